What follows belongs to an exercise in optimizing a design on an open flow for small area, a short achievable clock period and few clock cycles per item; a production flow would make more cautious choices. Where RTL was checked, it was by simulation tests only, not by an equivalence proof against the original. Order is by start time. A run may have started before the one above it ended, and the first run may already hold edits. Not every run is shown, and edits may drop behaviour that the tests do not exercise. For run 1, only the layout was checked, not whether the RTL still works.

File: flow/design.v
module fp_add (
  input  [31:0] a,
  input  [31:0] b,
  output [31:0] y
);
  wire [7:0]  ea_f = a[30:23];
  wire [7:0]  eb_f = b[30:23];
  wire [7:0]  ea   = (ea_f == 8'd0) ? 8'd1 : ea_f;
  wire [7:0]  eb   = (eb_f == 8'd0) ? 8'd1 : eb_f;
  wire [23:0] ma   = {ea_f != 8'd0, a[22:0]};
  wire [23:0] mb   = {eb_f != 8'd0, b[22:0]};
  wire        a_big = {ea, ma} >= {eb, mb};
  wire        s_l = a_big ? a[31] : b[31];
  wire        s_s = a_big ? b[31] : a[31];
  wire [7:0]  e_l = a_big ? ea : eb;
  wire [7:0]  e_s = a_big ? eb : ea;
  wire [23:0] m_l = a_big ? ma : mb;
  wire [23:0] m_s = a_big ? mb : ma;
  wire [7:0]  d   = e_l - e_s;
  wire [26:0] ms_x = {m_s, 3'b000};
  reg  [26:0] ms_al;
  reg  [26:0] lost;
  always @* begin
    lost = 27'd0;
    if (d >= 8'd27) begin
      ms_al = {26'd0, |m_s};
    end else begin
      lost  = ms_x & ~({27{1'b1}} << d);
      ms_al = ms_x >> d;
      ms_al[0] = ms_al[0] | (|lost);
    end
  end
  wire [27:0] sum = (s_l == s_s) ? ({1'b0, m_l, 3'b000} + {1'b0, ms_al})
                                 : ({1'b0, m_l, 3'b000} - {1'b0, ms_al});
  wire [26:0] v  = sum[27] ? {sum[27:2], sum[1] | sum[0]} : sum[26:0];
  wire [8:0]  e1 = sum[27] ? {1'b0, e_l} + 9'd1 : {1'b0, e_l};
  integer i;
  reg [4:0] lz;
  always @* begin
    lz = 5'd27;
    for (i = 0; i < 27; i = i + 1)
      if (v[i]) lz = 26 - i;
  end
  wire [8:0]  lim = e1 - 9'd1;
  wire [8:0]  k   = ({4'd0, lz} < lim) ? {4'd0, lz} : lim;
  wire [26:0] v2  = v << k;
  wire [8:0]  e2  = e1 - k;
  wire [23:0] m  = v2[26:3];
  wire        g  = v2[2];
  wire        rs = v2[1] | v2[0];
  wire        up = g & (rs | m[0]);
  wire [24:0] mr = {1'b0, m} + {24'd0, up};
  wire [8:0]  e_out = mr[24] ? e2 + 9'd1 : (mr[23] ? e2 : 9'd0);
  wire [22:0] m_out = mr[24] ? mr[23:1] : mr[22:0];
  wire        zero  = (v == 27'd0);
  assign y = zero ? {s_l & s_s, 31'd0} : {s_l, e_out[7:0], m_out};
endmodule
module fp_mul (
  input  [31:0] a,
  input  [31:0] b,
  output [31:0] y
);
  wire        s    = a[31] ^ b[31];
  wire [7:0]  ea_f = a[30:23];
  wire [7:0]  eb_f = b[30:23];
  wire [9:0]  ea   = (ea_f == 8'd0) ? 10'd1 : {2'b00, ea_f};
  wire [9:0]  eb   = (eb_f == 8'd0) ? 10'd1 : {2'b00, eb_f};
  wire [23:0] ma   = {ea_f != 8'd0, a[22:0]};
  wire [23:0] mb   = {eb_f != 8'd0, b[22:0]};
  wire [47:0] p = ma * mb;
  integer i;
  reg [5:0] lz;
  always @* begin
    lz = 6'd48;
    for (i = 0; i < 48; i = i + 1)
      if (p[i]) lz = 47 - i;
  end
  wire [47:0]        pn = p << lz;
  wire signed [11:0] e  = $signed({2'b00, ea}) + $signed({2'b00, eb}) - 12'sd126 - $signed({6'd0, lz});
  reg  [47:0] pd;
  reg         sticky;
  reg  [11:0] sh;
  always @* begin
    pd = pn;
    sticky = 1'b0;
    sh = 12'd0;
    if (e < 12'sd1) begin
      sh = 12'd1 - e;
      if (sh >= 12'd48) begin
        pd = 48'd0;
        sticky = |pn;
      end else begin
        pd = pn >> sh;
        sticky = |(pn & ~({48{1'b1}} << sh));
      end
    end
  end
  wire [9:0]  ef = (e < 12'sd1) ? 10'd1 : e[9:0];
  wire [23:0] m  = pd[47:24];
  wire        g  = pd[23];
  wire        st = (|pd[22:0]) | sticky;
  wire        up = g & (st | m[0]);
  wire [24:0] mr = {1'b0, m} + {24'd0, up};
  wire [9:0]  e_out = mr[24] ? ef + 10'd1 : (mr[23] ? ef : 10'd0);
  wire [22:0] m_out = mr[24] ? mr[23:1] : mr[22:0];
  wire        zero  = (p == 48'd0);
  assign y = zero ? {s, 31'd0} : {s, e_out[7:0], m_out};
endmodule
module wt_split #(
  parameter SCALE = 9
) (
  input  [31:0] x,
  output reg [9:0]  ipart,
  output reg [31:0] fpart
);
  wire [7:0]        e_f   = x[30:23];
  wire [23:0]       sig   = {e_f != 8'd0, x[22:0]};
  wire [9:0]        e_eff = (e_f == 8'd0) ? 10'd1 : {2'b00, e_f};
  wire signed [10:0] ep   = $signed({1'b0, e_eff}) - 11'sd127 + SCALE;
  reg  [23:0]       f;       
  reg  signed [10:0] fs;
  reg  [4:0]        sh;
  reg  [33:0]       wide;
  always @* begin
    f = 24'd0;
    fs = 11'sd0;
    sh = 5'd0;
    wide = 34'd0;
    ipart = 10'd0;
    if (ep >= 11'sd23) begin
      if (ep - 11'sd23 < 11'sd10) begin
        wide = {10'd0, sig} << (ep - 11'sd23);
        ipart = wide[9:0];
      end
    end else if (ep >= 11'sd0) begin
      sh = 5'd23 - ep[4:0];
      ipart = sig >> sh;
      f = sig & ~({24{1'b1}} << sh);
      fs = -$signed({6'd0, sh});
    end else begin
      f = sig;
      fs = ep - 11'sd23;
    end
  end
  integer i;
  reg [4:0] msb;
  always @* begin
    msb = 5'd0;
    for (i = 0; i < 24; i = i + 1)
      if (f[i]) msb = i;
  end
  wire signed [10:0] eb  = $signed({6'd0, msb}) + fs + 11'sd127;
  wire [23:0]        fn  = f << (5'd23 - msb);
  wire [10:0]        dsh = fs + 11'sd149;
  wire [23:0]        fd  = f << dsh;
  always @* begin
    if (f == 24'd0)
      fpart = 32'd0;
    else if (eb >= 11'sd1)
      fpart = {1'b0, eb[7:0], fn[22:0]};
    else
      fpart = {1'b0, 8'd0, fd[22:0]};
  end
endmodule
module wt_sine (
  input             clk,
  input             rst,
  input             in_valid,
  output            in_ready,
  input      [1:0]  in_op,
  input      [31:0] in_a,
  input      [31:0] in_b,
  output reg        out_valid,
  input             out_ready,
  output reg [31:0] out_data,
  output reg [1:0]  out_fault
);
  localparam OP_SINE   = 2'd0;
  localparam OP_SINENW = 2'd1;
  localparam OP_SINEPM = 2'd2;
  localparam OP_SINERAW = 2'd3;
  localparam F_NONE      = 2'd0;
  localparam F_NONFINITE = 2'd1;
  localparam F_CONTRACT  = 2'd2;
  localparam [31:0] ONE = 32'h3f800000;
  reg [31:0] rom [0:640];
  initial $readmemh("sine_table.hex", rom);
  wire a_nonfinite = &in_a[30:23];
  wire b_nonfinite = &in_b[30:23];
  wire a_neg       = in_a[31] && (in_a[30:0] != 31'd0);
  wire [31:0] f_abs;
  wire [31:0] w_neg;
  wt_split #(.SCALE(0)) u_frac (.x(in_a), .ipart(), .fpart(f_abs));
  fp_add u_wsub (.a(ONE), .b({1'b1, f_abs[30:0]}), .y(w_neg));
  wire [31:0] w = (w_neg == ONE) ? 32'd0 : w_neg;
  wire [31:0] sp_in = (in_op == OP_SINE && a_neg) ? w : in_a;
  wire [9:0]  sp_i;
  wire [31:0] sp_fr;
  wt_split #(.SCALE(9)) u_split (.x(sp_in), .ipart(sp_i), .fpart(sp_fr));
  wire nw_range_bad = a_neg || (in_a[30:0] >= 31'h3fa00000);
  wire [31:0] pm_a;
  fp_add u_pmadd (.a(in_b), .b(32'h42000000), .y(pm_a));
  wire pm_range_bad = (pm_a[31] && pm_a[30:0] != 31'd0) || (pm_a[30:0] >= 31'h42800000);
  wire [7:0]  pm_e   = pm_a[30:23];
  wire [23:0] pm_sig = {1'b1, pm_a[22:0]};
  reg  [31:0] pm_k;    
  always @* begin
    if (pm_e == 8'd0)
      pm_k = 32'd0;
    else if (pm_e >= 8'd124)
      pm_k = {8'd0, pm_sig} << (pm_e - 8'd124);
    else if (8'd124 - pm_e >= 8'd24)
      pm_k = 32'd0;
    else
      pm_k = {8'd0, pm_sig} >> (8'd124 - pm_e);
  end
  wire [31:0] pm_off = {pm_k[25:0], 6'd0};
  wire [31:0] ph     = in_a + pm_off;
  integer i;
  reg [4:0] r_msb;
  always @* begin
    r_msb = 5'd0;
    for (i = 0; i < 23; i = i + 1)
      if (ph[i]) r_msb = i;
  end
  wire [22:0] r_norm = ph[22:0] << (5'd23 - r_msb);
  wire [7:0]  r_exp  = {3'd0, r_msb} + 8'd104;
  wire [31:0] pm_fr  = (ph[22:0] == 23'd0) ? 32'd0 : {1'b0, r_exp, r_norm};
  reg [9:0]  idx;
  reg [31:0] fr;
  reg [1:0]  fault;
  always @* begin
    idx = 10'd0;
    fr = 32'd0;
    fault = F_NONE;
    case (in_op)
      OP_SINE: begin
        idx = {1'b0, sp_i[8:0]};
        fr = sp_fr;
        if (a_nonfinite) fault = F_NONFINITE;
      end
      OP_SINENW: begin
        idx = sp_i;
        fr = sp_fr;
        if (a_nonfinite) fault = F_NONFINITE;
        else if (nw_range_bad) fault = F_CONTRACT;
      end
      OP_SINEPM: begin
        idx = {1'b0, ph[31:23]};
        fr = pm_fr;
        if (b_nonfinite) fault = F_NONFINITE;
        else if (pm_range_bad) fault = F_CONTRACT;
      end
      default: begin
        idx = {1'b0, in_a[31:23]};
        fr = 32'd0;
      end
    endcase
  end
  wire [31:0] t_a = rom[idx];
  wire [31:0] t_b = rom[idx + 10'd1];
  wire [31:0] diff;
  wire [31:0] prod;
  wire [31:0] res;
  fp_add u_diff (.a(t_b), .b({~t_a[31], t_a[30:0]}), .y(diff));
  fp_mul u_prod (.a(diff), .b(fr), .y(prod));
  fp_add u_sum  (.a(t_a), .b(prod), .y(res));
  assign in_ready = !out_valid || out_ready;
  always @(posedge clk) begin
    if (rst) begin
      out_valid <= 1'b0;
    end else if (in_ready) begin
      out_valid <= in_valid;
      if (in_valid) begin
        out_fault <= fault;
        out_data <= (fault == F_NONE) ? res : 32'd0;
      end
    end
  end
endmodule
File: flow/sine_table.hex
00000000
3c490e90
3cc90ab0
3d16c32c
3d48fb30
3d7b2b74
3d96a905
3dafb680
3dc8bd36
3de1bc2e
3dfab273
3e09cf86
3e164083
3e22abb6
3e2f10a2
3e3b6ecf
3e47c5c2
3e541501
3e605c13
3e6c9a7f
3e78cfcc
3e827dc0
3e888e93
3e8e9a22
3e94a031
3e9aa086
3ea09ae5
3ea68f12
3eac7cd4
3eb263ef
3eb8442a
3ebe1d4a
3ec3ef15
3ec9b953
3ecf7bca
3ed53641
3edae880
3ee0924f
3ee63375
3eebcbbb
3ef15aea
3ef6e0cb
3efc5d27
3f00e7e4
3f039c3d
3f064b82
3f08f59b
3f0b9a6b
3f0e39da
3f10d3cd
3f13682a
3f15f6d9
3f187fc0
3f1b02c6
3f1d7fd1
3f1ff6cb
3f226799
3f24d225
3f273656
3f299415
3f2beb4a
3f2e3bde
3f3085bb
3f32c8c9
3f3504f3
3f373a23
3f396842
3f3b8f3b
3f3daef9
3f3fc767
3f41d870
3f43e200
3f45e403
3f47de65
3f49d112
3f4bbbf8
3f4d9f02
3f4f7a1f
3f514d3d
3f531849
3f54db31
3f5695e5
3f584853
3f59f26a
3f5b941a
3f5d2d53
3f5ebe05
3f604621
3f61c598
3f633c5a
3f64aa59
3f660f88
3f676bd8
3f68bf3c
3f6a09a7
3f6b4b0c
3f6c835e
3f6db293
3f6ed89e
3f6ff573
3f710908
3f721352
3f731447
3f740bdd
3f74fa0b
3f75dec6
3f76ba07
3f778bc5
3f7853f8
3f791298
3f79c79d
3f7a7302
3f7b14be
3f7baccd
3f7c3b28
3f7cbfc9
3f7d3aac
3f7dabcc
3f7e1324
3f7e70b0
3f7ec46d
3f7f0e58
3f7f4e6d
3f7f84ab
3f7fb10f
3f7fd397
3f7fec43
3f7ffb11
3f800000
3f7ffb11
3f7fec43
3f7fd397
3f7fb10f
3f7f84ab
3f7f4e6d
3f7f0e58
3f7ec46d
3f7e70b0
3f7e1324
3f7dabcc
3f7d3aac
3f7cbfc9
3f7c3b28
3f7baccd
3f7b14be
3f7a7302
3f79c79d
3f791298
3f7853f8
3f778bc5
3f76ba07
3f75dec6
3f74fa0b
3f740bdd
3f731447
3f721352
3f710908
3f6ff573
3f6ed89e
3f6db293
3f6c835e
3f6b4b0c
3f6a09a7
3f68bf3c
3f676bd8
3f660f88
3f64aa59
3f633c5a
3f61c598
3f604621
3f5ebe05
3f5d2d53
3f5b941a
3f59f26a
3f584853
3f5695e5
3f54db31
3f531849
3f514d3d
3f4f7a1f
3f4d9f02
3f4bbbf8
3f49d112
3f47de65
3f45e403
3f43e200
3f41d870
3f3fc767
3f3daef9
3f3b8f3b
3f396842
3f373a23
3f3504f3
3f32c8c9
3f3085bb
3f2e3bde
3f2beb4a
3f299415
3f273656
3f24d225
3f226799
3f1ff6cb
3f1d7fd1
3f1b02c6
3f187fc0
3f15f6d9
3f13682a
3f10d3cd
3f0e39da
3f0b9a6b
3f08f59b
3f064b82
3f039c3d
3f00e7e4
3efc5d27
3ef6e0cb
3ef15aea
3eebcbbb
3ee63375
3ee0924f
3edae880
3ed53641
3ecf7bca
3ec9b953
3ec3ef15
3ebe1d4a
3eb8442a
3eb263ef
3eac7cd4
3ea68f12
3ea09ae5
3e9aa086
3e94a031
3e8e9a22
3e888e93
3e827dc0
3e78cfcc
3e6c9a7f
3e605c13
3e541501
3e47c5c2
3e3b6ecf
3e2f10a2
3e22abb6
3e164083
3e09cf86
3dfab273
3de1bc2e
3dc8bd36
3dafb680
3d96a905
3d7b2b74
3d48fb30
3d16c32c
3cc90ab0
3c490e90
00000000
bc490e90
bcc90ab0
bd16c32c
bd48fb30
bd7b2b74
bd96a905
bdafb680
bdc8bd36
bde1bc2e
bdfab273
be09cf86
be164083
be22abb6
be2f10a2
be3b6ecf
be47c5c2
be541501
be605c13
be6c9a7f
be78cfcc
be827dc0
be888e93
be8e9a22
be94a031
be9aa086
bea09ae5
bea68f12
beac7cd4
beb263ef
beb8442a
bebe1d4a
bec3ef15
bec9b953
becf7bca
bed53641
bedae880
bee0924f
bee63375
beebcbbb
bef15aea
bef6e0cb
befc5d27
bf00e7e4
bf039c3d
bf064b82
bf08f59b
bf0b9a6b
bf0e39da
bf10d3cd
bf13682a
bf15f6d9
bf187fc0
bf1b02c6
bf1d7fd1
bf1ff6cb
bf226799
bf24d225
bf273656
bf299415
bf2beb4a
bf2e3bde
bf3085bb
bf32c8c9
bf3504f3
bf373a23
bf396842
bf3b8f3b
bf3daef9
bf3fc767
bf41d870
bf43e200
bf45e403
bf47de65
bf49d112
bf4bbbf8
bf4d9f02
bf4f7a1f
bf514d3d
bf531849
bf54db31
bf5695e5
bf584853
bf59f26a
bf5b941a
bf5d2d53
bf5ebe05
bf604621
bf61c598
bf633c5a
bf64aa59
bf660f88
bf676bd8
bf68bf3c
bf6a09a7
bf6b4b0c
bf6c835e
bf6db293
bf6ed89e
bf6ff573
bf710908
bf721352
bf731447
bf740bdd
bf74fa0b
bf75dec6
bf76ba07
bf778bc5
bf7853f8
bf791298
bf79c79d
bf7a7302
bf7b14be
bf7baccd
bf7c3b28
bf7cbfc9
bf7d3aac
bf7dabcc
bf7e1324
bf7e70b0
bf7ec46d
bf7f0e58
bf7f4e6d
bf7f84ab
bf7fb10f
bf7fd397
bf7fec43
bf7ffb11
bf800000
bf7ffb11
bf7fec43
bf7fd397
bf7fb10f
bf7f84ab
bf7f4e6d
bf7f0e58
bf7ec46d
bf7e70b0
bf7e1324
bf7dabcc
bf7d3aac
bf7cbfc9
bf7c3b28
bf7baccd
bf7b14be
bf7a7302
bf79c79d
bf791298
bf7853f8
bf778bc5
bf76ba07
bf75dec6
bf74fa0b
bf740bdd
bf731447
bf721352
bf710908
bf6ff573
bf6ed89e
bf6db293
bf6c835e
bf6b4b0c
bf6a09a7
bf68bf3c
bf676bd8
bf660f88
bf64aa59
bf633c5a
bf61c598
bf604621
bf5ebe05
bf5d2d53
bf5b941a
bf59f26a
bf584853
bf5695e5
bf54db31
bf531849
bf514d3d
bf4f7a1f
bf4d9f02
bf4bbbf8
bf49d112
bf47de65
bf45e403
bf43e200
bf41d870
bf3fc767
bf3daef9
bf3b8f3b
bf396842
bf373a23
bf3504f3
bf32c8c9
bf3085bb
bf2e3bde
bf2beb4a
bf299415
bf273656
bf24d225
bf226799
bf1ff6cb
bf1d7fd1
bf1b02c6
bf187fc0
bf15f6d9
bf13682a
bf10d3cd
bf0e39da
bf0b9a6b
bf08f59b
bf064b82
bf039c3d
bf00e7e4
befc5d27
bef6e0cb
bef15aea
beebcbbb
bee63375
bee0924f
bedae880
bed53641
becf7bca
bec9b953
bec3ef15
bebe1d4a
beb8442a
beb263ef
beac7cd4
bea68f12
bea09ae5
be9aa086
be94a031
be8e9a22
be888e93
be827dc0
be78cfcc
be6c9a7f
be605c13
be541501
be47c5c2
be3b6ecf
be2f10a2
be22abb6
be164083
be09cf86
bdfab273
bde1bc2e
bdc8bd36
bdafb680
bd96a905
bd7b2b74
bd48fb30
bd16c32c
bcc90ab0
bc490e90
00000000
3c490e90
3cc90ab0
3d16c32c
3d48fb30
3d7b2b74
3d96a905
3dafb680
3dc8bd36
3de1bc2e
3dfab273
3e09cf86
3e164083
3e22abb6
3e2f10a2
3e3b6ecf
3e47c5c2
3e541501
3e605c13
3e6c9a7f
3e78cfcc
3e827dc0
3e888e93
3e8e9a22
3e94a031
3e9aa086
3ea09ae5
3ea68f12
3eac7cd4
3eb263ef
3eb8442a
3ebe1d4a
3ec3ef15
3ec9b953
3ecf7bca
3ed53641
3edae880
3ee0924f
3ee63375
3eebcbbb
3ef15aea
3ef6e0cb
3efc5d27
3f00e7e4
3f039c3d
3f064b82
3f08f59b
3f0b9a6b
3f0e39da
3f10d3cd
3f13682a
3f15f6d9
3f187fc0
3f1b02c6
3f1d7fd1
3f1ff6cb
3f226799
3f24d225
3f273656
3f299415
3f2beb4a
3f2e3bde
3f3085bb
3f32c8c9
3f3504f3
3f373a23
3f396842
3f3b8f3b
3f3daef9
3f3fc767
3f41d870
3f43e200
3f45e403
3f47de65
3f49d112
3f4bbbf8
3f4d9f02
3f4f7a1f
3f514d3d
3f531849
3f54db31
3f5695e5
3f584853
3f59f26a
3f5b941a
3f5d2d53
3f5ebe05
3f604621
3f61c598
3f633c5a
3f64aa59
3f660f88
3f676bd8
3f68bf3c
3f6a09a7
3f6b4b0c
3f6c835e
3f6db293
3f6ed89e
3f6ff573
3f710908
3f721352
3f731447
3f740bdd
3f74fa0b
3f75dec6
3f76ba07
3f778bc5
3f7853f8
3f791298
3f79c79d
3f7a7302
3f7b14be
3f7baccd
3f7c3b28
3f7cbfc9
3f7d3aac
3f7dabcc
3f7e1324
3f7e70b0
3f7ec46d
3f7f0e58
3f7f4e6d
3f7f84ab
3f7fb10f
3f7fd397
3f7fec43
3f7ffb11
3f800000
File: flow/run.sh
#!/bin/bash
# synth_recipe.tcl (not shown) runs the flow's synth.tcl, then flattens the netlist and writes it again
# the make line also repeats each setting of config.mk as NAME=value (left out here)
make -C /OpenROAD-flow-scripts/flow DESIGN_CONFIG=/design/flow/config.mk WORK_HOME=/design/flow/orfs CLKGATE_MAP_FILE= SYNTH_SCRIPT=/design/flow/synth_recipe.tcl finish
File: flow/config.mk
export PLATFORM = sky130hd
export DESIGN_NAME = wt_sine
export DESIGN_NICKNAME = wt_sine
export VERILOG_FILES = /design/flow/design.v
export SDC_FILE = /design/flow/constraint.sdc
export NUM_CORES = 4
export LEC_CHECK = 0
export CAP_MARGIN = 20
export CORE_MARGIN = 2
export CORE_UTILIZATION = 25
export PLACE_DENSITY = 0.35
export SLEW_MARGIN = 20
export SYNTH_MEMORY_MAX_BITS = 65536
File: flow/constraint.sdc
create_clock -name core_clock -period 100.0 [get_ports {clk}]
set_input_delay 20.0000 -clock core_clock [delete_from_list [all_inputs] [get_ports {clk}]]
set_output_delay 20.0000 -clock core_clock [all_outputs]
set_load 0.01 [all_outputs]
==> out/metrics.yaml, run 1 <==
synth_area_per_cell_sq_um: 6.55
synth_top_area_share_pct: 9.80
nets: 16800
multi_input_area_sq_um: 94900
first_pass_iters: 6
rr_worst_depth: 3
tightest_slew_ns: 1.34
syn2layout_area_growth_pct: 16.0
routed_wl_microns: 764000
hold_depth: 3
synth.most_common_cell: "nand2_1"
final_cells: 21000
ys_types: 158
drv_slew: 0
clockRootBuffer: "clkbuf_16"
yosys_register_bits: 35
ys_top_cells_by_count: "1885 x nand2_1, 1542 x nor2_1, 1251 x a21oi_1"
path_max_fanout: 41
ant_nets: 0
fmax_mhz: 10.5
relSlewSlack_pct: 10.5
avgRoutedWirePerCell_microns: 36.5
period_share_pct: 95.3
cts.sinks: 35
worst_path_most_repeated_cell: "nor2_1"
wl_met1_microns: 334000
met3_wirelength_microns: 64600
die_h_microns: 639
die-area_sq_um: 409000
yosys-top-cells-area: "fa_1 9.8%, ha_1 7.5%, nand2_1 7.0%, a21oi_1 6.2%, nor2_1 5.7%"
synth_enable_flop_cells: 34
skew_ns: 0.0130
synth_top_area_cell: "fa_1"
htree_levels: 2
min_period_ns: 95.25
regArea_sq_um: 1040
syn_area_sq_um: 101000
drv_cap: 0
ctsHoldBuffers: 0
fill_cells: 45400
syn_inst: 15400
cts_made_buffers: 5
seq_area_frac_synth_pct: 1.03
place_congestion: 1.03
via_count: 134000
placed_cells: 20800
timing.hold.worst.class: "reg2reg"
ys.flop_type: "edfxtp_1"
cts_tree: "built"
cp.required_ns: 100.03
finalHoldViolCount: 0
met2_length_microns: 325000
drt_iter0_markers: 15900
cts_buffer_depth: 2
grt_max_degree: 102
core-area_sq_um: 402000
clk_pin_slew_worst_paths_ns: 0.07
status: "finished clean"
io_pins: 106
slowest_stage: "nor3_1"
start_kind: "input port"
drive_gt1_share_pct: 14.1
critPathKind: "in2reg"
finalSetupViolCount: 0
dieWidth_microns: 639
antenna_found_initial: 67
insertion_delay_ns: 0.30
async_flop_share_pct: 0
cp-end-kind: "flip-flop"
grt_pass1_vias: 129000
dr.max_layer_used: "met5"
place_hpwl_microns: 601000
cp.arrival_ns: 95.29
num_rows: 233
drc_errors: 0
slowest_delay_ns: 0.99
gr-total-overflow: 0
yosysWarnings: 5
track_usage_pct: 35.5
via_per_inst: 6.40
initial_core_util_pct: 25.1
port-buffer-count: 105
grt_first_pass_wirelength_microns: 1050000
[critical path, delay by kind of cell]
family,cells,cell delay [ns]
simple gates,144,23.66
mux,2,0.50
xor+xnor,6,1.24
compound gates,172,33.58
fa+ha+maj,27,9.16
buf+inv,38,6.80
[cell usage in the layout (no fill, tap or decap), drive strengths merged, types with 78 or more instances in the layout]
cell              n
a2111oi          78
a211o            85
a211oi          320
a21o            203
a21oi          1265
a221oi           98
a22oi           105
a311oi           83
a31oi           261
and2            193
and3            140
buf            1258
clkdlybuf4s50   100
fa              494
ha              606
inv             809
mux2             84
mux2i           342
nand2          1895
nand2b          162
nand3           552
nand4           192
nor2           1555
nor2b           121
nor3            531
nor4            177
o2111ai          84
o211ai          272
o21a            120
o21ai          1033
o21bai          143
o221ai          106
o22ai           193
o311ai           88
o31ai           150
o32ai            92
or3             122
xnor2           267
xor2            106
[path summary, 6_finish.rpt]
kind | slack, ns | from | to
max | 4.75 | in_a[27] | out_data[12]$_SDFFCE_PP0P_
min | 0.69 | out_valid$_SDFFE_PP0P_ | out_valid$_SDFFE_PP0P_
max reg2reg | 98.39 | out_valid$_SDFFE_PP0P_ | out_data[17]$_SDFFCE_PP0P_
min reg2reg | 0.69 | out_valid$_SDFFE_PP0P_ | out_valid$_SDFFE_PP0P_
[per-layer routing]
layer | vias up | GRT usage [%]
met1 | 66900 | 48.2
met4 | 38 | 15.1
met2 | 7408 | 54.4
met3 | 1750 | 6.95
met5 | - | 0
li1 | 58000 | -
[kinds of logic after synthesis]
| group | synth area share [%] |
|---|---|
| DFF | 1.03 |
| AOI/OAI and AO/OA | 37.6 |
| and+or+nand+nor | 27.7 |
| muxes | 5.06 |
| xor gates and xnor gates | 3.27 |
| other | 0.00372 |
| buffers and inverters | 8.00 |
| adders and majority gates | 17.3 |
[cell type report]
type / count / area share [%]
diodes: 47 / 0.100
clock buffers: 5 / 0.107
clock inverters: 3 / 0.0374
inverters: 821 / 2.66
multi-input cells: 13400 / 81.0
flip-flops and latches: 35 / 0.889
well taps: 5287 / 5.65
repair buffers: 1367 / 9.52
[repair_timing]
item	in CTS	in global routing
setup buffers	17	97
pin swaps	6	63
gates resized for setup	33	532
cloned	0	9
setup endpoints to repair	31	32
endpoints found under the hold margin	0	0
[through the flow]
step	cell area [sq um]	util [%]	TNS (ns)	setup WS (ns)	hold slack, ns
floorplan	101000	-	0	2.06	0.625
global placement	113000	28.1	-72.02	-2.53	0.721
detailed placement	113000	28.2	-66.02	-2.33	0.709
CTS	114000	28.3	0	0.0171	0.722
global route	117000	29.1	-2.29	-0.128	0.737
finish	117000	29.1	0	4.75	0.690
[flip-flops by register name (all words and copies together) (netlist names)]
name,count
out_data,32
out_fault,2
out_valid,1
Power of run 1 is left out: the tool's default activity adds up to more than one toggle a clock period on the data nets, which glitch-free logic cannot reach.
==> inputs of run 2 (changes only) <==
==> flow/design.v (replaced) <==
module wt_add (
  input  [2:0]        qe,
  input  [22:0]       qf,
  input               qz,
  input  [23:0]       pm,
  input               pg,
  input               ps,
  input  signed [9:0] pe,
  input               sub,
  input               neg,
  output [31:0]       y
);
  wire signed [9:0] ea = qz ? ((pe < 10'sd1) ? 10'sd1 : pe) : $signed({7'd15, qe});
  wire signed [9:0] dd = ea - pe;
  wire [23:0] ma = {!qz, qf};
  wire [26:0] px = {pm, pg, ps, 1'b0};
  reg  [26:0] pal;
  always @* begin
    if (dd > 10'sd26) begin
      pal = {26'd0, |px};
    end else begin
      pal = px >> dd[4:0];
      pal[0] = pal[0] | (|(px & ~({27{1'b1}} << dd[4:0])));
    end
  end
  wire [27:0] sum = sub ? ({1'b0, ma, 3'b000} - {1'b0, pal})
                        : ({1'b0, ma, 3'b000} + {1'b0, pal});
  wire [26:0] v  = sum[27] ? {sum[27:2], sum[1] | sum[0]} : sum[26:0];
  wire [7:0]  e1 = sum[27] ? ea[7:0] + 8'd1 : ea[7:0];
  integer i;
  reg [4:0] lz;
  always @* begin
    lz = 5'd0;
    for (i = 0; i < 27; i = i + 1)
      if (v[i]) lz = 5'd26 - i;
  end
  wire [4:0]  k  = sub ? lz : 5'd0;
  wire [26:0] v2 = v << k;
  wire [7:0]  e2 = e1 - {3'd0, k};
  wire [23:0] m  = v2[26:3];
  wire        gb = v2[2];
  wire        rs = v2[1] | v2[0];
  wire        up = gb & (rs | m[0]);
  wire [24:0] mr = {1'b0, m} + {24'd0, up};
  wire [7:0]  e_out = mr[24] ? e2 + 8'd1 : (mr[23] ? e2 : 8'd0);
  wire [22:0] m_out = mr[24] ? mr[23:1] : mr[22:0];
  wire        zero  = (v == 27'd0);
  assign y = zero ? 32'd0 : {neg, e_out, m_out};
endmodule
module wt_prod (
  input  [19:0]       df,
  input  [2:0]        de,
  input  [23:0]       g,
  input  signed [9:0] ef,
  output [23:0]       m,
  output              gb,
  output              sb,
  output signed [9:0] e0      
);
  wire [44:0] p = {1'b1, df} * g;
  assign m  = p[44] ? p[44:21] : p[43:20];
  assign gb = p[44] ? p[20] : p[19];
  assign sb = p[44] ? (|p[19:0]) : (|p[18:0]);
  assign e0 = $signed({7'd0, de}) + ef - (p[44] ? 10'sd4 : 10'sd5);
endmodule
module wt_pround (
  input  [23:0]       m,
  input               gb,
  input               sb,
  input  signed [9:0] e0,
  input               nr,
  output [23:0]       pm,
  output              pg,
  output              ps,
  output signed [9:0] pe
);
  wire        up = !nr & gb & (sb | m[0]);
  wire [24:0] mr = {1'b0, m} + {24'd0, up};
  assign pm = mr[24] ? 24'h800000 : mr[23:0];
  assign pe = mr[24] ? e0 + 10'sd1 : e0;
  assign pg = nr & gb;
  assign ps = nr & sb;
endmodule
module wt_front (
  input      [1:0]  op,
  input      [31:0] a,
  input      [31:0] b,
  output reg [1:0]  fault,
  output reg [8:0]  j,
  output reg [23:0] n,
  output reg [7:0]  bf
);
  wire        is_pm = (op == 2'd2);
  wire [31:0] x     = is_pm ? b : a;
  wire [7:0]  xe    = x[30:23];
  wire [7:0]  eeff  = (xe == 8'd0) ? 8'd1 : xe;
  wire [23:0] msig  = {xe != 8'd0, x[22:0]};
  wire [8:0]  sr    = 9'd150 - {1'b0, eeff};
  wire        sr_neg = sr[8];                  
  wire        sr_big = !sr[8] && (sr[7:0] > 8'd55);
  wire [55:0] zs    = {msig, 32'b0} >> sr[5:0];
  wire [32:0] v     = (sr_neg || sr_big) ? 33'd0 : zs[32:0];
  wire [8:0]  nl    = sr - 9'd32;
  wire [23:0] lmask = (sr_neg || sr[8:0] <= 9'd32) ? 24'd0 :
                      (nl >= 9'd24) ? 24'hffffff : ~(24'hffffff << nl[4:0]);
  wire        lost  = |(msig & lmask);
  wire        tiny  = (eeff <= 8'd117);       
  wire [23:0] st    = v[31:8];
  wire        sg    = v[7];
  wire        ss    = (|v[6:0]) | lost;
  wire        sround = sg & (ss | st[0]);
  wire [23:0] w     = ~st + {23'd0, ~sround};
  wire        pm_neg = b[31];
  wire        pg    = pm_neg ? v[12] : v[13];
  wire        ps    = (pm_neg ? (|v[11:0]) : (|v[12:0])) | lost;
  wire        plsb  = pm_neg ? v[13] : v[14];
  wire        pround = pg & (ps | plsb);
  wire [18:0] padd  = pm_neg ? ~v[31:13] : {v[31:14], pround};
  wire        pcin  = pm_neg ? ~pround : pround;
  wire [18:0] ph    = a[31:13] + padd + {18'd0, pcin};
  wire a_nonfinite = &a[30:23];
  wire b_nonfinite = &b[30:23];
  wire a_neg       = a[31] && (a[30:0] != 31'd0);
  wire nw_bad      = a_neg || (a[30:0] >= 31'h3fa00000);
  wire pm_bad      = (b[31] && (b[30:0] > 31'h42000000)) || (!b[31] && (b[30:0] >= 31'h41ffffff));
  always @* begin
    fault = 2'd0;
    j = v[31:23];
    n = {v[22:0], 1'b0};
    bf = 8'd117;
    case (op)
      2'd0, 2'd1: begin
        if (op == 2'd0 && a_neg) begin
          j = w[23:15];
          n = {w[14:0], 9'd0};
        end else if (tiny) begin
          j = 9'd0;
          n = msig;
          bf = eeff;
        end
        if (a_nonfinite) fault = 2'd1;
        else if (op == 2'd1 && nw_bad) fault = 2'd2;
      end
      2'd2: begin
        j = ph[18:10];
        n = {ph[9:0], a[12:0], 1'b0};
        if (b_nonfinite) fault = 2'd1;
        else if (pm_bad) fault = 2'd2;
      end
      default: begin
        j = a[31:23];
        n = 24'd0;
      end
    endcase
  end
endmodule
module wt_norm (
  input  [23:0]       n,
  input  [7:0]        bf,
  output [23:0]       g,
  output signed [9:0] ef
);
  integer i;
  reg [4:0] lz;
  always @* begin
    lz = 5'd0;
    for (i = 0; i < 24; i = i + 1)
      if (n[i]) lz = 5'd23 - i;
  end
  assign g  = n << lz;
  assign ef = $signed({2'b00, bf}) - $signed({5'd0, lz});
endmodule
module wt_sine (
  input             clk,
  input             rst,
  input             in_valid,
  output            in_ready,
  input      [1:0]  in_op,
  input      [31:0] in_a,
  input      [31:0] in_b,
  output reg        out_valid,
  input             out_ready,
  output reg [31:0] out_data,
  output reg [1:0]  out_fault
);
  reg        v1;
  reg [1:0]  op1;
  reg [31:0] a1, b1;
  reg        v2;
  reg [1:0]  f2;
  reg [8:0]  j2;
  reg [23:0] m2;
  reg        gb2, sb2;
  reg signed [9:0] e02;
  reg        sk_valid;
  reg [31:0] sk_data;
  reg [1:0]  sk_fault;
  reg        rdy;
  wire adv = !sk_valid;
  assign in_ready = rdy;
  wire [1:0]  f1;
  wire [8:0]  j1;
  wire [23:0] n1;
  wire [7:0]  bf1;
  wt_front u_front (.op(op1), .a(a1), .b(b1), .fault(f1), .j(j1), .n(n1), .bf(bf1));
  wire [23:0]       g1;
  wire signed [9:0] ef1;
  wt_norm u_norm (.n(n1), .bf(bf1), .g(g1), .ef(ef1));
  wire        odd1 = j1[7];
  wire [6:0]  m1i  = odd1 ? ~j1[6:0] : j1[6:0];
  wire [22:0] dv;
  wt_drom u_drom (.m(m1i), .d(dv));
  wire [23:0]       mm1;
  wire              gb1, sb1;
  wire signed [9:0] e01;
  wt_prod u_prod (.df(dv[19:0]), .de(dv[22:20]), .g(g1), .ef(ef1), .m(mm1), .gb(gb1), .sb(sb1), .e0(e01));
  wire        odd = j2[7];
  wire        neg = j2[8];
  wire [6:0]  m   = odd ? ~j2[6:0] : j2[6:0];
  wire [7:0]  k   = {1'b0, m} + {7'd0, odd};
  wire        qz  = (k == 8'd0);
  wire [25:0] qv;
  wt_qrom u_qrom (.k(k), .q(qv));
  wire [23:0]       pm;
  wire              pg, ps;
  wire signed [9:0] pe;
  wt_pround u_pround (.m(m2), .gb(gb2), .sb(sb2), .e0(e02), .nr(qz),
                      .pm(pm), .pg(pg), .ps(ps), .pe(pe));
  wire [31:0] r;
  wt_add u_add (.qe(qv[25:23]), .qf(qv[22:0]), .qz(qz), .pm(pm), .pg(pg), .ps(ps), .pe(pe),
                .sub(odd), .neg(neg), .y(r));
  wire [31:0] r2 = (f2 == 2'd0) ? r : 32'd0;
  wire take = out_valid && out_ready;
  wire hfree = !out_valid || out_ready;
  wire push = adv && v2;
  always @(posedge clk) begin
    if (adv) begin
      op1 <= in_op;
      a1 <= in_a;
      b1 <= in_b;
      f2 <= f1;
      j2 <= j1;
      m2 <= mm1;
      gb2 <= gb1;
      sb2 <= sb1;
      e02 <= e01;
      sk_data <= r2;
      sk_fault <= f2;
    end
    if (hfree) begin
      out_data <= sk_valid ? sk_data : r2;
      out_fault <= sk_valid ? sk_fault : f2;
    end
  end
  always @(posedge clk) begin
    if (rst) begin
      v1 <= 1'b0;
      v2 <= 1'b0;
      out_valid <= 1'b0;
      sk_valid <= 1'b0;
      rdy <= 1'b1;
    end else begin
      if (adv) begin
        v1 <= in_valid;
        v2 <= v1;
      end
      if (hfree)
        out_valid <= sk_valid || push;
      if (sk_valid) begin
        sk_valid <= !take;
        rdy <= take;
      end else begin
        sk_valid <= !hfree && push;
        rdy <= !(!hfree && push);
      end
    end
  end
endmodule
module wt_qrom (input [7:0] k, output reg [25:0] q);
  always @* begin
    case (k)
      8'd1: q = 26'h0490e90;
      8'd2: q = 26'h0c90ab0;
      8'd3: q = 26'h116c32c;
      8'd4: q = 26'h148fb30;
      8'd5: q = 26'h17b2b74;
      8'd6: q = 26'h196a905;
      8'd7: q = 26'h1afb680;
      8'd8: q = 26'h1c8bd36;
      8'd9: q = 26'h1e1bc2e;
      8'd10: q = 26'h1fab273;
      8'd11: q = 26'h209cf86;
      8'd12: q = 26'h2164083;
      8'd13: q = 26'h222abb6;
      8'd14: q = 26'h22f10a2;
      8'd15: q = 26'h23b6ecf;
      8'd16: q = 26'h247c5c2;
      8'd17: q = 26'h2541501;
      8'd18: q = 26'h2605c13;
      8'd19: q = 26'h26c9a7f;
      8'd20: q = 26'h278cfcc;
      8'd21: q = 26'h2827dc0;
      8'd22: q = 26'h2888e93;
      8'd23: q = 26'h28e9a22;
      8'd24: q = 26'h294a031;
      8'd25: q = 26'h29aa086;
      8'd26: q = 26'h2a09ae5;
      8'd27: q = 26'h2a68f12;
      8'd28: q = 26'h2ac7cd4;
      8'd29: q = 26'h2b263ef;
      8'd30: q = 26'h2b8442a;
      8'd31: q = 26'h2be1d4a;
      8'd32: q = 26'h2c3ef15;
      8'd33: q = 26'h2c9b953;
      8'd34: q = 26'h2cf7bca;
      8'd35: q = 26'h2d53641;
      8'd36: q = 26'h2dae880;
      8'd37: q = 26'h2e0924f;
      8'd38: q = 26'h2e63375;
      8'd39: q = 26'h2ebcbbb;
      8'd40: q = 26'h2f15aea;
      8'd41: q = 26'h2f6e0cb;
      8'd42: q = 26'h2fc5d27;
      8'd43: q = 26'h300e7e4;
      8'd44: q = 26'h3039c3d;
      8'd45: q = 26'h3064b82;
      8'd46: q = 26'h308f59b;
      8'd47: q = 26'h30b9a6b;
      8'd48: q = 26'h30e39da;
      8'd49: q = 26'h310d3cd;
      8'd50: q = 26'h313682a;
      8'd51: q = 26'h315f6d9;
      8'd52: q = 26'h3187fc0;
      8'd53: q = 26'h31b02c6;
      8'd54: q = 26'h31d7fd1;
      8'd55: q = 26'h31ff6cb;
      8'd56: q = 26'h3226799;
      8'd57: q = 26'h324d225;
      8'd58: q = 26'h3273656;
      8'd59: q = 26'h3299415;
      8'd60: q = 26'h32beb4a;
      8'd61: q = 26'h32e3bde;
      8'd62: q = 26'h33085bb;
      8'd63: q = 26'h332c8c9;
      8'd64: q = 26'h33504f3;
      8'd65: q = 26'h3373a23;
      8'd66: q = 26'h3396842;
      8'd67: q = 26'h33b8f3b;
      8'd68: q = 26'h33daef9;
      8'd69: q = 26'h33fc767;
      8'd70: q = 26'h341d870;
      8'd71: q = 26'h343e200;
      8'd72: q = 26'h345e403;
      8'd73: q = 26'h347de65;
      8'd74: q = 26'h349d112;
      8'd75: q = 26'h34bbbf8;
      8'd76: q = 26'h34d9f02;
      8'd77: q = 26'h34f7a1f;
      8'd78: q = 26'h3514d3d;
      8'd79: q = 26'h3531849;
      8'd80: q = 26'h354db31;
      8'd81: q = 26'h35695e5;
      8'd82: q = 26'h3584853;
      8'd83: q = 26'h359f26a;
      8'd84: q = 26'h35b941a;
      8'd85: q = 26'h35d2d53;
      8'd86: q = 26'h35ebe05;
      8'd87: q = 26'h3604621;
      8'd88: q = 26'h361c598;
      8'd89: q = 26'h3633c5a;
      8'd90: q = 26'h364aa59;
      8'd91: q = 26'h3660f88;
      8'd92: q = 26'h3676bd8;
      8'd93: q = 26'h368bf3c;
      8'd94: q = 26'h36a09a7;
      8'd95: q = 26'h36b4b0c;
      8'd96: q = 26'h36c835e;
      8'd97: q = 26'h36db293;
      8'd98: q = 26'h36ed89e;
      8'd99: q = 26'h36ff573;
      8'd100: q = 26'h3710908;
      8'd101: q = 26'h3721352;
      8'd102: q = 26'h3731447;
      8'd103: q = 26'h3740bdd;
      8'd104: q = 26'h374fa0b;
      8'd105: q = 26'h375dec6;
      8'd106: q = 26'h376ba07;
      8'd107: q = 26'h3778bc5;
      8'd108: q = 26'h37853f8;
      8'd109: q = 26'h3791298;
      8'd110: q = 26'h379c79d;
      8'd111: q = 26'h37a7302;
      8'd112: q = 26'h37b14be;
      8'd113: q = 26'h37baccd;
      8'd114: q = 26'h37c3b28;
      8'd115: q = 26'h37cbfc9;
      8'd116: q = 26'h37d3aac;
      8'd117: q = 26'h37dabcc;
      8'd118: q = 26'h37e1324;
      8'd119: q = 26'h37e70b0;
      8'd120: q = 26'h37ec46d;
      8'd121: q = 26'h37f0e58;
      8'd122: q = 26'h37f4e6d;
      8'd123: q = 26'h37f84ab;
      8'd124: q = 26'h37fb10f;
      8'd125: q = 26'h37fd397;
      8'd126: q = 26'h37fec43;
      8'd127: q = 26'h37ffb11;
      8'd128: q = 26'h3800000;
      default: q = 26'h0;
    endcase
  end
endmodule
module wt_drom (input [6:0] m, output reg [22:0] d);
  always @* begin
    case (m)
      7'd0: d = 23'h7921d2;
      7'd1: d = 23'h7920da;
      7'd2: d = 23'h791eea;
      7'd3: d = 23'h791c02;
      7'd4: d = 23'h791822;
      7'd5: d = 23'h79134b;
      7'd6: d = 23'h790d7b;
      7'd7: d = 23'h7906b6;
      7'd8: d = 23'h78fef8;
      7'd9: d = 23'h78f645;
      7'd10: d = 23'h78ec99;
      7'd11: d = 23'h78e1fa;
      7'd12: d = 23'h78d666;
      7'd13: d = 23'h78c9d8;
      7'd14: d = 23'h78bc5a;
      7'd15: d = 23'h78ade6;
      7'd16: d = 23'h789e7e;
      7'd17: d = 23'h788e24;
      7'd18: d = 23'h787cd8;
      7'd19: d = 23'h786a9a;
      7'd20: d = 23'h785768;
      7'd21: d = 23'h78434c;
      7'd22: d = 23'h782e3c;
      7'd23: d = 23'h78183c;
      7'd24: d = 23'h780154;
      7'd25: d = 23'h77e97c;
      7'd26: d = 23'h77d0b4;
      7'd27: d = 23'h77b708;
      7'd28: d = 23'h779c6c;
      7'd29: d = 23'h7780ec;
      7'd30: d = 23'h776480;
      7'd31: d = 23'h77472c;
      7'd32: d = 23'h7728f8;
      7'd33: d = 23'h7709dc;
      7'd34: d = 23'h76e9dc;
      7'd35: d = 23'h76c8fc;
      7'd36: d = 23'h76a73c;
      7'd37: d = 23'h768498;
      7'd38: d = 23'h766118;
      7'd39: d = 23'h763cbc;
      7'd40: d = 23'h761784;
      7'd41: d = 23'h75f170;
      7'd42: d = 23'h75ca84;
      7'd43: d = 23'h75a2c8;
      7'd44: d = 23'h757a28;
      7'd45: d = 23'h7550c8;
      7'd46: d = 23'h752680;
      7'd47: d = 23'h74fb78;
      7'd48: d = 23'h74cf98;
      7'd49: d = 23'h74a2e8;
      7'd50: d = 23'h747578;
      7'd51: d = 23'h744738;
      7'd52: d = 23'h741830;
      7'd53: d = 23'h73e858;
      7'd54: d = 23'h73b7d0;
      7'd55: d = 23'h738670;
      7'd56: d = 23'h735460;
      7'd57: d = 23'h732188;
      7'd58: d = 23'h72edf8;
      7'd59: d = 23'h72b9a8;
      7'd60: d = 23'h7284a0;
      7'd61: d = 23'h724ee8;
      7'd62: d = 23'h721870;
      7'd63: d = 23'h71e150;
      7'd64: d = 23'h71a980;
      7'd65: d = 23'h7170f8;
      7'd66: d = 23'h7137c8;
      7'd67: d = 23'h70fdf0;
      7'd68: d = 23'h70c370;
      7'd69: d = 23'h708848;
      7'd70: d = 23'h704c80;
      7'd71: d = 23'h701018;
      7'd72: d = 23'h6fa620;
      7'd73: d = 23'h6f2ad0;
      7'd74: d = 23'h6eae60;
      7'd75: d = 23'h6e30a0;
      7'd76: d = 23'h6db1d0;
      7'd77: d = 23'h6d31e0;
      7'd78: d = 23'h6cb0c0;
      7'd79: d = 23'h6c2e80;
      7'd80: d = 23'h6bab40;
      7'd81: d = 23'h6b26e0;
      7'd82: d = 23'h6aa170;
      7'd83: d = 23'h6a1b00;
      7'd84: d = 23'h699390;
      7'd85: d = 23'h690b20;
      7'd86: d = 23'h6881c0;
      7'd87: d = 23'h67f770;
      7'd88: d = 23'h676c20;
      7'd89: d = 23'h66dff0;
      7'd90: d = 23'h6652f0;
      7'd91: d = 23'h65c500;
      7'd92: d = 23'h653640;
      7'd93: d = 23'h64a6b0;
      7'd94: d = 23'h641650;
      7'd95: d = 23'h638520;
      7'd96: d = 23'h62f350;
      7'd97: d = 23'h6260b0;
      7'd98: d = 23'h61cd50;
      7'd99: d = 23'h613950;
      7'd100: d = 23'h60a4a0;
      7'd101: d = 23'h600f50;
      7'd102: d = 23'h5ef2c0;
      7'd103: d = 23'h5dc5c0;
      7'd104: d = 23'h5c9760;
      7'd105: d = 23'h5b6820;
      7'd106: d = 23'h5a37c0;
      7'd107: d = 23'h590660;
      7'd108: d = 23'h57d400;
      7'd109: d = 23'h56a0a0;
      7'd110: d = 23'h556ca0;
      7'd111: d = 23'h543780;
      7'd112: d = 23'h5301e0;
      7'd113: d = 23'h51cb60;
      7'd114: d = 23'h509420;
      7'd115: d = 23'h4eb8c0;
      7'd116: d = 23'h4c4800;
      7'd117: d = 23'h49d600;
      7'd118: d = 23'h476300;
      7'd119: d = 23'h44ef40;
      7'd120: d = 23'h427ac0;
      7'd121: d = 23'h400540;
      7'd122: d = 23'h3b1f00;
      7'd123: d = 23'h363200;
      7'd124: d = 23'h314400;
      7'd125: d = 23'h28ac00;
      7'd126: d = 23'h1d9c00;
      7'd127: d = 23'h03bc00;
    endcase
  end
endmodule
removed: flow/sine_table.hex
==> run 2 against run 1 <==
Wire length shrank 72%; clock-buffer cell count grew 14; synthesized cell count shrank 60%; sequential share of layout area grew 9.1 points; die area shrank 53%; maximum frequency grew to 3.9 times the previous value; area after synthesis shrank 53%; design area shrank 56%; largest cell class unchanged.
==> out/metrics.yaml, run 2 <==
cts_tree: "built"  # unchanged
first_pass_iters: 6  # unchanged
tightest_slew_ns: 1.15  # was 1.34 ns
clockRootBuffer: "clkbuf_16"  # unchanged
hold_end: "sk_data[5]$_DFF_P_"  # was out_valid$_SDFFE_PP0P_
yosys-top-cells-area: "fa_1 18%, edfxtp_1 9.4%, ha_1 8.1%, nand2_1 6.2%, inv_1 5.1%"  # was fa_1 9.8%, ha_1 7.5%, nand2_1 7.0%, a21oi_1 6.2%, nor2_1 5.7%
yosys_register_bits: 186  # was 35
ys.flop_type: "edfxtp_1"  # unchanged
syn_area_sq_um: 47200  # was 101000 sq um
routed_wl_microns: 216000  # was 764000 microns
drv_slew: 0  # unchanged
track_usage_pct: 22.2  # was 35.5%
critPathKind: "reg2reg"  # was in2reg
grt_max_degree: 71  # was 102
async_flop_share_pct: 0  # unchanged
ys_types: 130  # was 158
nets: 6880  # was 16.8k
ctsHoldBuffers: 0  # unchanged
synth_top_area_share_pct: 17.9  # was 9.80%
timing.hold.worst.class: "reg2reg"  # unchanged
core-area_sq_um: 188000  # was 402000 sq um
synth_area_per_cell_sq_um: 7.61  # was 6.55 sq um
grt_first_pass_wirelength_microns: 324000  # was 1050000 microns
num_rows: 159  # was 233
final_cell_mix: "779 x nand2_1, 641 x inv_1, 579 x nor2_1"  # was 1855 x nand2_1, 1497 x nor2_1, 1186 x buf_4
die_h_microns: 438  # was 639 microns
insertion_delay_ns: 0.54  # was 0.30 ns
cts_buffer_depth: 2  # unchanged
hold_depth: 2  # was 3
grt_setup_unrepaired: "no"
fill_cells: 20700  # was 45.4k
drive_gt1_share_pct: 7.40  # was 14.1%
synth_top_area_cell: "fa_1"  # unchanged
regArea_sq_um: 5200  # was 1040 sq um
cts_resized: 0  # was 33
cts_setup_buffers: 0  # was 17
ant_nets: 0  # unchanged
slowest_stage: "ha_1"  # was nor3_1
worst_path_most_repeated_cell: "a21oi_1"  # was nor2_1
port-buffer-count: 105  # unchanged
min_period_ns: 24.53  # was 95.25 ns
clk_pin_slew_worst_paths_ns: 0.09  # was 0.07 ns
seq_area_frac_synth_pct: 11.0  # was 1.03%
die-area_sq_um: 192000  # was 409000 sq um
final_cells: 8595  # was 21.0k
rr_startpoint: "op1[0]$_DFFE_PN_"  # was out_valid$_SDFFE_PP0P_
via_per_inst: 5.45  # was 6.40
hp-start: "sk_data[5]$_DFF_P_"  # was out_valid$_SDFFE_PP0P_
rrSetupSlack_ns: 75.47  # was 98.39 ns
cp.arrival_ns: 24.80  # was 95.29 ns
drv_cap: 0  # unchanged
cp.required_ns: 100.27  # was 100.03 ns
multi_input_area_sq_um: 38300  # was 94900 sq um
synth.most_common_cell: "nand2_1"  # unchanged
status: "finished clean"  # unchanged
fin_setup_tns_ns: 0  # unchanged
yosysWarnings: 6  # was 5
startpoint: "op1[0]$_DFFE_PN_"  # was in_a[27]
final_common_cell: "nand2_1"  # unchanged
drt_iter0_markers: 4288  # was 15.9k
skew_ns: 0.0349  # was 0.0130 ns
initial_core_util_pct: 25.2  # was 25.1%
fmax_mhz: 40.8  # was 10.5 MHz
synth_enable_flop_cells: 147  # was 34
rr_worst_depth: 93  # was 3
place_hpwl_microns: 167000  # was 601000 microns
place_congestion: 0.919  # was 1.03
ys_top_cells_by_count: "780 x nand2_1, 644 x inv_1, 581 x nor2_1"  # was 1885 x nand2_1, 1542 x nor2_1, 1251 x a21oi_1
start_kind: "flip-flop"  # was input port
htree_levels: 4  # was 2
cp-end-kind: "flip-flop"  # unchanged
cts_made_buffers: 17  # was 5
finalHoldViolCount: 0  # unchanged
hold_slack_ns: 0.472  # was 0.690 ns
dieWidth_microns: 438  # was 639 microns
io_pins: 106  # unchanged
syn2layout_area_growth_pct: 10.1  # was 16.0%
r2r_end: "e02[8]$_DFFE_PN_"  # was out_data[17]$_SDFFCE_PP0P_
slowest_delay_ns: 0.89  # was 0.99 ns
relSlewSlack_pct: 23.4  # was 10.5%
finalSetupViolCount: 0  # unchanged
drc_errors: 0  # unchanged
placed_cells: 8559  # was 20.8k
syn_inst: 6205  # was 15.4k
grt_pass1_vias: 46900  # was 129k
antenna_found_initial: 3  # was 67
via_count: 46800  # was 134k
avgRoutedWirePerCell_microns: 25.2  # was 36.5 microns
path_max_fanout: 28  # was 41
gr-total-overflow: 0  # unchanged
period_share_pct: 24.5  # was 95.3%
cts.sinks: 186  # was 35
run 2: changes by cell type in the layout (fill, tap and decap cells not counted), moves of 174 or more:
cell      change
o211ai_1    -175
a21oi_1     -795
nand2_1    -1076
o21ai_0     -530
nand3_1     -369
a31oi_1     -180
a211oi_1    -196
buf_4      -1029
nor2_1      -918
ha_1        -291
mux2i_1     -174
nor3_1      -322
run 2: critical path, delay by kind of cell, from the launching register on:
kind / cells / cell delay (ns)
AOI/OAI and AO/OA: 44 / 10.13
adders and majority gates: 13 / 5.33
and+or+nand+nor: 17 / 3.95
buffers and inverters: 13 / 3.30
muxes: 2 / 0.70
xor gates and xnor gates: 4 / 0.43
DFF: 1 / 0.34
run 2: through the flow:
step | area [sq um] | setup WS, ns | utilization [%]
final | 51900 | 75.47 | 27.7
after global placement | 51300 | 75.81 | 27.3
after CTS | 51900 | 75.67 | 27.7
after floorplan | 47200 | 78.72 | -
after detailed placement | 51300 | 75.87 | 27.3
after global routing | 51900 | 73.76 | 27.7
run 2: worst max path at each step:
stage	end	cells past startpoint
floorplan	out_data[0]$_DFFE_PP_	1
finish	e02[8]$_DFFE_PN_	93
global route	e02[8]$_DFFE_PN_	92
global placement	e02[8]$_DFFE_PN_	99
detailed placement	e02[8]$_DFFE_PN_	92
CTS	e02[8]$_DFFE_PN_	92
run 2: layout make-up:
type                            instances  share of cell area, %
Timing Repair Buffer                  263                   4.31
Inverter                              657                   4.75
Tap cell                             2495                   6.01
Sequential cell                       186                   10.0
Clock buffer                           19                  0.874
Clock inverter                         13                  0.356
Antenna cell                            3                 0.0145
Multi-Input combinational cell       4959                   73.7
run 2: cells by family after synthesis:
group	after synthesis	share of synthesized area (%)
buffers and inverters	1065	8.75
AOI/OAI and AO/OA	1602	23.0
xor gates and xnor gates	205	3.80
muxes	247	6.13
and+or+nand+nor	2170	21.3
other	2	0.0159
adders and majority gates	728	26.0
DFF	186	11.0
run 2: metal layers:
| metal | global-route usage [%] | share of wire [%] | vias to the layer above | routed length (microns) |
|---|---|---|---|---|
| li1 | - | - | 21600 | - |
| met1 | 30.4 | 46 | 23500 | 98800 |
| met4 | 5.62 | 2.5 | 0 | 5390 |
| met5 | 0 | 0 | - | 0 |
| met3 | 2.50 | 4.6 | 248 | 10000 |
| met2 | 37.0 | 47 | 1463 | 102000 |
Testbench counts for the RTL of run 2, summed over its fixed seeds: cycles 32,024, items 32,000.
Power of run 2 is left out for the same reason.
==> inputs of run 3 (changes only) <==
--- a/flow/design.v
+++ b/flow/design.v
@@ -1,50 +1,85 @@
-module wt_add (
-  input  [2:0]        qe,
-  input  [22:0]       qf,
-  input               qz,
-  input  [23:0]       pm,
-  input               pg,
-  input               ps,
-  input  signed [9:0] pe,
-  input               sub,
-  input               neg,
-  output [31:0]       y
+module wt_adder #(
+  parameter W = 8,
+  parameter B = 8
+) (
+  input  [W-1:0] a,
+  input  [W-1:0] b,
+  input          ci,
+  output [W-1:0] s,
+  output         co
 );
-  wire signed [9:0] ea = qz ? ((pe < 10'sd1) ? 10'sd1 : pe) : $signed({7'd15, qe});
-  wire signed [9:0] dd = ea - pe;
-  wire [23:0] ma = {!qz, qf};
-  wire [26:0] px = {pm, pg, ps, 1'b0};
-  reg  [26:0] pal;
-  always @* begin
-    if (dd > 10'sd26) begin
-      pal = {26'd0, |px};
-    end else begin
-      pal = px >> dd[4:0];
-      pal[0] = pal[0] | (|(px & ~({27{1'b1}} << dd[4:0])));
+  localparam NB = (W + B - 1) / B;
+  wire [NB:0] bc;
+  assign bc[0] = ci;
+  genvar k, i;
+  generate
+    for (k = 0; k < NB; k = k + 1) begin : blk
+      localparam LO = k * B;
+      localparam HI = (LO + B < W) ? LO + B : W;
+      localparam N  = HI - LO;
+      wire [N:0]   c0, c1;
+      wire [N-1:0] s0, s1;
+      assign c0[0] = (k == 0) ? ci : 1'b0;
+      assign c1[0] = 1'b1;
+      for (i = 0; i < N; i = i + 1) begin : bit_
+        assign s0[i]   = a[LO+i] ^ b[LO+i] ^ c0[i];
+        assign c0[i+1] = (a[LO+i] & b[LO+i]) | (a[LO+i] & c0[i]) | (b[LO+i] & c0[i]);
+        if (k > 0) begin : alt
+          assign s1[i]   = a[LO+i] ^ b[LO+i] ^ c1[i];
+          assign c1[i+1] = (a[LO+i] & b[LO+i]) | (a[LO+i] & c1[i]) | (b[LO+i] & c1[i]);
+        end
+      end
+      if (k == 0) begin : first
+        assign s[HI-1:LO] = s0;
+        assign bc[1] = c0[N];
+      end else begin : sel
+        assign s[HI-1:LO] = bc[k] ? s1 : s0;
+        assign bc[k+1] = bc[k] ? c1[N] : c0[N];
+      end
     end
-  end
-  wire [27:0] sum = sub ? ({1'b0, ma, 3'b000} - {1'b0, pal})
-                        : ({1'b0, ma, 3'b000} + {1'b0, pal});
-  wire [26:0] v  = sum[27] ? {sum[27:2], sum[1] | sum[0]} : sum[26:0];
-  wire [7:0]  e1 = sum[27] ? ea[7:0] + 8'd1 : ea[7:0];
+  endgenerate
+  assign co = bc[NB];
+endmodule
+module wt_add (
+  input  [22:0] qf,
+  input         qz,
+  input  [24:0] pm,
+  input         pg,
+  input         ps,
+  input  [4:0]  dd,
+  input         dbig,
+  input  [7:0]  ea,
+  input         sub,
+  input         neg,
+  output [31:0] y
+);
+  wire [27:0] px = {pm, pg, ps, 1'b0};
+  wire [27:0] s1 = dd[0] ? {1'b0, px[27:2], px[1] | px[0]} : px;
+  wire [27:0] s2 = dd[1] ? {2'b0, s1[27:3], |s1[2:0]} : s1;
+  wire [27:0] s4 = dd[2] ? {4'b0, s2[27:5], |s2[4:0]} : s2;
+  wire [27:0] s8 = dd[3] ? {8'b0, s4[27:9], |s4[8:0]} : s4;
+  wire [27:0] s16 = dd[4] ? {16'b0, s8[27:17], |s8[16:0]} : s8;
+  wire [27:0] pal = dbig ? {27'd0, |px} : s16;
+  wire [27:0] xa = {1'b0, !qz, qf, 3'b000};
+  wire [27:0] sum;
+  wt_adder #(.W(28), .B(14)) u_sum (.a(xa), .b(pal ^ {28{sub}}), .ci(sub), .s(sum), .co());
   integer i;
   reg [4:0] lz;
   always @* begin
     lz = 5'd0;
-    for (i = 0; i < 27; i = i + 1)
-      if (v[i]) lz = 5'd26 - i;
+    for (i = 0; i < 28; i = i + 1)
+      if (sum[i]) lz = 5'd27 - i;
   end
-  wire [4:0]  k  = sub ? lz : 5'd0;
-  wire [26:0] v2 = v << k;
-  wire [7:0]  e2 = e1 - {3'd0, k};
-  wire [23:0] m  = v2[26:3];
-  wire        gb = v2[2];
-  wire        rs = v2[1] | v2[0];
-  wire        up = gb & (rs | m[0]);
-  wire [24:0] mr = {1'b0, m} + {24'd0, up};
-  wire [7:0]  e_out = mr[24] ? e2 + 8'd1 : (mr[23] ? e2 : 8'd0);
-  wire [22:0] m_out = mr[24] ? mr[23:1] : mr[22:0];
-  wire        zero  = (v == 27'd0);
-  assign y = zero ? 32'd0 : {neg, e_out, m_out};
+  wire [4:0]  sh = qz ? {4'd0, !sum[27]} : lz;
+  wire [27:0] v  = sum << sh;
+  wire [7:0]  e  = ea + 8'd1 - {3'd0, sh};
+  wire [23:0] m  = v[27:4];
+  wire        up = v[3] & ((|v[2:0]) | m[0]);
+  wire [23:0] mr;
+  wire        mc;
+  wt_adder #(.W(24), .B(24)) u_rnd (.a(m), .b(24'd0), .ci(up), .s(mr), .co(mc));
+  wire [7:0]  e_out = mc ? e + 8'd1 : (mr[23] ? e : 8'd0);
+  wire        zero  = (sum == 28'd0);
+  assign y = zero ? 32'd0 : {neg, e_out, mr[22:0]};
 endmodule
 module wt_prod (
@@ -53,33 +88,835 @@
   input  [23:0]       g,
   input  signed [9:0] ef,
-  output [23:0]       m,
-  output              gb,
-  output              sb,
-  output signed [9:0] e0      
-);
-  wire [44:0] p = {1'b1, df} * g;
-  assign m  = p[44] ? p[44:21] : p[43:20];
-  assign gb = p[44] ? p[20] : p[19];
-  assign sb = p[44] ? (|p[19:0]) : (|p[18:0]);
-  assign e0 = $signed({7'd0, de}) + ef - (p[44] ? 10'sd4 : 10'sd5);
-endmodule
-module wt_pround (
-  input  [23:0]       m,
-  input               gb,
-  input               sb,
-  input  signed [9:0] e0,
   input               nr,
-  output [23:0]       pm,
+  output [24:0]       pm,
   output              pg,
   output              ps,
-  output signed [9:0] pe
+  output signed [9:0] e0
 );
-  wire        up = !nr & gb & (sb | m[0]);
-  wire [24:0] mr = {1'b0, m} + {24'd0, up};
-  assign pm = mr[24] ? 24'h800000 : mr[23:0];
-  assign pe = mr[24] ? e0 + 10'sd1 : e0;
+  wire [44:0] p;
+  wt_mulc u_mul (.a({1'b1, df}), .b(g), .p(p));
+  wire [23:0] m  = p[44] ? p[44:21] : p[43:20];
+  wire        gb = p[44] ? p[20] : p[19];
+  wire        sb = (|p[18:0]) | (p[44] & p[19]);
+  assign e0 = $signed({7'd0, de}) + ef - (p[44] ? 10'sd4 : 10'sd5);
+  wire up = !nr & gb & (sb | m[0]);
+  wt_adder #(.W(24), .B(12)) u_rnd (.a(m), .b(24'd0), .ci(up), .s(pm[23:0]), .co(pm[24]));
   assign pg = nr & gb;
   assign ps = nr & sb;
 endmodule
+module wt_mulc (input [20:0] a, input [23:0] b, output [44:0] p);
+  wire pp0_0, pp0_1, pp0_2, pp0_3, pp0_4, pp0_5, pp0_6, pp0_7, pp0_8, pp0_9, pp0_10, pp0_11, pp0_12, pp0_13, pp0_14, pp0_15, pp0_16, pp0_17, pp0_18, pp0_19, pp0_20, pp0_21, pp0_22, pp0_23, pp0_24, pp1_0, pp1_1, pp1_2, pp1_3, pp1_4, pp1_5, pp1_6, pp1_7, pp1_8, pp1_9, pp1_10, pp1_11, pp1_12, pp1_13, pp1_14, pp1_15, pp1_16, pp1_17, pp1_18, pp1_19, pp1_20, pp1_21, pp1_22, pp1_23, pp1_24, pp2_0, pp2_1, pp2_2, pp2_3, pp2_4, pp2_5, pp2_6, pp2_7, pp2_8, pp2_9, pp2_10, pp2_11, pp2_12, pp2_13, pp2_14, pp2_15, pp2_16, pp2_17, pp2_18, pp2_19, pp2_20, pp2_21, pp2_22, pp2_23, pp2_24, pp3_0, pp3_1, pp3_2, pp3_3, pp3_4, pp3_5, pp3_6, pp3_7, pp3_8, pp3_9, pp3_10, pp3_11, pp3_12, pp3_13, pp3_14, pp3_15, pp3_16, pp3_17, pp3_18, pp3_19, pp3_20, pp3_21, pp3_22, pp3_23, pp3_24, pp4_0, pp4_1, pp4_2, pp4_3, pp4_4, pp4_5, pp4_6, pp4_7, pp4_8, pp4_9, pp4_10, pp4_11, pp4_12, pp4_13, pp4_14, pp4_15, pp4_16, pp4_17, pp4_18, pp4_19, pp4_20, pp4_21, pp4_22, pp4_23, pp4_24, pp5_0, pp5_1, pp5_2, pp5_3, pp5_4, pp5_5, pp5_6, pp5_7, pp5_8, pp5_9, pp5_10, pp5_11, pp5_12, pp5_13, pp5_14, pp5_15, pp5_16, pp5_17, pp5_18, pp5_19, pp5_20, pp5_21, pp5_22, pp5_23, pp5_24, pp6_0, pp6_1, pp6_2, pp6_3, pp6_4, pp6_5, pp6_6, pp6_7, pp6_8, pp6_9, pp6_10, pp6_11, pp6_12, pp6_13, pp6_14, pp6_15, pp6_16, pp6_17, pp6_18, pp6_19, pp6_20, pp6_21, pp6_22, pp6_23, pp6_24, pp7_0, pp7_1, pp7_2, pp7_3, pp7_4, pp7_5, pp7_6, pp7_7, pp7_8, pp7_9, pp7_10, pp7_11, pp7_12, pp7_13, pp7_14, pp7_15, pp7_16, pp7_17, pp7_18, pp7_19, pp7_20, pp7_21, pp7_22, pp7_23, pp7_24, pp8_0, pp8_1, pp8_2, pp8_3, pp8_4, pp8_5, pp8_6, pp8_7, pp8_8, pp8_9, pp8_10, pp8_11, pp8_12, pp8_13, pp8_14, pp8_15, pp8_16, pp8_17, pp8_18, pp8_19, pp8_20, pp8_21, pp8_22, pp8_23, pp8_24, pp9_0, pp9_1, pp9_2, pp9_3, pp9_4, pp9_5, pp9_6, pp9_7, pp9_8, pp9_9, pp9_10, pp9_11, pp9_12, pp9_13, pp9_14, pp9_15, pp9_16, pp9_17, pp9_18, pp9_19, pp9_20, pp9_21, pp9_22, pp9_23, pp9_24, pp10_0, pp10_1, pp10_2, pp10_3, pp10_4, pp10_5, pp10_6, pp10_7, pp10_8, pp10_9, pp10_10, pp10_11, pp10_12, pp10_13, pp10_14, pp10_15, pp10_16, pp10_17, pp10_18, pp10_19, pp10_20, pp10_21, pp10_22, pp10_23, pp10_24, t1, t2, t3, t4, t5, t6, t7, t8, t9, t10, t11, t12, t13, t14, t15, t16, t17, t18, t19, t20, t21, t22, t23, t24, t25, t26, t27, t28, t29, t30, t31, t32, t33, t34, t35, t36, t37, t38, t39, t40, t41, t42, t43, t44, t45, t46, t47, t48, t49, t50, t51, t52, t53, t54, t55, t56, t57, t58, t59, t60, t61, t62, t63, t64, t65, t66, t67, t68, t69, t70, t71, t72, t73, t74, t75, t76, t77, t78, t79, t80, t81, t82, t83, t84, t85, t86, t87, t88, t89, t90, t91, t92, t93, t94, t95, t96, t97, t98, t99, t100, t101, t102, t103, t104, t105, t106, t107, t108, t109, t110, t111, t112, t113, t114, t115, t116, t117, t118, t119, t120, t121, t122, t123, t124, t125, t126, t127, t128, t129, t130, t131, t132, t133, t134, t135, t136, t137, t138, t139, t140, t141, t142, t143, t144, t145, t146, t147, t148, t149, t150, t151, t152, t153, t154, t155, t156, t157, t158, t159, t160, t161, t162, t163, t164, t165, t166, t167, t168, t169, t170, t171, t172, t173, t174, t175, t176, t177, t178, t179, t180, t181, t182, t183, t184, t185, t186, t187, t188, t189, t190, t191, t192, t193, t194, t195, t196, t197, t198, t199, t200, t201, t202, t203, t204, t205, t206, t207, t208, t209, t210, t211, t212, t213, t214, t215, t216, t217, t218, t219, t220, t221, t222, t223, t224, t225, t226, t227, t228, t229, t230, t231, t232, t233, t234, t235, t236, t237, t238, t239, t240, t241, t242, t243, t244, t245, t246, t247, t248, t249, t250, t251, t252, t253, t254, t255, t256, t257, t258, t259, t260, t261, t262, t263, t264, t265, t266, t267, t268, t269, t270, t271, t272, t273, t274, t275, t276, t277, t278, t279, t280, t281, t282, t283, t284, t285, t286, t287, t288, t289, t290, t291, t292, t293, t294, t295, t296, t297, t298, t299, t300, t301, t302, t303, t304, t305, t306, t307, t308, t309, t310, t311, t312, t313, t314, t315, t316, t317, t318, t319, t320, t321, t322, t323, t324, t325, t326, t327, t328, t329, t330, t331, t332, t333, t334, t335, t336, t337, t338, t339, t340, t341, t342, t343, t344, t345, t346, t347, t348, t349, t350, t351, t352, t353, t354, t355, t356, t357, t358, t359, t360, t361, t362, t363, t364, t365, t366, t367, t368, t369, t370, t371, t372, t373, t374, t375, t376, t377, t378, t379, t380, t381, t382, t383, t384, t385, t386, t387, t388, t389, t390, t391, t392, t393, t394, t395, t396, t397, t398, t399, t400, t401, t402, t403, t404, t405, t406, t407, t408, t409, t410, t411, t412, t413, t414, t415, t416, t417, t418, t419, t420, t421, t422, t423, t424, t425, t426, t427, t428, t429, t430, t431, t432, t433, t434, t435, t436, t437, t438, t439, t440, t441, t442, t443, t444, t445, t446, t447, t448, t449, t450, t451, t452, t453, t454, t455, t456, t457, t458, t459, t460, t461, t462, t463, t464, t465, t466, t467, t468, t469, t470, t471, t472, t473, t474, t475, t476, t477, t478, t479, t480, t481, t482, t483, t484, t485, t486, t487, t488, t489, t490, t491, t492, t493, t494, t495, t496, t497, t498, t499, t500;
+  wire one0 = a[0] ^ 1'b0;
+  wire two0 = (a[1] & ~a[0] & ~1'b0) | (~a[1] & a[0] & 1'b0);
+  wire neg0 = a[1];
+  assign pp0_0 = ((one0 & b[0]) | (two0 & 1'b0)) ^ neg0;
+  assign pp0_1 = ((one0 & b[1]) | (two0 & b[0])) ^ neg0;
+  assign pp0_2 = ((one0 & b[2]) | (two0 & b[1])) ^ neg0;
+  assign pp0_3 = ((one0 & b[3]) | (two0 & b[2])) ^ neg0;
+  assign pp0_4 = ((one0 & b[4]) | (two0 & b[3])) ^ neg0;
+  assign pp0_5 = ((one0 & b[5]) | (two0 & b[4])) ^ neg0;
+  assign pp0_6 = ((one0 & b[6]) | (two0 & b[5])) ^ neg0;
+  assign pp0_7 = ((one0 & b[7]) | (two0 & b[6])) ^ neg0;
+  assign pp0_8 = ((one0 & b[8]) | (two0 & b[7])) ^ neg0;
+  assign pp0_9 = ((one0 & b[9]) | (two0 & b[8])) ^ neg0;
+  assign pp0_10 = ((one0 & b[10]) | (two0 & b[9])) ^ neg0;
+  assign pp0_11 = ((one0 & b[11]) | (two0 & b[10])) ^ neg0;
+  assign pp0_12 = ((one0 & b[12]) | (two0 & b[11])) ^ neg0;
+  assign pp0_13 = ((one0 & b[13]) | (two0 & b[12])) ^ neg0;
+  assign pp0_14 = ((one0 & b[14]) | (two0 & b[13])) ^ neg0;
+  assign pp0_15 = ((one0 & b[15]) | (two0 & b[14])) ^ neg0;
+  assign pp0_16 = ((one0 & b[16]) | (two0 & b[15])) ^ neg0;
+  assign pp0_17 = ((one0 & b[17]) | (two0 & b[16])) ^ neg0;
+  assign pp0_18 = ((one0 & b[18]) | (two0 & b[17])) ^ neg0;
+  assign pp0_19 = ((one0 & b[19]) | (two0 & b[18])) ^ neg0;
+  assign pp0_20 = ((one0 & b[20]) | (two0 & b[19])) ^ neg0;
+  assign pp0_21 = ((one0 & b[21]) | (two0 & b[20])) ^ neg0;
+  assign pp0_22 = ((one0 & b[22]) | (two0 & b[21])) ^ neg0;
+  assign pp0_23 = ((one0 & b[23]) | (two0 & b[22])) ^ neg0;
+  assign pp0_24 = ((one0 & 1'b0) | (two0 & b[23])) ^ neg0;
+  wire one1 = a[2] ^ a[1];
+  wire two1 = (a[3] & ~a[2] & ~a[1]) | (~a[3] & a[2] & a[1]);
+  wire neg1 = a[3];
+  assign pp1_0 = ((one1 & b[0]) | (two1 & 1'b0)) ^ neg1;
+  assign pp1_1 = ((one1 & b[1]) | (two1 & b[0])) ^ neg1;
+  assign pp1_2 = ((one1 & b[2]) | (two1 & b[1])) ^ neg1;
+  assign pp1_3 = ((one1 & b[3]) | (two1 & b[2])) ^ neg1;
+  assign pp1_4 = ((one1 & b[4]) | (two1 & b[3])) ^ neg1;
+  assign pp1_5 = ((one1 & b[5]) | (two1 & b[4])) ^ neg1;
+  assign pp1_6 = ((one1 & b[6]) | (two1 & b[5])) ^ neg1;
+  assign pp1_7 = ((one1 & b[7]) | (two1 & b[6])) ^ neg1;
+  assign pp1_8 = ((one1 & b[8]) | (two1 & b[7])) ^ neg1;
+  assign pp1_9 = ((one1 & b[9]) | (two1 & b[8])) ^ neg1;
+  assign pp1_10 = ((one1 & b[10]) | (two1 & b[9])) ^ neg1;
+  assign pp1_11 = ((one1 & b[11]) | (two1 & b[10])) ^ neg1;
+  assign pp1_12 = ((one1 & b[12]) | (two1 & b[11])) ^ neg1;
+  assign pp1_13 = ((one1 & b[13]) | (two1 & b[12])) ^ neg1;
+  assign pp1_14 = ((one1 & b[14]) | (two1 & b[13])) ^ neg1;
+  assign pp1_15 = ((one1 & b[15]) | (two1 & b[14])) ^ neg1;
+  assign pp1_16 = ((one1 & b[16]) | (two1 & b[15])) ^ neg1;
+  assign pp1_17 = ((one1 & b[17]) | (two1 & b[16])) ^ neg1;
+  assign pp1_18 = ((one1 & b[18]) | (two1 & b[17])) ^ neg1;
+  assign pp1_19 = ((one1 & b[19]) | (two1 & b[18])) ^ neg1;
+  assign pp1_20 = ((one1 & b[20]) | (two1 & b[19])) ^ neg1;
+  assign pp1_21 = ((one1 & b[21]) | (two1 & b[20])) ^ neg1;
+  assign pp1_22 = ((one1 & b[22]) | (two1 & b[21])) ^ neg1;
+  assign pp1_23 = ((one1 & b[23]) | (two1 & b[22])) ^ neg1;
+  assign pp1_24 = ((one1 & 1'b0) | (two1 & b[23])) ^ neg1;
+  wire one2 = a[4] ^ a[3];
+  wire two2 = (a[5] & ~a[4] & ~a[3]) | (~a[5] & a[4] & a[3]);
+  wire neg2 = a[5];
+  assign pp2_0 = ((one2 & b[0]) | (two2 & 1'b0)) ^ neg2;
+  assign pp2_1 = ((one2 & b[1]) | (two2 & b[0])) ^ neg2;
+  assign pp2_2 = ((one2 & b[2]) | (two2 & b[1])) ^ neg2;
+  assign pp2_3 = ((one2 & b[3]) | (two2 & b[2])) ^ neg2;
+  assign pp2_4 = ((one2 & b[4]) | (two2 & b[3])) ^ neg2;
+  assign pp2_5 = ((one2 & b[5]) | (two2 & b[4])) ^ neg2;
+  assign pp2_6 = ((one2 & b[6]) | (two2 & b[5])) ^ neg2;
+  assign pp2_7 = ((one2 & b[7]) | (two2 & b[6])) ^ neg2;
+  assign pp2_8 = ((one2 & b[8]) | (two2 & b[7])) ^ neg2;
+  assign pp2_9 = ((one2 & b[9]) | (two2 & b[8])) ^ neg2;
+  assign pp2_10 = ((one2 & b[10]) | (two2 & b[9])) ^ neg2;
+  assign pp2_11 = ((one2 & b[11]) | (two2 & b[10])) ^ neg2;
+  assign pp2_12 = ((one2 & b[12]) | (two2 & b[11])) ^ neg2;
+  assign pp2_13 = ((one2 & b[13]) | (two2 & b[12])) ^ neg2;
+  assign pp2_14 = ((one2 & b[14]) | (two2 & b[13])) ^ neg2;
+  assign pp2_15 = ((one2 & b[15]) | (two2 & b[14])) ^ neg2;
+  assign pp2_16 = ((one2 & b[16]) | (two2 & b[15])) ^ neg2;
+  assign pp2_17 = ((one2 & b[17]) | (two2 & b[16])) ^ neg2;
+  assign pp2_18 = ((one2 & b[18]) | (two2 & b[17])) ^ neg2;
+  assign pp2_19 = ((one2 & b[19]) | (two2 & b[18])) ^ neg2;
+  assign pp2_20 = ((one2 & b[20]) | (two2 & b[19])) ^ neg2;
+  assign pp2_21 = ((one2 & b[21]) | (two2 & b[20])) ^ neg2;
+  assign pp2_22 = ((one2 & b[22]) | (two2 & b[21])) ^ neg2;
+  assign pp2_23 = ((one2 & b[23]) | (two2 & b[22])) ^ neg2;
+  assign pp2_24 = ((one2 & 1'b0) | (two2 & b[23])) ^ neg2;
+  wire one3 = a[6] ^ a[5];
+  wire two3 = (a[7] & ~a[6] & ~a[5]) | (~a[7] & a[6] & a[5]);
+  wire neg3 = a[7];
+  assign pp3_0 = ((one3 & b[0]) | (two3 & 1'b0)) ^ neg3;
+  assign pp3_1 = ((one3 & b[1]) | (two3 & b[0])) ^ neg3;
+  assign pp3_2 = ((one3 & b[2]) | (two3 & b[1])) ^ neg3;
+  assign pp3_3 = ((one3 & b[3]) | (two3 & b[2])) ^ neg3;
+  assign pp3_4 = ((one3 & b[4]) | (two3 & b[3])) ^ neg3;
+  assign pp3_5 = ((one3 & b[5]) | (two3 & b[4])) ^ neg3;
+  assign pp3_6 = ((one3 & b[6]) | (two3 & b[5])) ^ neg3;
+  assign pp3_7 = ((one3 & b[7]) | (two3 & b[6])) ^ neg3;
+  assign pp3_8 = ((one3 & b[8]) | (two3 & b[7])) ^ neg3;
+  assign pp3_9 = ((one3 & b[9]) | (two3 & b[8])) ^ neg3;
+  assign pp3_10 = ((one3 & b[10]) | (two3 & b[9])) ^ neg3;
+  assign pp3_11 = ((one3 & b[11]) | (two3 & b[10])) ^ neg3;
+  assign pp3_12 = ((one3 & b[12]) | (two3 & b[11])) ^ neg3;
+  assign pp3_13 = ((one3 & b[13]) | (two3 & b[12])) ^ neg3;
+  assign pp3_14 = ((one3 & b[14]) | (two3 & b[13])) ^ neg3;
+  assign pp3_15 = ((one3 & b[15]) | (two3 & b[14])) ^ neg3;
+  assign pp3_16 = ((one3 & b[16]) | (two3 & b[15])) ^ neg3;
+  assign pp3_17 = ((one3 & b[17]) | (two3 & b[16])) ^ neg3;
+  assign pp3_18 = ((one3 & b[18]) | (two3 & b[17])) ^ neg3;
+  assign pp3_19 = ((one3 & b[19]) | (two3 & b[18])) ^ neg3;
+  assign pp3_20 = ((one3 & b[20]) | (two3 & b[19])) ^ neg3;
+  assign pp3_21 = ((one3 & b[21]) | (two3 & b[20])) ^ neg3;
+  assign pp3_22 = ((one3 & b[22]) | (two3 & b[21])) ^ neg3;
+  assign pp3_23 = ((one3 & b[23]) | (two3 & b[22])) ^ neg3;
+  assign pp3_24 = ((one3 & 1'b0) | (two3 & b[23])) ^ neg3;
+  wire one4 = a[8] ^ a[7];
+  wire two4 = (a[9] & ~a[8] & ~a[7]) | (~a[9] & a[8] & a[7]);
+  wire neg4 = a[9];
+  assign pp4_0 = ((one4 & b[0]) | (two4 & 1'b0)) ^ neg4;
+  assign pp4_1 = ((one4 & b[1]) | (two4 & b[0])) ^ neg4;
+  assign pp4_2 = ((one4 & b[2]) | (two4 & b[1])) ^ neg4;
+  assign pp4_3 = ((one4 & b[3]) | (two4 & b[2])) ^ neg4;
+  assign pp4_4 = ((one4 & b[4]) | (two4 & b[3])) ^ neg4;
+  assign pp4_5 = ((one4 & b[5]) | (two4 & b[4])) ^ neg4;
+  assign pp4_6 = ((one4 & b[6]) | (two4 & b[5])) ^ neg4;
+  assign pp4_7 = ((one4 & b[7]) | (two4 & b[6])) ^ neg4;
+  assign pp4_8 = ((one4 & b[8]) | (two4 & b[7])) ^ neg4;
+  assign pp4_9 = ((one4 & b[9]) | (two4 & b[8])) ^ neg4;
+  assign pp4_10 = ((one4 & b[10]) | (two4 & b[9])) ^ neg4;
+  assign pp4_11 = ((one4 & b[11]) | (two4 & b[10])) ^ neg4;
+  assign pp4_12 = ((one4 & b[12]) | (two4 & b[11])) ^ neg4;
+  assign pp4_13 = ((one4 & b[13]) | (two4 & b[12])) ^ neg4;
+  assign pp4_14 = ((one4 & b[14]) | (two4 & b[13])) ^ neg4;
+  assign pp4_15 = ((one4 & b[15]) | (two4 & b[14])) ^ neg4;
+  assign pp4_16 = ((one4 & b[16]) | (two4 & b[15])) ^ neg4;
+  assign pp4_17 = ((one4 & b[17]) | (two4 & b[16])) ^ neg4;
+  assign pp4_18 = ((one4 & b[18]) | (two4 & b[17])) ^ neg4;
+  assign pp4_19 = ((one4 & b[19]) | (two4 & b[18])) ^ neg4;
+  assign pp4_20 = ((one4 & b[20]) | (two4 & b[19])) ^ neg4;
+  assign pp4_21 = ((one4 & b[21]) | (two4 & b[20])) ^ neg4;
+  assign pp4_22 = ((one4 & b[22]) | (two4 & b[21])) ^ neg4;
+  assign pp4_23 = ((one4 & b[23]) | (two4 & b[22])) ^ neg4;
+  assign pp4_24 = ((one4 & 1'b0) | (two4 & b[23])) ^ neg4;
+  wire one5 = a[10] ^ a[9];
+  wire two5 = (a[11] & ~a[10] & ~a[9]) | (~a[11] & a[10] & a[9]);
+  wire neg5 = a[11];
+  assign pp5_0 = ((one5 & b[0]) | (two5 & 1'b0)) ^ neg5;
+  assign pp5_1 = ((one5 & b[1]) | (two5 & b[0])) ^ neg5;
+  assign pp5_2 = ((one5 & b[2]) | (two5 & b[1])) ^ neg5;
+  assign pp5_3 = ((one5 & b[3]) | (two5 & b[2])) ^ neg5;
+  assign pp5_4 = ((one5 & b[4]) | (two5 & b[3])) ^ neg5;
+  assign pp5_5 = ((one5 & b[5]) | (two5 & b[4])) ^ neg5;
+  assign pp5_6 = ((one5 & b[6]) | (two5 & b[5])) ^ neg5;
+  assign pp5_7 = ((one5 & b[7]) | (two5 & b[6])) ^ neg5;
+  assign pp5_8 = ((one5 & b[8]) | (two5 & b[7])) ^ neg5;
+  assign pp5_9 = ((one5 & b[9]) | (two5 & b[8])) ^ neg5;
+  assign pp5_10 = ((one5 & b[10]) | (two5 & b[9])) ^ neg5;
+  assign pp5_11 = ((one5 & b[11]) | (two5 & b[10])) ^ neg5;
+  assign pp5_12 = ((one5 & b[12]) | (two5 & b[11])) ^ neg5;
+  assign pp5_13 = ((one5 & b[13]) | (two5 & b[12])) ^ neg5;
+  assign pp5_14 = ((one5 & b[14]) | (two5 & b[13])) ^ neg5;
+  assign pp5_15 = ((one5 & b[15]) | (two5 & b[14])) ^ neg5;
+  assign pp5_16 = ((one5 & b[16]) | (two5 & b[15])) ^ neg5;
+  assign pp5_17 = ((one5 & b[17]) | (two5 & b[16])) ^ neg5;
+  assign pp5_18 = ((one5 & b[18]) | (two5 & b[17])) ^ neg5;
+  assign pp5_19 = ((one5 & b[19]) | (two5 & b[18])) ^ neg5;
+  assign pp5_20 = ((one5 & b[20]) | (two5 & b[19])) ^ neg5;
+  assign pp5_21 = ((one5 & b[21]) | (two5 & b[20])) ^ neg5;
+  assign pp5_22 = ((one5 & b[22]) | (two5 & b[21])) ^ neg5;
+  assign pp5_23 = ((one5 & b[23]) | (two5 & b[22])) ^ neg5;
+  assign pp5_24 = ((one5 & 1'b0) | (two5 & b[23])) ^ neg5;
+  wire one6 = a[12] ^ a[11];
+  wire two6 = (a[13] & ~a[12] & ~a[11]) | (~a[13] & a[12] & a[11]);
+  wire neg6 = a[13];
+  assign pp6_0 = ((one6 & b[0]) | (two6 & 1'b0)) ^ neg6;
+  assign pp6_1 = ((one6 & b[1]) | (two6 & b[0])) ^ neg6;
+  assign pp6_2 = ((one6 & b[2]) | (two6 & b[1])) ^ neg6;
+  assign pp6_3 = ((one6 & b[3]) | (two6 & b[2])) ^ neg6;
+  assign pp6_4 = ((one6 & b[4]) | (two6 & b[3])) ^ neg6;
+  assign pp6_5 = ((one6 & b[5]) | (two6 & b[4])) ^ neg6;
+  assign pp6_6 = ((one6 & b[6]) | (two6 & b[5])) ^ neg6;
+  assign pp6_7 = ((one6 & b[7]) | (two6 & b[6])) ^ neg6;
+  assign pp6_8 = ((one6 & b[8]) | (two6 & b[7])) ^ neg6;
+  assign pp6_9 = ((one6 & b[9]) | (two6 & b[8])) ^ neg6;
+  assign pp6_10 = ((one6 & b[10]) | (two6 & b[9])) ^ neg6;
+  assign pp6_11 = ((one6 & b[11]) | (two6 & b[10])) ^ neg6;
+  assign pp6_12 = ((one6 & b[12]) | (two6 & b[11])) ^ neg6;
+  assign pp6_13 = ((one6 & b[13]) | (two6 & b[12])) ^ neg6;
+  assign pp6_14 = ((one6 & b[14]) | (two6 & b[13])) ^ neg6;
+  assign pp6_15 = ((one6 & b[15]) | (two6 & b[14])) ^ neg6;
+  assign pp6_16 = ((one6 & b[16]) | (two6 & b[15])) ^ neg6;
+  assign pp6_17 = ((one6 & b[17]) | (two6 & b[16])) ^ neg6;
+  assign pp6_18 = ((one6 & b[18]) | (two6 & b[17])) ^ neg6;
+  assign pp6_19 = ((one6 & b[19]) | (two6 & b[18])) ^ neg6;
+  assign pp6_20 = ((one6 & b[20]) | (two6 & b[19])) ^ neg6;
+  assign pp6_21 = ((one6 & b[21]) | (two6 & b[20])) ^ neg6;
+  assign pp6_22 = ((one6 & b[22]) | (two6 & b[21])) ^ neg6;
+  assign pp6_23 = ((one6 & b[23]) | (two6 & b[22])) ^ neg6;
+  assign pp6_24 = ((one6 & 1'b0) | (two6 & b[23])) ^ neg6;
+  wire one7 = a[14] ^ a[13];
+  wire two7 = (a[15] & ~a[14] & ~a[13]) | (~a[15] & a[14] & a[13]);
+  wire neg7 = a[15];
+  assign pp7_0 = ((one7 & b[0]) | (two7 & 1'b0)) ^ neg7;
+  assign pp7_1 = ((one7 & b[1]) | (two7 & b[0])) ^ neg7;
+  assign pp7_2 = ((one7 & b[2]) | (two7 & b[1])) ^ neg7;
+  assign pp7_3 = ((one7 & b[3]) | (two7 & b[2])) ^ neg7;
+  assign pp7_4 = ((one7 & b[4]) | (two7 & b[3])) ^ neg7;
+  assign pp7_5 = ((one7 & b[5]) | (two7 & b[4])) ^ neg7;
+  assign pp7_6 = ((one7 & b[6]) | (two7 & b[5])) ^ neg7;
+  assign pp7_7 = ((one7 & b[7]) | (two7 & b[6])) ^ neg7;
+  assign pp7_8 = ((one7 & b[8]) | (two7 & b[7])) ^ neg7;
+  assign pp7_9 = ((one7 & b[9]) | (two7 & b[8])) ^ neg7;
+  assign pp7_10 = ((one7 & b[10]) | (two7 & b[9])) ^ neg7;
+  assign pp7_11 = ((one7 & b[11]) | (two7 & b[10])) ^ neg7;
+  assign pp7_12 = ((one7 & b[12]) | (two7 & b[11])) ^ neg7;
+  assign pp7_13 = ((one7 & b[13]) | (two7 & b[12])) ^ neg7;
+  assign pp7_14 = ((one7 & b[14]) | (two7 & b[13])) ^ neg7;
+  assign pp7_15 = ((one7 & b[15]) | (two7 & b[14])) ^ neg7;
+  assign pp7_16 = ((one7 & b[16]) | (two7 & b[15])) ^ neg7;
+  assign pp7_17 = ((one7 & b[17]) | (two7 & b[16])) ^ neg7;
+  assign pp7_18 = ((one7 & b[18]) | (two7 & b[17])) ^ neg7;
+  assign pp7_19 = ((one7 & b[19]) | (two7 & b[18])) ^ neg7;
+  assign pp7_20 = ((one7 & b[20]) | (two7 & b[19])) ^ neg7;
+  assign pp7_21 = ((one7 & b[21]) | (two7 & b[20])) ^ neg7;
+  assign pp7_22 = ((one7 & b[22]) | (two7 & b[21])) ^ neg7;
+  assign pp7_23 = ((one7 & b[23]) | (two7 & b[22])) ^ neg7;
+  assign pp7_24 = ((one7 & 1'b0) | (two7 & b[23])) ^ neg7;
+  wire one8 = a[16] ^ a[15];
+  wire two8 = (a[17] & ~a[16] & ~a[15]) | (~a[17] & a[16] & a[15]);
+  wire neg8 = a[17];
+  assign pp8_0 = ((one8 & b[0]) | (two8 & 1'b0)) ^ neg8;
+  assign pp8_1 = ((one8 & b[1]) | (two8 & b[0])) ^ neg8;
+  assign pp8_2 = ((one8 & b[2]) | (two8 & b[1])) ^ neg8;
+  assign pp8_3 = ((one8 & b[3]) | (two8 & b[2])) ^ neg8;
+  assign pp8_4 = ((one8 & b[4]) | (two8 & b[3])) ^ neg8;
+  assign pp8_5 = ((one8 & b[5]) | (two8 & b[4])) ^ neg8;
+  assign pp8_6 = ((one8 & b[6]) | (two8 & b[5])) ^ neg8;
+  assign pp8_7 = ((one8 & b[7]) | (two8 & b[6])) ^ neg8;
+  assign pp8_8 = ((one8 & b[8]) | (two8 & b[7])) ^ neg8;
+  assign pp8_9 = ((one8 & b[9]) | (two8 & b[8])) ^ neg8;
+  assign pp8_10 = ((one8 & b[10]) | (two8 & b[9])) ^ neg8;
+  assign pp8_11 = ((one8 & b[11]) | (two8 & b[10])) ^ neg8;
+  assign pp8_12 = ((one8 & b[12]) | (two8 & b[11])) ^ neg8;
+  assign pp8_13 = ((one8 & b[13]) | (two8 & b[12])) ^ neg8;
+  assign pp8_14 = ((one8 & b[14]) | (two8 & b[13])) ^ neg8;
+  assign pp8_15 = ((one8 & b[15]) | (two8 & b[14])) ^ neg8;
+  assign pp8_16 = ((one8 & b[16]) | (two8 & b[15])) ^ neg8;
+  assign pp8_17 = ((one8 & b[17]) | (two8 & b[16])) ^ neg8;
+  assign pp8_18 = ((one8 & b[18]) | (two8 & b[17])) ^ neg8;
+  assign pp8_19 = ((one8 & b[19]) | (two8 & b[18])) ^ neg8;
+  assign pp8_20 = ((one8 & b[20]) | (two8 & b[19])) ^ neg8;
+  assign pp8_21 = ((one8 & b[21]) | (two8 & b[20])) ^ neg8;
+  assign pp8_22 = ((one8 & b[22]) | (two8 & b[21])) ^ neg8;
+  assign pp8_23 = ((one8 & b[23]) | (two8 & b[22])) ^ neg8;
+  assign pp8_24 = ((one8 & 1'b0) | (two8 & b[23])) ^ neg8;
+  wire one9 = a[18] ^ a[17];
+  wire two9 = (a[19] & ~a[18] & ~a[17]) | (~a[19] & a[18] & a[17]);
+  wire neg9 = a[19];
+  assign pp9_0 = ((one9 & b[0]) | (two9 & 1'b0)) ^ neg9;
+  assign pp9_1 = ((one9 & b[1]) | (two9 & b[0])) ^ neg9;
+  assign pp9_2 = ((one9 & b[2]) | (two9 & b[1])) ^ neg9;
+  assign pp9_3 = ((one9 & b[3]) | (two9 & b[2])) ^ neg9;
+  assign pp9_4 = ((one9 & b[4]) | (two9 & b[3])) ^ neg9;
+  assign pp9_5 = ((one9 & b[5]) | (two9 & b[4])) ^ neg9;
+  assign pp9_6 = ((one9 & b[6]) | (two9 & b[5])) ^ neg9;
+  assign pp9_7 = ((one9 & b[7]) | (two9 & b[6])) ^ neg9;
+  assign pp9_8 = ((one9 & b[8]) | (two9 & b[7])) ^ neg9;
+  assign pp9_9 = ((one9 & b[9]) | (two9 & b[8])) ^ neg9;
+  assign pp9_10 = ((one9 & b[10]) | (two9 & b[9])) ^ neg9;
+  assign pp9_11 = ((one9 & b[11]) | (two9 & b[10])) ^ neg9;
+  assign pp9_12 = ((one9 & b[12]) | (two9 & b[11])) ^ neg9;
+  assign pp9_13 = ((one9 & b[13]) | (two9 & b[12])) ^ neg9;
+  assign pp9_14 = ((one9 & b[14]) | (two9 & b[13])) ^ neg9;
+  assign pp9_15 = ((one9 & b[15]) | (two9 & b[14])) ^ neg9;
+  assign pp9_16 = ((one9 & b[16]) | (two9 & b[15])) ^ neg9;
+  assign pp9_17 = ((one9 & b[17]) | (two9 & b[16])) ^ neg9;
+  assign pp9_18 = ((one9 & b[18]) | (two9 & b[17])) ^ neg9;
+  assign pp9_19 = ((one9 & b[19]) | (two9 & b[18])) ^ neg9;
+  assign pp9_20 = ((one9 & b[20]) | (two9 & b[19])) ^ neg9;
+  assign pp9_21 = ((one9 & b[21]) | (two9 & b[20])) ^ neg9;
+  assign pp9_22 = ((one9 & b[22]) | (two9 & b[21])) ^ neg9;
+  assign pp9_23 = ((one9 & b[23]) | (two9 & b[22])) ^ neg9;
+  assign pp9_24 = ((one9 & 1'b0) | (two9 & b[23])) ^ neg9;
+  wire one10 = a[20] ^ a[19];
+  wire two10 = (1'b0 & ~a[20] & ~a[19]) | (~1'b0 & a[20] & a[19]);
+  wire neg10 = 1'b0;
+  assign pp10_0 = ((one10 & b[0]) | (two10 & 1'b0)) ^ neg10;
+  assign pp10_1 = ((one10 & b[1]) | (two10 & b[0])) ^ neg10;
+  assign pp10_2 = ((one10 & b[2]) | (two10 & b[1])) ^ neg10;
+  assign pp10_3 = ((one10 & b[3]) | (two10 & b[2])) ^ neg10;
+  assign pp10_4 = ((one10 & b[4]) | (two10 & b[3])) ^ neg10;
+  assign pp10_5 = ((one10 & b[5]) | (two10 & b[4])) ^ neg10;
+  assign pp10_6 = ((one10 & b[6]) | (two10 & b[5])) ^ neg10;
+  assign pp10_7 = ((one10 & b[7]) | (two10 & b[6])) ^ neg10;
+  assign pp10_8 = ((one10 & b[8]) | (two10 & b[7])) ^ neg10;
+  assign pp10_9 = ((one10 & b[9]) | (two10 & b[8])) ^ neg10;
+  assign pp10_10 = ((one10 & b[10]) | (two10 & b[9])) ^ neg10;
+  assign pp10_11 = ((one10 & b[11]) | (two10 & b[10])) ^ neg10;
+  assign pp10_12 = ((one10 & b[12]) | (two10 & b[11])) ^ neg10;
+  assign pp10_13 = ((one10 & b[13]) | (two10 & b[12])) ^ neg10;
+  assign pp10_14 = ((one10 & b[14]) | (two10 & b[13])) ^ neg10;
+  assign pp10_15 = ((one10 & b[15]) | (two10 & b[14])) ^ neg10;
+  assign pp10_16 = ((one10 & b[16]) | (two10 & b[15])) ^ neg10;
+  assign pp10_17 = ((one10 & b[17]) | (two10 & b[16])) ^ neg10;
+  assign pp10_18 = ((one10 & b[18]) | (two10 & b[17])) ^ neg10;
+  assign pp10_19 = ((one10 & b[19]) | (two10 & b[18])) ^ neg10;
+  assign pp10_20 = ((one10 & b[20]) | (two10 & b[19])) ^ neg10;
+  assign pp10_21 = ((one10 & b[21]) | (two10 & b[20])) ^ neg10;
+  assign pp10_22 = ((one10 & b[22]) | (two10 & b[21])) ^ neg10;
+  assign pp10_23 = ((one10 & b[23]) | (two10 & b[22])) ^ neg10;
+  assign pp10_24 = ((one10 & 1'b0) | (two10 & b[23])) ^ neg10;
+  assign t1 = pp0_16 ^ pp1_14;
+  assign t2 = pp0_16 & pp1_14;
+  assign t3 = pp0_17 ^ pp1_15;
+  assign t4 = pp0_17 & pp1_15;
+  assign t5 = pp0_18 ^ pp1_16 ^ pp2_14;
+  assign t6 = (pp0_18 & pp1_16) | (pp0_18 & pp2_14) | (pp1_16 & pp2_14);
+  assign t7 = pp3_12 ^ pp4_10;
+  assign t8 = pp3_12 & pp4_10;
+  assign t9 = pp0_19 ^ pp1_17 ^ pp2_15;
+  assign t10 = (pp0_19 & pp1_17) | (pp0_19 & pp2_15) | (pp1_17 & pp2_15);
+  assign t11 = pp3_13 ^ pp4_11;
+  assign t12 = pp3_13 & pp4_11;
+  assign t13 = pp0_20 ^ pp1_18 ^ pp2_16;
+  assign t14 = (pp0_20 & pp1_18) | (pp0_20 & pp2_16) | (pp1_18 & pp2_16);
+  assign t15 = pp3_14 ^ pp4_12 ^ pp5_10;
+  assign t16 = (pp3_14 & pp4_12) | (pp3_14 & pp5_10) | (pp4_12 & pp5_10);
+  assign t17 = pp6_8 ^ pp7_6;
+  assign t18 = pp6_8 & pp7_6;
+  assign t19 = pp0_21 ^ pp1_19 ^ pp2_17;
+  assign t20 = (pp0_21 & pp1_19) | (pp0_21 & pp2_17) | (pp1_19 & pp2_17);
+  assign t21 = pp3_15 ^ pp4_13 ^ pp5_11;
+  assign t22 = (pp3_15 & pp4_13) | (pp3_15 & pp5_11) | (pp4_13 & pp5_11);
+  assign t23 = pp6_9 ^ pp7_7;
+  assign t24 = pp6_9 & pp7_7;
+  assign t25 = pp0_22 ^ pp1_20 ^ pp2_18;
+  assign t26 = (pp0_22 & pp1_20) | (pp0_22 & pp2_18) | (pp1_20 & pp2_18);
+  assign t27 = pp3_16 ^ pp4_14 ^ pp5_12;
+  assign t28 = (pp3_16 & pp4_14) | (pp3_16 & pp5_12) | (pp4_14 & pp5_12);
+  assign t29 = pp6_10 ^ pp7_8;
+  assign t30 = pp6_10 & pp7_8;
+  assign t31 = pp0_23 ^ pp1_21 ^ pp2_19;
+  assign t32 = (pp0_23 & pp1_21) | (pp0_23 & pp2_19) | (pp1_21 & pp2_19);
+  assign t33 = pp3_17 ^ pp4_15 ^ pp5_13;
+  assign t34 = (pp3_17 & pp4_15) | (pp3_17 & pp5_13) | (pp4_15 & pp5_13);
+  assign t35 = pp6_11 ^ pp7_9;
+  assign t36 = pp6_11 & pp7_9;
+  assign t37 = pp0_24 ^ pp1_22 ^ pp2_20;
+  assign t38 = (pp0_24 & pp1_22) | (pp0_24 & pp2_20) | (pp1_22 & pp2_20);
+  assign t39 = pp3_18 ^ pp4_16 ^ pp5_14;
+  assign t40 = (pp3_18 & pp4_16) | (pp3_18 & pp5_14) | (pp4_16 & pp5_14);
+  assign t41 = pp6_12 ^ pp7_10;
+  assign t42 = pp6_12 & pp7_10;
+  assign t43 = ~neg0 ^ pp1_23 ^ pp2_21;
+  assign t44 = (~neg0 & pp1_23) | (~neg0 & pp2_21) | (pp1_23 & pp2_21);
+  assign t45 = pp3_19 ^ pp4_17 ^ pp5_15;
+  assign t46 = (pp3_19 & pp4_17) | (pp3_19 & pp5_15) | (pp4_17 & pp5_15);
+  assign t47 = pp6_13 ^ pp7_11 ^ pp8_9;
+  assign t48 = (pp6_13 & pp7_11) | (pp6_13 & pp8_9) | (pp7_11 & pp8_9);
+  assign t49 = pp1_24 ^ pp2_22 ^ pp3_20;
+  assign t50 = (pp1_24 & pp2_22) | (pp1_24 & pp3_20) | (pp2_22 & pp3_20);
+  assign t51 = pp4_18 ^ pp5_16 ^ pp6_14;
+  assign t52 = (pp4_18 & pp5_16) | (pp4_18 & pp6_14) | (pp5_16 & pp6_14);
+  assign t53 = pp7_12 ^ pp8_10;
+  assign t54 = pp7_12 & pp8_10;
+  assign t55 = ~neg1 ^ pp2_23 ^ pp3_21;
+  assign t56 = (~neg1 & pp2_23) | (~neg1 & pp3_21) | (pp2_23 & pp3_21);
+  assign t57 = pp4_19 ^ pp5_17 ^ pp6_15;
+  assign t58 = (pp4_19 & pp5_17) | (pp4_19 & pp6_15) | (pp5_17 & pp6_15);
+  assign t59 = pp2_24 ^ pp3_22 ^ pp4_20;
+  assign t60 = (pp2_24 & pp3_22) | (pp2_24 & pp4_20) | (pp3_22 & pp4_20);
+  assign t61 = pp5_18 ^ pp6_16;
+  assign t62 = pp5_18 & pp6_16;
+  assign t63 = ~neg2 ^ pp3_23 ^ pp4_21;
+  assign t64 = (~neg2 & pp3_23) | (~neg2 & pp4_21) | (pp3_23 & pp4_21);
+  assign t65 = pp3_24 ^ pp4_22;
+  assign t66 = pp3_24 & pp4_22;
+  assign t67 = pp0_10 ^ pp1_8;
+  assign t68 = pp0_10 & pp1_8;
+  assign t69 = pp0_11 ^ pp1_9;
+  assign t70 = pp0_11 & pp1_9;
+  assign t71 = pp0_12 ^ pp1_10 ^ pp2_8;
+  assign t72 = (pp0_12 & pp1_10) | (pp0_12 & pp2_8) | (pp1_10 & pp2_8);
+  assign t73 = pp3_6 ^ pp4_4;
+  assign t74 = pp3_6 & pp4_4;
+  assign t75 = pp0_13 ^ pp1_11 ^ pp2_9;
+  assign t76 = (pp0_13 & pp1_11) | (pp0_13 & pp2_9) | (pp1_11 & pp2_9);
+  assign t77 = pp3_7 ^ pp4_5;
+  assign t78 = pp3_7 & pp4_5;
+  assign t79 = pp0_14 ^ pp1_12 ^ pp2_10;
+  assign t80 = (pp0_14 & pp1_12) | (pp0_14 & pp2_10) | (pp1_12 & pp2_10);
+  assign t81 = pp3_8 ^ pp4_6 ^ pp5_4;
+  assign t82 = (pp3_8 & pp4_6) | (pp3_8 & pp5_4) | (pp4_6 & pp5_4);
+  assign t83 = pp6_2 ^ pp7_0;
+  assign t84 = pp6_2 & pp7_0;
+  assign t85 = pp0_15 ^ pp1_13 ^ pp2_11;
+  assign t86 = (pp0_15 & pp1_13) | (pp0_15 & pp2_11) | (pp1_13 & pp2_11);
+  assign t87 = pp3_9 ^ pp4_7 ^ pp5_5;
+  assign t88 = (pp3_9 & pp4_7) | (pp3_9 & pp5_5) | (pp4_7 & pp5_5);
+  assign t89 = pp6_3 ^ pp7_1;
+  assign t90 = pp6_3 & pp7_1;
+  assign t91 = t1 ^ pp2_12 ^ pp3_10;
+  assign t92 = (t1 & pp2_12) | (t1 & pp3_10) | (pp2_12 & pp3_10);
+  assign t93 = pp4_8 ^ pp5_6 ^ pp6_4;
+  assign t94 = (pp4_8 & pp5_6) | (pp4_8 & pp6_4) | (pp5_6 & pp6_4);
+  assign t95 = pp7_2 ^ pp8_0 ^ neg8;
+  assign t96 = (pp7_2 & pp8_0) | (pp7_2 & neg8) | (pp8_0 & neg8);
+  assign t97 = t2 ^ t3 ^ pp2_13;
+  assign t98 = (t2 & t3) | (t2 & pp2_13) | (t3 & pp2_13);
+  assign t99 = pp3_11 ^ pp4_9 ^ pp5_7;
+  assign t100 = (pp3_11 & pp4_9) | (pp3_11 & pp5_7) | (pp4_9 & pp5_7);
+  assign t101 = pp6_5 ^ pp7_3 ^ pp8_1;
+  assign t102 = (pp6_5 & pp7_3) | (pp6_5 & pp8_1) | (pp7_3 & pp8_1);
+  assign t103 = t4 ^ t5 ^ t7;
+  assign t104 = (t4 & t5) | (t4 & t7) | (t5 & t7);
+  assign t105 = pp5_8 ^ pp6_6 ^ pp7_4;
+  assign t106 = (pp5_8 & pp6_6) | (pp5_8 & pp7_4) | (pp6_6 & pp7_4);
+  assign t107 = pp8_2 ^ pp9_0 ^ neg9;
+  assign t108 = (pp8_2 & pp9_0) | (pp8_2 & neg9) | (pp9_0 & neg9);
+  assign t109 = t6 ^ t8 ^ t9;
+  assign t110 = (t6 & t8) | (t6 & t9) | (t8 & t9);
+  assign t111 = t11 ^ pp5_9 ^ pp6_7;
+  assign t112 = (t11 & pp5_9) | (t11 & pp6_7) | (pp5_9 & pp6_7);
+  assign t113 = pp7_5 ^ pp8_3 ^ pp9_1;
+  assign t114 = (pp7_5 & pp8_3) | (pp7_5 & pp9_1) | (pp8_3 & pp9_1);
+  assign t115 = t10 ^ t12 ^ t13;
+  assign t116 = (t10 & t12) | (t10 & t13) | (t12 & t13);
+  assign t117 = t15 ^ t17 ^ pp8_4;
+  assign t118 = (t15 & t17) | (t15 & pp8_4) | (t17 & pp8_4);
+  assign t119 = pp9_2 ^ pp10_0 ^ neg10;
+  assign t120 = (pp9_2 & pp10_0) | (pp9_2 & neg10) | (pp10_0 & neg10);
+  assign t121 = t14 ^ t16 ^ t18;
+  assign t122 = (t14 & t16) | (t14 & t18) | (t16 & t18);
+  assign t123 = t19 ^ t21 ^ t23;
+  assign t124 = (t19 & t21) | (t19 & t23) | (t21 & t23);
+  assign t125 = pp8_5 ^ pp9_3 ^ pp10_1;
+  assign t126 = (pp8_5 & pp9_3) | (pp8_5 & pp10_1) | (pp9_3 & pp10_1);
+  assign t127 = t20 ^ t22 ^ t24;
+  assign t128 = (t20 & t22) | (t20 & t24) | (t22 & t24);
+  assign t129 = t25 ^ t27 ^ t29;
+  assign t130 = (t25 & t27) | (t25 & t29) | (t27 & t29);
+  assign t131 = pp8_6 ^ pp9_4 ^ pp10_2;
+  assign t132 = (pp8_6 & pp9_4) | (pp8_6 & pp10_2) | (pp9_4 & pp10_2);
+  assign t133 = t26 ^ t28 ^ t30;
+  assign t134 = (t26 & t28) | (t26 & t30) | (t28 & t30);
+  assign t135 = t31 ^ t33 ^ t35;
+  assign t136 = (t31 & t33) | (t31 & t35) | (t33 & t35);
+  assign t137 = pp8_7 ^ pp9_5 ^ pp10_3;
+  assign t138 = (pp8_7 & pp9_5) | (pp8_7 & pp10_3) | (pp9_5 & pp10_3);
+  assign t139 = t32 ^ t34 ^ t36;
+  assign t140 = (t32 & t34) | (t32 & t36) | (t34 & t36);
+  assign t141 = t37 ^ t39 ^ t41;
+  assign t142 = (t37 & t39) | (t37 & t41) | (t39 & t41);
+  assign t143 = pp8_8 ^ pp9_6 ^ pp10_4;
+  assign t144 = (pp8_8 & pp9_6) | (pp8_8 & pp10_4) | (pp9_6 & pp10_4);
+  assign t145 = t38 ^ t40 ^ t42;
+  assign t146 = (t38 & t40) | (t38 & t42) | (t40 & t42);
+  assign t147 = t43 ^ t45 ^ t47;
+  assign t148 = (t43 & t45) | (t43 & t47) | (t45 & t47);
+  assign t149 = pp9_7 ^ pp10_5 ^ 1'b1;
+  assign t150 = (pp9_7 & pp10_5) | (pp9_7 & 1'b1) | (pp10_5 & 1'b1);
+  assign t151 = t44 ^ t46 ^ t48;
+  assign t152 = (t44 & t46) | (t44 & t48) | (t46 & t48);
+  assign t153 = t49 ^ t51 ^ t53;
+  assign t154 = (t49 & t51) | (t49 & t53) | (t51 & t53);
+  assign t155 = pp9_8 ^ pp10_6 ^ 1'b1;
+  assign t156 = (pp9_8 & pp10_6) | (pp9_8 & 1'b1) | (pp10_6 & 1'b1);
+  assign t157 = t50 ^ t52 ^ t54;
+  assign t158 = (t50 & t52) | (t50 & t54) | (t52 & t54);
+  assign t159 = t55 ^ t57 ^ pp7_13;
+  assign t160 = (t55 & t57) | (t55 & pp7_13) | (t57 & pp7_13);
+  assign t161 = pp8_11 ^ pp9_9 ^ pp10_7;
+  assign t162 = (pp8_11 & pp9_9) | (pp8_11 & pp10_7) | (pp9_9 & pp10_7);
+  assign t163 = t56 ^ t58 ^ t59;
+  assign t164 = (t56 & t58) | (t56 & t59) | (t58 & t59);
+  assign t165 = t61 ^ pp7_14 ^ pp8_12;
+  assign t166 = (t61 & pp7_14) | (t61 & pp8_12) | (pp7_14 & pp8_12);
+  assign t167 = pp9_10 ^ pp10_8 ^ 1'b1;
+  assign t168 = (pp9_10 & pp10_8) | (pp9_10 & 1'b1) | (pp10_8 & 1'b1);
+  assign t169 = t60 ^ t62 ^ t63;
+  assign t170 = (t60 & t62) | (t60 & t63) | (t62 & t63);
+  assign t171 = pp5_19 ^ pp6_17 ^ pp7_15;
+  assign t172 = (pp5_19 & pp6_17) | (pp5_19 & pp7_15) | (pp6_17 & pp7_15);
+  assign t173 = pp8_13 ^ pp9_11 ^ pp10_9;
+  assign t174 = (pp8_13 & pp9_11) | (pp8_13 & pp10_9) | (pp9_11 & pp10_9);
+  assign t175 = t64 ^ t65 ^ pp5_20;
+  assign t176 = (t64 & t65) | (t64 & pp5_20) | (t65 & pp5_20);
+  assign t177 = pp6_18 ^ pp7_16 ^ pp8_14;
+  assign t178 = (pp6_18 & pp7_16) | (pp6_18 & pp8_14) | (pp7_16 & pp8_14);
+  assign t179 = pp9_12 ^ pp10_10 ^ 1'b1;
+  assign t180 = (pp9_12 & pp10_10) | (pp9_12 & 1'b1) | (pp10_10 & 1'b1);
+  assign t181 = t66 ^ ~neg3 ^ pp4_23;
+  assign t182 = (t66 & ~neg3) | (t66 & pp4_23) | (~neg3 & pp4_23);
+  assign t183 = pp5_21 ^ pp6_19 ^ pp7_17;
+  assign t184 = (pp5_21 & pp6_19) | (pp5_21 & pp7_17) | (pp6_19 & pp7_17);
+  assign t185 = pp8_15 ^ pp9_13 ^ pp10_11;
+  assign t186 = (pp8_15 & pp9_13) | (pp8_15 & pp10_11) | (pp9_13 & pp10_11);
+  assign t187 = pp4_24 ^ pp5_22 ^ pp6_20;
+  assign t188 = (pp4_24 & pp5_22) | (pp4_24 & pp6_20) | (pp5_22 & pp6_20);
+  assign t189 = pp7_18 ^ pp8_16 ^ pp9_14;
+  assign t190 = (pp7_18 & pp8_16) | (pp7_18 & pp9_14) | (pp8_16 & pp9_14);
+  assign t191 = pp10_12 ^ 1'b1;
+  assign t192 = pp10_12 & 1'b1;
+  assign t193 = ~neg4 ^ pp5_23 ^ pp6_21;
+  assign t194 = (~neg4 & pp5_23) | (~neg4 & pp6_21) | (pp5_23 & pp6_21);
+  assign t195 = pp7_19 ^ pp8_17 ^ pp9_15;
+  assign t196 = (pp7_19 & pp8_17) | (pp7_19 & pp9_15) | (pp8_17 & pp9_15);
+  assign t197 = pp5_24 ^ pp6_22 ^ pp7_20;
+  assign t198 = (pp5_24 & pp6_22) | (pp5_24 & pp7_20) | (pp6_22 & pp7_20);
+  assign t199 = pp8_18 ^ pp9_16;
+  assign t200 = pp8_18 & pp9_16;
+  assign t201 = ~neg5 ^ pp6_23 ^ pp7_21;
+  assign t202 = (~neg5 & pp6_23) | (~neg5 & pp7_21) | (pp6_23 & pp7_21);
+  assign t203 = pp6_24 ^ pp7_22;
+  assign t204 = pp6_24 & pp7_22;
+  assign t205 = pp0_6 ^ pp1_4;
+  assign t206 = pp0_6 & pp1_4;
+  assign t207 = pp0_7 ^ pp1_5;
+  assign t208 = pp0_7 & pp1_5;
+  assign t209 = pp0_8 ^ pp1_6 ^ pp2_4;
+  assign t210 = (pp0_8 & pp1_6) | (pp0_8 & pp2_4) | (pp1_6 & pp2_4);
+  assign t211 = pp3_2 ^ pp4_0;
+  assign t212 = pp3_2 & pp4_0;
+  assign t213 = pp0_9 ^ pp1_7 ^ pp2_5;
+  assign t214 = (pp0_9 & pp1_7) | (pp0_9 & pp2_5) | (pp1_7 & pp2_5);
+  assign t215 = pp3_3 ^ pp4_1;
+  assign t216 = pp3_3 & pp4_1;
+  assign t217 = t67 ^ pp2_6 ^ pp3_4;
+  assign t218 = (t67 & pp2_6) | (t67 & pp3_4) | (pp2_6 & pp3_4);
+  assign t219 = pp4_2 ^ pp5_0 ^ neg5;
+  assign t220 = (pp4_2 & pp5_0) | (pp4_2 & neg5) | (pp5_0 & neg5);
+  assign t221 = t68 ^ t69 ^ pp2_7;
+  assign t222 = (t68 & t69) | (t68 & pp2_7) | (t69 & pp2_7);
+  assign t223 = pp3_5 ^ pp4_3 ^ pp5_1;
+  assign t224 = (pp3_5 & pp4_3) | (pp3_5 & pp5_1) | (pp4_3 & pp5_1);
+  assign t225 = t70 ^ t71 ^ t73;
+  assign t226 = (t70 & t71) | (t70 & t73) | (t71 & t73);
+  assign t227 = pp5_2 ^ pp6_0 ^ neg6;
+  assign t228 = (pp5_2 & pp6_0) | (pp5_2 & neg6) | (pp6_0 & neg6);
+  assign t229 = t72 ^ t74 ^ t75;
+  assign t230 = (t72 & t74) | (t72 & t75) | (t74 & t75);
+  assign t231 = t77 ^ pp5_3 ^ pp6_1;
+  assign t232 = (t77 & pp5_3) | (t77 & pp6_1) | (pp5_3 & pp6_1);
+  assign t233 = t76 ^ t78 ^ t79;
+  assign t234 = (t76 & t78) | (t76 & t79) | (t78 & t79);
+  assign t235 = t81 ^ t83 ^ neg7;
+  assign t236 = (t81 & t83) | (t81 & neg7) | (t83 & neg7);
+  assign t237 = t80 ^ t82 ^ t84;
+  assign t238 = (t80 & t82) | (t80 & t84) | (t82 & t84);
+  assign t239 = t85 ^ t87 ^ t89;
+  assign t240 = (t85 & t87) | (t85 & t89) | (t87 & t89);
+  assign t241 = t86 ^ t88 ^ t90;
+  assign t242 = (t86 & t88) | (t86 & t90) | (t88 & t90);
+  assign t243 = t91 ^ t93 ^ t95;
+  assign t244 = (t91 & t93) | (t91 & t95) | (t93 & t95);
+  assign t245 = t92 ^ t94 ^ t96;
+  assign t246 = (t92 & t94) | (t92 & t96) | (t94 & t96);
+  assign t247 = t97 ^ t99 ^ t101;
+  assign t248 = (t97 & t99) | (t97 & t101) | (t99 & t101);
+  assign t249 = t98 ^ t100 ^ t102;
+  assign t250 = (t98 & t100) | (t98 & t102) | (t100 & t102);
+  assign t251 = t103 ^ t105 ^ t107;
+  assign t252 = (t103 & t105) | (t103 & t107) | (t105 & t107);
+  assign t253 = t104 ^ t106 ^ t108;
+  assign t254 = (t104 & t106) | (t104 & t108) | (t106 & t108);
+  assign t255 = t109 ^ t111 ^ t113;
+  assign t256 = (t109 & t111) | (t109 & t113) | (t111 & t113);
+  assign t257 = t110 ^ t112 ^ t114;
+  assign t258 = (t110 & t112) | (t110 & t114) | (t112 & t114);
+  assign t259 = t115 ^ t117 ^ t119;
+  assign t260 = (t115 & t117) | (t115 & t119) | (t117 & t119);
+  assign t261 = t116 ^ t118 ^ t120;
+  assign t262 = (t116 & t118) | (t116 & t120) | (t118 & t120);
+  assign t263 = t121 ^ t123 ^ t125;
+  assign t264 = (t121 & t123) | (t121 & t125) | (t123 & t125);
+  assign t265 = t122 ^ t124 ^ t126;
+  assign t266 = (t122 & t124) | (t122 & t126) | (t124 & t126);
+  assign t267 = t127 ^ t129 ^ t131;
+  assign t268 = (t127 & t129) | (t127 & t131) | (t129 & t131);
+  assign t269 = t128 ^ t130 ^ t132;
+  assign t270 = (t128 & t130) | (t128 & t132) | (t130 & t132);
+  assign t271 = t133 ^ t135 ^ t137;
+  assign t272 = (t133 & t135) | (t133 & t137) | (t135 & t137);
+  assign t273 = t134 ^ t136 ^ t138;
+  assign t274 = (t134 & t136) | (t134 & t138) | (t136 & t138);
+  assign t275 = t139 ^ t141 ^ t143;
+  assign t276 = (t139 & t141) | (t139 & t143) | (t141 & t143);
+  assign t277 = t140 ^ t142 ^ t144;
+  assign t278 = (t140 & t142) | (t140 & t144) | (t142 & t144);
+  assign t279 = t145 ^ t147 ^ t149;
+  assign t280 = (t145 & t147) | (t145 & t149) | (t147 & t149);
+  assign t281 = t146 ^ t148 ^ t150;
+  assign t282 = (t146 & t148) | (t146 & t150) | (t148 & t150);
+  assign t283 = t151 ^ t153 ^ t155;
+  assign t284 = (t151 & t153) | (t151 & t155) | (t153 & t155);
+  assign t285 = t152 ^ t154 ^ t156;
+  assign t286 = (t152 & t154) | (t152 & t156) | (t154 & t156);
+  assign t287 = t157 ^ t159 ^ t161;
+  assign t288 = (t157 & t159) | (t157 & t161) | (t159 & t161);
+  assign t289 = t158 ^ t160 ^ t162;
+  assign t290 = (t158 & t160) | (t158 & t162) | (t160 & t162);
+  assign t291 = t163 ^ t165 ^ t167;
+  assign t292 = (t163 & t165) | (t163 & t167) | (t165 & t167);
+  assign t293 = t164 ^ t166 ^ t168;
+  assign t294 = (t164 & t166) | (t164 & t168) | (t166 & t168);
+  assign t295 = t169 ^ t171 ^ t173;
+  assign t296 = (t169 & t171) | (t169 & t173) | (t171 & t173);
+  assign t297 = t170 ^ t172 ^ t174;
+  assign t298 = (t170 & t172) | (t170 & t174) | (t172 & t174);
+  assign t299 = t175 ^ t177 ^ t179;
+  assign t300 = (t175 & t177) | (t175 & t179) | (t177 & t179);
+  assign t301 = t176 ^ t178 ^ t180;
+  assign t302 = (t176 & t178) | (t176 & t180) | (t178 & t180);
+  assign t303 = t181 ^ t183 ^ t185;
+  assign t304 = (t181 & t183) | (t181 & t185) | (t183 & t185);
+  assign t305 = t182 ^ t184 ^ t186;
+  assign t306 = (t182 & t184) | (t182 & t186) | (t184 & t186);
+  assign t307 = t187 ^ t189 ^ t191;
+  assign t308 = (t187 & t189) | (t187 & t191) | (t189 & t191);
+  assign t309 = t188 ^ t190 ^ t192;
+  assign t310 = (t188 & t190) | (t188 & t192) | (t190 & t192);
+  assign t311 = t193 ^ t195 ^ pp10_13;
+  assign t312 = (t193 & t195) | (t193 & pp10_13) | (t195 & pp10_13);
+  assign t313 = t194 ^ t196 ^ t197;
+  assign t314 = (t194 & t196) | (t194 & t197) | (t196 & t197);
+  assign t315 = t199 ^ pp10_14 ^ 1'b1;
+  assign t316 = (t199 & pp10_14) | (t199 & 1'b1) | (pp10_14 & 1'b1);
+  assign t317 = t198 ^ t200 ^ t201;
+  assign t318 = (t198 & t200) | (t198 & t201) | (t200 & t201);
+  assign t319 = pp8_19 ^ pp9_17 ^ pp10_15;
+  assign t320 = (pp8_19 & pp9_17) | (pp8_19 & pp10_15) | (pp9_17 & pp10_15);
+  assign t321 = t202 ^ t203 ^ pp8_20;
+  assign t322 = (t202 & t203) | (t202 & pp8_20) | (t203 & pp8_20);
+  assign t323 = pp9_18 ^ pp10_16 ^ 1'b1;
+  assign t324 = (pp9_18 & pp10_16) | (pp9_18 & 1'b1) | (pp10_16 & 1'b1);
+  assign t325 = t204 ^ ~neg6 ^ pp7_23;
+  assign t326 = (t204 & ~neg6) | (t204 & pp7_23) | (~neg6 & pp7_23);
+  assign t327 = pp8_21 ^ pp9_19 ^ pp10_17;
+  assign t328 = (pp8_21 & pp9_19) | (pp8_21 & pp10_17) | (pp9_19 & pp10_17);
+  assign t329 = pp7_24 ^ pp8_22 ^ pp9_20;
+  assign t330 = (pp7_24 & pp8_22) | (pp7_24 & pp9_20) | (pp8_22 & pp9_20);
+  assign t331 = pp10_18 ^ 1'b1;
+  assign t332 = pp10_18 & 1'b1;
+  assign t333 = ~neg7 ^ pp8_23 ^ pp9_21;
+  assign t334 = (~neg7 & pp8_23) | (~neg7 & pp9_21) | (pp8_23 & pp9_21);
+  assign t335 = pp8_24 ^ pp9_22;
+  assign t336 = pp8_24 & pp9_22;
+  assign t337 = pp0_4 ^ pp1_2;
+  assign t338 = pp0_4 & pp1_2;
+  assign t339 = pp0_5 ^ pp1_3;
+  assign t340 = pp0_5 & pp1_3;
+  assign t341 = t205 ^ pp2_2 ^ pp3_0;
+  assign t342 = (t205 & pp2_2) | (t205 & pp3_0) | (pp2_2 & pp3_0);
+  assign t343 = t206 ^ t207 ^ pp2_3;
+  assign t344 = (t206 & t207) | (t206 & pp2_3) | (t207 & pp2_3);
+  assign t345 = t208 ^ t209 ^ t211;
+  assign t346 = (t208 & t209) | (t208 & t211) | (t209 & t211);
+  assign t347 = t210 ^ t212 ^ t213;
+  assign t348 = (t210 & t212) | (t210 & t213) | (t212 & t213);
+  assign t349 = t214 ^ t216 ^ t217;
+  assign t350 = (t214 & t216) | (t214 & t217) | (t216 & t217);
+  assign t351 = t218 ^ t220 ^ t221;
+  assign t352 = (t218 & t220) | (t218 & t221) | (t220 & t221);
+  assign t353 = t222 ^ t224 ^ t225;
+  assign t354 = (t222 & t224) | (t222 & t225) | (t224 & t225);
+  assign t355 = t226 ^ t228 ^ t229;
+  assign t356 = (t226 & t228) | (t226 & t229) | (t228 & t229);
+  assign t357 = t230 ^ t232 ^ t233;
+  assign t358 = (t230 & t232) | (t230 & t233) | (t232 & t233);
+  assign t359 = t234 ^ t236 ^ t237;
+  assign t360 = (t234 & t236) | (t234 & t237) | (t236 & t237);
+  assign t361 = t238 ^ t240 ^ t241;
+  assign t362 = (t238 & t240) | (t238 & t241) | (t240 & t241);
+  assign t363 = t242 ^ t244 ^ t245;
+  assign t364 = (t242 & t244) | (t242 & t245) | (t244 & t245);
+  assign t365 = t246 ^ t248 ^ t249;
+  assign t366 = (t246 & t248) | (t246 & t249) | (t248 & t249);
+  assign t367 = t250 ^ t252 ^ t253;
+  assign t368 = (t250 & t252) | (t250 & t253) | (t252 & t253);
+  assign t369 = t254 ^ t256 ^ t257;
+  assign t370 = (t254 & t256) | (t254 & t257) | (t256 & t257);
+  assign t371 = t258 ^ t260 ^ t261;
+  assign t372 = (t258 & t260) | (t258 & t261) | (t260 & t261);
+  assign t373 = t262 ^ t264 ^ t265;
+  assign t374 = (t262 & t264) | (t262 & t265) | (t264 & t265);
+  assign t375 = t266 ^ t268 ^ t269;
+  assign t376 = (t266 & t268) | (t266 & t269) | (t268 & t269);
+  assign t377 = t270 ^ t272 ^ t273;
+  assign t378 = (t270 & t272) | (t270 & t273) | (t272 & t273);
+  assign t379 = t274 ^ t276 ^ t277;
+  assign t380 = (t274 & t276) | (t274 & t277) | (t276 & t277);
+  assign t381 = t278 ^ t280 ^ t281;
+  assign t382 = (t278 & t280) | (t278 & t281) | (t280 & t281);
+  assign t383 = t282 ^ t284 ^ t285;
+  assign t384 = (t282 & t284) | (t282 & t285) | (t284 & t285);
+  assign t385 = t286 ^ t288 ^ t289;
+  assign t386 = (t286 & t288) | (t286 & t289) | (t288 & t289);
+  assign t387 = t290 ^ t292 ^ t293;
+  assign t388 = (t290 & t292) | (t290 & t293) | (t292 & t293);
+  assign t389 = t294 ^ t296 ^ t297;
+  assign t390 = (t294 & t296) | (t294 & t297) | (t296 & t297);
+  assign t391 = t298 ^ t300 ^ t301;
+  assign t392 = (t298 & t300) | (t298 & t301) | (t300 & t301);
+  assign t393 = t302 ^ t304 ^ t305;
+  assign t394 = (t302 & t304) | (t302 & t305) | (t304 & t305);
+  assign t395 = t306 ^ t308 ^ t309;
+  assign t396 = (t306 & t308) | (t306 & t309) | (t308 & t309);
+  assign t397 = t310 ^ t312 ^ t313;
+  assign t398 = (t310 & t312) | (t310 & t313) | (t312 & t313);
+  assign t399 = t314 ^ t316 ^ t317;
+  assign t400 = (t314 & t316) | (t314 & t317) | (t316 & t317);
+  assign t401 = t318 ^ t320 ^ t321;
+  assign t402 = (t318 & t320) | (t318 & t321) | (t320 & t321);
+  assign t403 = t322 ^ t324 ^ t325;
+  assign t404 = (t322 & t324) | (t322 & t325) | (t324 & t325);
+  assign t405 = t326 ^ t328 ^ t329;
+  assign t406 = (t326 & t328) | (t326 & t329) | (t328 & t329);
+  assign t407 = t330 ^ t332 ^ t333;
+  assign t408 = (t330 & t332) | (t330 & t333) | (t332 & t333);
+  assign t409 = t334 ^ t335 ^ pp10_20;
+  assign t410 = (t334 & t335) | (t334 & pp10_20) | (t335 & pp10_20);
+  assign t411 = t336 ^ ~neg8 ^ pp9_23;
+  assign t412 = (t336 & ~neg8) | (t336 & pp9_23) | (~neg8 & pp9_23);
+  assign t413 = pp9_24 ^ pp10_22;
+  assign t414 = pp9_24 & pp10_22;
+  assign t415 = pp0_2 ^ pp1_0;
+  assign t416 = pp0_2 & pp1_0;
+  assign t417 = pp0_3 ^ pp1_1;
+  assign t418 = pp0_3 & pp1_1;
+  assign t419 = t337 ^ pp2_0 ^ neg2;
+  assign t420 = (t337 & pp2_0) | (t337 & neg2) | (pp2_0 & neg2);
+  assign t421 = t338 ^ t339 ^ pp2_1;
+  assign t422 = (t338 & t339) | (t338 & pp2_1) | (t339 & pp2_1);
+  assign t423 = t340 ^ t341 ^ neg3;
+  assign t424 = (t340 & t341) | (t340 & neg3) | (t341 & neg3);
+  assign t425 = t342 ^ t343 ^ pp3_1;
+  assign t426 = (t342 & t343) | (t342 & pp3_1) | (t343 & pp3_1);
+  assign t427 = t344 ^ t345 ^ neg4;
+  assign t428 = (t344 & t345) | (t344 & neg4) | (t345 & neg4);
+  assign t429 = t346 ^ t347 ^ t215;
+  assign t430 = (t346 & t347) | (t346 & t215) | (t347 & t215);
+  assign t431 = t348 ^ t349 ^ t219;
+  assign t432 = (t348 & t349) | (t348 & t219) | (t349 & t219);
+  assign t433 = t350 ^ t351 ^ t223;
+  assign t434 = (t350 & t351) | (t350 & t223) | (t351 & t223);
+  assign t435 = t352 ^ t353 ^ t227;
+  assign t436 = (t352 & t353) | (t352 & t227) | (t353 & t227);
+  assign t437 = t354 ^ t355 ^ t231;
+  assign t438 = (t354 & t355) | (t354 & t231) | (t355 & t231);
+  assign t439 = t356 ^ t357 ^ t235;
+  assign t440 = (t356 & t357) | (t356 & t235) | (t357 & t235);
+  assign t441 = t358 ^ t359 ^ t239;
+  assign t442 = (t358 & t359) | (t358 & t239) | (t359 & t239);
+  assign t443 = t360 ^ t361 ^ t243;
+  assign t444 = (t360 & t361) | (t360 & t243) | (t361 & t243);
+  assign t445 = t362 ^ t363 ^ t247;
+  assign t446 = (t362 & t363) | (t362 & t247) | (t363 & t247);
+  assign t447 = t364 ^ t365 ^ t251;
+  assign t448 = (t364 & t365) | (t364 & t251) | (t365 & t251);
+  assign t449 = t366 ^ t367 ^ t255;
+  assign t450 = (t366 & t367) | (t366 & t255) | (t367 & t255);
+  assign t451 = t368 ^ t369 ^ t259;
+  assign t452 = (t368 & t369) | (t368 & t259) | (t369 & t259);
+  assign t453 = t370 ^ t371 ^ t263;
+  assign t454 = (t370 & t371) | (t370 & t263) | (t371 & t263);
+  assign t455 = t372 ^ t373 ^ t267;
+  assign t456 = (t372 & t373) | (t372 & t267) | (t373 & t267);
+  assign t457 = t374 ^ t375 ^ t271;
+  assign t458 = (t374 & t375) | (t374 & t271) | (t375 & t271);
+  assign t459 = t376 ^ t377 ^ t275;
+  assign t460 = (t376 & t377) | (t376 & t275) | (t377 & t275);
+  assign t461 = t378 ^ t379 ^ t279;
+  assign t462 = (t378 & t379) | (t378 & t279) | (t379 & t279);
+  assign t463 = t380 ^ t381 ^ t283;
+  assign t464 = (t380 & t381) | (t380 & t283) | (t381 & t283);
+  assign t465 = t382 ^ t383 ^ t287;
+  assign t466 = (t382 & t383) | (t382 & t287) | (t383 & t287);
+  assign t467 = t384 ^ t385 ^ t291;
+  assign t468 = (t384 & t385) | (t384 & t291) | (t385 & t291);
+  assign t469 = t386 ^ t387 ^ t295;
+  assign t470 = (t386 & t387) | (t386 & t295) | (t387 & t295);
+  assign t471 = t388 ^ t389 ^ t299;
+  assign t472 = (t388 & t389) | (t388 & t299) | (t389 & t299);
+  assign t473 = t390 ^ t391 ^ t303;
+  assign t474 = (t390 & t391) | (t390 & t303) | (t391 & t303);
+  assign t475 = t392 ^ t393 ^ t307;
+  assign t476 = (t392 & t393) | (t392 & t307) | (t393 & t307);
+  assign t477 = t394 ^ t395 ^ t311;
+  assign t478 = (t394 & t395) | (t394 & t311) | (t395 & t311);
+  assign t479 = t396 ^ t397 ^ t315;
+  assign t480 = (t396 & t397) | (t396 & t315) | (t397 & t315);
+  assign t481 = t398 ^ t399 ^ t319;
+  assign t482 = (t398 & t399) | (t398 & t319) | (t399 & t319);
+  assign t483 = t400 ^ t401 ^ t323;
+  assign t484 = (t400 & t401) | (t400 & t323) | (t401 & t323);
+  assign t485 = t402 ^ t403 ^ t327;
+  assign t486 = (t402 & t403) | (t402 & t327) | (t403 & t327);
+  assign t487 = t404 ^ t405 ^ t331;
+  assign t488 = (t404 & t405) | (t404 & t331) | (t405 & t331);
+  assign t489 = t406 ^ t407 ^ pp10_19;
+  assign t490 = (t406 & t407) | (t406 & pp10_19) | (t407 & pp10_19);
+  assign t491 = t408 ^ t409 ^ 1'b1;
+  assign t492 = (t408 & t409) | (t408 & 1'b1) | (t409 & 1'b1);
+  assign t493 = t410 ^ t411 ^ pp10_21;
+  assign t494 = (t410 & t411) | (t410 & pp10_21) | (t411 & pp10_21);
+  assign t495 = t412 ^ t413 ^ 1'b1;
+  assign t496 = (t412 & t413) | (t412 & 1'b1) | (t413 & 1'b1);
+  assign t497 = t414 ^ ~neg9 ^ pp10_23;
+  assign t498 = (t414 & ~neg9) | (t414 & pp10_23) | (~neg9 & pp10_23);
+  assign t499 = pp10_24 ^ 1'b1;
+  assign t500 = pp10_24 & 1'b1;
+  wire [44:0] x = {t498, t496, t494, t492, t490, t488, t486, t484, t482, t480, t478, t476, t474, t472, t470, t468, t466, t464, t462, t460, t458, t456, t454, t452, t450, t448, t446, t444, t442, t440, t438, t436, t434, t432, t430, t428, t426, t424, t422, t420, t418, t416, t415, pp0_1, pp0_0};
+  wire [44:0] y = {t499, t497, t495, t493, t491, t489, t487, t485, t483, t481, t479, t477, t475, t473, t471, t469, t467, t465, t463, t461, t459, t457, t455, t453, t451, t449, t447, t445, t443, t441, t439, t437, t435, t433, t431, t429, t427, t425, t423, t421, t419, t417, neg1, 1'b0, neg0};
+  wt_adder #(.W(45), .B(12)) u_cpa (.a(x), .b(y), .ci(1'b0), .s(p), .co());
+endmodule
 module wt_front (
   input      [1:0]  op,
@@ -94,21 +931,20 @@
   wire [31:0] x     = is_pm ? b : a;
   wire [7:0]  xe    = x[30:23];
-  wire [7:0]  eeff  = (xe == 8'd0) ? 8'd1 : xe;
-  wire [23:0] msig  = {xe != 8'd0, x[22:0]};
+  wire        xnz   = (xe != 8'd0);
+  wire [7:0]  eeff  = {xe[7:1], xe[0] | !xnz};
+  wire [23:0] msig  = {xnz, x[22:0]};
   wire [8:0]  sr    = 9'd150 - {1'b0, eeff};
   wire        sr_neg = sr[8];                  
-  wire        sr_big = !sr[8] && (sr[7:0] > 8'd55);
+  wire        sr_big = !sr[8] && (sr[7:6] != 2'b00);
   wire [55:0] zs    = {msig, 32'b0} >> sr[5:0];
-  wire [32:0] v     = (sr_neg || sr_big) ? 33'd0 : zs[32:0];
-  wire [8:0]  nl    = sr - 9'd32;
-  wire [23:0] lmask = (sr_neg || sr[8:0] <= 9'd32) ? 24'd0 :
-                      (nl >= 9'd24) ? 24'hffffff : ~(24'hffffff << nl[4:0]);
+  wire [31:0] v     = (sr_neg || sr_big) ? 32'd0 : zs[31:0];
+  wire [23:0] lmask = sr_neg ? 24'd0 : sr_big ? 24'hffffff :
+                      sr[5] ? ~(24'hffffff << sr[4:0]) : 24'd0;
   wire        lost  = |(msig & lmask);
   wire        tiny  = (eeff <= 8'd117);       
   wire [23:0] st    = v[31:8];
-  wire        sg    = v[7];
-  wire        ss    = (|v[6:0]) | lost;
-  wire        sround = sg & (ss | st[0]);
-  wire [23:0] w     = ~st + {23'd0, ~sround};
+  wire        sround = v[7] & ((|v[6:0]) | lost | st[0]);
+  wire [23:0] w;
+  wt_adder #(.W(24), .B(24)) u_w (.a(~st), .b(24'd0), .ci(!sround), .s(w), .co());
   wire        pm_neg = b[31];
   wire        pg    = pm_neg ? v[12] : v[13];
@@ -117,6 +953,7 @@
   wire        pround = pg & (ps | plsb);
   wire [18:0] padd  = pm_neg ? ~v[31:13] : {v[31:14], pround};
-  wire        pcin  = pm_neg ? ~pround : pround;
-  wire [18:0] ph    = a[31:13] + padd + {18'd0, pcin};
+  wire        pcin  = pm_neg ? !pround : pround;
+  wire [18:0] ph;
+  wt_adder #(.W(19), .B(19)) u_ph (.a(a[31:13]), .b(padd), .ci(pcin), .s(ph), .co());
   wire a_nonfinite = &a[30:23];
   wire b_nonfinite = &b[30:23];
@@ -190,7 +1027,14 @@
   reg [1:0]  f2;
   reg [8:0]  j2;
-  reg [23:0] m2;
-  reg        gb2, sb2;
-  reg signed [9:0] e02;
+  reg [23:0] g2;
+  reg signed [9:0] ef2;
+  reg        v3;
+  reg [1:0]  f3;
+  reg [8:0]  j3;
+  reg [24:0] pm3;
+  reg        pg3, ps3;
+  reg [4:0]  dd3;
+  reg        dbig3;
+  reg [7:0]  ea3;
   reg        sk_valid;
   reg [31:0] sk_data;
@@ -207,31 +1051,32 @@
   wire signed [9:0] ef1;
   wt_norm u_norm (.n(n1), .bf(bf1), .g(g1), .ef(ef1));
-  wire        odd1 = j1[7];
-  wire [6:0]  m1i  = odd1 ? ~j1[6:0] : j1[6:0];
+  wire        odd2 = j2[7];
+  wire [6:0]  m2   = odd2 ? ~j2[6:0] : j2[6:0];
+  wire [7:0]  k2   = {1'b0, m2} + {7'd0, odd2};
+  wire        qz2  = !odd2 && (j2[6:0] == 7'd0);
   wire [22:0] dv;
-  wt_drom u_drom (.m(m1i), .d(dv));
-  wire [23:0]       mm1;
-  wire              gb1, sb1;
-  wire signed [9:0] e01;
-  wt_prod u_prod (.df(dv[19:0]), .de(dv[22:20]), .g(g1), .ef(ef1), .m(mm1), .gb(gb1), .sb(sb1), .e0(e01));
-  wire        odd = j2[7];
-  wire        neg = j2[8];
-  wire [6:0]  m   = odd ? ~j2[6:0] : j2[6:0];
-  wire [7:0]  k   = {1'b0, m} + {7'd0, odd};
-  wire        qz  = (k == 8'd0);
-  wire [25:0] qv;
-  wt_qrom u_qrom (.k(k), .q(qv));
-  wire [23:0]       pm;
-  wire              pg, ps;
-  wire signed [9:0] pe;
-  wt_pround u_pround (.m(m2), .gb(gb2), .sb(sb2), .e0(e02), .nr(qz),
-                      .pm(pm), .pg(pg), .ps(ps), .pe(pe));
+  wt_drom u_drom (.m(m2), .d(dv));
+  wire [25:0] qv2;
+  wt_qrom u_qrom2 (.k(k2), .q(qv2));
+  wire [24:0]       pm2;
+  wire              pg2, ps2;
+  wire signed [9:0] e02;
+  wt_prod u_prod (.df(dv[19:0]), .de(dv[22:20]), .g(g2), .ef(ef2), .nr(qz2),
+                  .pm(pm2), .pg(pg2), .ps(ps2), .e0(e02));
+  wire signed [9:0] ea2 = qz2 ? ((e02 < 10'sd1) ? 10'sd1 : e02) : $signed({7'd15, qv2[25:23]});
+  wire signed [9:0] dd2 = ea2 - e02;
+  wire        odd3 = j3[7];
+  wire [6:0]  m3   = odd3 ? ~j3[6:0] : j3[6:0];
+  wire [7:0]  k3   = {1'b0, m3} + {7'd0, odd3};
+  wire        qz3  = !odd3 && (j3[6:0] == 7'd0);
+  wire [25:0] qv3;
+  wt_qrom u_qrom3 (.k(k3), .q(qv3));
   wire [31:0] r;
-  wt_add u_add (.qe(qv[25:23]), .qf(qv[22:0]), .qz(qz), .pm(pm), .pg(pg), .ps(ps), .pe(pe),
-                .sub(odd), .neg(neg), .y(r));
-  wire [31:0] r2 = (f2 == 2'd0) ? r : 32'd0;
-  wire take = out_valid && out_ready;
+  wt_add u_add (.qf(qv3[22:0]), .qz(qz3), .pm(pm3), .pg(pg3), .ps(ps3), .dd(dd3), .dbig(dbig3),
+                .ea(ea3), .sub(odd3), .neg(j3[8]), .y(r));
+  wire [31:0] r3 = (f3 == 2'd0) ? r : 32'd0;
+  wire take  = out_valid && out_ready;
   wire hfree = !out_valid || out_ready;
-  wire push = adv && v2;
+  wire push  = adv && v3;
   always @(posedge clk) begin
     if (adv) begin
@@ -241,14 +1086,20 @@
       f2 <= f1;
       j2 <= j1;
-      m2 <= mm1;
-      gb2 <= gb1;
-      sb2 <= sb1;
-      e02 <= e01;
-      sk_data <= r2;
-      sk_fault <= f2;
+      g2 <= g1;
+      ef2 <= ef1;
+      f3 <= f2;
+      j3 <= j2;
+      pm3 <= pm2;
+      pg3 <= pg2;
+      ps3 <= ps2;
+      dd3 <= dd2[4:0];
+      dbig3 <= (dd2 > 10'sd27);
+      ea3 <= ea2[7:0];
+      sk_data <= r3;
+      sk_fault <= f3;
     end
     if (hfree) begin
-      out_data <= sk_valid ? sk_data : r2;
-      out_fault <= sk_valid ? sk_fault : f2;
+      out_data <= sk_valid ? sk_data : r3;
+      out_fault <= sk_valid ? sk_fault : f3;
     end
   end
@@ -257,4 +1108,5 @@
       v1 <= 1'b0;
       v2 <= 1'b0;
+      v3 <= 1'b0;
       out_valid <= 1'b0;
       sk_valid <= 1'b0;
@@ -264,4 +1116,5 @@
         v1 <= in_valid;
         v2 <= v1;
+        v3 <= v2;
       end
       if (hfree)
--- a/flow/config.mk
+++ b/flow/config.mk
@@ -6,8 +6,9 @@
 export NUM_CORES = 4
 export LEC_CHECK = 0
+export ABC_AREA = 1
 export CAP_MARGIN = 20
 export CORE_MARGIN = 2
-export CORE_UTILIZATION = 25
-export PLACE_DENSITY = 0.35
+export CORE_UTILIZATION = 40
+export PLACE_DENSITY = 0.55
 export SLEW_MARGIN = 20
 export SYNTH_MEMORY_MAX_BITS = 65536
==> run 3 against run 2 <==
Area after synthesis is 17% lower; maximum frequency up 14%; wire length is 28% lower; clock skew is 0.0052 ns higher; sequential cell count up 50; non-clock buffer count shrank 59; hold slack got worse by 0.014 ns; worst setup slack improved by 3.1 ns; still clean; sequential share of layout area grew 5.8 points; register-to-register slack improved by 5.8 ns; core utilization grew 16 points; critical path depth down 92.
==> out/metrics.yaml, run 3 <==
clk_pin_slew_worst_paths_ns: 0.07  # was 0.09 ns
syn_area_sq_um: 39300  # was 47200 sq um
yosysWarnings: 6  # unchanged
cts_resized: 0  # unchanged
die_h_microns: 317  # was 438 microns
crit_chain: "clkdlybuf4s50_1"
cp.arrival_ns: 1.47  # was 24.80 ns
min_period_ns: 21.47  # was 24.53 ns
synth.most_common_cell: "nand2_1"  # unchanged
seq_area_frac_synth_pct: 17.0  # was 11.0%
htree_levels: 1  # was 4
r2r_end: "dbig3$_DFFE_PN_"  # was e02[8]$_DFFE_PN_
drv_slew: 0  # unchanged
grt_max_degree: 106  # was 71
die-area_sq_um: 101000  # was 192000 sq um
num_rows: 114  # was 159
place_hpwl_microns: 118000  # was 167000 microns
path_max_fanout: 3  # was 28
cts_tree: "built"  # unchanged
grt_first_pass_wirelength_microns: 236000  # was 324000 microns
via_count: 40000  # was 46.8k
track_usage_pct: 30.0  # was 22.2%
antenna_found_initial: 0  # was 3
gr-total-overflow: 0  # unchanged
finalSetupViolCount: 0  # unchanged
synth_area_per_cell_sq_um: 6.97  # was 7.61 sq um
critPathKind: "reg2out"  # was reg2reg
synth_enable_flop_cells: 196  # was 147
timing.hold.worst.class: "reg2reg"  # unchanged
yosys-top-cells-area: "edfxtp_1 15%, fa_1 12%, nand2_1 11%, ha_1 7.6%, inv_1 7.4%"  # was fa_1 18%, edfxtp_1 9.4%, ha_1 8.1%, nand2_1 6.2%, inv_1 5.1%
endpoint: "out_valid"  # was e02[8]$_DFFE_PN_
insertion_delay_ns: 0.60  # was 0.54 ns
yosys_register_bits: 236  # was 186
status: "finished clean"  # unchanged
synth_top_area_share_pct: 15.0  # was 17.9%
finalHoldViolCount: 0  # unchanged
final_common_cell: "nand2_1"  # unchanged
crit_family: "buffers and inverters"  # was compound AO/OA/AOI/OAI gates
cts_made_buffers: 28  # was 17
rr_startpoint: "j2[7]$_DFFE_PN_"  # was op1[0]$_DFFE_PN_
core-area_sq_um: 97000  # was 188000 sq um
skew_ns: 0.0401  # was 0.0349 ns
ys_types: 76  # was 130
slowest_delay_ns: 0.56  # was 0.89 ns
startpoint: "out_valid$_SDFFE_PP0P_"  # was op1[0]$_DFFE_PN_
dieWidth_microns: 317  # was 438 microns
final_cell_mix: "1188 x nand2_1, 773 x inv_1, 424 x nand3_1"  # was 779 x nand2_1, 641 x inv_1, 579 x nor2_1
slowest_stage: "clkdlybuf4s50_1"  # was ha_1
clockRootBuffer: "clkbuf_16"  # unchanged
grt_pass1_vias: 38500  # was 46.9k
io_pins: 106  # unchanged
ys.flop_type: "edfxtp_1"  # unchanged
crit_buf_inv: 1  # was 13
via_per_inst: 5.83  # was 5.45
place_congestion: 1.00  # was 0.919
async_flop_share_pct: 0  # unchanged
rrSetupSlack_ns: 81.27  # was 75.47 ns
ctsHoldBuffers: 0  # unchanged
cts_setup_buffers: 0  # unchanged
first_pass_iters: 7  # was 6
fill_cells: 10200  # was 20.7k
drv_cap: 0  # unchanged
grt_setup_unrepaired: "no"  # unchanged
nets: 6112  # was 6880
avgRoutedWirePerCell_microns: 22.6  # was 25.2 microns
tightest_slew_ns: 1.23  # was 1.15 ns
synth_top_area_cell: "edfxtp_1"  # was fa_1
drive_gt1_share_pct: 5.05  # was 7.40%
cts_buffer_depth: 3  # was 2
period_share_pct: 21.5  # was 24.5%
relSlewSlack_pct: 17.1  # was 23.4%
drt_iter0_markers: 4054  # was 4288
drc_errors: 0  # unchanged
initial_core_util_pct: 40.5  # was 25.2%
routed_wl_microns: 155000  # was 216000 microns
cp.depth: 1  # was 93
rr_worst_depth: 86  # was 93
cp-end-kind: "output pin"  # was flip-flop
syn_inst: 5639  # was 6205
ys_top_cells_by_count: "1190 x nand2_1, 773 x inv_1, 424 x nand3_1"  # was 780 x nand2_1, 644 x inv_1, 581 x nor2_1
port-buffer-count: 105  # unchanged
ant_nets: 0  # unchanged
fin_setup_tns_ns: 0  # unchanged
start_kind: "flip-flop"  # unchanged
fmax_mhz: 46.6  # was 40.8 MHz
cts.sinks: 236  # was 186
syn2layout_area_growth_pct: 7.43  # was 10.1%
cp.required_ns: 80.00  # was 100.27 ns
-- run 3: worst register-to-register path, delay by kind of cell (launching register included) --
family                   cells  cell delay, ns
flip-flops                   1            0.60
adder cells (fa/ha/maj)     12            4.45
AND/OR/NAND/NOR             21            4.02
buffers and inverters       22            3.58
AO/OA/AOI/OAI               28            5.23
XOR/XNOR                     3            0.59
-- run 3: area by class of cell --
type	instances	area [sq um]	area share (%)
inverters	820	3090	7.31
clock buffers	35	778	1.84
multi-input cells	4270	28200	66.7
well taps	1276	1600	3.78
flip-flops and latches	236	6690	15.8
diodes	1	2.50	0.00593
repair buffers	204	1790	4.25
clock inverters	16	124	0.293
-- run 3: worst min path at each step --
stage / cells after the start / start / to
2_1_floorplan: 0 / f2[0]$_SDFFCE_PP0N_ / f3[0]$_DFFE_PN_
3_3_place_gp: 2 / sk_fault[1]$_DFF_P_ / sk_fault[1]$_DFF_P_
3_5_place_dp: 2 / sk_fault[1]$_DFF_P_ / sk_fault[1]$_DFF_P_
4_1_cts: 2 / sk_fault[1]$_DFF_P_ / sk_fault[1]$_DFF_P_
5_1_grt: 2 / sk_fault[1]$_DFF_P_ / sk_fault[1]$_DFF_P_
6_report: 2 / sk_fault[1]$_DFF_P_ / sk_fault[1]$_DFF_P_
-- run 3: per-stage QoR --
stage,utilization (%),cells,hold WS (ns),cell area (sq um),setup slack [ns]
finish,43.5,6858,0.457,42200,78.53
global route,43.5,6857,0.483,42200,78.47
CTS,43.5,6857,0.462,42200,78.48
detailed placement,42.6,6806,0.445,41300,78.62
global placement,42.6,6806,0.443,41300,78.62
floorplan,-,5639,0.400,39300,78.89
-- run 3: cells by family (layout without fill, tap and decap cells) --
kind of cell	after synthesis	in the layout	share of synthesized area, %
buffers and inverters	1133	1075	11.4
DFF	236	236	17.0
other	0	1	0
AOI/OAI and AO/OA	1197	1197	18.6
and+or+nand+nor	2207	2207	24.2
adders and majority gates	484	484	20.0
xor gates and xnor gates	364	364	8.20
muxes	18	18	0.458
-- run 3: per-layer routing --
metal / up-vias / wire (microns) / global-route usage (%) / share of wire [%]
met3: 369 / 12900 / 4.56 / 8.4
met1: 18900 / 66800 / 41.3 / 43
met2: 1901 / 68000 / 47.0 / 44
met4: 0 / 7110 / 12.4 / 4.6
met5: - / 0 / 0 / 0
li1: 18800 / - / - / -
Testbench counts for the RTL of run 3, summed over its fixed seeds: cycles 32,032, items 32,000.
Power of run 3 is left out for the same reason.
==> inputs of run 4 (changes only) <==
--- a/flow/design.v
+++ b/flow/design.v
@@ -44,5 +44,6 @@
   input  [22:0] qf,
   input         qz,
-  input  [24:0] pm,
+  input  [23:0] pm,
+  input         up,
   input         pg,
   input         ps,
@@ -54,5 +55,5 @@
   output [31:0] y
 );
-  wire [27:0] px = {pm, pg, ps, 1'b0};
+  wire [27:0] px = {1'b0, pm, pg, ps, 1'b0};
   wire [27:0] s1 = dd[0] ? {1'b0, px[27:2], px[1] | px[0]} : px;
   wire [27:0] s2 = dd[1] ? {2'b0, s1[27:3], |s1[2:0]} : s1;
@@ -61,8 +62,21 @@
   wire [27:0] s16 = dd[4] ? {16'b0, s8[27:17], |s8[16:0]} : s8;
   wire [27:0] pal = dbig ? {27'd0, |px} : s16;
+  wire        near = !dbig && (dd[4:2] == 3'd0);           
+  wire [2:0]  mask = !near ? 3'b000 : (dd[1:0] == 2'd0) ? 3'b111 :
+                     (dd[1:0] == 2'd1) ? 3'b011 : (dd[1:0] == 2'd2) ? 3'b001 : 3'b000;
+  integer i;
+  reg [4:0] t1;                                             
+  always @* begin
+    t1 = 5'd24;
+    for (i = 23; i >= 0; i = i - 1)
+      if (!pm[i]) t1 = i;
+  end
+  wire        extra = up && !near && !dbig && ({1'b0, t1} + 6'd2 >= {1'b0, dd});
+  wire [27:0] pfx = {pal[27:1], pal[0] | (up & !near)};
+  wire [27:0] addend = pfx ^ {28{sub}} ^ {25'd0, mask & {3{up}}};
+  wire        cin = sub ^ (near ? up : extra);
   wire [27:0] xa = {1'b0, !qz, qf, 3'b000};
   wire [27:0] sum;
-  wt_adder #(.W(28), .B(14)) u_sum (.a(xa), .b(pal ^ {28{sub}}), .ci(sub), .s(sum), .co());
-  integer i;
+  wt_adder #(.W(28), .B(14)) u_sum (.a(xa), .b(addend), .ci(cin), .s(sum), .co());
   reg [4:0] lz;
   always @* begin
@@ -75,8 +89,8 @@
   wire [7:0]  e  = ea + 8'd1 - {3'd0, sh};
   wire [23:0] m  = v[27:4];
-  wire        up = v[3] & ((|v[2:0]) | m[0]);
+  wire        rup = v[3] & ((|v[2:0]) | m[0]);
   wire [23:0] mr;
   wire        mc;
-  wt_adder #(.W(24), .B(24)) u_rnd (.a(m), .b(24'd0), .ci(up), .s(mr), .co(mc));
+  wt_adder #(.W(24), .B(24)) u_rnd (.a(m), .b(24'd0), .ci(rup), .s(mr), .co(mc));
   wire [7:0]  e_out = mc ? e + 8'd1 : (mr[23] ? e : 8'd0);
   wire        zero  = (sum == 28'd0);
@@ -89,5 +103,6 @@
   input  signed [9:0] ef,
   input               nr,
-  output [24:0]       pm,
+  output [23:0]       m,
+  output              up,
   output              pg,
   output              ps,
@@ -96,10 +111,9 @@
   wire [44:0] p;
   wt_mulc u_mul (.a({1'b1, df}), .b(g), .p(p));
-  wire [23:0] m  = p[44] ? p[44:21] : p[43:20];
-  wire        gb = p[44] ? p[20] : p[19];
-  wire        sb = (|p[18:0]) | (p[44] & p[19]);
+  assign m = p[44] ? p[44:21] : p[43:20];
+  wire   gb = p[44] ? p[20] : p[19];
+  wire   sb = (|p[18:0]) | (p[44] & p[19]);
   assign e0 = $signed({7'd0, de}) + ef - (p[44] ? 10'sd4 : 10'sd5);
-  wire up = !nr & gb & (sb | m[0]);
-  wt_adder #(.W(24), .B(12)) u_rnd (.a(m), .b(24'd0), .ci(up), .s(pm[23:0]), .co(pm[24]));
+  assign up = !nr & gb & (sb | m[0]);
   assign pg = nr & gb;
   assign ps = nr & sb;
@@ -917,5 +931,5 @@
   wire [44:0] x = {t498, t496, t494, t492, t490, t488, t486, t484, t482, t480, t478, t476, t474, t472, t470, t468, t466, t464, t462, t460, t458, t456, t454, t452, t450, t448, t446, t444, t442, t440, t438, t436, t434, t432, t430, t428, t426, t424, t422, t420, t418, t416, t415, pp0_1, pp0_0};
   wire [44:0] y = {t499, t497, t495, t493, t491, t489, t487, t485, t483, t481, t479, t477, t475, t473, t471, t469, t467, t465, t463, t461, t459, t457, t455, t453, t451, t449, t447, t445, t443, t441, t439, t437, t435, t433, t431, t429, t427, t425, t423, t421, t419, t417, neg1, 1'b0, neg0};
-  wt_adder #(.W(45), .B(12)) u_cpa (.a(x), .b(y), .ci(1'b0), .s(p), .co());
+  wt_adder #(.W(45), .B(15)) u_cpa (.a(x), .b(y), .ci(1'b0), .s(p), .co());
 endmodule
 module wt_front (
@@ -1032,6 +1046,6 @@
   reg [1:0]  f3;
   reg [8:0]  j3;
-  reg [24:0] pm3;
-  reg        pg3, ps3;
+  reg [23:0] pm3;
+  reg        up3, pg3, ps3;
   reg [4:0]  dd3;
   reg        dbig3;
@@ -1059,9 +1073,9 @@
   wire [25:0] qv2;
   wt_qrom u_qrom2 (.k(k2), .q(qv2));
-  wire [24:0]       pm2;
-  wire              pg2, ps2;
+  wire [23:0]       pm2;
+  wire              up2, pg2, ps2;
   wire signed [9:0] e02;
   wt_prod u_prod (.df(dv[19:0]), .de(dv[22:20]), .g(g2), .ef(ef2), .nr(qz2),
-                  .pm(pm2), .pg(pg2), .ps(ps2), .e0(e02));
+                  .m(pm2), .up(up2), .pg(pg2), .ps(ps2), .e0(e02));
   wire signed [9:0] ea2 = qz2 ? ((e02 < 10'sd1) ? 10'sd1 : e02) : $signed({7'd15, qv2[25:23]});
   wire signed [9:0] dd2 = ea2 - e02;
@@ -1073,5 +1087,5 @@
   wt_qrom u_qrom3 (.k(k3), .q(qv3));
   wire [31:0] r;
-  wt_add u_add (.qf(qv3[22:0]), .qz(qz3), .pm(pm3), .pg(pg3), .ps(ps3), .dd(dd3), .dbig(dbig3),
+  wt_add u_add (.qf(qv3[22:0]), .qz(qz3), .pm(pm3), .up(up3), .pg(pg3), .ps(ps3), .dd(dd3), .dbig(dbig3),
                 .ea(ea3), .sub(odd3), .neg(j3[8]), .y(r));
   wire [31:0] r3 = (f3 == 2'd0) ? r : 32'd0;
@@ -1091,4 +1105,5 @@
       j3 <= j2;
       pm3 <= pm2;
+      up3 <= up2;
       pg3 <= pg2;
       ps3 <= ps2;
==> run 4 against run 3 <==
Die area shrank 1.1%; final cell count increased by 0.41%; wire length rose by 1.5%; clock skew decreased by 0.016 ns.
==> out/metrics.yaml, run 4 <==
seq_area_frac_synth_pct: 17.2  # was 17.0%
cts_made_buffers: 29  # was 28
grt_first_pass_wirelength_microns: 239000  # was 236000 microns
initial_core_util_pct: 40.3  # was 40.5%
start_kind: "flip-flop"  # unchanged
drt_iter0_markers: 4264  # was 4054
syn_area_sq_um: 38900  # was 39300 sq um
timing.hold.worst.class: "reg2reg"  # unchanged
hp-start: "f2[1]$_SDFFCE_PP0N_"  # was sk_fault[1]$_DFF_P_
nets: 6121  # was 6112
regArea_sq_um: 6690  # unchanged
first_pass_iters: 6  # was 7
cp.required_ns: 80.00  # about the same
cts_setup_buffers: 0  # unchanged
fin_setup_tns_ns: 0  # unchanged
synth.most_common_cell: "nand2_1"  # unchanged
antenna_found_initial: 1  # was 0
drive_gt1_share_pct: 4.89  # was 5.05%
ant_nets: 0  # unchanged
crit_buf_inv: 1  # unchanged
drv_cap: 0  # unchanged
rr_worst_depth: 80  # was 86
relSlewSlack_pct: 28.8  # was 17.1%
clockRootBuffer: "clkbuf_16"  # unchanged
drv_slew: 0  # unchanged
yosysWarnings: 6  # unchanged
synth_top_area_share_pct: 15.1  # was 15.0%
core-area_sq_um: 96400  # was 97000 sq um
grt_max_degree: 99  # was 106
cts_tree: "built"  # unchanged
routed_wl_microns: 157000  # was 155000 microns
final_common_cell: "nand2_1"  # unchanged
period_share_pct: 21.5  # about the same
io_pins: 106  # unchanged
fmax_mhz: 46.5  # was 46.6 MHz
slowest_delay_ns: 0.54  # was 0.56 ns
place_congestion: 1.02  # was 1.00
critPathKind: "reg2out"  # unchanged
crit_family: "buffers and inverters"  # unchanged
skew_ns: 0.0244  # was 0.0401 ns
num_rows: 114  # unchanged
async_flop_share_pct: 0  # unchanged
via_per_inst: 5.80  # was 5.83
syn2layout_area_growth_pct: 8.36  # was 7.43%
startpoint: "out_valid$_SDFFE_PP0P_"  # unchanged
insertion_delay_ns: 0.62  # was 0.60 ns
tightest_slew_ns: 1.06  # was 1.23 ns
finalSetupViolCount: 0  # unchanged
cp.depth: 1  # unchanged
finalHoldViolCount: 0  # unchanged
grt_setup_unrepaired: "no"  # unchanged
gr-total-overflow: 0  # unchanged
syn_inst: 5637  # was 5639
cp-end-kind: "output pin"  # unchanged
cts.sinks: 236  # unchanged
ys.flop_type: "edfxtp_1"  # unchanged
cts_buffer_depth: 3  # unchanged
htree_levels: 1  # unchanged
final_cell_mix: "1207 x nand2_1, 792 x inv_1, 437 x o21ai_0"  # was 1188 x nand2_1, 773 x inv_1, 424 x nand3_1
track_usage_pct: 31.2  # was 30.0%
ys_top_cells_by_count: "1207 x nand2_1, 792 x inv_1, 437 x o21ai_0"  # was 1190 x nand2_1, 773 x inv_1, 424 x nand3_1
cp.arrival_ns: 1.49  # was 1.47 ns
fill_cells: 10400  # was 10.2k
via_count: 39900  # was 40.0k
clk_pin_slew_worst_paths_ns: 0.06  # was 0.07 ns
hold_depth: 0  # was 2
multi_input_area_sq_um: 27800  # was 28200 sq um
yosys-top-cells-area: "edfxtp_1 15%, fa_1 13%, nand2_1 12%, inv_1 7.7%, xor2_1 7.3%"  # was edfxtp_1 15%, fa_1 12%, nand2_1 11%, ha_1 7.6%, inv_1 7.4%
ctsHoldBuffers: 0  # unchanged
synth_area_per_cell_sq_um: 6.89  # was 6.97 sq um
ys_types: 76  # unchanged
grt_pass1_vias: 38300  # was 38.5k
synth_enable_flop_cells: 196  # unchanged
status: "finished clean"  # unchanged
min_period_ns: 21.49  # was 21.47 ns
place_hpwl_microns: 120000  # was 118000 microns
port-buffer-count: 105  # unchanged
yosys_register_bits: 236  # unchanged
synth_top_area_cell: "edfxtp_1"  # unchanged
die-area_sq_um: 99700  # was 101000 sq um
rr_startpoint: "j2[7]$_DFFE_PN_"  # unchanged
crit_chain: "clkdlybuf4s50_1"  # unchanged
path_max_fanout: 3  # unchanged
slowest_stage: "clkdlybuf4s50_1"  # unchanged
die_h_microns: 316  # was 317 microns
cts_resized: 0  # unchanged
avgRoutedWirePerCell_microns: 22.8  # was 22.6 microns
dieWidth_microns: 316  # was 317 microns
drc_errors: 0  # unchanged
-- run 4: changes by cell type after synthesis, sizes merged, moves of 20 or more --
cell,change
nor2,+49
o21ai,+36
buf,-29
a32o,-21
ha,-20
-- run 4: kinds of logic (layout without fill, tap and decap cells) --
group	count (synthesis)	count (layout)	synth area share, %
AND/OR/NAND/NOR	2245	2245	24.7
AO/OA/AOI/OAI	1181	1181	18.2
buffers and inverters	1127	1099	11.4
adder cells (fa/ha/maj)	466	466	19.7
XOR/XNOR	363	363	8.20
flip-flops	236	236	17.2
multiplexers	19	19	0.489
other	0	1	0
-- run 4: stage by stage --
step                hold slack, ns  cell area (sq um)  worst slack [ns]  instances  utilization, %
CTS                          0.432              42100             78.47       6883            43.6
finish                       0.431              42100             78.51       6886            43.7
floorplan                    0.400              38900             78.89       5637               -
detailed placement           0.417              41000             78.56       6829            42.6
global placement             0.417              41000             78.57       6829            42.6
global route                 0.438              42100             77.89       6885            43.7
-- run 4: worst paths after layout --
path	end	slack (ns)
hold / removal	f3[1]$_DFFE_PN_	0.43
setup reg to reg	dbig3$_DFFE_PN_	79.72
hold reg to reg	f3[1]$_DFFE_PN_	0.43
setup / recovery	out_valid	78.51
-- run 4: cell type report --
| cell class | count | area share, % |
|---|---|---|
| multi-input cells | 4274 | 66.0 |
| flip-flops and latches | 236 | 15.9 |
| inverters | 830 | 7.42 |
| repair buffers | 215 | 4.47 |
| well taps | 1276 | 3.79 |
| clock buffers | 32 | 1.85 |
| clock inverters | 22 | 0.597 |
| diodes | 1 | 0.00594 |
-- run 4: per-layer routing --
metal / GRT usage [%] / wire length, microns / up-vias
li1: - / - / 18700
met1: 43.0 / 68300 / 19000
met2: 50.2 / 70500 / 1830
met3: 3.78 / 11800 / 337
met4: 11.7 / 6600 / 2
met5: 0 / 12 / -
Testbench counts for the RTL of run 4, summed over its fixed seeds: cycles 32,032, items 32,000.
Power of run 4 is left out for the same reason.
## Run 5: large edit since run 4, in outline
flow/design.v: 1415 -> 3979 lines; modules unchanged: 7
  wt_qrom: edited, 135 -> 1656 lines, shown in part
  wt_drom: edited, 134 -> 1177 lines, not shown
==> module wt_qrom as of run 5, first 118 of 1656 lines <==
module wt_qrom(k, q);
  input [7:0] k;
  wire [7:0] k;
  output [25:0] q;
  wire [25:0] q;
  wire _0000_;
  wire _0001_;
  wire _0002_;
  wire _0003_;
  wire _0004_;
  wire _0005_;
  wire _0006_;
  wire _0007_;
  wire _0008_;
  wire _0009_;
  wire _0010_;
  wire _0011_;
  wire _0012_;
  wire _0013_;
  wire _0014_;
  wire _0015_;
  wire _0016_;
  wire _0017_;
  wire _0018_;
  wire _0019_;
  wire _0020_;
  wire _0021_;
  wire _0022_;
  wire _0023_;
  wire _0024_;
  wire _0025_;
  wire _0026_;
  wire _0027_;
  wire _0028_;
  wire _0029_;
  wire _0030_;
  wire _0031_;
  wire _0032_;
  wire _0033_;
  wire _0034_;
  wire _0035_;
  wire _0036_;
  wire _0037_;
  wire _0038_;
  wire _0039_;
  wire _0040_;
  wire _0041_;
  wire _0042_;
  wire _0043_;
  wire _0044_;
  wire _0045_;
  wire _0046_;
  wire _0047_;
  wire _0048_;
  wire _0049_;
  wire _0050_;
  wire _0051_;
  wire _0052_;
  wire _0053_;
  wire _0054_;
  wire _0055_;
  wire _0056_;
  wire _0057_;
  wire _0058_;
  wire _0059_;
  wire _0060_;
  wire _0061_;
  wire _0062_;
  wire _0063_;
  wire _0064_;
  wire _0065_;
  wire _0066_;
  wire _0067_;
  wire _0068_;
  wire _0069_;
  wire _0070_;
  wire _0071_;
  wire _0072_;
  wire _0073_;
  wire _0074_;
  wire _0075_;
  wire _0076_;
  wire _0077_;
  wire _0078_;
  wire _0079_;
  wire _0080_;
  wire _0081_;
  wire _0082_;
  wire _0083_;
  wire _0084_;
  wire _0085_;
  wire _0086_;
  wire _0087_;
  wire _0088_;
  wire _0089_;
  wire _0090_;
  wire _0091_;
  wire _0092_;
  wire _0093_;
  wire _0094_;
  wire _0095_;
  wire _0096_;
  wire _0097_;
  wire _0098_;
  wire _0099_;
  wire _0100_;
  wire _0101_;
  wire _0102_;
  wire _0103_;
  wire _0104_;
  wire _0105_;
  wire _0106_;
  wire _0107_;
  wire _0108_;
  wire _0109_;
  wire _0110_;
  wire _0111_;
  wire _0112_;
--- a/flow/config.mk
+++ b/flow/config.mk
@@ -7,8 +7,8 @@
 export LEC_CHECK = 0
 export ABC_AREA = 1
-export CAP_MARGIN = 20
+export CAP_MARGIN = 0
 export CORE_MARGIN = 2
 export CORE_UTILIZATION = 40
 export PLACE_DENSITY = 0.55
-export SLEW_MARGIN = 20
+export SLEW_MARGIN = 0
 export SYNTH_MEMORY_MAX_BITS = 65536
==> run 5 against run 4 <==
Wire length shrank 0.62%; via count is 2.0% lower; hold slack better by 0.027 ns; sequential cell count is the same; maximum frequency up 0.11%; first-iteration DRC count down 3.6%; clock-buffer cell count is 5 higher; area after synthesis decreased by 1.7%; non-clock buffer count down 22; global-route usage up 0.081 points; final cell count down 2.3%; worst setup slack improved by 0.023 ns.
==> out/metrics.yaml, run 5 <==
status: "finished clean"  # unchanged
yosys-top-cells-area: "edfxtp_1 15%, fa_1 13%, nand2_1 11%, inv_1 7.4%, ha_1 7.2%"  # was edfxtp_1 15%, fa_1 13%, nand2_1 12%, inv_1 7.7%, xor2_1 7.3%
synth_top_area_share_pct: 15.4  # was 15.1%
cts.sinks: 236  # unchanged
place_hpwl_microns: 122000  # was 120000 microns
final_cells: 6730  # was 6886
avgRoutedWirePerCell_microns: 23.2  # was 22.8 microns
ys_types: 76  # unchanged
track_usage_pct: 31.3  # was 31.2%
die_h_microns: 313  # was 316 microns
cts_resized: 0  # unchanged
ys_top_cells_by_count: "1151 x nand2_1, 750 x inv_1, 424 x o21ai_0"  # was 1207 x nand2_1, 792 x inv_1, 437 x o21ai_0
via_count: 39100  # was 39.9k
start_kind: "flip-flop"  # unchanged
synth_enable_flop_cells: 196  # unchanged
antenna_found_initial: 2  # was 1
cp.required_ns: 80.00  # about the same
seq_area_frac_synth_pct: 17.5  # was 17.2%
clk_pin_slew_worst_paths_ns: 0.06  # about the same
io_pins: 106  # unchanged
core-area_sq_um: 94900  # was 96400 sq um
crit_family: "buffers and inverters"  # unchanged
path_max_fanout: 3  # unchanged
relSlewSlack_pct: 10.2  # was 28.8%
num_rows: 113  # was 114
min_period_ns: 21.47  # was 21.49 ns
crit_buf_inv: 1  # unchanged
fin_setup_tns_ns: 0  # unchanged
synth_top_area_cell: "edfxtp_1"  # unchanged
drive_gt1_share_pct: 5.05  # was 4.89%
synth_area_per_cell_sq_um: 6.97  # was 6.89 sq um
r2r_end: "dbig3$_DFFE_PN_"  # unchanged
grt_max_degree: 75  # was 99
place_congestion: 1.01  # was 1.02
yosysWarnings: 4  # was 6
first_pass_iters: 9  # was 6
drc_errors: 0  # unchanged
grt_pass1_vias: 37700  # was 38.3k
cts_tree: "built"  # unchanged
synth.most_common_cell: "nand2_1"  # unchanged
crit_chain: "clkdlybuf4s50_1"  # unchanged
via_per_inst: 5.81  # was 5.80
ctsHoldBuffers: 0  # unchanged
ys.flop_type: "edfxtp_1"  # unchanged
critPathKind: "reg2out"  # unchanged
syn2layout_area_growth_pct: 8.45  # was 8.36%
rr_startpoint: "j2[1]$_DFFE_PN_"  # was j2[7]$_DFFE_PN_
tightest_slew_ns: 1.33  # was 1.06 ns
dieWidth_microns: 313  # was 316 microns
skew_ns: 0.0558  # was 0.0244 ns
detailedPlace.worstSlack_ns: 78.65  # was 78.56 ns
grt_first_pass_wirelength_microns: 236000  # was 239000 microns
drv_cap: 0  # unchanged
initial_core_util_pct: 40.3  # about the same
finalSetupViolCount: 0  # unchanged
cts_setup_buffers: 0  # unchanged
final_common_cell: "nand2_1"  # unchanged
fmax_mhz: 46.6  # was 46.5 MHz
hold_depth: 2  # was 0
cp.arrival_ns: 1.47  # was 1.49 ns
slowest_stage: "clkdlybuf4s50_1"  # unchanged
hp-start: "sk_data[29]$_DFF_P_"  # was f2[1]$_SDFFCE_PP0N_
syn_inst: 5482  # was 5637
htree_levels: 1  # unchanged
fill_cells: 10100  # was 10.4k
clockRootBuffer: "clkbuf_16"  # unchanged
drv_slew: 0  # unchanged
rrSetupSlack_ns: 80.01  # was 79.72 ns
nets: 5975  # was 6121
routed_wl_microns: 156000  # was 157000 microns
yosys_register_bits: 236  # unchanged
fin_util_pct: 43.7  # about the same
setup_slack_ns: 78.53  # was 78.51 ns
cp-end-kind: "output pin"  # unchanged
cts_buffer_depth: 3  # unchanged
gr-total-overflow: 0  # unchanged
slowest_delay_ns: 0.55  # was 0.54 ns
finalHoldViolCount: 0  # unchanged
cts_made_buffers: 30  # was 29
ant_nets: 0  # unchanged
final_cell_mix: "1150 x nand2_1, 749 x inv_1, 424 x o21ai_0"  # was 1207 x nand2_1, 792 x inv_1, 437 x o21ai_0
port-buffer-count: 105  # unchanged
syn_area_sq_um: 38200  # was 38900 sq um
async_flop_share_pct: 0  # unchanged
rr_worst_depth: 91  # was 80
hold_end: "sk_data[29]$_DFF_P_"  # was f3[1]$_DFFE_PN_
grt_setup_unrepaired: "no"  # unchanged
period_share_pct: 21.5  # about the same
drt_iter0_markers: 4109  # was 4264
insertion_delay_ns: 0.62  # about the same
timing.hold.worst.class: "reg2reg"  # unchanged
die-area_sq_um: 98000  # was 99700 sq um
placed_cells: 6673  # was 6829
-- run 5: cell count changes in the layout (fill, tap and decap cells not counted), moves of 9 or more --
cell / change
nor3_1: +11
a31oi_1: -16
nand2_1: -57
buf_4: -20
xor2_1: -9
o21ai_0: -13
o22ai_1: -29
a21oi_1: +27
xnor2_1: -9
inv_1: -43
a22o_1: +21
nor2_1: -37
-- run 5: layout make-up --
class / count / area (sq um) / share of cell area (%)
timing repair buffer: 193 / 1710 / 4.13
sequential: 236 / 6690 / 16.1
tap: 1265 / 1580 / 3.82
clock buffer: 37 / 818 / 1.97
clock inverter: 19 / 255 / 0.616
antenna: 1 / 2.50 / 0.00604
multi-input combinational: 4184 / 27400 / 66.1
inverter: 795 / 2990 / 7.21
-- run 5: how the worst max path moves through the flow --
stage          slack (ns)                   start                     end  depth (start not counted)
3_5_place_dp        78.65               out_ready  out_data[13]$_DFFE_PP_                          4
4_1_cts             78.50  out_valid$_SDFFE_PP0P_               out_valid                          1
5_1_grt             78.24         j2[7]$_DFFE_PN_         dbig3$_DFFE_PN_                         92
2_1_floorplan       78.83               out_ready  out_valid$_SDFFE_PP0P_                          3
3_3_place_gp        78.62               out_ready  out_data[16]$_DFFE_PP_                          4
6_report            78.53  out_valid$_SDFFE_PP0P_               out_valid                          1
-- run 5: kinds of logic after synthesis --
logic type	synth area share, %
AND/OR/NAND/NOR	24.7
AO/OA/AOI/OAI	18.6
buffers and inverters	10.9
adder cells (fa/ha/maj)	20.0
XOR/XNOR	7.90
flip-flops	17.5
multiplexers	0.373
-- run 5: stage by stage --
step / hold slack (ns) / cell area, sq um
after floorplan: 0.400 / 38200
after global placement: 0.453 / 40400
after detailed placement: 0.449 / 40400
after CTS: 0.462 / 41400
after global routing: 0.475 / 41400
final: 0.458 / 41400
-- run 5: routing by layer --
metal / vias to the layer above / GRT usage [%] / part of all wire [%]
li1: 18300 / - / -
met1: 18600 / 41.9 / 42
met2: 1777 / 49.8 / 44
met3: 414 / 4.31 / 7.8
met4: 2 / 15.0 / 5.7
met5: - / 0 / 0.0064
Testbench counts for the RTL of run 5, summed over its fixed seeds: cycles 32,032, items 32,000.
Power of run 5 is left out for the same reason.
==> inputs of run 6 (changes only) <==
==> flow/flow/run.sh (new file) <==
#!/bin/bash
# Own flow: the standard layout (standard.sh, all steps unchanged) with one
# difference: the port buffers that global placement inserts on every input
# and output are sky130_fd_sc_hd__buf_2 cells instead of the resizer's default
# choice (a clkdlybuf4s50 delay cell). The full make output goes to
# standard_flow.log in this folder.
set -euo pipefail
export BUFFER_PORTS_ARGS="-buffer_cell sky130_fd_sc_hd__buf_2"
bash standard.sh > standard_flow.log 2>&1
==> flow/standard.sh (new file) <==
#!/bin/bash
# synth_recipe.tcl (not shown) runs the flow's synth.tcl, then flattens the netlist and writes it again
# the make line also repeats each setting of config.mk as NAME=value (left out here)
make -C /OpenROAD-flow-scripts/flow DESIGN_CONFIG=/design/flow/config.mk WORK_HOME=/design/flow/orfs CLKGATE_MAP_FILE= SYNTH_SCRIPT=/design/flow/synth_recipe.tcl "${@:-finish}"
removed: flow/run.sh
==> run 6 against run 5 <==
Via count increased by 0.63%; die area unchanged; hold slack got worse by 0.034 ns; final cell count about the same; core utilization decreased by 0.72 points; clock skew decreased by 0.013 ns; register-to-register slack got worse by 0.14 ns; non-clock buffer count increased by 4; maximum frequency increased by 1.8%; sequential share of layout area increased by 0.27 points; largest cell class unchanged.
==> out/metrics.yaml, run 6 <==
synth_area_per_cell_sq_um: 6.97  # unchanged
track_usage_pct: 32.7  # was 31.3%
skew_ns: 0.0432  # was 0.0558 ns
setup_slack_ns: 78.90  # was 78.53 ns
crit_chain: "buf_2"  # was clkdlybuf4s50_1
gr-total-overflow: 0  # unchanged
final_cell_mix: "1150 x nand2_1, 749 x inv_1, 424 x o21ai_0"  # unchanged
syn_inst: 5482  # unchanged
die-area_sq_um: 98000  # unchanged
synth_top_area_share_pct: 15.4  # unchanged
rr_startpoint: "j2[7]$_DFFE_PN_"  # was j2[1]$_DFFE_PN_
tightest_slew_ns: 1.24  # was 1.33 ns
dieWidth_microns: 313  # unchanged
insertion_delay_ns: 0.61  # was 0.62 ns
finalSetupViolCount: 0  # unchanged
initial_core_util_pct: 40.3  # unchanged
cp.arrival_ns: 1.10  # was 1.47 ns
yosys_register_bits: 236  # unchanged
grt_max_degree: 70  # was 75
via_per_inst: 5.85  # was 5.81
cts_setup_buffers: 0  # unchanged
routed_wl_microns: 163000  # was 156000 microns
num_rows: 113  # unchanged
fill_cells: 10100  # about the same
place_hpwl_microns: 127000  # was 122000 microns
finalHoldViolCount: 0  # unchanged
fin_setup_tns_ns: 0  # unchanged
via_count: 39400  # was 39.1k
yosys.area_share.simple_pct: 24.7  # unchanged
cts.sinks: 236  # unchanged
ant_nets: 0  # unchanged
dr.max_layer_used: "met5"  # unchanged
drv_cap: 0  # unchanged
drc_errors: 0  # unchanged
yosysWarnings: 4  # unchanged
first_pass_iters: 6  # was 9
drive_gt1_share_pct: 6.92  # was 5.05%
cp.required_ns: 80.00  # about the same
crit_buf_inv: 1  # unchanged
hp-start: "f2[1]$_SDFFCE_PP0N_"  # was sk_data[29]$_DFF_P_
die_h_microns: 313  # unchanged
cts_tree: "built"  # unchanged
synth-xor-area-share_pct: 7.90  # unchanged
seq_area_frac_synth_pct: 17.5  # unchanged
clockRootBuffer: "clkbuf_16"  # unchanged
place_congestion: 1.05  # was 1.01
detailedPlace.worstSlack_ns: 79.07  # was 78.65 ns
grt_first_pass_wirelength_microns: 244000  # was 236000 microns
min_period_ns: 21.10  # was 21.47 ns
ys.flop_type: "edfxtp_1"  # unchanged
nets: 5976  # was 5975
num_antenna_cells: 0  # was 1
synth_comb_area_leader: "simple AND/OR/NAND/NOR gates"  # unchanged
ys_top_cells_by_count: "1151 x nand2_1, 750 x inv_1, 424 x o21ai_0"  # unchanged
timing.hold.worst.class: "reg2reg"  # unchanged
final_common_cell: "nand2_1"  # unchanged
port-buffer-count: 105  # unchanged
cts_made_buffers: 27  # was 30
antenna_found_initial: 5  # was 2
synth_top_area_cell: "edfxtp_1"  # unchanged
ys_types: 76  # unchanged
startpoint: "out_data[1]$_DFFE_PP_"  # was out_valid$_SDFFE_PP0P_
avgRoutedWirePerCell_microns: 24.2  # was 23.2 microns
critPathKind: "reg2out"  # unchanged
async_flop_share_pct: 0  # unchanged
start_kind: "flip-flop"  # unchanged
grt_pass1_vias: 38000  # was 37.7k
ctsHoldBuffers: 0  # unchanged
clk_pin_slew_worst_paths_ns: 0.07  # was 0.06 ns
synth_compound_area_share_pct: 18.6  # unchanged
met2_length_microns: 71300  # was 69100 microns
met3_wirelength_microns: 13300  # was 12200 microns
synth.most_common_cell: "nand2_1"  # unchanged
grt_setup_unrepaired: "no"  # unchanged
yosys-top-cells-area: "edfxtp_1 15%, fa_1 13%, nand2_1 11%, inv_1 7.4%, ha_1 7.2%"  # unchanged
cp-end-kind: "output pin"  # unchanged
core-area_sq_um: 94900  # unchanged
crit_family: "flip-flops"  # was buffers and inverters
relSlewSlack_pct: 16.8  # was 10.2%
status: "finished clean"  # unchanged
synth.mux.area_fraction_pct: 0.373  # unchanged
syn2layout_area_growth_pct: 6.66  # was 8.45%
path_max_fanout: 1  # was 3
wl_met1_microns: 69500  # was 65900 microns
cts_resized: 0  # unchanged
io_pins: 106  # unchanged
synth_enable_flop_cells: 196  # unchanged
drv_slew: 0  # unchanged
htree_levels: 1  # unchanged
syn_area_sq_um: 38200  # unchanged
slowest_delay_ns: 0.37  # was 0.55 ns
synth_adder_area_share_pct: 20.0  # unchanged
slowest_stage: "edfxtp_1"  # was clkdlybuf4s50_1
drt_iter0_markers: 4217  # was 4109
period_share_pct: 21.1  # was 21.5%
fmax_mhz: 47.4  # was 46.6 MHz
cts_buffer_depth: 3  # unchanged
==> run 6: final cells by class <==
| class | count | area (sq um) | area share, % |
|---|---|---|---|
| Multi-Input combinational cell | 4184 | 27400 | 67.2 |
| Timing Repair Buffer | 197 | 1220 | 2.98 |
| Clock buffer | 30 | 687 | 1.69 |
| Inverter | 795 | 2990 | 7.33 |
| Tap cell | 1265 | 1580 | 3.88 |
| Sequential cell | 236 | 6690 | 16.4 |
| Clock inverter | 19 | 203 | 0.497 |
==> run 6: logic make-up (layout without fill, tap and decap cells) <==
logic type / count (synthesis) / in the layout
AND/OR/NAND/NOR: 2183 / 2183
AO/OA/AOI/OAI: 1178 / 1178
buffers and inverters: 1062 / 1041
adder cells (fa/ha/maj): 465 / 465
XOR/XNOR: 344 / 344
flip-flops: 236 / 236
multiplexers: 14 / 14
==> run 6: path summary, 6_finish.rpt <==
kind                            cells past startpoint  slack [ns]              end
worst max register to register                     93       79.87  dbig3$_DFFE_PN_
worst max-delay path                                1       78.90      out_data[1]
worst min register to register                      0        0.42  f3[1]$_DFFE_PN_
worst min-delay path                                0        0.42  f3[1]$_DFFE_PN_
==> run 6: per-layer routing <==
| metal | global-route usage, % | vias to the layer above |
|---|---|---|
| li1 | - | 18300 |
| met1 | 44.5 | 18700 |
| met2 | 51.2 | 1934 |
| met3 | 4.76 | 402 |
| met4 | 14.9 | 2 |
| met5 | 0 | - |
==> run 6: per-stage QoR <==
stage               instance area (sq um)  instances  hold WS (ns)  utilization (%)
floorplan                           38200       5482         0.400                -
global placement                    39900       6677         0.405             42.0
detailed placement                  39900       6677         0.413             42.0
CTS                                 40800       6726         0.427             43.0
global route                        40800       6726         0.435             43.0
finish                              40800       6726         0.424             43.0
Power of run 6 is left out for the same reason.
## Run 7: large edit since run 6, in outline
flow/design.v: 3979 -> 8401 lines; modules unchanged: 6
  wt_add: edited, 56 -> 2102 lines, shown in part
  wt_front: edited, 73 -> 2049 lines, not shown
  wt_norm: edited, 16 -> 416 lines
==> module wt_add as of run 7, first 117 of 2102 lines <==
module wt_add(qf, qz, pm, up, pg, ps, dd, dbig, ea, sub, neg, y);
  input [22:0] qf;
  wire [22:0] qf;
  input qz;
  wire qz;
  input [23:0] pm;
  wire [23:0] pm;
  input up;
  wire up;
  input pg;
  wire pg;
  input ps;
  wire ps;
  input [4:0] dd;
  wire [4:0] dd;
  input dbig;
  wire dbig;
  input [7:0] ea;
  wire [7:0] ea;
  input sub;
  wire sub;
  input neg;
  wire neg;
  output [31:0] y;
  wire [31:0] y;
  wire _0000_;
  wire _0001_;
  wire _0002_;
  wire _0003_;
  wire _0004_;
  wire _0005_;
  wire _0006_;
  wire _0007_;
  wire _0008_;
  wire _0009_;
  wire _0010_;
  wire _0011_;
  wire _0012_;
  wire _0013_;
  wire _0014_;
  wire _0015_;
  wire _0016_;
  wire _0017_;
  wire _0018_;
  wire _0019_;
  wire _0020_;
  wire _0021_;
  wire _0022_;
  wire _0023_;
  wire _0024_;
  wire _0025_;
  wire _0026_;
  wire _0027_;
  wire _0028_;
  wire _0029_;
  wire _0030_;
  wire _0031_;
  wire _0032_;
  wire _0033_;
  wire _0034_;
  wire _0035_;
  wire _0036_;
  wire _0037_;
  wire _0038_;
  wire _0039_;
  wire _0040_;
  wire _0041_;
  wire _0042_;
  wire _0043_;
  wire _0044_;
  wire _0045_;
  wire _0046_;
  wire _0047_;
  wire _0048_;
  wire _0049_;
  wire _0050_;
  wire _0051_;
  wire _0052_;
  wire _0053_;
  wire _0054_;
  wire _0055_;
  wire _0056_;
  wire _0057_;
  wire _0058_;
  wire _0059_;
  wire _0060_;
  wire _0061_;
  wire _0062_;
  wire _0063_;
  wire _0064_;
  wire _0065_;
  wire _0066_;
  wire _0067_;
  wire _0068_;
  wire _0069_;
  wire _0070_;
  wire _0071_;
  wire _0072_;
  wire _0073_;
  wire _0074_;
  wire _0075_;
  wire _0076_;
  wire _0077_;
  wire _0078_;
  wire _0079_;
  wire _0080_;
  wire _0081_;
  wire _0082_;
  wire _0083_;
  wire _0084_;
  wire _0085_;
  wire _0086_;
  wire _0087_;
  wire _0088_;
  wire _0089_;
  wire _0090_;
  wire _0091_;
==> module wt_norm as of run 7 <==
module wt_norm(n, bf, g, ef);
  input [23:0] n;
  wire [23:0] n;
  input [7:0] bf;
  wire [7:0] bf;
  output [23:0] g;
  wire [23:0] g;
  output [9:0] ef;
  wire [9:0] ef;
  wire _000_;
  wire _001_;
  wire _002_;
  wire _003_;
  wire _004_;
  wire _005_;
  wire _006_;
  wire _007_;
  wire _008_;
  wire _009_;
  wire _010_;
  wire _011_;
  wire _012_;
  wire _013_;
  wire _014_;
  wire _015_;
  wire _016_;
  wire _017_;
  wire _018_;
  wire _019_;
  wire _020_;
  wire _021_;
  wire _022_;
  wire _023_;
  wire _024_;
  wire _025_;
  wire _026_;
  wire _027_;
  wire _028_;
  wire _029_;
  wire _030_;
  wire _031_;
  wire _032_;
  wire _033_;
  wire _034_;
  wire _035_;
  wire _036_;
  wire _037_;
  wire _038_;
  wire _039_;
  wire _040_;
  wire _041_;
  wire _042_;
  wire _043_;
  wire _044_;
  wire _045_;
  wire _046_;
  wire _047_;
  wire _048_;
  wire _049_;
  wire _050_;
  wire _051_;
  wire _052_;
  wire _053_;
  wire _054_;
  wire _055_;
  wire _056_;
  wire _057_;
  wire _058_;
  wire _059_;
  wire _060_;
  wire _061_;
  wire _062_;
  wire _063_;
  wire _064_;
  wire _065_;
  wire _066_;
  wire _067_;
  wire _068_;
  wire _069_;
  wire _070_;
  wire _071_;
  wire _072_;
  wire _073_;
  wire _074_;
  wire _075_;
  wire _076_;
  wire _077_;
  wire _078_;
  wire _079_;
  wire _080_;
  wire _081_;
  wire _082_;
  wire _083_;
  wire _084_;
  wire _085_;
  wire _086_;
  wire _087_;
  wire _088_;
  wire _089_;
  wire _090_;
  wire _091_;
  wire _092_;
  wire _093_;
  wire _094_;
  wire _095_;
  wire _096_;
  wire _097_;
  wire _098_;
  wire _099_;
  wire _100_;
  wire _101_;
  wire _102_;
  wire _103_;
  wire _104_;
  wire _105_;
  wire _106_;
  wire _107_;
  wire _108_;
  wire _109_;
  wire _110_;
  wire _111_;
  wire _112_;
  wire _113_;
  wire _114_;
  wire _115_;
  wire _116_;
  wire _117_;
  wire _118_;
  wire _119_;
  wire _120_;
  wire _121_;
  wire _122_;
  wire _123_;
  wire _124_;
  wire _125_;
  wire _126_;
  wire _127_;
  wire _128_;
  wire _129_;
  wire _130_;
  wire _131_;
  wire _132_;
  wire _133_;
  wire _134_;
  wire _135_;
  wire _136_;
  wire _137_;
  wire _138_;
  wire _139_;
  wire _140_;
  wire _141_;
  wire _142_;
  wire _143_;
  wire _144_;
  wire _145_;
  wire _146_;
  wire _147_;
  wire _148_;
  wire _149_;
  wire _150_;
  wire _151_;
  wire _152_;
  wire _153_;
  wire _154_;
  wire _155_;
  wire _156_;
  wire _157_;
  wire _158_;
  wire _159_;
  wire _160_;
  wire _161_;
  wire _162_;
  wire _163_;
  wire _164_;
  wire _165_;
  wire _166_;
  wire _167_;
  wire _168_;
  wire _169_;
  wire _170_;
  wire _171_;
  wire _172_;
  wire _173_;
  wire _174_;
  wire _175_;
  wire _176_;
  wire _177_;
  wire _178_;
  wire _179_;
  wire _180_;
  wire _181_;
  wire _182_;
  wire _183_;
  wire _184_;
  wire [31:0] i;
  assign _151_ = ~bf[1];
  assign _152_ = n[0] | n[1];
  assign _153_ = n[2] | n[3];
  assign _154_ = _152_ & ~(_153_);
  assign _155_ = n[5] | n[4];
  assign _156_ = ~(_155_ | _154_);
  assign _157_ = n[6] | n[7];
  assign _158_ = ~(_157_ | _156_);
  assign _159_ = n[9] | n[8];
  assign _160_ = ~(_159_ | _158_);
  assign _161_ = n[10] | n[11];
  assign _162_ = ~(_161_ | _160_);
  assign _163_ = n[13] | n[12];
  assign _164_ = ~(_163_ | _162_);
  assign _165_ = n[14] | n[15];
  assign _166_ = ~(_165_ | _164_);
  assign _167_ = n[17] | n[16];
  assign _168_ = ~(_167_ | _166_);
  assign _169_ = n[18] | n[19];
  assign _170_ = ~(_169_ | _168_);
  assign _171_ = n[21] | n[20];
  assign _172_ = ~(_171_ | _170_);
  assign _173_ = n[23] | n[22];
  assign _174_ = ~(_173_ | _172_);
  assign _175_ = ~(_174_ & _151_);
  assign _176_ = n[22] & ~(n[23]);
  assign _177_ = n[1] | ~(n[0]);
  assign _178_ = _177_ & ~(n[2]);
  assign _179_ = _178_ | n[3];
  assign _180_ = _179_ & ~(n[4]);
  assign _181_ = _180_ | n[5];
  assign _182_ = _181_ & ~(n[6]);
  assign _183_ = _182_ | n[7];
  assign _184_ = _183_ & ~(n[8]);
  assign _000_ = _184_ | n[9];
  assign _001_ = _000_ & ~(n[10]);
  assign _002_ = _001_ | n[11];
  assign _003_ = _002_ & ~(n[12]);
  assign _004_ = _003_ | n[13];
  assign _005_ = _004_ & ~(n[14]);
  assign _006_ = _005_ | n[15];
  assign _007_ = _006_ & ~(n[16]);
  assign _008_ = _007_ | n[17];
  assign _009_ = _008_ & ~(n[18]);
  assign _010_ = _009_ | n[19];
  assign _011_ = _010_ & ~(n[20]);
  assign _012_ = ~(n[23] | n[21]);
  assign _013_ = _012_ & ~(_011_);
  assign _014_ = _013_ | _176_;
  assign _015_ = _014_ & ~(bf[0]);
  assign _016_ = _174_ ^ _151_;
  assign _017_ = _016_ & _015_;
  assign _018_ = _175_ & ~(_017_);
  assign _019_ = _173_ | _171_;
  assign _020_ = _165_ | _163_;
  assign _021_ = _161_ | _159_;
  assign _022_ = _153_ | _152_;
  assign _023_ = _157_ | _155_;
  assign _024_ = _022_ & ~(_023_);
  assign _025_ = ~(_024_ | _021_);
  assign _026_ = _025_ | _020_;
  assign _027_ = _169_ | _167_;
  assign _028_ = _026_ & ~(_027_);
  assign _029_ = ~(_028_ | _019_);
  assign _030_ = ~(_029_ ^ bf[2]);
  assign ef[2] = _030_ ^ _018_;
  assign _031_ = ~bf[3];
  assign _032_ = ~(_021_ | _020_);
  assign _033_ = _027_ | _019_;
  assign _034_ = ~(_033_ | _032_);
  assign _035_ = ~(_034_ & _031_);
  assign _036_ = bf[2] & ~(_029_);
  assign _037_ = _030_ & _018_;
  assign _038_ = ~(_037_ | _036_);
  assign _039_ = _034_ ^ _031_;
  assign _040_ = _039_ & _038_;
  assign _041_ = _035_ & ~(_040_);
  assign _042_ = _023_ | _022_;
  assign _043_ = _033_ | ~(_032_);
  assign _044_ = _042_ & ~(_043_);
  assign _045_ = ~(_044_ ^ bf[4]);
  assign ef[4] = _045_ ^ _041_;
  assign _046_ = bf[4] & ~(_044_);
  assign _047_ = _045_ & _041_;
  assign _048_ = ~(_047_ | _046_);
  assign ef[5] = _048_ ^ bf[5];
  assign ef[0] = _014_ ^ bf[0];
  assign ef[3] = ~(_039_ ^ _038_);
  assign _049_ = ~_034_;
  assign _050_ = ~_029_;
  assign _051_ = ~_174_;
  assign _052_ = _014_ ? n[13] : n[14];
  assign _053_ = _014_ ? n[11] : n[12];
  assign _054_ = _051_ ? _052_ : _053_;
  assign _055_ = _014_ ? n[9] : n[10];
  assign _056_ = _014_ ? n[7] : n[8];
  assign _057_ = _051_ ? _055_ : _056_;
  assign _058_ = _050_ ? _054_ : _057_;
  assign _059_ = _058_ & ~(_049_);
  assign _060_ = _014_ ? n[5] : n[6];
  assign _061_ = _014_ ? n[3] : n[4];
  assign _062_ = _051_ ? _060_ : _061_;
  assign _063_ = n[0] & ~(_014_);
  assign _064_ = _014_ ? n[1] : n[2];
  assign _065_ = _174_ ? _063_ : _064_;
  assign _066_ = _050_ ? _062_ : _065_;
  assign _067_ = _066_ & _044_;
  assign _068_ = _014_ ? n[17] : n[18];
  assign _069_ = _014_ ? n[15] : n[16];
  assign _070_ = _051_ ? _068_ : _069_;
  assign _071_ = _070_ & ~(_050_);
  assign _072_ = _014_ ? n[19] : n[20];
  assign _073_ = _072_ & ~(_051_);
  assign _074_ = n[22] & ~(_012_);
  assign _075_ = _074_ | _073_;
  assign _076_ = _075_ | _071_;
  assign _077_ = _076_ | _067_;
  assign g[22] = _077_ | _059_;
  assign _078_ = _014_ ? n[12] : n[13];
  assign _079_ = _014_ ? n[10] : n[11];
  assign _080_ = _051_ ? _078_ : _079_;
  assign _081_ = _014_ ? n[8] : n[9];
  assign _082_ = _014_ ? n[6] : n[7];
  assign _083_ = _051_ ? _081_ : _082_;
  assign _084_ = _050_ ? _080_ : _083_;
  assign _085_ = _084_ & ~(_049_);
  assign _086_ = _014_ ? n[0] : n[1];
  assign _087_ = _086_ & ~(_174_);
  assign _088_ = _014_ ? n[4] : n[5];
  assign _089_ = _014_ ? n[2] : n[3];
  assign _090_ = _051_ ? _088_ : _089_;
  assign _091_ = _029_ ? _087_ : _090_;
  assign _092_ = _091_ & _044_;
  assign _093_ = _014_ ? n[18] : n[19];
  assign _094_ = _014_ ? n[20] : n[21];
  assign _095_ = _174_ ? _093_ : _094_;
  assign _096_ = _014_ ? n[16] : n[17];
  assign _097_ = _014_ ? n[14] : n[15];
  assign _098_ = _051_ ? _096_ : _097_;
  assign _099_ = _098_ & ~(_050_);
  assign _100_ = _099_ | _095_;
  assign _101_ = _100_ | _092_;
  assign g[21] = _101_ | _085_;
  assign _102_ = _063_ & ~(_174_);
  assign _103_ = _051_ ? _061_ : _064_;
  assign _104_ = _029_ ? _102_ : _103_;
  assign _105_ = _104_ & _044_;
  assign _106_ = _051_ ? _053_ : _055_;
  assign _107_ = _051_ ? _056_ : _060_;
  assign _108_ = _050_ ? _106_ : _107_;
  assign _109_ = _108_ & ~(_049_);
  assign _110_ = _174_ ? _068_ : _072_;
  assign _111_ = _174_ ? _052_ : _069_;
  assign _112_ = _111_ & ~(_050_);
  assign _113_ = _112_ | _110_;
  assign _114_ = _113_ | _109_;
  assign g[20] = _114_ | _105_;
  assign _115_ = _051_ ? _079_ : _081_;
  assign _116_ = _051_ ? _082_ : _088_;
  assign _117_ = _050_ ? _115_ : _116_;
  assign _118_ = _117_ & ~(_049_);
  assign _119_ = _051_ ? _093_ : _096_;
  assign _120_ = _174_ ? _078_ : _097_;
  assign _121_ = _050_ ? _119_ : _120_;
  assign _122_ = _174_ ? _086_ : _089_;
  assign _123_ = _122_ & ~(_029_);
  assign _124_ = _123_ & _044_;
  assign _125_ = _124_ | _121_;
  assign g[19] = _125_ | _118_;
  assign _126_ = _050_ ? _057_ : _062_;
  assign _127_ = _126_ & ~(_049_);
  assign _128_ = _029_ ? _054_ : _070_;
  assign _129_ = _065_ & ~(_029_);
  assign _130_ = _129_ & _044_;
  assign _131_ = _130_ | _128_;
  assign g[18] = _131_ | _127_;
  assign _132_ = _050_ ? _083_ : _090_;
  assign _133_ = _132_ & ~(_049_);
  assign _134_ = _087_ & ~(_029_);
  assign _135_ = _134_ & _044_;
  assign _136_ = _029_ ? _080_ : _098_;
  assign _137_ = _136_ | _135_;
  assign g[17] = _137_ | _133_;
  assign _138_ = _029_ ? _103_ : _107_;
  assign _139_ = _138_ & ~(_049_);
  assign _140_ = _102_ & _044_;
  assign _141_ = _140_ | _111_;
  assign _142_ = _029_ ? _106_ : _141_;
  assign g[16] = _142_ | _139_;
  assign _143_ = ~(_044_ | _034_);
  assign _144_ = ~_143_;
  assign _145_ = _050_ ? _116_ : _122_;
  assign _146_ = _144_ & ~(_145_);
  assign _147_ = _029_ ? _115_ : _120_;
  assign g[15] = _147_ & ~(_146_);
  assign g[14] = _049_ ? _058_ : _066_;
  assign g[13] = _049_ ? _084_ : _091_;
  assign g[12] = _034_ ? _104_ : _108_;
  assign g[11] = _049_ ? _117_ : _123_;
  assign g[10] = _049_ ? _126_ : _129_;
  assign g[9] = _049_ ? _132_ : _134_;
  assign _148_ = _102_ & ~(_029_);
  assign g[8] = _049_ ? _138_ : _148_;
  assign g[7] = _145_ & ~(_144_);
  assign g[6] = _066_ & ~(_144_);
  assign g[5] = _091_ & ~(_144_);
  assign g[4] = _104_ & ~(_144_);
  assign g[3] = _123_ & ~(_144_);
  assign g[2] = _129_ & ~(_144_);
  assign g[1] = _134_ & ~(_144_);
  assign g[0] = _148_ & ~(_144_);
  assign g[23] = _033_ | ~(_143_);
  assign _149_ = _048_ & ~(bf[5]);
  assign _150_ = _149_ & ~(bf[6]);
  assign ef[7] = _150_ ^ bf[7];
  assign ef[6] = _149_ ^ bf[6];
  assign ef[1] = ~(_016_ ^ _015_);
  assign ef[8] = _150_ & ~(bf[7]);
  assign i = 32'd24;
  assign ef[9] = ef[8];
endmodule
==> run 7 against run 6 <==
Worst setup slack lost 0.0088 ns; area after synthesis shrank 4.4%; design area shrank 3.8%.
==> out/metrics.yaml, run 7 <==
place_congestion: 0.999  # was 1.05
final_cell_mix: "948 x nand2_1, 755 x inv_1, 412 x nor2_1"  # was 1150 x nand2_1, 749 x inv_1, 424 x o21ai_0
rr_startpoint: "dd3[1]$_DFFE_PN_"  # was j2[7]$_DFFE_PN_
finalHoldViolCount: 0  # unchanged
tightest_slew_ns: 1.22  # was 1.24 ns
port-buffer-count: 105  # unchanged
rr_worst_depth: 107  # was 93
finalSetupViolCount: 0  # unchanged
rrSetupSlack_ns: 80.18  # was 79.87 ns
startpoint: "out_data[12]$_DFFE_PP_"  # was out_data[1]$_DFFE_PP_
endpoint: "out_data[12]"  # was out_data[1]
yosys-top-cells-area: "edfxtp_1 16%, fa_1 13%, nand2_1 9.7%, xor2_1 7.8%, inv_1 7.8%"  # was edfxtp_1 15%, fa_1 13%, nand2_1 11%, inv_1 7.4%, ha_1 7.2%
start_kind: "flip-flop"  # unchanged
critPathKind: "reg2out"  # unchanged
first_pass_iters: 6  # unchanged
ant_nets: 0  # unchanged
nets: 5643  # was 5976
crit_chain: "buf_2"  # unchanged
cts_made_buffers: 28  # was 27
syn_area_sq_um: 36500  # was 38200 sq um
via_per_inst: 5.81  # was 5.85
clk_pin_slew_worst_paths_ns: 0.06  # was 0.07 ns
grt_max_degree: 64  # was 70
cts_setup_buffers: 0  # unchanged
timing.hold.worst.class: "reg2reg"  # unchanged
ys.flop_type: "edfxtp_1"  # unchanged
seq_area_frac_synth_pct: 18.2  # was 17.5%
gr-total-overflow: 0  # unchanged
fmax_mhz: 47.4  # about the same
drive_gt1_share_pct: 7.73  # was 6.92%
fill_cells: 9557  # was 10.1k
skew_ns: 0.0217  # was 0.0432 ns
synth_enable_flop_cells: 195  # was 196
cts.sinks: 235  # was 236
synth_top_area_cell: "edfxtp_1"  # unchanged
hold_slack_ns: 0.431  # was 0.424 ns
status: "finished clean"  # unchanged
syn2layout_area_growth_pct: 7.36  # was 6.66%
routed_wl_microns: 152000  # was 163000 microns
insertion_delay_ns: 0.59  # was 0.61 ns
cts_tree: "built"  # unchanged
via_count: 37000  # was 39.4k
place_hpwl_microns: 118000  # was 127000 microns
grt_first_pass_wirelength_microns: 231000  # was 244000 microns
avgRoutedWirePerCell_microns: 23.9  # was 24.2 microns
antenna_found_initial: 2  # was 5
ctsHoldBuffers: 0  # unchanged
synth_top_area_share_pct: 16.0  # was 15.4%
cp.arrival_ns: 1.11  # was 1.10 ns
final_common_cell: "nand2_1"  # unchanged
synth.most_common_cell: "nand2_1"  # unchanged
hp-start: "f2[0]$_DFFE_PN_"  # was f2[1]$_SDFFCE_PP0N_
die-area_sq_um: 93800  # was 98000 sq um
crit_buf_inv: 1  # unchanged
clockRootBuffer: "clkbuf_16"  # unchanged
async_flop_share_pct: 0  # unchanged
ys_top_cells_by_count: "949 x nand2_1, 755 x inv_1, 414 x nor2_1"  # was 1151 x nand2_1, 750 x inv_1, 424 x o21ai_0
slowest_stage: "edfxtp_1"  # unchanged
crit_family: "flip-flops"  # unchanged
dieWidth_microns: 306  # was 313 microns
syn_inst: 5181  # was 5482
relSlewSlack_pct: 17.8  # was 16.8%
cp.depth: 1  # unchanged
grt_setup_unrepaired: "no"  # unchanged
path_max_fanout: 1  # unchanged
drc_errors: 0  # unchanged
core-area_sq_um: 90300  # was 94900 sq um
htree_levels: 1  # unchanged
cp-end-kind: "output pin"  # unchanged
drv_cap: 0  # unchanged
yosys_register_bits: 235  # was 236
period_share_pct: 21.1  # about the same
die_h_microns: 306  # was 313 microns
cts_buffer_depth: 3  # unchanged
cp.required_ns: 80.00  # about the same
synth_area_per_cell_sq_um: 7.05  # was 6.97 sq um
fin_setup_tns_ns: 0  # unchanged
track_usage_pct: 32.1  # was 32.7%
grt_pass1_vias: 36800  # was 38.0k
num_rows: 110  # was 113
io_pins: 106  # unchanged
min_period_ns: 21.11  # was 21.10 ns
cts_resized: 0  # unchanged
ys_types: 86  # was 76
yosysWarnings: 1  # was 4
drt_iter0_markers: 3671  # was 4217
drv_slew: 0  # unchanged
slowest_delay_ns: 0.38  # was 0.37 ns
initial_core_util_pct: 40.5  # was 40.3%
r2r_end: "out_data[30]$_DFFE_PP_"  # was dbig3$_DFFE_PN_
==> run 7: layout make-up <==
type,instances,area (sq um),area share (%)
antenna,1,2.50,0.00638
tap,1176,1470,3.75
inverter,794,3000,7.64
sequential,235,6660,17.0
multi-input combinational,3895,25800,65.8
clock buffer,31,722,1.84
timing repair buffer,209,1310,3.33
clock inverter,21,241,0.616
==> run 7: worst min-delay path by stage <==
stage / to / slack [ns] / depth (start not counted)
2_1_floorplan: f3[0]$_DFFE_PN_ / 0.40 / 0
3_3_place_gp: f3[0]$_DFFE_PN_ / 0.41 / 0
3_5_place_dp: f3[0]$_DFFE_PN_ / 0.41 / 0
4_1_cts: f3[0]$_DFFE_PN_ / 0.43 / 0
5_1_grt: f3[0]$_DFFE_PN_ / 0.44 / 0
6_report: f3[0]$_DFFE_PN_ / 0.43 / 0
==> run 7: kinds of logic after synthesis <==
family | Yosys count | synth area share, %
DFF | 235 | 18.2
AOI/OAI and AO/OA | 1162 | 19.3
adders and majority gates | 411 | 19.1
buffers and inverters | 1051 | 11.2
xor gates and xnor gates | 363 | 8.74
muxes | 21 | 0.586
and+or+nand+nor | 1938 | 22.8
==> run 7: through the flow <==
stage / cell area [sq um] / instances / util (%) / worst slack, ns
after floorplan: 36500 / 5181 / - / 78.89
after global placement: 38300 / 6309 / 42.4 / 79.05
after detailed placement: 38300 / 6309 / 42.4 / 79.04
after CTS: 39200 / 6361 / 43.4 / 78.85
after global routing: 39200 / 6361 / 43.4 / 78.27
final: 39200 / 6362 / 43.4 / 78.89
==> run 7: worst register-to-register path, delay by kind of cell (launching register included) <==
| kind | cells | cell delay (ns) |
|---|---|---|
| AND/OR/NAND/NOR | 31 | 4.41 |
| buffers and inverters | 24 | 2.47 |
| AO/OA/AOI/OAI | 13 | 2.47 |
| flip-flops | 1 | 0.65 |
| adder cells (fa/ha/maj) | 38 | 9.25 |
| XOR/XNOR | 1 | 0.27 |
==> run 7: metal layers <==
metal	vias to the layer above	wire, microns	track usage [%]
met5	-	0	0
met4	0	8870	16.5
met3	410	11200	4.59
met2	1684	70800	53.6
met1	17500	61500	40.5
li1	17400	-	-
Testbench counts for the RTL of run 7, summed over its fixed seeds: cycles 32,032, items 32,000.
Power of run 7 is left out for the same reason.
==> inputs of run 8 (changes only) <==
==> flow/run.sh (new file) <==
#!/bin/bash
# synth_recipe.tcl (not shown) runs the flow's synth.tcl, then flattens the netlist and writes it again
# the make line also repeats each setting of config.mk as NAME=value (left out here)
make -C /OpenROAD-flow-scripts/flow DESIGN_CONFIG=/design/flow/config.mk WORK_HOME=/design/flow/orfs CLKGATE_MAP_FILE= SYNTH_SCRIPT=/design/flow/synth_recipe.tcl finish
removed: flow/flow/run.sh
removed: flow/standard.sh
==> run 8 against run 7 <==
Still clean on timing, DRC and antenna; hold slack got worse by 0.012 ns; design area increased by 1.4%; core utilization increased by 0.60 points; die area unchanged; register-to-register slack improved by 0.17 ns; critical path depth unchanged; area after synthesis unchanged; first-iteration DRC count increased by 1.0%; sequential share of layout area decreased by 0.23 points; final cell count about the same; clock-buffer cell count increased by 4.
==> out/metrics.yaml, run 8 <==
multi_input_area_sq_um: 25800  # about the same
cts_setup_buffers: 0  # unchanged
cp.required_ns: 80.00  # about the same
start_kind: "flip-flop"  # unchanged
rrSetupSlack_ns: 80.35  # was 80.18 ns
finalHoldViolCount: 0  # unchanged
drv_slew: 0  # unchanged
drive_gt1_share_pct: 5.80  # was 7.73%
nets: 5649  # was 5643
port-buffer-count: 105  # unchanged
routed_wl_microns: 152000  # about the same
ys_types: 86  # unchanged
ctsHoldBuffers: 0  # unchanged
insertion_delay_ns: 0.61  # was 0.59 ns
syn_inst: 5181  # unchanged
critPathKind: "reg2out"  # unchanged
drt_iter0_markers: 3709  # was 3671
place_hpwl_microns: 117000  # was 118000 microns
cts_made_buffers: 28  # unchanged
yosys-top-cells-area: "edfxtp_1 16%, fa_1 13%, nand2_1 9.7%, xor2_1 7.8%, inv_1 7.8%"  # unchanged
dieWidth_microns: 306  # unchanged
crit_buf_inv: 1  # unchanged
regArea_sq_um: 6660  # unchanged
final_common_cell: "nand2_1"  # unchanged
relSlewSlack_pct: 4.49  # was 17.8%
crit_chain: "clkdlybuf4s50_1"  # was buf_2
fill_cells: 9518  # was 9557
via_count: 37300  # was 37.0k
num_antenna_cells: 0  # was 1
syn_area_sq_um: 36500  # unchanged
ant_nets: 0  # unchanged
final_cell_mix: "948 x nand2_1, 755 x inv_1, 413 x nor2_1"  # was 948 x nand2_1, 755 x inv_1, 412 x nor2_1
antenna_found_initial: 4  # was 2
period_share_pct: 21.5  # was 21.1%
track_usage_pct: 31.8  # was 32.1%
cts_tree: "built"  # unchanged
core-area_sq_um: 90300  # unchanged
fin_setup_tns_ns: 0  # unchanged
initial_core_util_pct: 40.5  # unchanged
path_max_fanout: 3  # was 1
clk_pin_slew_worst_paths_ns: 0.06  # about the same
cts.sinks: 235  # unchanged
syn2layout_area_growth_pct: 8.83  # was 7.36%
clockRootBuffer: "clkbuf_16"  # unchanged
synth_enable_flop_cells: 195  # unchanged
yosys_register_bits: 235  # unchanged
synth_top_area_share_pct: 16.0  # unchanged
yosysWarnings: 1  # unchanged
ys.flop_type: "edfxtp_1"  # unchanged
seq_area_frac_synth_pct: 18.2  # unchanged
min_period_ns: 21.52  # was 21.11 ns
cp-end-kind: "output pin"  # unchanged
die_h_microns: 306  # unchanged
slowest_delay_ns: 0.55  # was 0.38 ns
io_pins: 106  # unchanged
cts_resized: 0  # unchanged
first_pass_iters: 8  # was 6
skew_ns: 0.0108  # was 0.0217 ns
ys_top_cells_by_count: "949 x nand2_1, 755 x inv_1, 414 x nor2_1"  # unchanged
async_flop_share_pct: 0  # unchanged
die-area_sq_um: 93800  # unchanged
htree_levels: 1  # unchanged
cp.arrival_ns: 1.52  # was 1.11 ns
synth.most_common_cell: "nand2_1"  # unchanged
cts_buffer_depth: 3  # unchanged
grt_first_pass_wirelength_microns: 228000  # was 231000 microns
slowest_stage: "clkdlybuf4s50_1"  # was edfxtp_1
synth_top_area_cell: "edfxtp_1"  # unchanged
place_congestion: 0.959  # was 0.999
avgRoutedWirePerCell_microns: 23.9  # about the same
fmax_mhz: 46.5  # was 47.4 MHz
status: "finished clean"  # unchanged
via_per_inst: 5.86  # was 5.81
finalSetupViolCount: 0  # unchanged
timing.hold.worst.class: "reg2reg"  # unchanged
drv_cap: 0  # unchanged
grt_setup_unrepaired: "no"  # unchanged
num_rows: 110  # unchanged
tightest_slew_ns: 1.41  # was 1.22 ns
crit_family: "buffers and inverters"  # was flip-flops
gr-total-overflow: 0  # unchanged
synth_area_per_cell_sq_um: 7.05  # unchanged
grt_pass1_vias: 36400  # was 36.8k
drc_errors: 0  # unchanged
grt_max_degree: 72  # was 64
## run 8: changes by cell type in the layout (fill, tap and decap cells not counted), sizes merged
| cell | previous run | this run |
|---|---|---|
| diode | 1 | 0 |
| clkinv | 18 | 19 |
| clkbuf | 31 | 35 |
| inv | 791 | 790 |
| buf | 209 | 110 |
| clkinvlp | 2 | 0 |
| clkdlybuf4s50 | 0 | 105 |
| bufinv | 4 | 2 |
## run 8: logic make-up (layout without fill, tap and decap cells)
kind of cell             count (synthesis)  count (layout)  synth area share, %
multiplexers                            21              21                0.586
AND/OR/NAND/NOR                       1938            1938                 22.8
buffers and inverters                 1051            1061                 11.2
XOR/XNOR                               363             363                 8.74
AO/OA/AOI/OAI                         1162            1162                 19.3
adder cells (fa/ha/maj)                411             411                 19.1
flip-flops                             235             235                 18.2
## run 8: final cells by class
class	instances	area share (%)
repair buffers	215	4.72
clock buffers	35	1.90
flip-flops and latches	235	16.7
inverters	794	7.54
well taps	1176	3.70
multi-input cells	3895	64.9
clock inverters	17	0.453
## run 8: layer usage
layer | global-route usage (%) | wire [microns] | vias up
met2 | 52.1 | 69300 | 1871
met3 | 5.27 | 11900 | 464
met4 | 17.0 | 9510 | 6
met5 | 0 | 42 | -
li1 | - | - | 17300
met1 | 40.2 | 61100 | 17600
## run 8: final timing paths
kind,from,to,cells after the start
setup / recovery,out_valid$_SDFFE_PP0P_,out_valid,1
setup reg to reg,dd3[0]$_DFFE_PN_,out_data[30]$_DFFE_PP_,106
hold / removal,f2[0]$_DFFE_PN_,f3[0]$_DFFE_PN_,0
hold reg to reg,f2[0]$_DFFE_PN_,f3[0]$_DFFE_PN_,0
## run 8: per-stage QoR
step	worst slack [ns]	area, sq um	instances	hold slack [ns]	utilization (%)
after global routing	78.37	39800	6367	0.437	44.0
final	78.48	39800	6367	0.419	44.0
after CTS	78.44	39800	6367	0.421	44.0
after global placement	78.41	38800	6315	0.407	43.0
after floorplan	78.89	36500	5181	0.400	-
after detailed placement	78.41	38800	6315	0.407	43.0
Power of run 8 is left out for the same reason.
==> inputs of run 9 (changes only) <==
==> flow/flow/run.sh (new file) <==
#!/bin/bash
# Own flow: the standard layout (standard.sh, all steps unchanged) with one
# difference: the port buffers that global placement inserts on every input
# and output are sky130_fd_sc_hd__buf_2 cells instead of the resizer's default
# choice (a clkdlybuf4s50 delay cell). The full make output goes to
# standard_flow.log in this folder.
set -euo pipefail
export BUFFER_PORTS_ARGS="-buffer_cell sky130_fd_sc_hd__buf_2"
bash standard.sh > standard_flow.log 2>&1
==> flow/standard.sh (new file) <==
#!/bin/bash
# synth_recipe.tcl (not shown) runs the flow's synth.tcl, then flattens the netlist and writes it again
# the make line also repeats each setting of config.mk as NAME=value (left out here)
make -C /OpenROAD-flow-scripts/flow DESIGN_CONFIG=/design/flow/config.mk WORK_HOME=/design/flow/orfs CLKGATE_MAP_FILE= SYNTH_SCRIPT=/design/flow/synth_recipe.tcl "${@:-finish}"
--- a/flow/config.mk
+++ b/flow/config.mk
@@ -10,4 +10,5 @@
 export CORE_MARGIN = 2
 export CORE_UTILIZATION = 40
+export CTS_BUF_LIST = sky130_fd_sc_hd__clkbuf_8
 export PLACE_DENSITY = 0.55
 export SLEW_MARGIN = 0
removed: flow/run.sh
==> run 9 against run 8 <==
Non-clock buffer count is 6 lower; critical endpoint is now out_data[13]; first-iteration DRC count is 5.1% lower; worst setup slack better by 0.30 ns.
==> out/metrics.yaml, run 9 <==
start_kind: "flip-flop"  # unchanged
track_usage_pct: 32.3  # was 31.8%
path_max_fanout: 1  # was 3
hold_end: "f3[0]$_DFFE_PN_"  # unchanged
slowest_delay_ns: 0.38  # was 0.55 ns
fill_cells: 9600  # was 9518
fin_setup_tns_ns: 0  # unchanged
finalHoldViolCount: 0  # unchanged
core-area_sq_um: 90300  # unchanged
hp-start: "f2[0]$_DFFE_PN_"  # unchanged
grt_setup_unrepaired: "no"  # unchanged
final_common_cell: "nand2_1"  # unchanged
fin_util_pct: 43.3  # was 44.0%
rrSetupSlack_ns: 80.19  # was 80.35 ns
rr_startpoint: "dd3[1]$_DFFE_PN_"  # was dd3[0]$_DFFE_PN_
clk_pin_slew_worst_paths_ns: 0.07  # was 0.06 ns
drc_errors: 0  # unchanged
r2r_end: "out_data[30]$_DFFE_PP_"  # unchanged
status: "finished clean"  # unchanged
place_hpwl_microns: 118000  # was 117000 microns
port-buffer-count: 105  # unchanged
crit_buf_inv: 1  # unchanged
final_cell_mix: "948 x nand2_1, 763 x inv_1, 412 x nor2_1"  # was 948 x nand2_1, 755 x inv_1, 413 x nor2_1
hold_depth: 0  # unchanged
dieWidth_microns: 306  # unchanged
synth_top_area_share_pct: 16.0  # unchanged
antenna_found_initial: 4  # unchanged
die-area_sq_um: 93800  # unchanged
place_congestion: 0.999  # was 0.959
initial_core_util_pct: 40.5  # unchanged
slowest_stage: "edfxtp_1"  # was clkdlybuf4s50_1
syn_area_sq_um: 36500  # unchanged
clockRootBuffer: "clkbuf_8"  # was clkbuf_16
tightest_slew_ns: 1.28  # was 1.41 ns
cts.sinks: 235  # unchanged
ys_top_cells_by_count: "949 x nand2_1, 755 x inv_1, 414 x nor2_1"  # unchanged
insertion_delay_ns: 0.71  # was 0.61 ns
gr-total-overflow: 0  # unchanged
yosysWarnings: 1  # unchanged
drv_slew: 0  # unchanged
cts_buffer_depth: 3  # unchanged
timing.hold.worst.class: "reg2reg"  # unchanged
ys.flop_type: "edfxtp_1"  # unchanged
cts_resized: 0  # unchanged
cts_tree: "built"  # unchanged
finalSetupViolCount: 0  # unchanged
drt_iter0_markers: 3521  # was 3709
relSlewSlack_pct: 13.6  # was 4.49%
synth_area_per_cell_sq_um: 7.05  # unchanged
cts_made_buffers: 43  # was 28
ant_nets: 0  # unchanged
ys_types: 86  # unchanged
drv_cap: 0  # unchanged
yosys_register_bits: 235  # unchanged
grt_first_pass_wirelength_microns: 232000  # was 228000 microns
ctsHoldBuffers: 0  # unchanged
fmax_mhz: 47.1  # was 46.5 MHz
synth_top_area_cell: "edfxtp_1"  # unchanged
yosys-top-cells-area: "edfxtp_1 16%, fa_1 13%, nand2_1 9.7%, xor2_1 7.8%, inv_1 7.8%"  # unchanged
async_flop_share_pct: 0  # unchanged
nets: 5658  # was 5649
skew_ns: 0.0678  # was 0.0108 ns
via_count: 37000  # was 37.3k
cp.arrival_ns: 1.23  # was 1.52 ns
seq_area_frac_synth_pct: 18.2  # unchanged
grt_max_degree: 64  # was 72
cp.required_ns: 80.00  # about the same
period_share_pct: 21.2  # was 21.5%
critPathKind: "reg2out"  # unchanged
crit_chain: "buf_2"  # was clkdlybuf4s50_1
die_h_microns: 306  # unchanged
routed_wl_microns: 153000  # was 152000 microns
hold_slack_ns: 0.430  # was 0.419 ns
crit_family: "flip-flops"  # was buffers and inverters
cts_setup_buffers: 0  # unchanged
syn_inst: 5181  # unchanged
avgRoutedWirePerCell_microns: 24.0  # was 23.9 microns
via_per_inst: 5.79  # was 5.86
io_pins: 106  # unchanged
htree_levels: 2  # was 1
num_rows: 110  # unchanged
syn2layout_area_growth_pct: 7.08  # was 8.83%
synth_enable_flop_cells: 195  # unchanged
first_pass_iters: 6  # was 8
grt_pass1_vias: 36900  # was 36.4k
synth.most_common_cell: "nand2_1"  # unchanged
rr_worst_depth: 105  # was 106
drive_gt1_share_pct: 8.01  # was 5.80%
min_period_ns: 21.23  # was 21.52 ns
cp-end-kind: "output pin"  # unchanged
## run 9: worst max-delay path by stage
stage / startpoint / end / cells after the start
floorplan: out_ready / out_data[0]$_DFFE_PP_ / 2
global placement: out_ready / out_data[14]$_DFFE_PP_ / 4
detailed placement: out_ready / out_data[14]$_DFFE_PP_ / 4
CTS: out_data[5]$_DFFE_PP_ / out_data[5] / 1
global route: dd3[1]$_DFFE_PN_ / out_data[29]$_DFFE_PP_ / 106
finish: out_data[13]$_DFFE_PP_ / out_data[13] / 1
## run 9: layout make-up
cell class / count / area [sq um] / share of cell area [%]
multi-input cells: 3895 / 25800 / 66.0
flip-flops and latches: 235 / 6660 / 17.0
inverters: 794 / 3000 / 7.66
well taps: 1176 / 1470 / 3.76
repair buffers: 209 / 1310 / 3.34
clock buffers: 45 / 619 / 1.58
clock inverters: 29 / 241 / 0.617
diodes: 2 / 5.00 / 0.0128
## run 9: worst register-to-register path: cells and delay by family (launching register included)
kind	cells	cell delay, ns
buffers and inverters	24	2.49
XOR/XNOR	1	0.27
adder cells (fa/ha/maj)	38	9.27
flip-flops	1	0.65
AND/OR/NAND/NOR	29	4.20
AO/OA/AOI/OAI	13	2.65
## run 9: cell families (layout without fill, tap and decap cells)
| group | after synthesis | after routing | share of synthesized area [%] |
|---|---|---|---|
| compound gates | 1162 | 1162 | 19.3 |
| xor+xnor | 363 | 363 | 8.74 |
| fa+ha+maj | 411 | 411 | 19.1 |
| buf+inv | 1051 | 1077 | 11.2 |
| flops | 235 | 235 | 18.2 |
| mux | 21 | 21 | 0.586 |
| other cells | 0 | 2 | 0 |
| simple gates | 1938 | 1938 | 22.8 |
## run 9: metrics by stage
stage               setup WS (ns)  area (sq um)  cells
floorplan                   78.89         36500   5181
global placement            79.05         38300   6309
detailed placement          79.04         38300   6309
CTS                         78.72         39100   6383
global route                78.31         39100   6384
finish                      78.77         39100   6385
## run 9: per-layer routing
| layer | wire length (microns) | track usage (%) | vias to the layer above |
|---|---|---|---|
| met4 | 9060 | 16.9 | 0 |
| li1 | - | - | 17400 |
| met1 | 62400 | 40.6 | 17500 |
| met3 | 10500 | 4.82 | 430 |
| met2 | 71000 | 53.8 | 1677 |
| met5 | 0 | 0 | - |
Power of run 9 is left out for the same reason.
==> inputs of run 10 (changes only) <==
--- a/flow/config.mk
+++ b/flow/config.mk
@@ -10,5 +10,6 @@
 export CORE_MARGIN = 2
 export CORE_UTILIZATION = 40
-export CTS_BUF_LIST = sky130_fd_sc_hd__clkbuf_8
+export CTS_CLUSTER_DIAMETER = 150
+export CTS_CLUSTER_SIZE = 24
 export PLACE_DENSITY = 0.55
 export SLEW_MARGIN = 0
==> run 10 against run 9 <==
Core utilization fell by 0.36 points; global-route usage fell by 0.26 points; highest routed layer unchanged; first-iteration DRC count barely moved; sequential cell count did not move; synthesized cell count did not move; maximum frequency rose by 0.69%; hold slack improved by 0.0090 ns; design area fell by 0.83%; still clean on timing, DRC and antenna; worst setup slack improved by 0.15 ns; final cell count fell by 0.75%; clock-buffer cell count fell by 24; sequential share of layout area rose by 0.14 points.
==> out/metrics.yaml, run 10 <==
fin_setup_tns_ns: 0  # unchanged
syn_area_sq_um: 36500  # unchanged
cp.depth: 1  # unchanged
crit_buf_inv: 1  # unchanged
cts_buffer_depth: 3  # unchanged
cts_tree: "built"  # unchanged
path_max_fanout: 1  # unchanged
clk_pin_slew_worst_paths_ns: 0.09  # was 0.07 ns
synth_area_per_cell_sq_um: 7.05  # unchanged
ys_types: 86  # unchanged
initial_core_util_pct: 40.5  # unchanged
ys.flop_type: "edfxtp_1"  # unchanged
rrSetupSlack_ns: 80.11  # was 80.19 ns
timing.hold.worst.class: "reg2reg"  # unchanged
drt_iter0_markers: 3524  # was 3521
final_common_cell: "nand2_1"  # unchanged
cts_resized: 0  # unchanged
yosys-top-cells-area: "edfxtp_1 16%, fa_1 13%, nand2_1 9.7%, xor2_1 7.8%, inv_1 7.8%"  # unchanged
dieWidth_microns: 306  # unchanged
yosys.area_share.simple_pct: 22.8  # unchanged
place_hpwl_microns: 118000  # unchanged
hold_depth: 0  # unchanged
antenna_found_initial: 2  # was 4
r2r_end: "out_data[30]$_DFFE_PP_"  # unchanged
synth-xor-area-share_pct: 8.74  # unchanged
cp.arrival_ns: 1.08  # was 1.23 ns
period_share_pct: 21.1  # was 21.2%
finalSetupViolCount: 0  # unchanged
skew_ns: 0.0279  # was 0.0678 ns
insertion_delay_ns: 0.56  # was 0.71 ns
grt_first_pass_wirelength_microns: 231000  # was 232000 microns
synth_enable_flop_cells: 195  # unchanged
port-buffer-count: 105  # unchanged
status: "finished clean"  # unchanged
die_h_microns: 306  # unchanged
synth_comb_area_leader: "simple AND/OR/NAND/NOR gates"  # unchanged
die-area_sq_um: 93800  # unchanged
synth_compound_area_share_pct: 19.3  # unchanged
grt_max_degree: 64  # unchanged
tightest_slew_ns: 1.26  # was 1.28 ns
htree_levels: 1  # was 2
synth_top_area_share_pct: 16.0  # unchanged
syn2layout_area_growth_pct: 6.19  # was 7.08%
gr-total-overflow: 0  # unchanged
endpoint: "out_data[13]"  # unchanged
drive_gt1_share_pct: 7.33  # was 8.01%
crit_chain: "buf_2"  # unchanged
synth.mux.area_fraction_pct: 0.586  # unchanged
synth_top_area_cell: "edfxtp_1"  # unchanged
crit_family: "flip-flops"  # unchanged
routed_wl_microns: 152000  # was 153000 microns
clockRootBuffer: "clkbuf_16"  # was clkbuf_8
seq_area_frac_synth_pct: 18.2  # unchanged
relSlewSlack_pct: 15.2  # was 13.6%
num_rows: 110  # unchanged
place_congestion: 0.999  # unchanged
ys_top_cells_by_count: "949 x nand2_1, 755 x inv_1, 414 x nor2_1"  # unchanged
yosysWarnings: 1  # unchanged
rr_worst_depth: 105  # unchanged
start_kind: "flip-flop"  # unchanged
syn_inst: 5181  # unchanged
slowest_delay_ns: 0.39  # was 0.38 ns
finalHoldViolCount: 0  # unchanged
drc_errors: 0  # unchanged
cts_made_buffers: 16  # was 43
core-area_sq_um: 90300  # unchanged
nets: 5631  # was 5658
track_usage_pct: 32.1  # was 32.3%
fill_cells: 9600  # unchanged
drv_slew: 0  # unchanged
startpoint: "out_data[13]$_DFFE_PP_"  # unchanged
rr_startpoint: "dd3[1]$_DFFE_PN_"  # unchanged
critPathKind: "reg2out"  # unchanged
grt_setup_unrepaired: "no"  # unchanged
fmax_mhz: 47.4  # was 47.1 MHz
yosys_register_bits: 235  # unchanged
ant_nets: 0  # unchanged
cp.required_ns: 80.00  # about the same
final_cell_mix: "948 x nand2_1, 755 x inv_1, 412 x nor2_1"  # was 948 x nand2_1, 763 x inv_1, 412 x nor2_1
ctsHoldBuffers: 0  # unchanged
first_pass_iters: 6  # unchanged
drv_cap: 0  # unchanged
async_flop_share_pct: 0  # unchanged
cts.sinks: 235  # unchanged
slowest_stage: "edfxtp_1"  # unchanged
io_pins: 106  # unchanged
min_period_ns: 21.08  # was 21.23 ns
avgRoutedWirePerCell_microns: 24.0  # about the same
via_per_inst: 5.81  # was 5.79
cp-end-kind: "output pin"  # unchanged
via_count: 36800  # was 37.0k
synth.most_common_cell: "nand2_1"  # unchanged
grt_pass1_vias: 36700  # was 36.9k
synth_adder_area_share_pct: 19.1  # unchanged
cts_setup_buffers: 0  # unchanged
-- run 10: cell types whose count changed in the layout (fill, tap and decap cells not counted) --
cell | before | now
clkbuf_8 | 45 | 0
diode_2 | 2 | 1
inv_8 | 2 | 0
clkinv_1 | 11 | 7
inv_16 | 0 | 2
clkinvlp_4 | 2 | 0
clkinv_2 | 8 | 1
inv_1 | 763 | 755
clkbuf_16 | 0 | 17
clkbuf_1 | 0 | 4
bufinv_16 | 3 | 0
inv_6 | 3 | 2
clkinv_8 | 0 | 2
-- run 10: stage by stage --
stage | std cells | hold slack (ns) | setup slack (ns) | util (%) | area (sq um)
detailed placement | 6309 | 0.414 | 79.04 | 42.4 | 38300
finish | 6337 | 0.439 | 78.92 | 43.0 | 38800
global route | 6336 | 0.451 | 78.26 | 43.0 | 38800
floorplan | 5181 | 0.400 | 78.89 | - | 36500
CTS | 6336 | 0.438 | 78.89 | 43.0 | 38800
global placement | 6309 | 0.410 | 79.05 | 42.4 | 38300
-- run 10: kinds of logic after synthesis --
group           Yosys count
flops                   235
mux                      21
buf+inv                1051
fa+ha+maj               411
xor+xnor                363
compound gates         1162
simple gates           1938
-- run 10: final cells by class --
type                    count  area, sq um  share of cell area, %
repair buffers            209         1310                   3.37
flip-flops and latches    235         6660                   17.2
clock buffers              21          440                   1.14
clock inverters             6         97.6                  0.252
inverters                 794         3000                   7.72
multi-input cells        3895        25800                   66.6
diodes                      1         2.50                0.00645
well taps                1176         1470                   3.79
-- run 10: worst min path at each step --
stage,start,endpoint,slack [ns]
after floorplan,f2[0]$_DFFE_PN_,f3[0]$_DFFE_PN_,0.40
after global placement,f2[0]$_DFFE_PN_,f3[0]$_DFFE_PN_,0.41
after detailed placement,f2[0]$_DFFE_PN_,f3[0]$_DFFE_PN_,0.41
after CTS,f2[0]$_DFFE_PN_,f3[0]$_DFFE_PN_,0.44
after global routing,f2[0]$_DFFE_PN_,f3[0]$_DFFE_PN_,0.45
final,j2[8]$_DFFE_PN_,j3[8]$_DFFE_PN_,0.44
-- run 10: per-layer routing --
metal	up-vias	GRT usage, %	routed length, microns	part of all wire [%]
li1	17300	-	-	-
met1	17400	40.5	61800	41
met2	1677	53.5	70500	46
met3	390	4.39	10800	7.1
met4	0	16.6	8920	5.9
met5	-	0	0	0
Power of run 10 is left out for the same reason.
==> inputs of run 11 (changes only) <==
--- a/flow/config.mk
+++ b/flow/config.mk
@@ -10,6 +10,6 @@
 export CORE_MARGIN = 2
 export CORE_UTILIZATION = 40
-export CTS_CLUSTER_DIAMETER = 150
-export CTS_CLUSTER_SIZE = 24
+export CTS_CLUSTER_DIAMETER = 120
+export CTS_CLUSTER_SIZE = 19
 export PLACE_DENSITY = 0.55
 export SLEW_MARGIN = 0
==> run 11 against run 10 <==
Still clean on timing, DRC and antenna; area after synthesis is the same; register-to-register slack gained 0.05 ns; first-iteration DRC count grew 5.1%; critical path depth is the same; maximum frequency is essentially flat; global-route usage is essentially flat; core utilization grew 0.13 points; hold slack lost 0.0029 ns; clock-buffer cell count grew 6.
==> out/metrics.yaml, run 11 <==
status: "finished clean"  # unchanged
clockRootBuffer: "clkbuf_16"  # unchanged
rr_worst_depth: 105  # unchanged
port-buffer-count: 105  # unchanged
placed_cells: 6309  # unchanged
ys_types: 86  # unchanged
relSlewSlack_pct: 19.1  # was 15.2%
slowest_stage: "edfxtp_1"  # unchanged
cts_setup_buffers: 0  # unchanged
via_count: 36800  # about the same
via_per_inst: 5.80  # was 5.81
synth.most_common_cell: "nand2_1"  # unchanged
final_common_cell: "nand2_1"  # unchanged
fill_cells: 9586  # was 9600
fin_setup_tns_ns: 0  # unchanged
ys_top_cells_by_count: "949 x nand2_1, 755 x inv_1, 414 x nor2_1"  # unchanged
period_share_pct: 21.1  # about the same
ctsHoldBuffers: 0  # unchanged
drv_cap: 0  # unchanged
setup_slack_ns: 78.92  # about the same
htree_levels: 1  # unchanged
drt_iter0_markers: 3702  # was 3524
cp.depth: 1  # unchanged
cp-end-kind: "output pin"  # unchanged
finalHoldViolCount: 0  # unchanged
syn2layout_area_growth_pct: 6.52  # was 6.19%
slowest_delay_ns: 0.39  # about the same
tightest_slew_ns: 1.20  # was 1.26 ns
insertion_delay_ns: 0.56  # about the same
min_period_ns: 21.08  # about the same
seq_area_frac_synth_pct: 18.2  # unchanged
cp.arrival_ns: 1.08  # about the same
cts_buffer_depth: 3  # unchanged
async_flop_share_pct: 0  # unchanged
cp.required_ns: 80.00  # about the same
ant_nets: 0  # unchanged
final_cells: 6345  # was 6337
first_pass_iters: 7  # was 6
grt_max_degree: 64  # unchanged
multi_input_area_sq_um: 25800  # unchanged
io_pins: 106  # unchanged
gr-total-overflow: 0  # unchanged
start_kind: "flip-flop"  # unchanged
crit_buf_inv: 1  # unchanged
cts.sinks: 235  # unchanged
fmax_mhz: 47.4  # about the same
cts_made_buffers: 20  # was 16
avgRoutedWirePerCell_microns: 24.0  # about the same
routed_wl_microns: 152000  # about the same
crit_family: "flip-flops"  # unchanged
antenna_found_initial: 2  # unchanged
dieWidth_microns: 306  # unchanged
hold_depth: 0  # unchanged
detailedPlace.worstSlack_ns: 79.04  # unchanged
ys.flop_type: "edfxtp_1"  # unchanged
skew_ns: 0.0290  # was 0.0279 ns
die-area_sq_um: 93800  # unchanged
yosys-top-cells-area: "edfxtp_1 16%, fa_1 13%, nand2_1 9.7%, xor2_1 7.8%, inv_1 7.8%"  # unchanged
grt_first_pass_wirelength_microns: 231000  # about the same
crit_chain: "buf_2"  # unchanged
grt_pass1_vias: 36700  # about the same
num_rows: 110  # unchanged
path_max_fanout: 1  # unchanged
syn_area_sq_um: 36500  # unchanged
track_usage_pct: 32.1  # about the same
critPathKind: "reg2out"  # unchanged
timing.hold.worst.class: "reg2reg"  # unchanged
drc_errors: 0  # unchanged
cts_resized: 0  # unchanged
synth_top_area_cell: "edfxtp_1"  # unchanged
place_congestion: 0.999  # unchanged
place_hpwl_microns: 118000  # unchanged
yosysWarnings: 1  # unchanged
synth_area_per_cell_sq_um: 7.05  # unchanged
synth_top_area_share_pct: 16.0  # unchanged
initial_core_util_pct: 40.5  # unchanged
cts_tree: "built"  # unchanged
die_h_microns: 306  # unchanged
final_cell_mix: "948 x nand2_1, 755 x inv_1, 412 x nor2_1"  # unchanged
core-area_sq_um: 90300  # unchanged
clk_pin_slew_worst_paths_ns: 0.08  # was 0.09 ns
regArea_sq_um: 6660  # unchanged
drive_gt1_share_pct: 7.43  # was 7.33%
num_antenna_cells: 0  # was 1
syn_inst: 5181  # unchanged
finalSetupViolCount: 0  # unchanged
nets: 5635  # was 5631
drv_slew: 0  # unchanged
synth_enable_flop_cells: 195  # unchanged
yosys_register_bits: 235  # unchanged
grt_setup_unrepaired: "no"  # unchanged
[run 11: routing by layer]
metal / track usage [%] / up-vias / routed length [microns]
met1: 40.5 / 17400 / 61800
met4: 16.5 / 0 / 8850
li1: - / 17300 / -
met2: 53.7 / 1650 / 71000
met5: 0 / - / 0
met3: 4.40 / 400 / 10700
[run 11: path summary, 6_finish.rpt]
path,startpoint,end,slack (ns)
min reg2reg,j2[8]$_DFFE_PN_,j3[8]$_DFFE_PN_,0.44
max,out_data[13]$_DFFE_PP_,out_data[13],78.92
max reg2reg,dd3[1]$_DFFE_PN_,out_data[30]$_DFFE_PP_,80.16
min,j2[8]$_DFFE_PN_,j3[8]$_DFFE_PN_,0.44
[run 11: stage by stage]
stage	area (sq um)	hold WS [ns]	utilization (%)
2_1_floorplan	36500	0.400	-
6_report	38900	0.436	43.1
5_1_grt	38900	0.448	43.1
4_1_cts	38900	0.435	43.1
3_5_place_dp	38300	0.414	42.4
3_3_place_gp	38300	0.410	42.4
[run 11: layout make-up]
| class | count | area share (%) |
|---|---|---|
| Sequential cell | 235 | 17.1 |
| Clock buffer | 27 | 1.41 |
| Timing Repair Buffer | 209 | 3.36 |
| Clock inverter | 9 | 0.286 |
| Tap cell | 1176 | 3.78 |
| Inverter | 794 | 7.70 |
| Multi-Input combinational cell | 3895 | 66.4 |
[run 11: kinds of logic (layout without fill, tap and decap cells)]
logic type,count (synthesis),after routing,synth area share [%]
AND/OR/NAND/NOR,1938,1938,22.8
AO/OA/AOI/OAI,1162,1162,19.3
buffers and inverters,1051,1039,11.2
adder cells (fa/ha/maj),411,411,19.1
XOR/XNOR,363,363,8.74
flip-flops,235,235,18.2
multiplexers,21,21,0.586
Power of run 11 is left out for the same reason.
==> inputs of run 12 (changes only) <==
--- a/flow/config.mk
+++ b/flow/config.mk
@@ -10,6 +10,6 @@
 export CORE_MARGIN = 2
 export CORE_UTILIZATION = 40
-export CTS_CLUSTER_DIAMETER = 120
-export CTS_CLUSTER_SIZE = 19
+export CTS_CLUSTER_DIAMETER = 150
+export CTS_CLUSTER_SIZE = 28
 export PLACE_DENSITY = 0.55
 export SLEW_MARGIN = 0
==> run 12 against run 11 <==
Core utilization decreased by 0.21 points; largest cell class unchanged; worst setup slack got worse by 0.0072 ns; still clean; design area decreased by 0.48%; global-route usage decreased by 0.057 points; register-to-register slack got worse by 0.03 ns; area after synthesis unchanged; final cell count decreased by 0.19%; highest routed layer unchanged; maximum frequency about the same.
==> out/metrics.yaml, run 12 <==
track_usage_pct: 32.1  # about the same
cts_buffer_depth: 3  # unchanged
insertion_delay_ns: 0.55  # was 0.56 ns
fmax_mhz: 47.4  # about the same
gr-total-overflow: 0  # unchanged
cts_setup_buffers: 0  # unchanged
htree_levels: 1  # unchanged
place_congestion: 0.999  # unchanged
crit_chain: "buf_2"  # unchanged
slowest_stage: "edfxtp_1"  # unchanged
crit_buf_inv: 1  # unchanged
cp.required_ns: 80.00  # about the same
start_kind: "flip-flop"  # unchanged
clockRootBuffer: "clkbuf_16"  # unchanged
port-buffer-count: 105  # unchanged
rr_startpoint: "dd3[1]$_DFFE_PN_"  # unchanged
avgRoutedWirePerCell_microns: 24.0  # about the same
final_cell_mix: "948 x nand2_1, 755 x inv_1, 412 x nor2_1"  # unchanged
via_per_inst: 5.81  # was 5.80
ys_top_cells_by_count: "949 x nand2_1, 755 x inv_1, 414 x nor2_1"  # unchanged
die-area_sq_um: 93800  # unchanged
io_pins: 106  # unchanged
synth_area_per_cell_sq_um: 7.05  # unchanged
synth_enable_flop_cells: 195  # unchanged
syn2layout_area_growth_pct: 6.00  # was 6.52%
cts_tree: "built"  # unchanged
routed_wl_microns: 152000  # about the same
clk_pin_slew_worst_paths_ns: 0.10  # was 0.08 ns
finalSetupViolCount: 0  # unchanged
cp-end-kind: "output pin"  # unchanged
ant_nets: 0  # unchanged
drt_iter0_markers: 3815  # was 3702
place_hpwl_microns: 118000  # unchanged
yosys_register_bits: 235  # unchanged
num_rows: 110  # unchanged
skew_ns: 0.0268  # was 0.0290 ns
r2r_end: "out_data[30]$_DFFE_PP_"  # unchanged
drv_slew: 0  # unchanged
initial_core_util_pct: 40.5  # unchanged
slowest_delay_ns: 0.40  # was 0.39 ns
fill_cells: 9617  # was 9586
die_h_microns: 306  # unchanged
drc_errors: 0  # unchanged
syn_inst: 5181  # unchanged
cts_resized: 0  # unchanged
fin_setup_tns_ns: 0  # unchanged
nets: 5629  # was 5635
drive_gt1_share_pct: 7.27  # was 7.43%
cts_made_buffers: 14  # was 20
min_period_ns: 21.09  # was 21.08 ns
endpoint: "out_data[13]"  # unchanged
rr_worst_depth: 105  # unchanged
num_antenna_cells: 0  # unchanged
ys_types: 86  # unchanged
relSlewSlack_pct: 17.8  # was 19.1%
cp.arrival_ns: 1.09  # was 1.08 ns
status: "finished clean"  # unchanged
synth_top_area_cell: "edfxtp_1"  # unchanged
yosys-top-cells-area: "edfxtp_1 16%, fa_1 13%, nand2_1 9.7%, xor2_1 7.8%, inv_1 7.8%"  # unchanged
rrSetupSlack_ns: 80.13  # was 80.16 ns
yosysWarnings: 1  # unchanged
syn_area_sq_um: 36500  # unchanged
async_flop_share_pct: 0  # unchanged
path_max_fanout: 1  # unchanged
synth_top_area_share_pct: 16.0  # unchanged
synth.most_common_cell: "nand2_1"  # unchanged
startpoint: "out_data[13]$_DFFE_PP_"  # unchanged
finalHoldViolCount: 0  # unchanged
antenna_found_initial: 2  # unchanged
timing.hold.worst.class: "reg2reg"  # unchanged
period_share_pct: 21.1  # about the same
crit_family: "flip-flops"  # unchanged
grt_first_pass_wirelength_microns: 230000  # was 231000 microns
core-area_sq_um: 90300  # unchanged
cts.sinks: 235  # unchanged
seq_area_frac_synth_pct: 18.2  # unchanged
critPathKind: "reg2out"  # unchanged
grt_pass1_vias: 36600  # was 36.7k
final_common_cell: "nand2_1"  # unchanged
drv_cap: 0  # unchanged
ys.flop_type: "edfxtp_1"  # unchanged
grt_max_degree: 64  # unchanged
fin_util_pct: 42.9  # was 43.1%
grt_setup_unrepaired: "no"  # unchanged
via_count: 36800  # about the same
tightest_slew_ns: 1.22  # was 1.20 ns
cp.depth: 1  # unchanged
dieWidth_microns: 306  # unchanged
first_pass_iters: 6  # was 7
ctsHoldBuffers: 0  # unchanged
[run 12: metrics by stage]
step                setup slack (ns)  cells  hold slack, ns  area (sq um)
floorplan                      78.89   5181           0.400         36500
global placement               79.05   6309           0.410         38300
detailed placement             79.04   6309           0.414         38300
CTS                            78.88   6333           0.442         38700
global route                   78.25   6333           0.454         38700
finish                         78.91   6333           0.437         38700
[run 12: layout make-up]
class                           instances  area, sq um  area share, %
Tap cell                             1176         1470           3.80
Multi-Input combinational cell       3895        25800           66.7
Sequential cell                       235         6660           17.2
Clock buffer                           19          390           1.01
Inverter                              794         3000           7.74
Timing Repair Buffer                  209         1310           3.37
Clock inverter                          5         81.3          0.210
[run 12: worst reg2reg max path, delay by kind of cell (launching register included)]
kind | cells | cell delay [ns]
adders and majority gates | 38 | 9.25
and+or+nand+nor | 29 | 4.25
AOI/OAI and AO/OA | 13 | 2.66
buffers and inverters | 24 | 2.49
DFF | 1 | 0.67
xor gates and xnor gates | 1 | 0.28
[run 12: logic make-up after synthesis]
group | Yosys count | share of synthesized area, %
AOI/OAI and AO/OA | 1162 | 19.3
xor gates and xnor gates | 363 | 8.74
adders and majority gates | 411 | 19.1
buffers and inverters | 1051 | 11.2
DFF | 235 | 18.2
muxes | 21 | 0.586
and+or+nand+nor | 1938 | 22.8
[run 12: worst min path at each step]
stage / cells after the start / from / to
6_report: 0 / j2[8]$_DFFE_PN_ / j3[8]$_DFFE_PN_
3_3_place_gp: 0 / f2[0]$_DFFE_PN_ / f3[0]$_DFFE_PN_
4_1_cts: 0 / f2[0]$_DFFE_PN_ / f3[0]$_DFFE_PN_
5_1_grt: 0 / f2[0]$_DFFE_PN_ / f3[0]$_DFFE_PN_
2_1_floorplan: 0 / f2[0]$_DFFE_PN_ / f3[0]$_DFFE_PN_
3_5_place_dp: 0 / f2[0]$_DFFE_PN_ / f3[0]$_DFFE_PN_
[run 12: layer usage]
| metal | vias to the layer above | wire [microns] | GRT usage (%) |
|---|---|---|---|
| met4 | 0 | 8620 | 16.2 |
| met5 | - | 0 | 0 |
| met3 | 377 | 10500 | 4.32 |
| met1 | 17500 | 61900 | 40.5 |
| li1 | 17300 | - | - |
| met2 | 1638 | 71000 | 53.6 |
Power of run 12 is left out for the same reason.
==> inputs of run 13 (changes only) <==
--- a/flow/config.mk
+++ b/flow/config.mk
@@ -9,8 +9,8 @@
 export CAP_MARGIN = 0
 export CORE_MARGIN = 2
-export CORE_UTILIZATION = 40
+export CORE_UTILIZATION = 50
 export CTS_CLUSTER_DIAMETER = 150
-export CTS_CLUSTER_SIZE = 28
-export PLACE_DENSITY = 0.55
+export CTS_CLUSTER_SIZE = 24
+export PLACE_DENSITY = 0.65
 export SLEW_MARGIN = 0
 export SYNTH_MEMORY_MAX_BITS = 65536
==> run 13 against run 12 <==
Hold slack improved by 0.0090 ns; highest routed layer is now met5; critical path depth did not move; still clean; clock-buffer cell count fell by 1; register-to-register slack improved by 0.10 ns; synthesized cell count did not move; wire length fell by 6.8%; worst setup slack improved by 0.021 ns; final cell count fell by 3.3%; first-iteration DRC count rose by 13%; global-route usage rose by 5.2 points.
==> out/metrics.yaml, run 13 <==
fin_setup_tns_ns: 0  # unchanged
cts_buffer_depth: 3  # unchanged
yosys-top-cells-area: "edfxtp_1 16%, fa_1 13%, nand2_1 9.7%, xor2_1 7.8%, inv_1 7.8%"  # unchanged
drc_errors: 0  # unchanged
drt_iter0_markers: 4304  # was 3815
die-area_sq_um: 75300  # was 93800 sq um
ys.flop_type: "edfxtp_1"  # unchanged
cts_made_buffers: 15  # was 14
cp.arrival_ns: 1.07  # was 1.09 ns
synth_top_area_share_pct: 16.0  # unchanged
grt_max_degree: 67  # was 64
track_usage_pct: 37.3  # was 32.1%
first_pass_iters: 8  # was 6
final_cell_mix: "948 x nand2_1, 755 x inv_1, 413 x nor2_1"  # was 948 x nand2_1, 755 x inv_1, 412 x nor2_1
grt_setup_unrepaired: "no"  # unchanged
synth_area_per_cell_sq_um: 7.05  # unchanged
avgRoutedWirePerCell_microns: 23.2  # was 24.0 microns
nets: 5635  # was 5629
drv_cap: 0  # unchanged
grt_first_pass_wirelength_microns: 216000  # was 230000 microns
period_share_pct: 21.1  # about the same
async_flop_share_pct: 0  # unchanged
synth_top_area_cell: "edfxtp_1"  # unchanged
routed_wl_microns: 142000  # was 152000 microns
ys_top_cells_by_count: "949 x nand2_1, 755 x inv_1, 414 x nor2_1"  # unchanged
relSlewSlack_pct: 17.6  # was 17.8%
port-buffer-count: 105  # unchanged
cts_tree: "built"  # unchanged
clk_pin_slew_worst_paths_ns: 0.11  # was 0.10 ns
path_max_fanout: 1  # unchanged
cts_setup_buffers: 0  # unchanged
via_count: 37600  # was 36.8k
ctsHoldBuffers: 0  # unchanged
insertion_delay_ns: 0.56  # was 0.55 ns
fill_cells: 7374  # was 9617
syn_area_sq_um: 36500  # unchanged
syn_inst: 5181  # unchanged
cp.required_ns: 80.00  # about the same
status: "finished clean"  # unchanged
crit_chain: "buf_2"  # unchanged
antenna_found_initial: 1  # was 2
clockRootBuffer: "clkbuf_16"  # unchanged
die_h_microns: 274  # was 306 microns
cts_resized: 0  # unchanged
final_common_cell: "nand2_1"  # unchanged
yosysWarnings: 1  # unchanged
place_congestion: 1.09  # was 0.999
dieWidth_microns: 274  # was 306 microns
ant_nets: 0  # unchanged
io_pins: 106  # unchanged
synth_enable_flop_cells: 195  # unchanged
fmax_mhz: 47.5  # was 47.4 MHz
skew_ns: 0.0385  # was 0.0268 ns
slowest_stage: "edfxtp_1"  # unchanged
num_antenna_cells: 0  # unchanged
crit_family: "flip-flops"  # unchanged
start_kind: "flip-flop"  # unchanged
cts.sinks: 235  # unchanged
tightest_slew_ns: 1.22  # about the same
seq_area_frac_synth_pct: 18.2  # unchanged
cp-end-kind: "output pin"  # unchanged
place_hpwl_microns: 111000  # was 118000 microns
critPathKind: "reg2out"  # unchanged
grt_pass1_vias: 35800  # was 36.6k
drv_slew: 0  # unchanged
timing.hold.worst.class: "reg2reg"  # unchanged
finalHoldViolCount: 0  # unchanged
finalSetupViolCount: 0  # unchanged
ys_types: 86  # unchanged
num_rows: 99  # was 110
drive_gt1_share_pct: 7.36  # was 7.27%
core-area_sq_um: 72700  # was 90300 sq um
via_per_inst: 6.15  # was 5.81
syn2layout_area_growth_pct: 5.33  # was 6.00%
slowest_delay_ns: 0.38  # was 0.40 ns
gr-total-overflow: 0  # unchanged
min_period_ns: 21.07  # was 21.09 ns
crit_buf_inv: 1  # unchanged
htree_levels: 1  # unchanged
yosys_register_bits: 235  # unchanged
hold_slack_ns: 0.446  # was 0.437 ns
synth.most_common_cell: "nand2_1"  # unchanged
initial_core_util_pct: 50.3  # was 40.5%
-- run 13: cell counts after synthesis --
Identical to the previous run, type by type.
-- run 13: metal layers --
metal	global-route usage [%]	wire length, microns	part of all wire (%)
met1	47.6	55100	39
met2	58.4	61900	44
met3	7.14	14200	10
met4	23.2	10600	7.4
met5	0	18	0.013
-- run 13: layout make-up --
cell class / instances / area [sq um] / area share [%]
clock buffers: 18 / 387 / 1.00
clock inverters: 6 / 75.1 / 0.195
inverters: 794 / 3000 / 7.79
multi-input cells: 3895 / 25800 / 67.1
flip-flops and latches: 235 / 6660 / 17.3
well taps: 959 / 1200 / 3.12
repair buffers: 214 / 1340 / 3.49
-- run 13: stage by stage --
stage	std cells	worst slack (ns)	util (%)	area [sq um]
floorplan	5181	78.89	-	36500
global route	6121	78.41	52.9	38500
finish	6121	78.93	52.9	38500
global placement	6097	78.88	52.3	38000
CTS	6121	78.90	52.9	38500
detailed placement	6097	78.85	52.3	38000
-- run 13: path summary, 6_finish.rpt --
path / start / end / slack (ns) / cells after the start
setup / recovery: out_data[13]$_DFFE_PP_ / out_data[13] / 78.93 / 1
hold / removal: f2[0]$_DFFE_PN_ / f3[0]$_DFFE_PN_ / 0.45 / 0
setup reg to reg: dd3[1]$_DFFE_PN_ / out_data[30]$_DFFE_PP_ / 80.23 / 105
hold reg to reg: f2[0]$_DFFE_PN_ / f3[0]$_DFFE_PN_ / 0.45 / 0
-- run 13: kinds of logic (layout without fill, tap and decap cells) --
logic type	count (synthesis)	after routing	synth area share (%)
simple gates	1938	1938	22.8
buf+inv	1051	1032	11.2
xor+xnor	363	363	8.74
compound gates	1162	1162	19.3
mux	21	21	0.586
fa+ha+maj	411	411	19.1
flops	235	235	18.2
Power of run 13 is left out for the same reason.

afterwards: timing with drivers on the ports:
The flow's constraints put no driver on any port. The routed layouts listed below were extracted and timed again, unchanged, in two steps. Step 1 (the two cells are an assumption about what drives the block):
set clk [get_ports {clk}]
set_driving_cell -lib_cell sky130_fd_sc_hd__clkbuf_16 $clk
set_driving_cell -lib_cell sky130_fd_sc_hd__buf_2 [delete_from_list [all_inputs] $clk]
Step 2, shift: input delay + t, output delay - t, t = (earliest + latest rising clock arrival at the registers) / 2. This alone moves slack from input paths to output paths. Slacks: no drivers / after step 1 / after step 2; pairs: no drivers / after step 1.
| run | t (ns) | slack for setup (ns) | worst setup path after step 2 | slew at the worst register clock pin (ns) |
|---|---|---|---|---|
| run 1 | 0.363 | 4.747 / 4.794 / 4.430 | input to register | 0.07 / 0.07 |
| run 2 | 0.613 | 75.473 / 75.473 / 75.473 | register to register | 0.11 / 0.11 |
| run 3 | 0.643 | 78.530 / 78.464 / 78.576 | input to register | 0.07 / 0.07 |
| run 4 | 0.680 | 78.506 / 78.437 / 78.555 | input to register | 0.08 / 0.08 |
| run 5 | 0.665 | 78.529 / 78.457 / 78.599 | input to register | 0.07 / 0.07 |
| run 6 | 0.658 | 78.901 / 78.829 / 79.046 | input to register | 0.07 / 0.07 |
| run 7 | 0.653 | 78.892 / 78.821 / 79.035 | input to register | 0.07 / 0.07 |
| run 8 | 0.673 | 78.478 / 78.413 / 78.422 | input to register | 0.06 / 0.06 |
| run 9 | 0.737 | 78.774 / 78.710 / 79.030 | input to register | 0.09 / 0.09 |
| run 10 | 0.609 | 78.920 / 78.851 / 79.028 | input to register | 0.10 / 0.10 |
| run 11 | 0.619 | 78.918 / 78.848 / 79.022 | input to register | 0.09 / 0.09 |
| run 12 | 0.611 | 78.911 / 78.840 / 79.033 | input to register | 0.11 / 0.11 |
| run 13 | 0.609 | 78.932 / 78.862 / 78.844 | input to register | 0.11 / 0.11 |
After both steps setup and hold are still met in every run listed. For run 1, which loses most, drivers alone change the setup slack by +0.047 ns; drivers and shift together by -0.317 ns.
